Source: an optimization exercise on an open RTL-to-GDS flow (aim: small area). Production flows keep margins and buffers that such runs may drop. At most, simulation tests tie the RTL to the original design; equivalence was not proved. Order is by start time. A run may have started before the one above it ended, and the first run may already hold edits. Some runs may be left out. An edit can pass the tests and still lose a function that they never use. No functional check of the RTL was part of runs 1, 5 to 11, 13 and 14. No activity file was given, so power comes from the tool's default toggle rates.

--- run.sh ---
#!/bin/bash
# synth_recipe.tcl (not shown) runs the flow's synth.tcl, then flattens the netlist and writes it again
# the make line also repeats each setting of config.mk as NAME=value (left out here)
make -C /OpenROAD-flow-scripts/flow DESIGN_CONFIG=/design/flow/config.mk WORK_HOME=/design/flow/orfs CLKGATE_MAP_FILE= SYNTH_SCRIPT=/design/flow/synth_recipe.tcl finish
--- config.mk ---
export PLATFORM = sky130hd
export DESIGN_NAME = pocsag_rx
export DESIGN_NICKNAME = pocsag_rx
export VERILOG_FILES = /design/flow/design.v
export SDC_FILE = /design/flow/constraint.sdc
export NUM_CORES = 4
export LEC_CHECK = 0
export CAP_MARGIN = 20
export CORE_MARGIN = 2
export CORE_UTILIZATION = 40
export PLACE_DENSITY = 0.6
export SLEW_MARGIN = 20
--- constraint.sdc ---
create_clock -name core_clock -period 10.0 [get_ports {clk}]
set_input_delay 2.0000 -clock core_clock [delete_from_list [all_inputs] [get_ports {clk}]]
set_output_delay 2.0000 -clock core_clock [all_outputs]
set_load 0.01 [all_outputs]
--- design.v ---
module pocsag_rx (
    input  wire        clk,
    input  wire        rst,         
    input  wire [15:0] thresh,      
    input  wire        parity_en,   
    input  wire        in_valid,
    input  wire        in_bit,
    output reg         out_valid,
    output reg  [1:0]  out_kind,
    output reg  [22:0] out_data
);
    localparam [31:0] SYNC_CW = 32'h7CD215D8;
    localparam [31:0] IDLE_CW = 32'h7A89C197;
    localparam [1:0] K_PAGE = 2'd0, K_CHAR = 2'd1, K_BEND = 2'd2;
    localparam [1:0] C_ERR = 2'd0, C_IDLE = 2'd1, C_ADDR = 2'd2, C_MSG = 2'd3;
    function [9:0] bch_syn;
        input [30:0] w;   
        integer i;
        reg [9:0] r;
        reg fb;
        begin
            r = 10'd0;
            for (i = 30; i >= 0; i = i - 1) begin
                fb = r[9];
                r  = {r[8:0], w[i]};
                if (fb) r = r ^ 10'h369;
            end
            bch_syn = r;
        end
    endfunction
    reg  [30:0] win;        
    reg  [5:0]  win_cnt;    
    reg         in_batch;
    reg  [8:0]  bit_idx;    
    reg  [31:0] cw_mem [0:15];
    wire [31:0] win_next = {win, in_bit};
    reg  [5:0]  match_cnt;
    integer j;
    always @* begin
        match_cnt = 6'd0;
        for (j = 0; j < 32; j = j + 1)
            match_cnt = match_cnt + {5'd0, ~(win_next[j] ^ SYNC_CW[j])};
    end
    wire window_full = (win_cnt >= 6'd31);
    wire qualifies   = window_full && ({match_cnt, 10'd0} >= thresh);
    wire batch_done  = in_valid && in_batch && (bit_idx == 9'd511);
    always @(posedge clk) begin
        if (rst) begin
            win_cnt  <= 6'd0;
            in_batch <= 1'b0;
            bit_idx  <= 9'd0;
        end else if (in_valid) begin
            win <= win_next[30:0];
            if (in_batch) begin
                if (bit_idx[4:0] == 5'd31)
                    cw_mem[bit_idx[8:5]] <= win_next;
                bit_idx <= bit_idx + 9'd1;
                if (bit_idx == 9'd511) begin
                    in_batch <= 1'b0;
                    win_cnt  <= 6'd0;
                end
            end else if (qualifies) begin
                in_batch <= 1'b1;
                bit_idx  <= 9'd0;
                win_cnt  <= 6'd0;
            end else if (win_cnt != 6'd32) begin
                win_cnt <= win_cnt + 6'd1;
            end
        end
    end
    localparam [1:0] E_IDLE = 2'd0, E_CW = 2'd1, E_CHAR = 2'd2, E_END = 2'd3;
    reg  [1:0]  est;
    reg  [3:0]  ek;         
    reg         active;     
    reg  [25:0] acc;        
    reg  [4:0]  acc_cnt;
    reg  [31:0] cw_raw;
    reg  [31:0] cw_fix;
    reg  [1:0]  cls;
    reg  [9:0]  syn;
    reg         ok;
    integer p;
    always @* begin
        cw_raw = cw_mem[ek];
        syn    = bch_syn(cw_raw[31:1]);
        cw_fix = cw_raw;
        ok     = (syn == 10'd0);
        for (p = 11; p <= 30; p = p + 1) begin
            if (!ok && syn == bch_syn(31'd1 << (p - 1))) begin
                cw_fix = cw_raw ^ (32'd1 << p);
                ok     = 1'b1;
            end
        end
        if (parity_en && ^cw_fix)
            ok = 1'b0;
        if (!ok)
            cls = C_ERR;
        else if (cw_fix == IDLE_CW)
            cls = C_IDLE;
        else if (!cw_fix[31])
            cls = C_ADDR;
        else
            cls = C_MSG;
    end
    reg  [19:0] msg_bits;
    integer t;
    always @* begin
        for (t = 0; t < 20; t = t + 1)
            msg_bits[t] = cw_fix[30 - t];
    end
    wire [25:0] acc_merged = acc | ({6'd0, msg_bits} << acc_cnt);
    always @(posedge clk) begin
        out_valid <= 1'b0;
        if (rst) begin
            est     <= E_IDLE;
            ek      <= 4'd0;
            active  <= 1'b0;
            acc_cnt <= 5'd0;
        end else begin
            case (est)
                E_IDLE: begin
                    if (batch_done) begin
                        est    <= E_CW;
                        ek     <= 4'd0;
                        active <= 1'b0;
                    end
                end
                E_CW: begin
                    case (cls)
                        C_ADDR: begin
                            out_valid <= 1'b1;
                            out_kind  <= K_PAGE;
                            out_data  <= {cw_fix[12:11], cw_fix[30:13], ek[3:1]};
                            active    <= 1'b1;
                            acc       <= 26'd0;
                            acc_cnt   <= 5'd0;
                        end
                        C_MSG: begin
                            if (active) begin
                                acc     <= acc_merged;
                                acc_cnt <= acc_cnt + 5'd20;
                            end
                        end
                        default: active <= 1'b0;
                    endcase
                    if (cls == C_MSG && active)
                        est <= E_CHAR;
                    else if (ek == 4'd15)
                        est <= E_END;
                    else
                        ek <= ek + 4'd1;
                end
                E_CHAR: begin
                    if (acc_cnt >= 5'd7) begin
                        out_valid <= 1'b1;
                        out_kind  <= K_CHAR;
                        out_data  <= {16'd0, acc[6:0]};
                        acc       <= acc >> 7;
                        acc_cnt   <= acc_cnt - 5'd7;
                    end else if (ek == 4'd15) begin
                        est <= E_END;
                    end else begin
                        est <= E_CW;
                        ek  <= ek + 4'd1;
                    end
                end
                E_END: begin
                    out_valid <= 1'b1;
                    out_kind  <= K_BEND;
                    out_data  <= 23'd0;
                    est       <= E_IDLE;
                end
            endcase
        end
    end
endmodule
==> flow_metrics.env, run 1 <==
export IMPL_seq_area_frac_synth=0.634
export IMPL_drive_gt1_frac=0.215
export IMPL_vias_per_cell=5.69
export IMPL_finalHoldViolCount=0
export IMPL_clk_pin_slew_ps=60
export IMPL_rsz0062_at_grt="no"
export IMPL_setup_slack_ps=1630
export IMPL_grt_ovfl_total=0
export IMPL_cts_root_buffer="clkbuf_16"
export IMPL_drt_iter0_drc=1563
export IMPL_coreArea_um2=72600
export IMPL_start_util=0.402
export IMPL_synth_top_area_share=0.612
export IMPL_drc=0
export IMPL_path_cells="buf_4, mux4_2, nand2_1, nand3_2, xor2_2, xnor3_1, xnor3_2, xnor3_1, xnor2_4, mux2i_2, nor4_1, xnor2_1, inv_1, ha_1, xor2_1, xnor2_1, xnor2_1, xnor2_1, a21oi_1, o41ai_4, o21ai_2, nand2_1, nor2_2, buf_4"
export IMPL_synth_compound_area_share=0.0554
export IMPL_slew_violations=0
export IMPL_synth_simple_area_share=0.0610
export IMPL_slowest_stage="dfxtp_4"
export IMPL_grt_pass1_vias=16500
export IMPL_crit_required_ps=10280
export IMPL_grt_antenna_before_repair=0
export IMPL_ir_worst_vdd_mv=0.125
export IMPL_slew_limit_headroom=0.274
export IMPL_path_class="flip-flop to flip-flop"
export IMPL_grt_start_max_net_pins=61
export IMPL_cts_resized=0
export IMPL_firstDrtPassIters=5
export IMPL_power_frac_seq=0.489
export IMPL_status="finished clean"
export IMPL_detailed_place_area_um2=30900
export IMPL_place_ws_ps=1620
export IMPL_worst_skew_pair_late_latency_ps=630
export IMPL_synth_cell_types=95
export IMPL_syn_area_um2=29200
export IMPL_cts_buffers=69
export IMPL_syn2layout_area_growth_pct=13.7
export IMPL_clkPwrFrac=0.430
export IMPL_final_cell_mix="594 x edfxtp_1, 146 x mux4_2, 90 x nand2_1, 70 x nor2_1, 70 x clkbuf_16"
export IMPL_post_synth_top_area_cell="edfxtp_1"
export IMPL_worst_slew_pin_slew_ps=1090
export IMPL_fin_setup_tns_ps=0
export IMPL_synth_flop_cell="edfxtp_1"
export IMPL_port_buffers=46
export IMPL_postLayoutCellArea_um2=33200
export IMPL_muxShareOfSynthArea=0.129
export IMPL_synthXorXnorAreaFrac=0.0595
export IMPL_final_common_cell="edfxtp_1"
export IMPL_synth_avg_cell_area_um2=16.7
export IMPL_synth_enable_flop_cells=594
export IMPL_num_rows=99
export IMPL_cpMostUsedCell="xnor2_1"
export IMPL_whs_ps=509
export IMPL_die_height_um=274
export IMPL_fin_skew_ps=29.1
export IMPL_ctsHtreeMaxLevel=3
export IMPL_vias=16200
export IMPL_synth_comb_area_leader="multiplexers"
export IMPL_final_net_count=1921
export IMPL_pin_count=47
export IMPL_track_usage=0.195
export IMPL_ys_seq_elements=627
export IMPL_r2r_slack_ps=1630
export IMPL_slowest_delay_ps=910
export IMPL_cts_setup_buffers=0
export IMPL_yosys_top_cells_area="edfxtp_1 61%, mux4_2 11%, dfxtp_1 2.3%, xnor2_1 2.0%, ha_1 1.8%"
export IMPL_switching_share=0.231
export IMPL_dieWidth_um=274
export IMPL_hold_path_class="flip-flop to flip-flop"
export IMPL_fin_cells=2844
export IMPL_p_per_area_nw_per_um2=179
export IMPL_worstPathMaxFanout=39
export IMPL_gp_congestion=0.884
export IMPL_min_period_ps=8370
export IMPL_synthArstFlopShare=0
export IMPL_syn_inst=1748
export IMPL_routedWlPerCell_um=25.3
export IMPL_dieArea_um2=75100
export IMPL_cts_tree="done"
export IMPL_switching_power_mw=1.37
export IMPL_endpoint_kind="flip-flop"
export IMPL_hold_buffers=0
export IMPL_grt_pass1_wl_um=108000
export IMPL_drv_cap=0
export IMPL_synth_fa_ha_area_frac=0.0345
export IMPL_start_kind="flip-flop"
export IMPL_yosysWarnings=1
export IMPL_worstPathArrival_ps=8650
export IMPL_clockBufferDepth=3
export IMPL_setup_viol=0
export IMPL_wl_um=72000
export IMPL_dp_cells=2722
export IMPL_clock_sinks=627
export IMPL_n_fill_cell=6284
export IMPL_min_period_over_period=0.837
export IMPL_dp_hpwl_um=43500
export IMPL_fmax_mhz=119
export IMPL_p_int_mw=4.56
export IMPL_static_leakage_power_nw=10.7
export IMPL_diodes=0
export IMPL_ant_nets=0
export IMPL_p_comb_frac=0.081
final cells by class:
cell class | count | area [µm²] | area share
well taps | 959 | 1200 | 0.0362
clock inverters | 38 | 477 | 0.0144
flip-flops and latches | 627 | 18500 | 0.558
repair buffers | 95 | 853 | 0.0257
inverters | 73 | 274 | 0.00826
clock buffers | 84 | 1810 | 0.0547
multi-input cells | 968 | 10000 | 0.303
stage by stage:
step	utilization	total power, mW
global route	0.457	6.16
global placement	0.425	3.43
detailed placement	0.425	3.44
CTS	0.457	5.98
finish	0.457	5.93
floorplan	-	3.31
synthesized netlist by cell type (7+ instances only):
library cell,n
xnor2_1,68
xor2_1,32
buf_2,22
o211ai_1,7
dfxtp_1,33
or3_1,8
and2_1,12
edfxtp_1,594
xor2_2,11
inv_1,69
buf_6,8
o31ai_1,14
o21ai_0,26
nand3_1,22
xnor2_2,12
xnor3_1,9
nor2b_1,12
clkbuf_1,35
nand2b_1,12
fa_1,24
mux2i_1,26
nand2_1,90
nor3_1,22
nor2_1,83
mux4_2,146
ha_1,42
nor4_1,11
a22o_1,9
a22oi_1,37
mux2_2,8
nand4_1,21
a21oi_1,56
and3_1,7
a31oi_1,8
a211oi_1,11
path summary, 6_finish.rpt:
path	start	end	cells after the start
max	flip-flop	acc[15]	24
min	bit_idx[3]	bit_idx[3]	2
max reg2reg	flip-flop	acc[15]	24
min reg2reg	bit_idx[3]	bit_idx[3]	2
sequential cells by signal (all words and copies together), names as in the netlist, named ones only:
register   cells
acc           26
acc_cnt        5
active         1
bit_idx        9
cw_mem       512
ek             4
est            2
in_batch       1
out_data      23
out_kind       2
out_valid      1
win           31
win_cnt        6
critical path, delay by kind of cell (launching register included):
family                     cells  cell delay [ps]
muxes                          2             1010
AOI/OAI and AO/OA              3              840
and+or+nand+nor                5              680
xor gates and xnor gates      10             3490
adders and majority gates      1              330
DFF                            1              910
buffers and inverters          3              770
kinds of logic (layout without fill, tap and decap cells):
kind of cell	after synthesis	after routing
multiplexers	187	187
AND/OR/NAND/NOR	342	342
flip-flops	627	627
XOR/XNOR	143	143
adder cells (fa/ha/maj)	66	66
buffers and inverters	153	290
AO/OA/AOI/OAI	230	230
power by group through the flow:
stage / logic (mW) / clock network [mW] / registers [mW]
after floorplan: 0.365 / 0 / 2.94
after global placement: 0.477 / 0 / 2.95
after detailed placement: 0.482 / 0 / 2.95
after CTS: 0.489 / 2.60 / 2.90
after global routing: 0.558 / 2.70 / 2.90
final: 0.482 / 2.55 / 2.90
metal layers:
layer | global-route usage | up-vias | routed length [µm]
met2 | 0.326 | 562 | 35500
met3 | 0.0333 | 122 | 4360
met4 | 0.0498 | 0 | 1670
li1 | - | 7053 | -
met1 | 0.265 | 8436 | 30500
met5 | 0 | - | 0
==> inputs of run 2 (changes only) <==
==> design.v (replaced) <==
module pocsag_rx (
    input  wire        clk,
    input  wire        rst,         
    input  wire [15:0] thresh,      
    input  wire        parity_en,   
    input  wire        in_valid,
    input  wire        in_bit,
    output wire        out_valid,
    output wire [1:0]  out_kind,
    output wire [22:0] out_data
);
    localparam [31:0] SYNC_CW = 32'h7CD215D8;
    localparam [31:0] IDLE_CW = 32'h7A89C197;
    function [9:0] xpow;
        input integer e;
        integer i;
        reg [9:0] r;
        begin
            r = 10'd1;
            for (i = 0; i < e; i = i + 1)
                r = r[9] ? ({r[8:0], 1'b0} ^ 10'h369) : {r[8:0], 1'b0};
            xpow = r;
        end
    endfunction
    reg  [30:0] win;        
    reg  [8:0]  cnt;        
    reg         in_batch;
    reg  [9:0]  lf;         
    reg         par;        
    reg  [21:0] stg;        
    wire [31:0] wn = {win, in_bit};
    reg  [5:0]  match_cnt;
    integer j;
    always @* begin
        match_cnt = 6'd0;
        for (j = 0; j < 32; j = j + 1)
            match_cnt = match_cnt + {5'd0, ~(wn[j] ^ SYNC_CW[j])};
    end
    wire window_full = (cnt[4:0] == 5'd31);
    wire qualifies   = window_full && ({match_cnt, 10'd0} >= thresh);
    wire cw_end      = in_valid && in_batch && window_full;
    wire batch_done  = cw_end && (cnt[8:5] == 4'd15);
    wire cw_start    = (cnt[4:0] == 5'd0);
    wire [9:0] lf_in = cw_start ? 10'd0 : lf;
    wire [9:0] lf_nx = lf_in[9] ? ({lf_in[8:0], in_bit} ^ 10'h369) : {lf_in[8:0], in_bit};
    always @(posedge clk) begin
        if (in_valid) begin
            win <= wn[30:0];
            lf  <= lf_nx;
            par <= (par & ~cw_start) ^ in_bit;
        end
        if (rst) begin
            cnt      <= 9'd0;
            in_batch <= 1'b0;
        end else if (in_valid) begin
            if (!in_batch && qualifies) begin
                in_batch <= 1'b1;
                cnt      <= 9'd0;
            end else begin
                if (in_batch || !window_full)
                    cnt <= cnt + 9'd1;
                if (batch_done)
                    in_batch <= 1'b0;
            end
        end
    end
    reg  [31:0] cfix;
    reg         anym;
    integer p;
    always @* begin
        cfix = wn;
        anym = 1'b0;
        for (p = 11; p <= 30; p = p + 1)
            if (lf == xpow(p - 1)) begin
                cfix[p] = ~wn[p];
                anym    = 1'b1;
            end
    end
    wire c_ok   = (lf == 10'd0) | anym;
    wire c_par  = par ^ in_bit ^ anym;
    wire c_val  = c_ok & ~(parity_en & c_par);
    wire c_idle = (cfix == IDLE_CW);
    always @(posedge clk)
        if (cw_end)
            stg <= {c_val & cfix[31], c_val & ~cfix[31] & ~c_idle, cfix[30:11]};
    reg  [21:0] rg [0:14];
    reg  [3:0]  q;
    wire [3:0]  wslot = (cnt[8:5] == 4'd15) ? 4'd0 : cnt[8:5];
    wire [21:0] ring_in = (q == wslot) ? stg : rg[14];
    integer s;
    always @(posedge clk) begin
        rg[0] <= ring_in;
        for (s = 1; s < 15; s = s + 1)
            rg[s] <= rg[s-1];
    end
    always @(posedge clk) begin
        if (rst)
            q <= 4'd0;
        else if (!batch_done)
            q <= (q == 4'd14) ? 4'd0 : q + 4'd1;
    end
    localparam [1:0] R_IDLE = 2'd0, R_CW = 2'd1, R_SER = 2'd2, R_END = 2'd3;
    reg  [1:0]  rs;
    reg  [3:0]  rk;         
    reg         active;     
    reg  [20:0] sr;         
    reg  [6:0]  c7;         
    wire [21:0] rw     = rg[14];
    wire [3:0]  rslot  = (rk == 4'd15) ? 4'd0 : rk;
    wire        rsel   = (rs == R_CW) && (q == rslot);
    wire        r_msg  = rw[21];
    wire        r_addr = rw[20];
    wire        sr_last = ~|sr[20:2];
    reg  [19:0] rw_rev;
    integer t;
    always @* begin
        for (t = 0; t < 20; t = t + 1)
            rw_rev[t] = rw[19 - t];
    end
    always @(posedge clk) begin
        if (rst) begin
            rs <= R_IDLE;
        end else begin
            case (rs)
                R_IDLE: begin
                    if (batch_done) begin
                        rs     <= R_CW;
                        rk     <= 4'd0;
                        active <= 1'b0;
                    end
                end
                R_CW: begin
                    if (rsel) begin
                        active <= r_addr | (r_msg & active);
                        if (r_addr)
                            c7 <= 7'd1;
                        if (r_msg && active) begin
                            sr <= {1'b1, rw_rev};
                            rs <= R_SER;
                        end else if (rk == 4'd15)
                            rs <= R_END;
                        else
                            rk <= rk + 4'd1;
                    end
                end
                R_SER: begin
                    sr <= {1'b0, sr[20:1]};
                    c7 <= c7[6] ? 7'd1 : {c7[5:0], sr[0]};
                    if (sr_last) begin
                        if (rk == 4'd15)
                            rs <= R_END;
                        else begin
                            rk <= rk + 4'd1;
                            rs <= R_CW;
                        end
                    end
                end
                R_END: rs <= R_IDLE;
            endcase
        end
    end
    wire is_page = rsel & r_addr;
    wire is_char = (rs == R_SER) & c7[6];
    wire is_bend = (rs == R_END);
    assign out_valid = is_page | is_char | is_bend;
    assign out_kind  = {is_bend, is_char};
    assign out_data  = is_page ? {rw[1:0], rw[19:2], rk[3:1]}
                     : is_char ? {16'd0, sr[0], c7[0], c7[1], c7[2], c7[3], c7[4], c7[5]}
                     : 23'd0;
endmodule
==> run 2 against run 1 <==
  * Cell area decreased by 52%
  * Clock power decreased by 37%
  * Setup slack improved by 1300 ps
  * Power decreased by 26%
  * Hold slack got worse by 190 ps
  * Final cell count decreased by 47%
  * Combinational power increased by 43%
  * Clock-buffer cell count decreased by 27
  * Sequential share of layout area increased by 6.1 points
  * Via count decreased by 58%
  * First-iteration DRC count decreased by 77%
  * Clock skew decreased by 14 ps
  * Critical path type is now primary input to flip-flop
==> flow_metrics.env, run 2 <==
export IMPL_crit_path_end="cnt[6]"
export IMPL_yosysWarnings=2
export IMPL_syn_area_um2=13500
export IMPL_synth_fa_ha_area_frac=0.0560
export IMPL_worstPathArrival_ps=7550
export IMPL_r2r_slack_ps=3390
export IMPL_track_usage=0.126
export IMPL_dieArea_um2=35200
export IMPL_vias=6864
export IMPL_cts_tree="done"
export IMPL_synth_compound_area_share=0.0419
export IMPL_largest_register_ffs=330
export IMPL_muxShareOfSynthArea=0.0374
export IMPL_slowest_stage="a31oi_1"
export IMPL_drive_gt1_frac=0.128
export IMPL_min_period_ps=7090
export IMPL_slew_limit_headroom=0.293
export IMPL_min_period_over_period=0.709
export IMPL_post_synth_top_area_cell="dfxtp_1"
export IMPL_fin_setup_tns_ps=0
export IMPL_drc=0
export IMPL_utilization=0.476
export IMPL_hold_path_class="flip-flop to flip-flop"
export IMPL_wl_um=21900
export IMPL_start_kind="primary input"
export IMPL_diodes=0
export IMPL_grt_start_max_net_pins=50
export IMPL_clock_sinks=443
export IMPL_syn_inst=952
export IMPL_grt_pass1_vias=6653
export IMPL_cts_root_buffer="clkbuf_16"
export IMPL_slew_violations=0
export IMPL_status="finished clean"
export IMPL_path_cells="clkdlybuf4s50_1, fa_1, inv_1, fa_1, fa_1, inv_1, fa_1, inv_1, ha_1, a21o_1, a21oi_1, xnor2_1, ha_1, a21o_1, a21oi_1, o21ai_0, a31oi_1, o21ai_0, a21oi_1"
export IMPL_clockBufferDepth=3
export IMPL_synthArstFlopShare=0
export IMPL_ir_worst_vdd_mv=0.256
export IMPL_cpMostUsedCell="fa_1"
export IMPL_coreArea_um2=33400
export IMPL_area_sequential_um2=9840
export IMPL_yosysMostFrequentCell="dfxtp_1"
export IMPL_finalHoldViolCount=0
export IMPL_setup_worst_path_start="in_bit"
export IMPL_multi_input_area_um2=3280
export IMPL_synth_comb_area_leader="simple AND/OR/NAND/NOR gates"
export IMPL_num_rows=67
export IMPL_ctsHtreeMaxLevel=2
export IMPL_vias_per_cell=4.58
export IMPL_synth_avg_cell_area_um2=14.2
export IMPL_fin_skew_ps=15.4
export IMPL_port_buffers=46
export IMPL_ant_nets=0
export IMPL_static_leakage_power_nw=6.17
export IMPL_worst_slew_pin_slew_ps=1050
export IMPL_n_fill_cell=3031
export IMPL_final_cell_mix="346 x dfxtp_1, 97 x edfxtp_1, 73 x inv_1, 45 x clkbuf_16, 45 x clkdlybuf4s50_1"
export IMPL_yosys_top_cells_area="dfxtp_1 51%, edfxtp_1 22%, mux2_2 3.6%, fa_1 3.6%, ha_1 2.0%"
export IMPL_drv_cap=0
export IMPL_fmax_mhz=141
export IMPL_hold_buffers=0
export IMPL_worstPathMaxFanout=15
export IMPL_synthXorXnorAreaFrac=0.0208
export IMPL_cts_buffers=43
export IMPL_synthTopCellsByCount="346 x dfxtp_1, 97 x edfxtp_1, 73 x inv_1, 43 x mux2_2, 34 x nand2_1"
export IMPL_cts_setup_buffers=0
export IMPL_drt_iter0_drc=365
export IMPL_firstDrtPassIters=5
export IMPL_dieWidth_um=188
export IMPL_pin_count=47
export IMPL_r2r_start="win[16]"
export IMPL_slowest_delay_ps=820
export IMPL_endpoint_kind="flip-flop"
export IMPL_dp_hpwl_um=14900
export IMPL_final_net_count=1087
export IMPL_worst_skew_pair_late_latency_ps=530
export IMPL_cts_resized=0
export IMPL_grt_ovfl_total=0
export IMPL_start_util=0.405
export IMPL_rsz0062_at_grt="no"
export IMPL_ys_seq_elements=443
export IMPL_synth_enable_flop_cells=97
export IMPL_syn2layout_area_growth_pct=17.8
export IMPL_p_per_area_nw_per_um2=275
export IMPL_routedWlPerCell_um=14.6
export IMPL_final_common_cell="dfxtp_1"
export IMPL_seq_area_frac_synth=0.729
export IMPL_setup_viol=0
export IMPL_synth_flop_cell="dfxtp_1"
export IMPL_gp_congestion=0.846
export IMPL_crit_required_ps=10450
export IMPL_power_mw=4.38
export IMPL_synth_cell_types=61
export IMPL_grt_antenna_before_repair=0
export IMPL_r2r_end="cnt[6]"
export IMPL_synth_simple_area_share=0.0851
export IMPL_synth_top_area_share=0.513
export IMPL_reg2regPathDepth=21
export IMPL_die_height_um=188
export IMPL_grt_pass1_wl_um=35400
export IMPL_clk_pin_slew_ps=60
export IMPL_path_class="primary input to flip-flop"
-- run 2: cell types whose count changed in the layout (fill, tap and decap cells not counted), moves of 35 or more --
cell      change
nor2_1       -45
edfxtp_1    -497
buf_4        -41
nand2_1      -56
dfxtp_1     +316
xnor2_1      -42
mux4_2      -146
mux2_2       +35
-- run 2: worst min path at each step --
stage | startpoint | end | slack (ps) | cells past startpoint
2_1_floorplan | rg[9][0] | rg[10][0] | 310 | 0
3_3_place_gp | rg[0][9] | rg[1][9] | 310 | 0
3_5_place_dp | rg[13][18] | rg[14][18] | 310 | 0
4_1_cts | rg[4][19] | rg[5][19] | 320 | 0
5_1_grt | rg[5][15] | rg[6][15] | 320 | 0
6_report | rg[11][5] | rg[12][5] | 320 | 0
-- run 2: area by class of cell --
| class | count | area share |
|---|---|---|
| Inverter | 73 | 0.0172 |
| Multi-Input combinational cell | 407 | 0.206 |
| Tap cell | 448 | 0.0353 |
| Clock inverter | 20 | 0.0128 |
| Sequential cell | 443 | 0.619 |
| Clock buffer | 57 | 0.0782 |
| Timing Repair Buffer | 52 | 0.0315 |
-- run 2: logic make-up (layout without fill, tap and decap cells) --
logic type / after synthesis / after routing
adders and majority gates: 46 / 46
xor gates and xnor gates: 32 / 32
AOI/OAI and AO/OA: 86 / 86
DFF: 443 / 443
and+or+nand+nor: 198 / 198
buffers and inverters: 102 / 202
muxes: 45 / 45
-- run 2: critical path: cells and delay by family --
kind | cells | cell delay [ps]
XOR/XNOR | 1 | 170
AO/OA/AOI/OAI | 8 | 2040
adder cells (fa/ha/maj) | 6 | 2560
buffers and inverters | 4 | 790
-- run 2: stage by stage --
stage / cells / area [µm²] / hold slack (ps) / setup slack, ps
finish: 1500 / 15900 / 321 / 2910
global route: 1500 / 15900 / 324 / 2600
CTS: 1500 / 15900 / 321 / 2900
detailed placement: 1423 / 14500 / 312 / 2350
global placement: 1423 / 14500 / 310 / 2610
floorplan: 952 / 13500 / 310 / 3680
-- run 2: where the power goes --
| part | internal (mW) | leakage, nW | switching, mW | total [mW] |
|---|---|---|---|---|
| combinational | 0.328 | 1.62 | 0.362 | 0.690 |
| clock | 0.959 | 0.728 | 0.646 | 1.60 |
| sequential | 2.01 | 3.82 | 0.0720 | 2.08 |
-- run 2: metal layers --
layer	wire [µm]	vias up	global-route usage
met2	9680	140	0.191
met1	10900	3293	0.182
li1	-	3388	-
met5	0	-	0
met4	484	0	0.0391
met3	889	43	0.0253
==> inputs of run 3 (changes only) <==
--- a/config.mk
+++ b/config.mk
@@ -7,6 +7,8 @@
 export LEC_CHECK = 0
 export CAP_MARGIN = 20
 export CORE_MARGIN = 2
-export CORE_UTILIZATION = 40
-export PLACE_DENSITY = 0.6
+export CORE_UTILIZATION = 60
+export CTS_BUF_LIST = sky130_fd_sc_hd__clkbuf_2 sky130_fd_sc_hd__clkbuf_4
+export CTS_CLUSTER_SIZE = 30
+export PLACE_DENSITY = 0.75
 export SLEW_MARGIN = 20
==> run 3 against run 2 <==
  * Largest cell class unchanged
  * Global-route usage is 7.1 points higher
  * Highest routed layer unchanged
  * Hold slack worse by 17 ps
  * Largest power group unchanged
  * Combinational power is 0.9% higher
  * Critical endpoint unchanged
  * Clock-buffer cell count is 92 higher
==> flow_metrics.env, run 3 <==
export IMPL_min_period_ps=6910
export IMPL_pin_count=47
export IMPL_yosysMostFrequentCell="dfxtp_1"
export IMPL_status="finished clean"
export IMPL_final_cell_mix="346 x dfxtp_1, 149 x clkbuf_4, 97 x edfxtp_1, 73 x inv_1, 45 x clkdlybuf4s50_1"
export IMPL_worst_slew_pin_slew_ps=1050
export IMPL_coreArea_um2=22000
export IMPL_drv_cap=0
export IMPL_drive_gt1_frac=0.195
export IMPL_drc=0
export IMPL_synth_enable_flop_cells=97
export IMPL_synth_cell_types=61
export IMPL_start_util=0.615
export IMPL_cts_root_buffer="clkbuf_4"
export IMPL_p_comb_frac=0.167
export IMPL_crit_required_ps=10650
export IMPL_switching_share=0.266
export IMPL_start_kind="primary input"
export IMPL_utilization=0.709
export IMPL_syn_inst=952
export IMPL_p_int_mw=3.06
export IMPL_area_sequential_um2=9840
export IMPL_grt_pass1_wl_um=36800
export IMPL_final_net_count=1145
export IMPL_clkPwrFrac=0.333
export IMPL_reg2regPathDepth=21
export IMPL_cpMostUsedCell="fa_1"
export IMPL_path_cells="clkdlybuf4s50_1, fa_1, inv_1, fa_1, fa_1, inv_1, fa_1, inv_1, ha_1, a21o_1, a21oi_1, xnor2_1, ha_1, a21o_1, a21oi_1, o21ai_0, a31oi_1, o21ai_0, a21oi_1"
export IMPL_port_buffers=46
export IMPL_grt_antenna_before_repair=1
export IMPL_wl_um=22800
export IMPL_clock_sinks=443
export IMPL_ctsHtreeMaxLevel=3
export IMPL_die_height_um=154
export IMPL_multi_input_area_um2=3270
export IMPL_cts_tree="done"
export IMPL_r2r_slack_ps=3340
export IMPL_slowest_delay_ps=810
export IMPL_p_per_area_nw_per_um2=268
export IMPL_cts_resized=0
export IMPL_seq_area_frac_synth=0.729
export IMPL_vias_per_cell=5.09
export IMPL_syn2layout_area_growth_pct=15.3
export IMPL_final_common_cell="dfxtp_1"
export IMPL_clockBufferDepth=3
export IMPL_hold_path_class="flip-flop to flip-flop"
export IMPL_largest_register_ffs=330
export IMPL_worstPathMaxFanout=15
export IMPL_worst_skew_pair_late_latency_ps=720
export IMPL_slowest_stage="a31oi_1"
export IMPL_num_rows=54
export IMPL_synthTopCellsByCount="346 x dfxtp_1, 97 x edfxtp_1, 73 x inv_1, 43 x mux2_2, 34 x nand2_1"
export IMPL_path_class="primary input to flip-flop"
export IMPL_synth_avg_cell_area_um2=14.2
export IMPL_switching_power_mw=1.11
export IMPL_cts_setup_buffers=0
export IMPL_n_fill_cell=1560
export IMPL_firstDrtPassIters=5
export IMPL_min_period_over_period=0.691
export IMPL_dieArea_um2=23700
export IMPL_setup_viol=0
export IMPL_ant_nets=0
export IMPL_slew_violations=0
export IMPL_grt_pass1_vias=7480
export IMPL_power_mw=4.17
export IMPL_yosysWarnings=2
export IMPL_dp_hpwl_um=15200
export IMPL_whs_path_depth=0
export IMPL_rsz0062_at_grt="no"
export IMPL_static_leakage_power_nw=6.23
export IMPL_drt_iter0_drc=410
export IMPL_endpoint_kind="flip-flop"
export IMPL_track_usage=0.197
export IMPL_post_synth_top_area_cell="dfxtp_1"
export IMPL_gp_congestion=0.872
export IMPL_fin_setup_tns_ps=0
export IMPL_vias=7345
export IMPL_postLayoutCellArea_um2=15600
export IMPL_ir_worst_vdd_mv=0.339
export IMPL_synth_top_area_share=0.513
export IMPL_cts_buffers=101
export IMPL_syn_area_um2=13500
export IMPL_yosys_top_cells_area="dfxtp_1 51%, edfxtp_1 22%, mux2_2 3.6%, fa_1 3.6%, ha_1 2.0%"
export IMPL_finalHoldViolCount=0
export IMPL_slew_limit_headroom=0.300
export IMPL_fin_skew_ps=29.6
export IMPL_worstPathArrival_ps=7560
export IMPL_synthArstFlopShare=0
export IMPL_power_frac_seq=0.500
export IMPL_dieWidth_um=154
export IMPL_fmax_mhz=145
export IMPL_grt_start_max_net_pins=50
export IMPL_ys_seq_elements=443
export IMPL_hold_buffers=0
export IMPL_clk_pin_slew_ps=80
export IMPL_routedWlPerCell_um=15.8
export IMPL_detailed_place_area_um2=14200
export IMPL_synth_flop_cell="dfxtp_1"
export IMPL_grt_ovfl_total=0
-- run 3: cell counts after synthesis --
Identical to the previous run, type by type.
-- run 3: area by class of cell --
class                   instances  share of cell area
flip-flops and latches        443               0.632
multi-input cells             407               0.210
clock buffers                 149              0.0719
repair buffers                 52              0.0322
well taps                     280              0.0225
inverters                      73              0.0176
clock inverters                37              0.0134
diodes                          1            0.000161
-- run 3: power groups by stage --
stage          Sequential [mW]  Combinational, mW  Clock [mW]
3_3_place_gp              2.12              0.648           0
4_1_cts                   2.09              0.700        1.43
2_1_floorplan             2.08              0.552           0
6_report                  2.09              0.696        1.39
5_1_grt                   2.11              0.808        1.52
3_5_place_dp              2.13              0.686           0
-- run 3: final timing paths --
kind | start | endpoint
worst min-delay path | rg[6][2] | rg[7][2]
worst min register to register | rg[6][2] | rg[7][2]
worst max-delay path | in_bit | cnt[6]
worst max register to register | win[16] | cnt[6]
-- run 3: stage by stage --
step,setup WS [ps],instances,hold WS [ps]
2_1_floorplan,3680,952,310
3_3_place_gp,2630,1255,310
3_5_place_dp,2410,1255,312
4_1_cts,3150,1441,291
5_1_grt,2810,1442,299
6_report,3090,1442,304
-- run 3: cells by family (layout without fill, tap and decap cells) --
logic type               Yosys count  count (layout)  share of synthesized area
AND/OR/NAND/NOR                  198             198                     0.0851
adder cells (fa/ha/maj)           46              46                     0.0560
other                              0               1                          0
multiplexers                      45              45                     0.0374
buffers and inverters            102             311                     0.0300
AO/OA/AOI/OAI                     86              86                     0.0419
flip-flops                       443             443                      0.729
XOR/XNOR                          32              32                     0.0208
-- run 3: critical path, delay by kind of cell --
family,cells,cell delay (ps)
AO/OA/AOI/OAI,8,2130
XOR/XNOR,1,160
adder cells (fa/ha/maj),6,2520
buffers and inverters,4,760
-- run 3: metal layers --
metal | vias up | track usage | part of all wire
met5 | - | 0 | 0
met3 | 33 | 0.0527 | 0.040
met2 | 158 | 0.317 | 0.48
li1 | 3575 | - | -
met4 | 0 | 0.0774 | 0.016
met1 | 3579 | 0.257 | 0.46
==> inputs of run 4 (changes only) <==
==> config.mk (replaced) <==
export PLATFORM = sky130hd
export DESIGN_NAME = pocsag_rx
export DESIGN_NICKNAME = pocsag_rx
export VERILOG_FILES = /design/flow/design.v
export SDC_FILE = /design/flow/constraint.sdc
export NUM_CORES = 4
export LEC_CHECK = 0
export CAP_MARGIN = 20
export CORE_MARGIN = 2
export CORE_UTILIZATION = 40
export CTS_BUF_LIST = sky130_fd_sc_hd__clkbuf_4
export PLACE_DENSITY = 0.6
export SLEW_MARGIN = 20
==> run 4 against run 3 <==
  * Sequential power hardly changed
  * Core utilization fell by 24 points
  * Clock-buffer cell count rose by 7
  * Fmax increased by 0.37%
  * First-iteration DRC count fell by 7.1%
  * Register-to-register slack improved by 90 ps
  * Largest power group unchanged
  * Final cell count grew 12%
  * Highest routed layer unchanged
  * Non-clock buffer count is the same
  * Power fell by 0.46%
  * Area after synthesis is the same
  * Via count shrank 1.1%
  * Hold slack worse by 8.8 ps
==> flow_metrics.env, run 4 <==
export IMPL_status="finished clean"
export IMPL_cts_setup_buffers=0
export IMPL_r2r_start="win[3]"
export IMPL_syn2layout_area_growth_pct=16.9
export IMPL_pin_count=47
export IMPL_finalHoldViolCount=0
export IMPL_largest_register_ffs=330
export IMPL_cts_root_buffer="clkbuf_4"
export IMPL_fmax_mhz=145
export IMPL_clk_pin_slew_ps=70
export IMPL_drv_cap=0
export IMPL_clockBufferDepth=3
export IMPL_p_per_area_nw_per_um2=263
export IMPL_hold_buffers=0
export IMPL_worstPathMaxFanout=15
export IMPL_post_synth_top_area_cell="dfxtp_1"
export IMPL_cts_resized=0
export IMPL_ctsHtreeMaxLevel=3
export IMPL_num_rows=67
export IMPL_dp_hpwl_um=14900
export IMPL_final_cell_mix="346 x dfxtp_1, 156 x clkbuf_4, 97 x edfxtp_1, 73 x inv_1, 45 x clkdlybuf4s50_1"
export IMPL_syn_inst=952
export IMPL_utilization=0.473
export IMPL_worstPathArrival_ps=7530
export IMPL_hold_path_class="flip-flop to flip-flop"
export IMPL_static_leakage_power_nw=6.22
export IMPL_vias_per_cell=4.51
export IMPL_cts_buffers=103
export IMPL_drt_iter0_drc=381
export IMPL_fin_cells=1612
export IMPL_setup_viol=0
export IMPL_detailed_place_area_um2=14500
export IMPL_whs_path_depth=0
export IMPL_start_kind="primary input"
export IMPL_routedWlPerCell_um=14.0
export IMPL_final_common_cell="dfxtp_1"
export IMPL_synth_flop_cell="dfxtp_1"
export IMPL_ant_nets=0
export IMPL_r2r_slack_ps=3430
export IMPL_worst_slew_pin_slew_ps=1040
export IMPL_synthTopCellsByCount="346 x dfxtp_1, 97 x edfxtp_1, 73 x inv_1, 43 x mux2_2, 34 x nand2_1"
export IMPL_synthArstFlopShare=0
export IMPL_reg2regPathDepth=21
export IMPL_yosys_top_cells_area="dfxtp_1 51%, edfxtp_1 22%, mux2_2 3.6%, fa_1 3.6%, ha_1 2.0%"
export IMPL_grt_antenna_before_repair=1
export IMPL_slew_violations=0
export IMPL_cts_tree="done"
export IMPL_start_util=0.405
export IMPL_coreArea_um2=33400
export IMPL_yosysWarnings=2
export IMPL_grt_pass1_vias=7317
export IMPL_postLayoutCellArea_um2=15800
export IMPL_synth_cell_types=61
export IMPL_crit_required_ps=10640
export IMPL_path_class="primary input to flip-flop"
export IMPL_vias=7266
export IMPL_drive_gt1_frac=0.195
export IMPL_syn_area_um2=13500
export IMPL_gp_congestion=0.846
export IMPL_port_buffers=46
export IMPL_track_usage=0.132
export IMPL_wl_um=22600
export IMPL_seq_area_frac_synth=0.729
export IMPL_grt_start_max_net_pins=50
export IMPL_min_period_over_period=0.688
export IMPL_dp_cells=1423
export IMPL_hold_path_startpoint="rg[8][0]"
export IMPL_grt_ovfl_total=0
export IMPL_place_ws_ps=2350
export IMPL_ys_seq_elements=443
export IMPL_fin_skew_ps=30.4
export IMPL_final_net_count=1147
export IMPL_slew_limit_headroom=0.306
export IMPL_dieArea_um2=35200
export IMPL_yosysMostFrequentCell="dfxtp_1"
export IMPL_endpoint_kind="flip-flop"
export IMPL_min_period_ps=6880
export IMPL_synth_enable_flop_cells=97
export IMPL_synth_avg_cell_area_um2=14.2
export IMPL_hold_end="rg[9][0]"
export IMPL_synth_top_area_share=0.513
export IMPL_fin_setup_tns_ps=0
export IMPL_setup_slack_ps=3120
export IMPL_drc=0
export IMPL_die_height_um=188
export IMPL_ir_worst_vdd_mv=0.257
export IMPL_rsz0062_at_grt="no"
export IMPL_firstDrtPassIters=4
export IMPL_worst_skew_pair_late_latency_ps=710
export IMPL_dieWidth_um=188
export IMPL_whs_ps=295
export IMPL_clock_sinks=443
export IMPL_grt_pass1_wl_um=36800
export IMPL_r2r_end="cnt[6]"
export IMPL_power_mw=4.15
## run 4: worst max-delay path by stage
stage | from | endpoint | slack [ps]
floorplan | in_bit | cnt[2] | 3680
detailed placement | in_bit | cnt[6] | 2350
finish | in_bit | cnt[6] | 3120
global route | in_bit | cnt[3] | 2850
global placement | in_bit | cnt[7] | 2610
CTS | in_bit | cnt[6] | 3130
## run 4: final cells by class
type	count	area [µm²]
fillers	3108	17600
diodes	1	2.50
clock buffers	156	1170
clock inverters	32	155
multi-input cells	407	3280
well taps	448	561
repair buffers	52	500
flip-flops and latches	443	9840
inverters	73	274
## run 4: report_power, final
group	total (mW)	switching, mW	internal [mW]	leakage [nW]
sequential	2.08	0.0723	2.01	3.82
clock	1.38	0.663	0.719	0.783
combinational	0.688	0.360	0.327	1.62
total	4.15	1.10	3.06	6.22
## run 4: logic make-up after synthesis
| kind of cell | after synthesis | share of synthesized area |
|---|---|---|
| and+or+nand+nor | 198 | 0.0851 |
| AOI/OAI and AO/OA | 86 | 0.0419 |
| xor gates and xnor gates | 32 | 0.0208 |
| adders and majority gates | 46 | 0.0560 |
| buffers and inverters | 102 | 0.0300 |
| DFF | 443 | 0.729 |
| muxes | 45 | 0.0374 |
## run 4: critical path, cell delays in order
cell	delay [ps]
clkdlybuf4s50_1	580
fa_1	480
inv_1	90
fa_1	410
fa_1	500
inv_1	60
fa_1	590
inv_1	60
ha_1	290
a21o_1	180
a21oi_1	210
xnor2_1	170
ha_1	280
a21o_1	180
a21oi_1	120
o21ai_0	140
a31oi_1	810
o21ai_0	230
a21oi_1	160
## run 4: metal layers
metal  vias to the layer above  GRT usage  wire length (µm)
li1                       3588          -                 -
met1                      3484      0.177             10900
met2                       146      0.199             10300
met3                        48     0.0354               940
met4                         0     0.0609               527
met5                         -          0                 0
==> inputs of run 5 (changes only) <==
--- a/design.v
+++ b/design.v
@@ -103,19 +103,20 @@
     reg  [1:0]  rs;
     reg  [3:0]  rk;         
     reg         active;     
-    reg  [20:0] sr;         
+    reg         half;       
+    reg  [10:0] sr;         
     reg  [6:0]  c7;         
     wire [21:0] rw     = rg[14];
     wire [3:0]  rslot  = (rk == 4'd15) ? 4'd0 : rk;
     wire        rsel   = (rs == R_CW) && (q == rslot);
     wire        r_msg  = rw[21];
     wire        r_addr = rw[20];
-    wire        sr_last = ~|sr[20:2];
-    reg  [19:0] rw_rev;
+    wire        sr_last = ~|sr[10:2];
+    reg  [9:0]  chunk;
     integer t;
     always @* begin
-        for (t = 0; t < 20; t = t + 1)
-            rw_rev[t] = rw[19 - t];
+        for (t = 0; t < 10; t = t + 1)
+            chunk[t] = half ? rw[9 - t] : rw[19 - t];
     end
     always @(posedge clk) begin
         if (rst) begin
@@ -127,27 +128,36 @@
                         rs     <= R_CW;
                         rk     <= 4'd0;
                         active <= 1'b0;
+                        half   <= 1'b0;
                     end
                 end
                 R_CW: begin
                     if (rsel) begin
-                        active <= r_addr | (r_msg & active);
-                        if (r_addr)
-                            c7 <= 7'd1;
-                        if (r_msg && active) begin
-                            sr <= {1'b1, rw_rev};
+                        if (half) begin
+                            sr <= {1'b1, chunk};
                             rs <= R_SER;
-                        end else if (rk == 4'd15)
-                            rs <= R_END;
-                        else
-                            rk <= rk + 4'd1;
+                        end else begin
+                            active <= r_addr | (r_msg & active);
+                            if (r_addr)
+                                c7 <= 7'd1;
+                            if (r_msg && active) begin
+                                sr <= {1'b1, chunk};
+                                rs <= R_SER;
+                            end else if (rk == 4'd15)
+                                rs <= R_END;
+                            else
+                                rk <= rk + 4'd1;
+                        end
                     end
                 end
                 R_SER: begin
-                    sr <= {1'b0, sr[20:1]};
+                    sr <= {1'b0, sr[10:1]};
                     c7 <= c7[6] ? 7'd1 : {c7[5:0], sr[0]};
                     if (sr_last) begin
-                        if (rk == 4'd15)
+                        half <= ~half;
+                        if (!half)
+                            rs <= R_CW;
+                        else if (rk == 4'd15)
                             rs <= R_END;
                         else begin
                             rk <= rk + 4'd1;
==> run 5 against run 4 <==
  * Die area is 1.5% lower
  * Via count is 1.0% lower
  * Non-clock buffer count is 2 lower
  * Critical endpoint is now cnt[8]
  * First-iteration DRC count is 4.7% higher
  * Final cell count stayed put
  * Core utilization is 0.37 points higher
  * Global-route usage is 0.52 points higher
  * Sequential share of layout area is 0.81 points lower
  * Fmax is 3.8% higher
  * Highest routed layer unchanged
  * Largest cell class unchanged
  * Wire length is 0.80% lower
  * Still clean on timing, DRC and antenna
  * Critical path depth is 1 higher
  * Setup slack better by 250 ps
==> flow_metrics.env, run 5 <==
export IMPL_synth_cell_types=64
export IMPL_path_class="primary input to flip-flop"
export IMPL_clock_sinks=434
export IMPL_gp_congestion=0.886
export IMPL_utilization=0.477
export IMPL_p_comb_frac=0.154
export IMPL_port_buffers=46
export IMPL_dieArea_um2=34700
export IMPL_p_int_mw=3.00
export IMPL_worst_skew_pair_late_latency_ps=750
export IMPL_fin_cells=1612
export IMPL_grt_pass1_vias=7158
export IMPL_p_per_area_nw_per_um2=261
export IMPL_num_rows=66
export IMPL_ir_worst_vdd_mv=0.139
export IMPL_firstDrtPassIters=5
export IMPL_vias_per_cell=4.46
export IMPL_final_common_cell="dfxtp_1"
export IMPL_cts_buffers=101
export IMPL_cts_resized=0
export IMPL_drv_cap=0
export IMPL_finalHoldViolCount=0
export IMPL_fin_setup_tns_ps=0
export IMPL_switching_power_mw=1.05
export IMPL_whs_ps=297
export IMPL_rsz0062_at_grt="no"
export IMPL_syn2layout_area_growth_pct=17.0
export IMPL_start_util=0.407
export IMPL_clockBufferDepth=3
export IMPL_grt_pass1_wl_um=36500
export IMPL_ys_seq_elements=434
export IMPL_switching_share=0.260
export IMPL_r2r_start="win[16]"
export IMPL_yosysWarnings=2
export IMPL_fmax_mhz=151
export IMPL_r2r_slack_ps=3630
export IMPL_grt_ovfl_total=0
export IMPL_final_net_count=1152
export IMPL_crit_required_ps=10600
export IMPL_yosys_top_cells_area="dfxtp_1 52%, edfxtp_1 20%, fa_1 3.6%, xnor2_1 2.2%, ha_1 2.1%"
export IMPL_worstPathArrival_ps=7230
export IMPL_wl_um=22500
export IMPL_drc=0
export IMPL_slew_limit_headroom=0.289
export IMPL_power_frac_seq=0.500
export IMPL_power_mw=4.06
export IMPL_synth_enable_flop_cells=88
export IMPL_cts_tree="done"
export IMPL_hold_path_class="flip-flop to flip-flop"
export IMPL_clkPwrFrac=0.346
export IMPL_dp_cells=1424
export IMPL_whs_path_depth=0
export IMPL_drive_gt1_frac=0.182
export IMPL_worstPathBufferInverterCount=4
export IMPL_r2r_end="cnt[8]"
export IMPL_synthArstFlopShare=0
export IMPL_routedWlPerCell_um=13.9
export IMPL_final_cell_mix="346 x dfxtp_1, 156 x clkbuf_4, 88 x edfxtp_1, 72 x inv_1, 45 x clkdlybuf4s50_1"
export IMPL_slowest_delay_ps=670
export IMPL_die_height_um=186
export IMPL_slew_violations=0
export IMPL_ant_nets=0
export IMPL_synth_top_area_share=0.521
export IMPL_syn_inst=961
export IMPL_coreArea_um2=32600
export IMPL_seq_area_frac_synth=0.720
export IMPL_min_period_over_period=0.663
export IMPL_worstPathMaxFanout=12
export IMPL_fin_skew_ps=41.8
export IMPL_synth_avg_cell_area_um2=13.8
export IMPL_synthTopCellsByCount="346 x dfxtp_1, 88 x edfxtp_1, 72 x inv_1, 41 x nor2_1, 40 x nand2_1"
export IMPL_largest_register_ffs=330
export IMPL_status="finished clean"
export IMPL_setup_viol=0
export IMPL_clk_pin_slew_ps=60
export IMPL_ctsHtreeMaxLevel=3
export IMPL_drt_iter0_drc=399
export IMPL_yosysMostFrequentCell="dfxtp_1"
export IMPL_cts_setup_buffers=0
export IMPL_path_delay_family="adder cells"
export IMPL_path_cells="clkdlybuf4s50_1, fa_1, inv_1, fa_1, fa_1, inv_1, fa_1, inv_1, ha_1, a21o_1, a21oi_1, xnor2_1, ha_1, a21o_1, a21oi_1, o21ai_1, a31oi_1, nor3_1, xnor2_1, nor2_1"
export IMPL_dp_hpwl_um=14900
export IMPL_cts_root_buffer="clkbuf_4"
export IMPL_hold_path_startpoint="rg[5][21]"
export IMPL_track_usage=0.137
export IMPL_pin_count=47
export IMPL_hold_end="rg[6][21]"
export IMPL_grt_antenna_before_repair=1
export IMPL_cpMostUsedCell="fa_1"
export IMPL_static_leakage_power_nw=6.22
export IMPL_slowest_stage="a31oi_1"
export IMPL_worst_slew_pin_slew_ps=1060
export IMPL_reg2regPathDepth=22
export IMPL_vias=7192
export IMPL_grt_start_max_net_pins=48
export IMPL_syn_area_um2=13300
export IMPL_hold_buffers=0
export IMPL_start_kind="primary input"
export IMPL_min_period_ps=6630
export IMPL_post_synth_top_area_cell="dfxtp_1"
export IMPL_synth_flop_cell="dfxtp_1"
export IMPL_dieWidth_um=186
export IMPL_cp_depth=20
export IMPL_endpoint_kind="flip-flop"
==> run 5: worst max-delay path by stage <==
stage | start | endpoint | slack (ps)
final | in_bit | cnt[8] | 3370
after global routing | in_bit | cnt[3] | 2990
after CTS | in_bit | cnt[3] | 3380
after detailed placement | in_bit | cnt[8] | 2560
after global placement | in_bit | cnt[5] | 2610
after floorplan | in_bit | cnt[5] | 3760
==> run 5: metal layers <==
layer	up-vias	wire length [µm]	part of all wire	global-route usage
met1	3435	10800	0.48	0.182
met3	43	1000	0.045	0.0403
met5	-	0	0	0
met4	0	468	0.021	0.0646
li1	3573	-	-	-
met2	141	10100	0.45	0.206
==> run 5: worst reg2reg max path, cell delays in order (launching register included) <==
cell	delay (ps)
edfxtp_1	350
inv_1	120
fa_1	550
inv_1	50
fa_1	380
fa_1	500
fa_1	530
fa_1	540
inv_1	50
fa_1	590
inv_1	60
ha_1	280
a21o_1	150
a21oi_1	220
xnor2_1	150
ha_1	250
a21o_1	180
a21oi_1	130
o21ai_1	100
a31oi_1	670
nor3_1	140
xnor2_1	170
nor2_1	60
==> run 5: kinds of logic (layout without fill, tap and decap cells) <==
| kind of cell | after synthesis | after routing | synth area share |
|---|---|---|---|
| flops | 434 | 434 | 0.720 |
| simple gates | 220 | 220 | 0.0948 |
| buf+inv | 101 | 309 | 0.0310 |
| compound gates | 85 | 85 | 0.0422 |
| fa+ha+maj | 46 | 46 | 0.0569 |
| xor+xnor | 38 | 38 | 0.0250 |
| mux | 37 | 37 | 0.0300 |
| other cells | 0 | 1 | 0 |
==> run 5: area by class of cell <==
| class | instances | area [µm²] |
|---|---|---|
| fillers | 2964 | 17100 |
| diodes | 1 | 2.50 |
| repair buffers | 50 | 485 |
| clock inverters | 31 | 179 |
| well taps | 442 | 553 |
| inverters | 72 | 270 |
| clock buffers | 156 | 1170 |
| multi-input cells | 426 | 3320 |
| flip-flops and latches | 434 | 9570 |
==> run 5: power groups by stage <==
stage,clock [mW],combinational (mW),sequential (mW)
finish,1.40,0.625,2.03
detailed placement,0,0.636,2.07
CTS,1.46,0.641,2.03
floorplan,0,0.531,2.03
global placement,0,0.620,2.06
global route,1.56,0.746,2.05
==> run 5: per-stage QoR <==
stage                     worst slack (ps)  area, µm²
after global placement                2610      14200
after detailed placement              2560      14200
after floorplan                       3760      13300
after global routing                  2990      15500
final                                 3370      15500
after CTS                             3380      15500
==> inputs of run 6 (changes only) <==
==> flow/run.sh (new file) <==
#!/bin/bash
set -euo pipefail
export CTS_ARGS="-sink_clustering_enable -repair_clock_nets -dont_use_dummy_load -root_buf sky130_fd_sc_hd__clkbuf_16 -buf_list {sky130_fd_sc_hd__clkbuf_4 sky130_fd_sc_hd__clkbuf_8} -sink_clustering_buffer sky130_fd_sc_hd__clkbuf_4 -sink_clustering_size 12 -sink_clustering_max_diameter 40"
export BUFFER_PORTS_ARGS="-buffer_cell sky130_fd_sc_hd__buf_1"
bash standard.sh > standard.log 2>&1
==> standard.sh (new file) <==
#!/bin/bash
# synth_recipe.tcl (not shown) runs the flow's synth.tcl, then flattens the netlist and writes it again
# the make line also repeats each setting of config.mk as NAME=value (left out here)
make -C /OpenROAD-flow-scripts/flow DESIGN_CONFIG=/design/flow/config.mk WORK_HOME=/design/flow/orfs CLKGATE_MAP_FILE= SYNTH_SCRIPT=/design/flow/synth_recipe.tcl "${@:-finish}"
--- a/config.mk
+++ b/config.mk
@@ -8,6 +8,5 @@
 export CAP_MARGIN = 20
 export CORE_MARGIN = 2
 export CORE_UTILIZATION = 40
-export CTS_BUF_LIST = sky130_fd_sc_hd__clkbuf_4
 export PLACE_DENSITY = 0.6
 export SLEW_MARGIN = 20
removed: run.sh
==> run 6 against run 5 <==
  * Sequential share of layout area is 5.0 points higher
  * Register-to-register slack worse by 90 ps
  * Core utilization shrank 3.6 points
  * Fmax grew 1.5%
  * Die area did not move
  * Critical path type unchanged
  * Largest cell class unchanged
==> flow_metrics.env, run 6 <==
export IMPL_slew_violations=0
export IMPL_final_cell_mix="346 x dfxtp_1, 88 x edfxtp_1, 72 x inv_1, 46 x clkbuf_4, 45 x buf_1"
export IMPL_post_synth_top_area_cell="dfxtp_1"
export IMPL_firstDrtPassIters=5
export IMPL_cts_resized=0
export IMPL_grt_antenna_before_repair=0
export IMPL_yosys_top_cells_area="dfxtp_1 52%, edfxtp_1 20%, fa_1 3.6%, xnor2_1 2.2%, ha_1 2.1%"
export IMPL_synth_avg_cell_area_um2=13.8
export IMPL_finalHoldViolCount=0
export IMPL_setup_viol=0
export IMPL_grt_pass1_wl_um=35200
export IMPL_crit_required_ps=10370
export IMPL_slowest_stage="a31oi_1"
export IMPL_synth_enable_flop_cells=88
export IMPL_wl_um=21800
export IMPL_vias=6839
export IMPL_worst_skew_pair_late_latency_ps=510
export IMPL_fin_setup_tns_ps=0
export IMPL_whs_ps=280
export IMPL_min_period_ps=6540
export IMPL_vias_per_cell=4.64
export IMPL_power_frac_seq=0.583
export IMPL_dp_hpwl_um=15100
export IMPL_track_usage=0.132
export IMPL_drc=0
export IMPL_synth_cell_types=64
export IMPL_port_buffers=46
export IMPL_dieArea_um2=34700
export IMPL_p_per_area_nw_per_um2=241
export IMPL_slowest_delay_ps=670
export IMPL_dieWidth_um=186
export IMPL_num_rows=66
export IMPL_endpoint_kind="flip-flop"
export IMPL_hold_path_class="flip-flop to flip-flop"
export IMPL_ys_seq_elements=434
export IMPL_routedWlPerCell_um=14.8
export IMPL_diodes=0
export IMPL_cts_buffers=51
export IMPL_final_net_count=1102
export IMPL_clock_sinks=434
export IMPL_hold_buffers=0
export IMPL_path_class="primary input to flip-flop"
export IMPL_clockBufferDepth=3
export IMPL_ctsHtreeMaxLevel=2
export IMPL_setup_slack_ps=3460
export IMPL_postLayoutCellArea_um2=14400
export IMPL_syn2layout_area_growth_pct=8.24
export IMPL_seq_area_frac_synth=0.720
export IMPL_detailed_place_area_um2=13900
export IMPL_pin_count=47
export IMPL_drv_cap=0
export IMPL_drive_gt1_frac=0.0939
export IMPL_yosysWarnings=2
export IMPL_min_period_over_period=0.654
export IMPL_ant_nets=0
export IMPL_cpMostUsedCell="fa_1"
export IMPL_ir_worst_vdd_mv=0.131
export IMPL_grt_ovfl_total=0
export IMPL_switching_power_uw=904
export IMPL_fmax_mhz=153
export IMPL_path_cells="buf_1, fa_1, inv_1, fa_1, fa_1, inv_1, fa_1, inv_1, ha_1, a21o_1, a21oi_1, xnor2_1, ha_1, a21o_1, a21oi_1, o21ai_1, a31oi_1, nor4_1, xnor2_1, nor2_1"
export IMPL_multi_input_area_um2=3320
export IMPL_place_ws_ps=2910
export IMPL_fin_skew_ps=59.2
export IMPL_final_common_cell="dfxtp_1"
export IMPL_n_fill_cell=2988
export IMPL_syn_area_um2=13300
export IMPL_drt_iter0_drc=374
export IMPL_yosysMostFrequentCell="dfxtp_1"
export IMPL_p_comb_frac=0.186
export IMPL_synth_flop_cell="dfxtp_1"
export IMPL_syn_inst=961
export IMPL_start_kind="primary input"
export IMPL_status="finished clean"
export IMPL_largest_register_ffs=330
export IMPL_p_int_mw=2.57
export IMPL_synthTopCellsByCount="346 x dfxtp_1, 88 x edfxtp_1, 72 x inv_1, 41 x nor2_1, 40 x nand2_1"
export IMPL_rsz0062_at_grt="no"
export IMPL_worst_slew_pin_slew_ps=1040
export IMPL_switching_share=0.260
export IMPL_clkPwrFrac=0.230
export IMPL_cts_tree="done"
export IMPL_cts_root_buffer="clkbuf_16"
export IMPL_grt_start_max_net_pins=48
export IMPL_clk_pin_slew_ps=110
export IMPL_synth_top_area_share=0.521
export IMPL_worstPathMaxFanout=12
export IMPL_static_leakage_power_nw=5.59
export IMPL_slew_limit_headroom=0.307
export IMPL_coreArea_um2=32600
export IMPL_grt_pass1_vias=6610
export IMPL_start_util=0.407
export IMPL_die_height_um=186
export IMPL_worstPathArrival_ps=6910
export IMPL_synthArstFlopShare=0
export IMPL_gp_congestion=0.863
export IMPL_cts_setup_buffers=0
export IMPL_area_sequential_um2=9570
## run 6: cell counts after synthesis
No cell type changed its count.
## run 6: area by class of cell
type	count	area share
multi-input cells	426	0.231
clock buffers	51	0.0327
repair buffers	50	0.0142
flip-flops and latches	434	0.665
inverters	72	0.0188
well taps	442	0.0384
## run 6: power by group through the flow
stage | registers (mW) | clock network, mW | logic, mW
2_1_floorplan | 2.03 | 0 | 0.531
6_report | 2.03 | 0.799 | 0.647
4_1_cts | 2.03 | 0.847 | 0.664
3_5_place_dp | 2.07 | 0 | 0.661
3_3_place_gp | 2.06 | 0 | 0.619
5_1_grt | 2.05 | 0.917 | 0.766
## run 6: path summary, 6_finish.rpt
path,from,endpoint,slack (ps),cells after the start
worst max-delay path,in_bit,cnt[5],3460,20
worst min-delay path,rg[3][5],rg[4][5],280,0
worst max register to register,win[16],cnt[5],3540,22
worst min register to register,rg[3][5],rg[4][5],280,0
## run 6: cell families after synthesis
kind of cell | Yosys count | synth area share
muxes | 37 | 0.0300
AOI/OAI and AO/OA | 85 | 0.0422
xor gates and xnor gates | 38 | 0.0250
DFF | 434 | 0.720
and+or+nand+nor | 220 | 0.0948
adders and majority gates | 46 | 0.0569
buffers and inverters | 101 | 0.0310
## run 6: routing by layer
layer / track usage / part of all wire / wire length (µm) / up-vias
li1: - / - / - / 3376
met1: 0.179 / 0.47 / 10200 / 3267
met2: 0.206 / 0.46 / 9930 / 145
met3: 0.0312 / 0.046 / 1010 / 51
met4: 0.0513 / 0.027 / 589 / 0
met5: 0 / 0 / 0 / -
## run 6: per-stage QoR
stage	cells	power, mW	util
4_1_cts	1475	3.54	0.441
6_report	1475	3.47	0.441
3_5_place_dp	1424	2.73	0.427
2_1_floorplan	961	2.56	-
5_1_grt	1475	3.73	0.441
3_3_place_gp	1424	2.68	0.427
## run 6: critical path: cells and delay by family
kind / cells / cell delay [ps]
compound gates: 6 / 1440
xor+xnor: 2 / 370
fa+ha+maj: 6 / 2510
buf+inv: 4 / 400
simple gates: 2 / 200
==> inputs of run 7 (changes only) <==
==> flow/run.sh (replaced) <==
#!/bin/bash
set -euo pipefail
export CTS_ARGS="-sink_clustering_enable -repair_clock_nets -dont_use_dummy_load -buf_list sky130_fd_sc_hd__clkbuf_8 -sink_clustering_size 16 -sink_clustering_max_diameter 45"
export BUFFER_PORTS_ARGS="-buffer_cell sky130_fd_sc_hd__buf_1"
bash standard.sh > standard.log 2>&1
==> run 7 against run 6 <==
  * Sequential power hardly changed
  * Power is 2.0% higher
  * Largest cell class unchanged
  * Setup slack better by 23 ps
  * Core utilization is 0.29 points higher
  * Highest routed layer unchanged
  * Combinational power hardly changed
==> flow_metrics.env, run 7 <==
export IMPL_synth_flop_cell="dfxtp_1"
export IMPL_dp_hpwl_um=15100
export IMPL_static_leakage_power_nw=5.61
export IMPL_synth_cell_types=64
export IMPL_yosysWarnings=2
export IMPL_worst_skew_pair_late_latency_ps=560
export IMPL_slew_violations=0
export IMPL_fmax_mhz=154
export IMPL_grt_start_max_net_pins=48
export IMPL_yosysMostFrequentCell="dfxtp_1"
export IMPL_drive_gt1_frac=0.0850
export IMPL_endpoint_kind="flip-flop"
export IMPL_grt_antenna_before_repair=0
export IMPL_drc=0
export IMPL_worstPathBufferInverterCount=4
export IMPL_syn_inst=961
export IMPL_path_delay_family="adder cells"
export IMPL_num_rows=66
export IMPL_cts_buffers=41
export IMPL_coreArea_um2=32600
export IMPL_drt_iter0_drc=408
export IMPL_cts_root_buffer="clkbuf_8"
export IMPL_ir_worst_vdd_mv=0.131
export IMPL_post_synth_top_area_cell="dfxtp_1"
export IMPL_whs_ps=293
export IMPL_largest_register_ffs=330
export IMPL_synth_enable_flop_cells=88
export IMPL_r2r_slack_ps=3530
export IMPL_worstPathArrival_ps=6890
export IMPL_start_kind="primary input"
export IMPL_cts_resized=0
export IMPL_ant_nets=0
export IMPL_port_buffers=46
export IMPL_cts_tree="done"
export IMPL_die_height_um=186
export IMPL_routedWlPerCell_um=14.8
export IMPL_synthArstFlopShare=0
export IMPL_r2r_end="cnt[5]"
export IMPL_diodes=0
export IMPL_synthTopCellsByCount="346 x dfxtp_1, 88 x edfxtp_1, 72 x inv_1, 41 x nor2_1, 40 x nand2_1"
export IMPL_hold_buffers=0
export IMPL_syn_area_um2=13300
export IMPL_grt_pass1_wl_um=34800
export IMPL_yosys_top_cells_area="dfxtp_1 52%, edfxtp_1 20%, fa_1 3.6%, xnor2_1 2.2%, ha_1 2.1%"
export IMPL_final_net_count=1092
export IMPL_track_usage=0.130
export IMPL_gp_congestion=0.863
export IMPL_clockBufferDepth=3
export IMPL_hold_path_startpoint="rg[9][11]"
export IMPL_grt_ovfl_total=0
export IMPL_final_common_cell="dfxtp_1"
export IMPL_wl_um=21700
export IMPL_seq_area_frac_synth=0.720
export IMPL_fin_setup_tns_ps=0
export IMPL_min_period_over_period=0.651
export IMPL_power_mw=3.54
export IMPL_firstDrtPassIters=5
export IMPL_status="finished clean"
export IMPL_synth_top_area_share=0.521
export IMPL_slowest_delay_ps=650
export IMPL_slew_limit_headroom=0.314
export IMPL_clock_sinks=434
export IMPL_p_per_area_nw_per_um2=245
export IMPL_setup_viol=0
export IMPL_ys_seq_elements=434
export IMPL_drv_cap=0
export IMPL_worstPathMaxFanout=12
export IMPL_vias_per_cell=4.63
export IMPL_finalHoldViolCount=0
export IMPL_start_util=0.407
export IMPL_place_ws_ps=2910
export IMPL_slowest_stage="a31oi_1"
export IMPL_reg2regPathDepth=22
export IMPL_pin_count=47
export IMPL_dieArea_um2=34700
export IMPL_rsz0062_at_grt="no"
export IMPL_synth_avg_cell_area_um2=13.8
export IMPL_hold_path_class="flip-flop to flip-flop"
export IMPL_hold_end="rg[10][11]"
export IMPL_setup_slack_ps=3490
export IMPL_grt_pass1_vias=6490
export IMPL_min_period_ps=6510
export IMPL_dieWidth_um=186
export IMPL_cpMostUsedCell="fa_1"
export IMPL_path_class="primary input to flip-flop"
export IMPL_r2r_start="win[16]"
export IMPL_syn2layout_area_growth_pct=8.94
export IMPL_final_cell_mix="346 x dfxtp_1, 88 x edfxtp_1, 72 x inv_1, 45 x buf_1, 41 x clkbuf_8"
export IMPL_ctsHtreeMaxLevel=2
export IMPL_clk_pin_slew_ps=90
export IMPL_cts_setup_buffers=0
export IMPL_fin_skew_ps=62.8
export IMPL_worst_slew_pin_slew_ps=1030
export IMPL_vias=6779
export IMPL_path_cells="buf_1, fa_1, inv_1, fa_1, fa_1, inv_1, fa_1, inv_1, ha_1, a21o_1, a21oi_1, xnor2_1, ha_1, a21o_1, a21oi_1, o21ai_1, a31oi_1, nor4_1, xnor2_1, nor2_1"
export IMPL_crit_required_ps=10370
export IMPL_whs_path_depth=0
-- run 7: layout make-up --
cell class              count  area [µm²]
inverters                  72         270
fillers                  2975       18100
well taps                 442         553
clock buffers              41         564
flip-flops and latches    434        9570
repair buffers             50         204
multi-input cells         426        3320
-- run 7: cell families after synthesis --
logic type      Yosys count  share of synthesized area
compound gates           85                     0.0422
simple gates            220                     0.0948
flops                   434                      0.720
mux                      37                     0.0300
xor+xnor                 38                     0.0250
fa+ha+maj                46                     0.0569
buf+inv                 101                     0.0310
-- run 7: power breakdown --
group | internal [mW] | total, mW | switching [mW]
Sequential | 1.95 | 2.03 | 0.0711
Combinational | 0.310 | 0.647 | 0.337
Clock | 0.366 | 0.869 | 0.504
Total | 2.63 | 3.54 | 0.911
-- run 7: worst max path at each step --
stage	start	to	slack, ps	cells past startpoint
final	in_bit	cnt[5]	3490	20
after global routing	win[16]	cnt[5]	3050	22
after CTS	in_bit	cnt[5]	3460	20
after detailed placement	in_bit	cnt[5]	2910	18
after global placement	in_bit	cnt[5]	3010	18
after floorplan	in_bit	cnt[5]	3760	18
-- run 7: per-stage QoR --
stage	instances	area [µm²]	utilization
6_report	1465	14500	0.444
2_1_floorplan	961	13300	-
3_5_place_dp	1424	13900	0.427
4_1_cts	1465	14500	0.444
3_3_place_gp	1424	13900	0.427
5_1_grt	1465	14500	0.444
-- run 7: layer usage --
layer	track usage	vias up	routed length (µm)
li1	-	3334	-
met1	0.179	3235	10300
met2	0.204	160	9790
met3	0.0259	50	1030
met4	0.0507	0	596
met5	0	-	0
==> inputs of run 8 (changes only) <==
==> flow/run.sh (replaced) <==
#!/bin/bash
set -euo pipefail
export CTS_ARGS="-sink_clustering_enable -repair_clock_nets -dont_use_dummy_load -root_buf sky130_fd_sc_hd__clkbuf_16 -buf_list {sky130_fd_sc_hd__clkbuf_4 sky130_fd_sc_hd__clkbuf_8} -sink_clustering_buffer sky130_fd_sc_hd__clkbuf_8 -sink_clustering_size 20 -sink_clustering_max_diameter 50"
export BUFFER_PORTS_ARGS="-buffer_cell sky130_fd_sc_hd__buf_1"
bash standard.sh > standard.log 2>&1
==> run 8 against run 7 <==
  * Register-to-register slack hardly changed
  * Critical path type unchanged
  * Still clean
  * First-iteration DRC count decreased by 9.8%
  * Via count shrank 0.71%
  * Cell area down 0.18%
  * Sequential power is essentially flat
  * Highest routed layer unchanged
==> flow_metrics.env, run 8 <==
export IMPL_yosysMostFrequentCell="dfxtp_1"
export IMPL_clock_sinks=434
export IMPL_synthArstFlopShare=0
export IMPL_yosysWarnings=2
export IMPL_p_comb_frac=0.183
export IMPL_syn_inst=961
export IMPL_drt_iter0_drc=368
export IMPL_hold_buffers=0
export IMPL_synth_flop_cell="dfxtp_1"
export IMPL_synthTopCellsByCount="346 x dfxtp_1, 88 x edfxtp_1, 72 x inv_1, 41 x nor2_1, 40 x nand2_1"
export IMPL_hold_end="rg[14][21]"
export IMPL_worst_skew_pair_late_latency_ps=500
export IMPL_finalHoldViolCount=0
export IMPL_worstPathBufferInverterCount=4
export IMPL_r2r_end="cnt[5]"
export IMPL_firstDrtPassIters=5
export IMPL_final_common_cell="dfxtp_1"
export IMPL_ctsHtreeMaxLevel=2
export IMPL_largest_register_ffs=330
export IMPL_vias=6731
export IMPL_grt_ovfl_total=0
export IMPL_power_frac_seq=0.575
export IMPL_dieArea_um2=34700
export IMPL_endpoint_kind="flip-flop"
export IMPL_p_per_area_nw_per_um2=244
export IMPL_worstPathArrival_ps=6880
export IMPL_grt_antenna_before_repair=0
export IMPL_r2r_slack_ps=3520
export IMPL_diodes=0
export IMPL_synth_avg_cell_area_um2=13.8
export IMPL_final_net_count=1086
export IMPL_slew_violations=0
export IMPL_hold_path_class="flip-flop to flip-flop"
export IMPL_fmax_mhz=152
export IMPL_drv_cap=0
export IMPL_min_period_ps=6570
export IMPL_dp_hpwl_um=15100
export IMPL_setup_viol=0
export IMPL_status="finished clean"
export IMPL_track_usage=0.130
export IMPL_synth_top_area_share=0.521
export IMPL_slowest_delay_ps=650
export IMPL_grt_pass1_wl_um=34600
export IMPL_ant_nets=0
export IMPL_ir_worst_vdd_mv=0.134
export IMPL_crit_required_ps=10310
export IMPL_clk_pin_slew_ps=100
export IMPL_p_int_mw=2.62
export IMPL_fin_setup_tns_ps=0
export IMPL_clkPwrFrac=0.242
export IMPL_num_rows=66
export IMPL_grt_pass1_vias=6435
export IMPL_start_kind="primary input"
export IMPL_pin_count=47
export IMPL_path_delay_family="adder cells"
export IMPL_slew_limit_headroom=0.302
export IMPL_worst_slew_pin_slew_ps=1050
export IMPL_whs_path_depth=0
export IMPL_grt_start_max_net_pins=48
export IMPL_start_util=0.407
export IMPL_dieWidth_um=186
export IMPL_wl_um=21600
export IMPL_coreArea_um2=32600
export IMPL_cpMostUsedCell="fa_1"
export IMPL_slowest_stage="a31oi_1"
export IMPL_final_cell_mix="346 x dfxtp_1, 88 x edfxtp_1, 72 x inv_1, 45 x buf_1"
export IMPL_r2r_start="win[16]"
export IMPL_rsz0062_at_grt="no"
export IMPL_ys_seq_elements=434
export IMPL_post_synth_top_area_cell="dfxtp_1"
export IMPL_vias_per_cell=4.61
export IMPL_reg2regPathDepth=22
export IMPL_routedWlPerCell_um=14.8
export IMPL_worstPathMaxFanout=12
export IMPL_cts_tree="done"
export IMPL_setup_worst_path_start="in_bit"
export IMPL_synth_enable_flop_cells=88
export IMPL_fin_skew_ps=82.8
export IMPL_utilization=0.443
export IMPL_drive_gt1_frac=0.0796
export IMPL_synth_cell_types=64
export IMPL_drc=0
export IMPL_seq_area_frac_synth=0.720
export IMPL_path_class="primary input to flip-flop"
export IMPL_syn_area_um2=13300
export IMPL_syn2layout_area_growth_pct=8.75
export IMPL_gp_congestion=0.863
export IMPL_hold_path_startpoint="rg[13][21]"
export IMPL_path_cells="buf_1, fa_1, inv_1, fa_1, fa_1, inv_1, fa_1, inv_1, ha_1, a21o_1, a21oi_1, xnor2_1, ha_1, a21o_1, a21oi_1, o21ai_1, a31oi_1, nor4_1, xnor2_1, nor2_1"
export IMPL_cts_setup_buffers=0
export IMPL_port_buffers=46
export IMPL_cts_buffers=35
export IMPL_die_height_um=186
export IMPL_switching_power_uw=902
export IMPL_yosys_top_cells_area="dfxtp_1 52%, edfxtp_1 20%, fa_1 3.6%, xnor2_1 2.2%, ha_1 2.1%"
export IMPL_clockBufferDepth=3
export IMPL_cts_resized=0
export IMPL_switching_share=0.256
export IMPL_min_period_over_period=0.657
export IMPL_n_fill_cell=2991
export IMPL_power_mw=3.53
export IMPL_static_leakage_power_nw=5.59
export IMPL_cts_root_buffer="clkbuf_16"
## run 8: kinds of logic (layout without fill, tap and decap cells)
logic type,after synthesis,after routing,share of synthesized area
and+or+nand+nor,220,220,0.0948
buffers and inverters,101,157,0.0310
muxes,37,37,0.0300
DFF,434,434,0.720
xor gates and xnor gates,38,38,0.0250
adders and majority gates,46,46,0.0569
AOI/OAI and AO/OA,85,85,0.0422
## run 8: how the worst max path moves through the flow
stage / slack, ps / endpoint / cells past startpoint
2_1_floorplan: 3760 / cnt[5] / 18
3_3_place_gp: 3010 / cnt[5] / 18
3_5_place_dp: 2910 / cnt[5] / 18
4_1_cts: 3380 / cnt[5] / 20
5_1_grt: 3000 / cnt[5] / 20
6_report: 3430 / cnt[5] / 20
## run 8: routing by layer
| metal | share of wire | vias to the layer above | global-route usage | routed length, µm |
|---|---|---|---|---|
| li1 | - | 3322 | - | - |
| met3 | 0.043 | 44 | 0.0267 | 939 |
| met1 | 0.48 | 3222 | 0.180 | 10300 |
| met5 | 0 | - | 0 | 0 |
| met2 | 0.45 | 143 | 0.203 | 9830 |
| met4 | 0.024 | 0 | 0.0460 | 517 |
## run 8: power groups by stage
stage	logic (mW)	registers [mW]	clock network [mW]
after floorplan	0.531	2.03	0
after global placement	0.619	2.06	0
after detailed placement	0.661	2.07	0
after CTS	0.664	2.03	0.897
after global routing	0.766	2.05	0.961
final	0.647	2.03	0.853
## run 8: metrics by stage
| stage | setup slack, ps | std cells | area, µm² | hold slack (ps) |
|---|---|---|---|---|
| 2_1_floorplan | 3760 | 961 | 13300 | 310 |
| 3_3_place_gp | 3010 | 1424 | 13900 | 310 |
| 3_5_place_dp | 2910 | 1424 | 13900 | 312 |
| 4_1_cts | 3380 | 1459 | 14500 | 271 |
| 5_1_grt | 3000 | 1459 | 14500 | 270 |
| 6_report | 3430 | 1459 | 14500 | 275 |
## run 8: cell type report
type	count	area, µm²	area share
flip-flops and latches	434	9570	0.662
repair buffers	50	204	0.0141
well taps	442	553	0.0383
multi-input cells	426	3320	0.230
clock buffers	35	538	0.0372
inverters	72	270	0.0187
==> inputs of run 9 (changes only) <==
==> flow/run.sh (replaced) <==
#!/bin/bash
set -euo pipefail
export CTS_ARGS="-sink_clustering_enable -repair_clock_nets -dont_use_dummy_load -root_buf sky130_fd_sc_hd__clkbuf_16 -buf_list {sky130_fd_sc_hd__clkbuf_4 sky130_fd_sc_hd__clkbuf_8} -sink_clustering_buffer sky130_fd_sc_hd__clkbuf_4 -sink_clustering_size 10 -sink_clustering_max_diameter 35"
export BUFFER_PORTS_ARGS="-buffer_cell sky130_fd_sc_hd__buf_1"
bash standard.sh > standard.log 2>&1
==> run 9 against run 8 <==
  * Sequential share of layout area stayed put
  * Hold slack better by 16 ps
  * Clock skew is 28 ps lower
  * Core utilization stayed put
  * Fmax is 0.58% higher
  * Non-clock buffer count stayed put
  * Final cell count is 1.7% higher
  * Flip-flop and latch count stayed put
  * Critical path type unchanged
  * Largest cell class unchanged
==> flow_metrics.env, run 9 <==
export IMPL_status="finished clean"
export IMPL_yosysMostFrequentCell="dfxtp_1"
export IMPL_path_cells="buf_1, fa_1, inv_1, fa_1, fa_1, inv_1, fa_1, inv_1, ha_1, a21o_1, a21oi_1, xnor2_1, ha_1, a21o_1, a21oi_1, o21ai_1, a31oi_1, nor4_1, xnor2_1, nor2_1"
export IMPL_slowest_delay_ps=640
export IMPL_grt_antenna_before_repair=0
export IMPL_grt_start_max_net_pins=48
export IMPL_cts_tree="done"
export IMPL_detailed_place_area_um2=13900
export IMPL_fin_skew_ps=54.7
export IMPL_wl_um=21800
export IMPL_drt_iter0_drc=349
export IMPL_die_height_um=186
export IMPL_min_period_over_period=0.653
export IMPL_setup_viol=0
export IMPL_synth_avg_cell_area_um2=13.8
export IMPL_start_util=0.407
export IMPL_synth_cell_types=64
export IMPL_hold_path_class="flip-flop to flip-flop"
export IMPL_vias=6887
export IMPL_seq_area_frac_synth=0.720
export IMPL_final_common_cell="dfxtp_1"
export IMPL_path_class="primary input to flip-flop"
export IMPL_power_mw=3.52
export IMPL_fin_setup_tns_ps=0
export IMPL_post_synth_top_area_cell="dfxtp_1"
export IMPL_setup_slack_ps=3470
export IMPL_ys_seq_elements=434
export IMPL_met2WireLength_um=9880
export IMPL_fmax_mhz=153
export IMPL_slew_limit_headroom=0.307
export IMPL_rsz0062_at_grt="no"
export IMPL_diodes=0
export IMPL_postLayoutCellArea_um2=14500
export IMPL_dieWidth_um=186
export IMPL_whs_path_depth=0
export IMPL_coreArea_um2=32600
export IMPL_start_kind="primary input"
export IMPL_synthTopCellsByCount="346 x dfxtp_1, 88 x edfxtp_1, 72 x inv_1, 41 x nor2_1, 40 x nand2_1"
export IMPL_grt_ovfl_total=0
export IMPL_dieArea_um2=34700
export IMPL_synthArstFlopShare=0
export IMPL_num_rows=66
export IMPL_fin_cells=1484
export IMPL_vias_per_cell=4.64
export IMPL_ctsHtreeMaxLevel=2
export IMPL_drv_cap=0
export IMPL_port_buffers=46
export IMPL_syn_area_um2=13300
export IMPL_dp_cells=1424
export IMPL_route_met3_wl_um=1030
export IMPL_synth_flop_cell="dfxtp_1"
export IMPL_largest_register_ffs=330
export IMPL_static_leakage_power_nw=5.63
export IMPL_p_per_area_nw_per_um2=244
export IMPL_final_cell_mix="346 x dfxtp_1, 88 x edfxtp_1, 72 x inv_1, 55 x clkbuf_4, 45 x buf_1"
export IMPL_cts_resized=0
export IMPL_routedWlPerCell_um=14.7
export IMPL_reg2regPathDepth=22
export IMPL_drive_gt1_frac=0.102
export IMPL_syn_inst=961
export IMPL_pin_count=47
export IMPL_worst_slew_pin_slew_ps=1040
export IMPL_yosysWarnings=2
export IMPL_crit_required_ps=10350
export IMPL_clockBufferDepth=3
export IMPL_slew_violations=0
export IMPL_dp_hpwl_um=15100
export IMPL_hold_buffers=0
export IMPL_drt_met1_wl_um=10300
export IMPL_clock_sinks=434
export IMPL_cts_root_buffer="clkbuf_16"
export IMPL_gp_congestion=0.863
export IMPL_top_layer="met4"
export IMPL_worstPathArrival_ps=6880
export IMPL_grt_pass1_wl_um=35000
export IMPL_yosys_top_cells_area="dfxtp_1 52%, edfxtp_1 20%, fa_1 3.6%, xnor2_1 2.2%, ha_1 2.1%"
export IMPL_ir_worst_vdd_mv=0.128
export IMPL_cts_buffers=60
export IMPL_endpoint_kind="flip-flop"
export IMPL_final_net_count=1111
export IMPL_grt_pass1_vias=6667
export IMPL_syn2layout_area_growth_pct=8.75
export IMPL_synth_enable_flop_cells=88
export IMPL_worstPathMaxFanout=12
export IMPL_track_usage=0.131
export IMPL_synth_top_area_share=0.521
export IMPL_worst_skew_pair_late_latency_ps=510
export IMPL_firstDrtPassIters=4
export IMPL_cts_setup_buffers=0
export IMPL_clk_pin_slew_ps=90
export IMPL_slowest_stage="a31oi_1"
export IMPL_drc=0
export IMPL_cpMostUsedCell="fa_1"
export IMPL_ant_nets=0
export IMPL_min_period_ps=6530
export IMPL_place_ws_ps=2910
export IMPL_finalHoldViolCount=0
-- run 9: logic make-up after synthesis --
kind of cell | count (synthesis) | share of synthesized area
DFF | 434 | 0.720
adders and majority gates | 46 | 0.0569
buffers and inverters | 101 | 0.0310
xor gates and xnor gates | 38 | 0.0250
muxes | 37 | 0.0300
and+or+nand+nor | 220 | 0.0948
AOI/OAI and AO/OA | 85 | 0.0422
-- run 9: area by class of cell --
| class | instances | area, µm² |
|---|---|---|
| Clock buffer | 60 | 538 |
| Inverter | 72 | 270 |
| Timing Repair Buffer | 50 | 204 |
| Fill cell | 2987 | 18200 |
| Tap cell | 442 | 553 |
| Sequential cell | 434 | 9570 |
| Multi-Input combinational cell | 426 | 3320 |
-- run 9: report_power, final --
part | internal [mW] | switching, mW | total (mW)
Sequential | 1.95 | 0.0716 | 2.03
Combinational | 0.310 | 0.337 | 0.647
Clock | 0.345 | 0.503 | 0.849
Total | 2.61 | 0.912 | 3.52
-- run 9: metal layers --
metal  global-route usage  vias to the layer above
met5                    0                        -
met4               0.0501                        0
met3               0.0300                       46
met2                0.204                      147
met1                0.178                     3289
li1                     -                     3405
-- run 9: critical path, delay by kind of cell --
family,cells,cell delay (ps)
and+or+nand+nor,2,200
AOI/OAI and AO/OA,6,1410
adders and majority gates,6,2510
buffers and inverters,4,400
xor gates and xnor gates,2,360
-- run 9: path summary, 6_finish.rpt --
kind / from / end / slack [ps]
worst max-delay path: in_bit / cnt[5] / 3470
worst min-delay path: rg[1][8] / rg[2][8] / 290
worst max register to register: win[16] / cnt[5] / 3590
worst min register to register: rg[1][8] / rg[2][8] / 290
-- run 9: through the flow --
stage,util,hold slack (ps)
3_5_place_dp,0.427,312
6_report,0.443,291
5_1_grt,0.443,290
2_1_floorplan,-,310
4_1_cts,0.443,282
3_3_place_gp,0.427,310
==> inputs of run 10 (changes only) <==
==> flow/run.sh (replaced) <==
#!/bin/bash
# The standard layout (standard.sh) with three changes to how it is made:
#  - synthesis maps logic with an area-oriented ABC script (flow/abc_speed.script),
#    run from a private copy of the ORFS scripts; registers are mapped as usual;
#  - clock tree: no dummy loads, clkbuf_4 sink clusters under a clkbuf_16 root;
#  - the port buffers are buf_1.
# Each tool's output goes to standard.log and ORFS's own logs under orfs/logs.
set -euo pipefail
here=$(pwd)
rm -rf "$here/scripts"
cp -r "$FLOW_HOME/scripts" "$here/scripts"
cp "$here/flow/abc_speed.script" "$here/scripts/abc_speed.script"
export CTS_ARGS="-sink_clustering_enable -repair_clock_nets -dont_use_dummy_load -root_buf sky130_fd_sc_hd__clkbuf_16 -buf_list {sky130_fd_sc_hd__clkbuf_4 sky130_fd_sc_hd__clkbuf_8} -sink_clustering_buffer sky130_fd_sc_hd__clkbuf_4 -sink_clustering_size 12 -sink_clustering_max_diameter 40"
export BUFFER_PORTS_ARGS="-buffer_cell sky130_fd_sc_hd__buf_1"
bash standard.sh SCRIPTS_DIR="$here/scripts" finish > standard.log 2>&1
==> flow/abc_speed.script (new file) <==
strash
dc2
dch
amap
topo
dnsize -c
==> run 10 against run 9 <==
  * Still clean
  * Area after synthesis down 4.2%
  * Fmax decreased by 4.0%
  * Hold slack worse by 9.9 ps
  * First-iteration DRC count up 17%
  * Flip-flop and latch count did not move
  * Clock skew is 10 ps higher
  * Critical path depth is 4 higher
  * Sequential share of layout area grew 2.6 points
  * Via count rose by 0.42%
  * Critical path type unchanged
  * Critical endpoint is now cnt[7]
==> flow_metrics.env, run 10 <==
export IMPL_slew_violations=0
export IMPL_vias=6916
export IMPL_setup_viol=0
export IMPL_worst_skew_pair_late_latency_ps=510
export IMPL_synth_enable_flop_cells=88
export IMPL_clock_sinks=434
export IMPL_ys_seq_elements=434
export IMPL_vias_per_cell=4.70
export IMPL_gp_congestion=0.835
export IMPL_grt_pass1_vias=6608
export IMPL_grt_pass1_wl_um=33400
export IMPL_fin_setup_tns_ps=0
export IMPL_rsz0062_at_grt="no"
export IMPL_hold_buffers=0
export IMPL_finalHoldViolCount=0
export IMPL_pin_count=47
export IMPL_fin_skew_ps=64.9
export IMPL_whs_path_depth=0
export IMPL_hold_path_startpoint="rg[6][12]"
export IMPL_start_util=0.404
export IMPL_start_kind="primary input"
export IMPL_slew_limit_headroom=0.343
export IMPL_hold_path_class="flip-flop to flip-flop"
export IMPL_ctsHtreeMaxLevel=2
export IMPL_worstPathArrival_ps=7210
export IMPL_largest_register_ffs=330
export IMPL_seq_area_frac_synth=0.752
export IMPL_reg2regPathDepth=28
export IMPL_synthTopCellsByCount="346 x dfxtp_1, 130 x clkinv_1, 113 x nor2_1, 88 x edfxtp_1, 51 x a21oi_1"
export IMPL_crit_required_ps=10410
export IMPL_grt_start_max_net_pins=46
export IMPL_drive_gt1_frac=0.0514
export IMPL_firstDrtPassIters=5
export IMPL_yosysWarnings=2
export IMPL_syn2layout_area_growth_pct=9.26
export IMPL_r2r_start="win[16]"
export IMPL_cts_root_buffer="clkbuf_16"
export IMPL_synth_flop_cell="dfxtp_1"
export IMPL_drt_iter0_drc=409
export IMPL_hold_end="rg[7][12]"
export IMPL_final_cell_mix="346 x dfxtp_1, 130 x clkinv_1, 113 x nor2_1, 88 x edfxtp_1, 51 x a21oi_1"
export IMPL_p_int_mw=2.54
export IMPL_track_usage=0.128
export IMPL_r2r_slack_ps=3250
export IMPL_num_rows=65
export IMPL_worstPathMaxFanout=8
export IMPL_ir_worst_vdd_mv=0.243
export IMPL_final_common_cell="dfxtp_1"
export IMPL_post_synth_top_area_cell="dfxtp_1"
export IMPL_syn_inst=976
export IMPL_status="finished clean"
export IMPL_p_comb_frac=0.181
export IMPL_cts_tree="done"
export IMPL_synth_avg_cell_area_um2=13.0
export IMPL_grt_ovfl_total=0
export IMPL_cts_resized=0
export IMPL_grt_antenna_before_repair=0
export IMPL_coreArea_um2=31500
export IMPL_cts_buffers=47
export IMPL_drv_cap=0
export IMPL_path_class="primary input to flip-flop"
export IMPL_dp_cells=1424
export IMPL_fmax_mhz=147
export IMPL_clockBufferDepth=3
export IMPL_switching_power_uw=898
export IMPL_cts_setup_buffers=0
export IMPL_drc=0
export IMPL_static_leakage_power_nw=5.21
export IMPL_r2r_end="cnt[7]"
export IMPL_p_per_area_nw_per_um2=247
export IMPL_yosys_top_cells_area="dfxtp_1 54%, edfxtp_1 21%, clkinv_1 3.8%, fa_1 3.8%, nor2_1 3.3%"
export IMPL_die_height_um=182
export IMPL_endpoint_kind="flip-flop"
export IMPL_final_net_count=1139
export IMPL_fin_cells=1472
export IMPL_dieArea_um2=33300
export IMPL_clk_pin_slew_ps=120
export IMPL_diodes=0
export IMPL_dp_hpwl_um=14700
export IMPL_routedWlPerCell_um=14.0
export IMPL_clkPwrFrac=0.223
export IMPL_min_period_ps=6810
export IMPL_detailed_place_area_um2=13400
export IMPL_yosysMostFrequentCell="dfxtp_1"
export IMPL_dieWidth_um=182
export IMPL_postLayoutCellArea_um2=13900
export IMPL_port_buffers=46
export IMPL_ant_nets=0
export IMPL_switching_share=0.261
export IMPL_synth_top_area_share=0.544
export IMPL_synth_cell_types=37
export IMPL_min_period_over_period=0.681
export IMPL_power_frac_seq=0.596
export IMPL_wl_um=20600
export IMPL_syn_area_um2=12700
export IMPL_whs_ps=281
export IMPL_synthArstFlopShare=0
export IMPL_worst_slew_pin_slew_ps=983
run 10: cell count changes after synthesis, moves of 23 or more:
cell | before | now
and2_1 | 29 | 0
a21oi_1 | 17 | 51
xnor2_1 | 33 | 0
inv_1 | 72 | 0
nor2_1 | 41 | 113
mux2_2 | 23 | 0
clkinv_1 | 0 | 130
run 10: worst max path at each step:
stage,depth (start not counted),slack (ps),from,end
finish,24,3190,in_bit,cnt[7]
global route,25,2800,in_bit,cnt[7]
CTS,24,3170,in_bit,cnt[7]
detailed placement,25,2670,in_bit,cnt[7]
global placement,25,2740,in_bit,cnt[7]
floorplan,24,3270,in_bit,cnt[7]
run 10: worst max-delay path: stages:
cell      delay, ps
buf_1           300
fa_1            480
fa_1            460
fa_1            540
fa_1            430
clkinv_1         60
ha_1            160
clkinv_1         80
fa_1            480
clkinv_1         80
ha_1            280
o21a_1          100
o21a_1          160
o21a_1          160
o21a_1          170
o21a_1          160
nor2_1           80
nor2b_1          60
nor2_1          250
nor2_1          100
nand3_1         110
nor2_1           70
and3_1          210
a311oi_1        230
run 10: cells by family (layout without fill, tap and decap cells):
kind of cell,after synthesis,count (layout),synth area share
AND/OR/NAND/NOR,234,234,0.0843
flip-flops,434,434,0.752
adder cells (fa/ha/maj),46,46,0.0594
buffers and inverters,132,226,0.0395
XOR/XNOR,1,1,0.000688
AO/OA/AOI/OAI,129,129,0.0644
run 10: layer usage:
metal	wire length, µm	share of wire	track usage
met4	597	0.029	0.0494
met3	1070	0.052	0.0269
met5	0	0	0
met2	8990	0.44	0.196
met1	9950	0.48	0.177
run 10: through the flow:
stage,power (mW),utilization,setup slack (ps)
after floorplan,2.55,-,3270
after global placement,2.69,0.427,2740
after detailed placement,2.72,0.427,2670
after CTS,3.50,0.441,3170
after global routing,3.69,0.442,2800
final,3.44,0.442,3190
run 10: cell type report:
type	count	area [µm²]
Sequential cell	434	9570
Multi-Input combinational cell	410	2690
Fill cell	2862	17600
Tap cell	402	503
Clock buffer	47	440
Timing Repair Buffer	49	216
Inverter	130	488
run 10: power groups by stage:
stage	Clock, mW	Sequential (mW)	Combinational [mW]
6_report	0.765	2.05	0.624
5_1_grt	0.881	2.07	0.735
4_1_cts	0.812	2.05	0.632
3_5_place_dp	0	2.09	0.629
3_3_place_gp	0	2.08	0.602
2_1_floorplan	0	2.07	0.483
==> inputs of run 11 (changes only) <==
==> flow/abc_speed.script (replaced) <==
strash
dch
map -a
topo
dnsize -c
==> run 11 against run 10 <==
  * Cell area increased by 0.85%
  * Setup slack improved by 230 ps
  * Wire length increased by 6.2%
  * Clock-buffer cell count increased by 4
  * Register-to-register slack improved by 180 ps
  * Clock skew decreased by 3.4 ps
  * Largest power group unchanged
==> flow_metrics.env, run 11 <==
export IMPL_cts_setup_buffers=0
export IMPL_synthArstFlopShare=0
export IMPL_min_period_ps=6580
export IMPL_p_per_area_nw_per_um2=250
export IMPL_num_rows=65
export IMPL_synth_enable_flop_cells=88
export IMPL_syn_area_um2=12800
export IMPL_diodes=0
export IMPL_drc=0
export IMPL_grt_pass1_wl_um=35900
export IMPL_start_util=0.407
export IMPL_ant_nets=0
export IMPL_switching_power_uw=916
export IMPL_worst_skew_pair_late_latency_ps=500
export IMPL_die_height_um=183
export IMPL_ctsHtreeMaxLevel=2
export IMPL_n_fill_cell=2929
export IMPL_worstPathArrival_ps=6940
export IMPL_vias=6943
export IMPL_place_ws_ps=2940
export IMPL_p_comb_frac=0.173
export IMPL_dp_cells=1462
export IMPL_clkPwrFrac=0.229
export IMPL_postLayoutCellArea_um2=14000
export IMPL_finalHoldViolCount=0
export IMPL_static_leakage_power_nw=5.32
export IMPL_final_common_cell="dfxtp_1"
export IMPL_yosysMostFrequentCell="dfxtp_1"
export IMPL_switching_share=0.261
export IMPL_pin_count=47
export IMPL_fin_setup_tns_ps=0
export IMPL_hold_buffers=0
export IMPL_status="finished clean"
export IMPL_wl_um=21900
export IMPL_setup_slack_ps=3420
export IMPL_final_cell_mix="346 x dfxtp_1, 148 x clkinv_1, 96 x nor2_1, 88 x edfxtp_1, 64 x nand2_1"
export IMPL_synth_cell_types=31
export IMPL_drive_gt1_frac=0.0558
export IMPL_grt_antenna_before_repair=0
export IMPL_power_mw=3.50
export IMPL_endpoint_kind="flip-flop"
export IMPL_yosysWarnings=2
export IMPL_crit_required_ps=10360
export IMPL_ys_seq_elements=434
export IMPL_post_synth_top_area_cell="dfxtp_1"
export IMPL_detailed_place_area_um2=13600
export IMPL_grt_ovfl_total=0
export IMPL_clock_sinks=434
export IMPL_cts_buffers=51
export IMPL_synthTopCellsByCount="346 x dfxtp_1, 148 x clkinv_1, 96 x nor2_1, 88 x edfxtp_1, 64 x nand2_1"
export IMPL_track_usage=0.136
export IMPL_final_net_count=1180
export IMPL_ir_worst_vdd_mv=0.293
export IMPL_syn2layout_area_growth_pct=9.27
export IMPL_start_kind="primary input"
export IMPL_fin_skew_ps=61.4
export IMPL_hold_path_class="flip-flop to flip-flop"
export IMPL_dieArea_um2=33500
export IMPL_whs_path_depth=0
export IMPL_clk_pin_slew_ps=110
export IMPL_synth_avg_cell_area_um2=12.7
export IMPL_reg2regPathDepth=27
export IMPL_grt_pass1_vias=6909
export IMPL_cts_tree="done"
export IMPL_grt_start_max_net_pins=45
export IMPL_synth_flop_cell="dfxtp_1"
export IMPL_clockBufferDepth=3
export IMPL_routedWlPerCell_um=14.5
export IMPL_cts_resized=0
export IMPL_worstPathMaxFanout=6
export IMPL_path_class="primary input to flip-flop"
export IMPL_rsz0062_at_grt="no"
export IMPL_yosys_top_cells_area="dfxtp_1 54%, edfxtp_1 21%, clkinv_1 4.3%, fa_1 3.7%, nor2_1 2.8%"
export IMPL_drt_iter0_drc=415
export IMPL_coreArea_um2=31600
export IMPL_worst_slew_pin_slew_ps=602
export IMPL_slew_limit_headroom=0.597
export IMPL_power_frac_seq=0.598
export IMPL_vias_per_cell=4.59
export IMPL_seq_area_frac_synth=0.745
export IMPL_slew_violations=0
export IMPL_fin_cells=1513
export IMPL_firstDrtPassIters=5
export IMPL_largest_register_ffs=330
export IMPL_syn_inst=1010
export IMPL_setup_viol=0
export IMPL_port_buffers=46
export IMPL_gp_congestion=0.824
export IMPL_cts_root_buffer="clkbuf_16"
export IMPL_dp_hpwl_um=15700
export IMPL_p_int_mw=2.59
export IMPL_min_period_over_period=0.658
export IMPL_synth_top_area_share=0.540
export IMPL_dieWidth_um=183
export IMPL_drv_cap=0
export IMPL_fmax_mhz=152
run 11: metrics by stage:
step | hold slack [ps] | util
2_1_floorplan | 310 | -
4_1_cts | 260 | 0.444
6_report | 262 | 0.444
5_1_grt | 256 | 0.444
3_5_place_dp | 312 | 0.430
3_3_place_gp | 310 | 0.430
run 11: final timing paths:
check,end,slack (ps),from
setup / recovery,cnt[7],3420,in_bit
hold / removal,rg[4][15],260,rg[3][15]
setup reg to reg,cnt[7],3430,win[3]
hold reg to reg,rg[4][15],260,rg[3][15]
run 11: cells by family after synthesis:
kind of cell | share of synthesized area
XOR/XNOR | 0.0239
adder cells (fa/ha/maj) | 0.0589
flip-flops | 0.745
AND/OR/NAND/NOR | 0.0824
buffers and inverters | 0.0444
AO/OA/AOI/OAI | 0.0441
multiplexers | 0.000877
run 11: final cells by class:
| cell class | instances | area, µm² | area share |
|---|---|---|---|
| clock buffers | 51 | 470 | 0.0335 |
| inverters | 148 | 556 | 0.0396 |
| multi-input cells | 426 | 2710 | 0.193 |
| flip-flops and latches | 434 | 9570 | 0.682 |
| well taps | 402 | 503 | 0.0359 |
| repair buffers | 52 | 219 | 0.0156 |
run 11: worst max-delay path, cell delays in order:
cell and delay (ps):
buf_1 160, fa_1 580, fa_1 440, fa_1 530, fa_1 420, clkinv_1 60, ha_1 160, clkinv_1 80
fa_1 490, clkinv_1 70, ha_1 290, nand2_1 70, nor3_1 40, nand3_1 70, a21oi_1 70, o211ai_1 170
nand2_1 90, o21ai_0 390, clkinv_1 280, nand3_1 160, clkinv_1 120, a31oi_1 140, nor3_1 60
run 11: power by group through the flow:
stage / Combinational (mW) / Clock, mW / Sequential [mW]
after floorplan: 0.475 / 0 / 2.10
after global placement: 0.582 / 0 / 2.13
after detailed placement: 0.613 / 0 / 2.14
after CTS: 0.619 / 0.841 / 2.10
after global routing: 0.717 / 0.916 / 2.12
final: 0.607 / 0.801 / 2.10
run 11: metal layers:
metal / part of all wire / vias to the layer above / track usage / wire [µm]
met5: 0 / - / 0 / 0
met4: 0.028 / 0 / 0.0518 / 623
met2: 0.45 / 158 / 0.212 / 9830
met1: 0.47 / 3242 / 0.186 / 10400
li1: - / 3498 / - / -
met3: 0.048 / 45 / 0.0300 / 1050
==> inputs of run 12 (changes only) <==
--- a/design.v
+++ b/design.v
@@ -29,13 +29,60 @@
     reg         par;        
     reg  [21:0] stg;        
     wire [31:0] wn = {win, in_bit};
-    reg  [5:0]  match_cnt;
-    integer j;
-    always @* begin
-        match_cnt = 6'd0;
-        for (j = 0; j < 32; j = j + 1)
-            match_cnt = match_cnt + {5'd0, ~(wn[j] ^ SYNC_CW[j])};
-    end
+    wire pc1 = wn[4] ^ wn[6] ^ wn[7];
+    wire pc2 = (wn[4] & wn[6]) | (wn[4] & wn[7]) | (wn[6] & wn[7]);
+    wire pc3 = wn[8] ^ wn[10] ^ wn[12];
+    wire pc4 = (wn[8] & wn[10]) | (wn[8] & wn[12]) | (wn[10] & wn[12]);
+    wire pc5 = wn[17] ^ wn[20] ^ wn[22];
+    wire pc6 = (wn[17] & wn[20]) | (wn[17] & wn[22]) | (wn[20] & wn[22]);
+    wire pc7 = wn[23] ^ wn[26] ^ wn[27];
+    wire pc8 = (wn[23] & wn[26]) | (wn[23] & wn[27]) | (wn[26] & wn[27]);
+    wire pc9 = wn[28] ^ wn[29] ^ wn[30];
+    wire pc10 = (wn[28] & wn[29]) | (wn[28] & wn[30]) | (wn[29] & wn[30]);
+    wire pc11 = pc1 ^ pc3 ^ pc5;
+    wire pc12 = (pc1 & pc3) | (pc1 & pc5) | (pc3 & pc5);
+    wire pc13 = pc7 ^ pc9 ^ pc11;
+    wire pc14 = (pc7 & pc9) | (pc7 & pc11) | (pc9 & pc11);
+    wire pc15 = wn[0] ^ wn[1] ^ wn[2];
+    wire pc16 = (wn[0] & wn[1]) | (wn[0] & wn[2]) | (wn[1] & wn[2]);
+    wire pc17 = wn[5] ^ wn[9] ^ wn[11];
+    wire pc18 = (wn[5] & wn[9]) | (wn[5] & wn[11]) | (wn[9] & wn[11]);
+    wire pc19 = wn[13] ^ wn[14] ^ wn[15];
+    wire pc20 = (wn[13] & wn[14]) | (wn[13] & wn[15]) | (wn[14] & wn[15]);
+    wire pc21 = wn[16] ^ wn[18] ^ wn[19];
+    wire pc22 = (wn[16] & wn[18]) | (wn[16] & wn[19]) | (wn[18] & wn[19]);
+    wire pc23 = wn[21] ^ wn[24] ^ wn[25];
+    wire pc24 = (wn[21] & wn[24]) | (wn[21] & wn[25]) | (wn[24] & wn[25]);
+    wire pc25 = wn[31] ^ pc15 ^ pc17;
+    wire pc26 = (wn[31] & pc15) | (wn[31] & pc17) | (pc15 & pc17);
+    wire pc27 = pc19 ^ pc21 ^ pc23;
+    wire pc28 = (pc19 & pc21) | (pc19 & pc23) | (pc21 & pc23);
+    wire pc29 = ~pc13 ^ pc25 ^ pc27;
+    wire pc30 = (~pc13 & pc25) | (~pc13 & pc27) | (pc25 & pc27);
+    wire pc31 = pc2 ^ pc4 ^ pc6;
+    wire pc32 = (pc2 & pc4) | (pc2 & pc6) | (pc4 & pc6);
+    wire pc33 = pc8 ^ pc10 ^ pc12;
+    wire pc34 = (pc8 & pc10) | (pc8 & pc12) | (pc10 & pc12);
+    wire pc35 = pc14 ^ pc31 ^ pc33;
+    wire pc36 = (pc14 & pc31) | (pc14 & pc33) | (pc31 & pc33);
+    wire pc37 = pc16 ^ pc18 ^ pc20;
+    wire pc38 = (pc16 & pc18) | (pc16 & pc20) | (pc18 & pc20);
+    wire pc39 = pc22 ^ pc24 ^ pc26;
+    wire pc40 = (pc22 & pc24) | (pc22 & pc26) | (pc24 & pc26);
+    wire pc41 = pc28 ^ pc30 ^ pc37;
+    wire pc42 = (pc28 & pc30) | (pc28 & pc37) | (pc30 & pc37);
+    wire pc43 = ~pc35 ^ pc39 ^ pc41;
+    wire pc44 = (~pc35 & pc39) | (~pc35 & pc41) | (pc39 & pc41);
+    wire pc45 = pc32 ^ pc34 ^ pc36;
+    wire pc46 = (pc32 & pc34) | (pc32 & pc36) | (pc34 & pc36);
+    wire pc47 = pc38 ^ pc40 ^ pc42;
+    wire pc48 = (pc38 & pc40) | (pc38 & pc42) | (pc40 & pc42);
+    wire pc49 = ~pc45 ^ pc44 ^ pc47;
+    wire pc50 = (~pc45 & pc44) | (~pc45 & pc47) | (pc44 & pc47);
+    wire pc51 = ~pc46 ^ pc48 ^ pc50;
+    wire pc52 = (~pc46 & pc48) | (~pc46 & pc50) | (pc48 & pc50);
+    wire [4:0] pc_sum = {~pc52, ~pc51, ~pc49, ~pc43, ~pc29};
+    wire [5:0] match_cnt = {1'b0, pc_sum} + {5'd0, wn[3]};
     wire window_full = (cnt[4:0] == 5'd31);
     wire qualifies   = window_full && ({match_cnt, 10'd0} >= thresh);
     wire cw_end      = in_valid && in_batch && window_full;
@@ -118,6 +165,9 @@
         for (t = 0; t < 10; t = t + 1)
             chunk[t] = half ? rw[9 - t] : rw[19 - t];
     end
+    wire sr_load = rsel && (half || (r_msg && active));
+    always @(posedge clk)
+        sr <= sr_load ? {1'b1, chunk} : {1'b0, sr[10:1]};
     always @(posedge clk) begin
         if (rst) begin
             rs <= R_IDLE;
@@ -134,14 +184,12 @@
                 R_CW: begin
                     if (rsel) begin
                         if (half) begin
-                            sr <= {1'b1, chunk};
                             rs <= R_SER;
                         end else begin
                             active <= r_addr | (r_msg & active);
                             if (r_addr)
                                 c7 <= 7'd1;
                             if (r_msg && active) begin
-                                sr <= {1'b1, chunk};
                                 rs <= R_SER;
                             end else if (rk == 4'd15)
                                 rs <= R_END;
@@ -151,7 +199,6 @@
                     end
                 end
                 R_SER: begin
-                    sr <= {1'b0, sr[10:1]};
                     c7 <= c7[6] ? 7'd1 : {c7[5:0], sr[0]};
                     if (sr_last) begin
                         half <= ~half;
--- a/flow/run.sh
+++ b/flow/run.sh
@@ -10,6 +10,6 @@
 rm -rf "$here/scripts"
 cp -r "$FLOW_HOME/scripts" "$here/scripts"
 cp "$here/flow/abc_speed.script" "$here/scripts/abc_speed.script"
-export CTS_ARGS="-sink_clustering_enable -repair_clock_nets -dont_use_dummy_load -root_buf sky130_fd_sc_hd__clkbuf_16 -buf_list {sky130_fd_sc_hd__clkbuf_4 sky130_fd_sc_hd__clkbuf_8} -sink_clustering_buffer sky130_fd_sc_hd__clkbuf_4 -sink_clustering_size 12 -sink_clustering_max_diameter 40"
+export CTS_ARGS="-sink_clustering_enable -repair_clock_nets -dont_use_dummy_load -root_buf sky130_fd_sc_hd__clkbuf_16 -buf_list {sky130_fd_sc_hd__clkbuf_4 sky130_fd_sc_hd__clkbuf_8} -sink_clustering_buffer sky130_fd_sc_hd__clkbuf_4 -sink_clustering_size 10 -sink_clustering_max_diameter 35"
 export BUFFER_PORTS_ARGS="-buffer_cell sky130_fd_sc_hd__buf_1"
 bash standard.sh SCRIPTS_DIR="$here/scripts" finish > standard.log 2>&1
==> flow/abc_speed.script (replaced) <==
strash
dc2
dch
amap
topo
dnsize -c
==> run 12 against run 11 <==
  * Fmax decreased by 9.2%
  * Setup slack got worse by 670 ps
  * Die area decreased by 2.1%
  * Sequential share of layout area increased by 0.53 points
  * Wire length decreased by 7.5%
  * Final cell count decreased by 3.8%
  * Clock power increased by 4.0%
  * Register-to-register slack improved by 120 ps
  * Sequential power decreased by 3%
  * Combinational power decreased by 29%
  * Clock skew increased by 3.2 ps
  * Largest power group unchanged
  * Highest routed layer unchanged
==> flow_metrics.env, run 12 <==
export IMPL_status="finished clean"
export IMPL_slew_violations=0
export IMPL_setup_viol=0
export IMPL_hold_path_class="flip-flop to flip-flop"
export IMPL_firstDrtPassIters=6
export IMPL_static_leakage_power_nw=5.20
export IMPL_ctsHtreeMaxLevel=2
export IMPL_track_usage=0.125
export IMPL_ant_nets=0
export IMPL_yosysWarnings=2
export IMPL_ys_seq_elements=434
export IMPL_cts_tree="done"
export IMPL_cts_setup_buffers=0
export IMPL_grt_pass1_wl_um=33100
export IMPL_synthTopCellsByCount="357 x dfxtp_1, 116 x clkinv_1, 107 x nor2_1, 77 x edfxtp_1, 44 x a21oi_1"
export IMPL_dieArea_um2=32800
export IMPL_synth_simple_area_share=0.0851
export IMPL_cts_root_buffer="clkbuf_16"
export IMPL_min_period_ps=7240
export IMPL_syn2layout_area_growth_pct=9.53
export IMPL_slew_limit_headroom=0.281
export IMPL_synth_enable_flop_cells=77
export IMPL_rsz0062_at_grt="no"
export IMPL_final_net_count=1127
export IMPL_gp_congestion=0.851
export IMPL_drv_cap=0
export IMPL_worst_skew_pair_late_latency_ps=510
export IMPL_die_height_um=181
export IMPL_grt_start_max_net_pins=46
export IMPL_vias=6787
export IMPL_coreArea_um2=30700
export IMPL_drive_gt1_frac=0.0594
export IMPL_synth_compound_area_share=0.0631
export IMPL_worst_slew_pin_slew_ps=1070
export IMPL_synth_avg_cell_area_um2=13.1
export IMPL_whs_ps=273
export IMPL_grt_ovfl_total=0
export IMPL_seq_area_frac_synth=0.753
export IMPL_final_cell_mix="357 x dfxtp_1, 115 x clkinv_1, 107 x nor2_1, 77 x edfxtp_1, 53 x clkbuf_4"
export IMPL_dp_hpwl_um=14400
export IMPL_clock_sinks=434
export IMPL_grt_use_met3=0.0284
export IMPL_dieWidth_um=181
export IMPL_syn_area_um2=12600
export IMPL_hold_buffers=0
export IMPL_fin_skew_ps=64.6
export IMPL_post_synth_top_area_cell="dfxtp_1"
export IMPL_start_kind="primary input"
export IMPL_start_util=0.408
export IMPL_fin_setup_tns_ps=0
export IMPL_grt_pass1_vias=6743
export IMPL_p_per_area_nw_per_um2=240
export IMPL_muxShareOfSynthArea=0
export IMPL_cts_buffers=58
export IMPL_largest_register_ffs=330
export IMPL_crit_required_ps=10400
export IMPL_worstPathArrival_ps=7650
export IMPL_drc=0
export IMPL_synth_flop_cell="dfxtp_1"
export IMPL_min_period_over_period=0.724
export IMPL_n_fill_cell=2862
export IMPL_syn_inst=956
export IMPL_endpoint_kind="flip-flop"
export IMPL_synth_cell_types=38
export IMPL_fmax_mhz=138
export IMPL_cts_resized=0
export IMPL_path_class="primary input to flip-flop"
export IMPL_pin_count=47
export IMPL_vias_per_cell=4.66
export IMPL_drt_iter0_drc=382
export IMPL_synth_fa_ha_area_frac=0.0594
export IMPL_synthXorXnorAreaFrac=0.00349
export IMPL_use_met2=0.198
export IMPL_synthArstFlopShare=0
export IMPL_synth_top_area_share=0.569
export IMPL_yosysMostFrequentCell="dfxtp_1"
export IMPL_yosys_top_cells_area="dfxtp_1 57%, edfxtp_1 18%, fa_1 4.1%, clkinv_1 3.5%, nor2_1 3.2%"
export IMPL_wl_um=20200
export IMPL_clk_pin_slew_ps=100
export IMPL_grt_util_met1=0.168
export IMPL_clockBufferDepth=3
export IMPL_diodes=0
export IMPL_synth_comb_area_leader="simple AND/OR/NAND/NOR gates"
export IMPL_finalHoldViolCount=0
export IMPL_final_common_cell="dfxtp_1"
export IMPL_port_buffers=46
export IMPL_top_usage_layer="met2"
export IMPL_num_rows=64
export IMPL_worstPathMaxFanout=7
export IMPL_grt_antenna_before_repair=0
export IMPL_routedWlPerCell_um=13.9
export IMPL_ir_worst_vdd_mv=0.157
[run 12: cell count changes after synthesis, moves of 6 or more]
| cell | change |
|---|---|
| nor2_1 | +11 |
| o22ai_1 | +10 |
| clkinv_1 | -32 |
| o21ai_0 | -24 |
| edfxtp_1 | -11 |
| o22a_1 | +12 |
| nand2_1 | -30 |
| xnor2_1 | -7 |
| nor4_1 | +10 |
| o21a_1 | +6 |
| dfxtp_1 | +11 |
| nand3_1 | -15 |
| xor2_1 | -23 |
[run 12: cell type report]
class,instances,area [µm²],area share
clock buffer,58,523,0.0380
inverter,116,435,0.0317
multi-input combinational,404,2660,0.193
sequential,434,9460,0.688
tap,396,495,0.0360
timing repair buffer,48,189,0.0137
[run 12: per-stage QoR]
| step | power (mW) | instance area [µm²] | setup WS, ps | cells | utilization |
|---|---|---|---|---|---|
| CTS | 3.37 | 13800 | 2700 | 1456 | 0.447 |
| floorplan | 2.39 | 12600 | 2950 | 956 | - |
| global route | 3.52 | 13800 | 2360 | 1456 | 0.447 |
| finish | 3.31 | 13800 | 2760 | 1456 | 0.447 |
| detailed placement | 2.52 | 13200 | 2170 | 1398 | 0.430 |
| global placement | 2.50 | 13200 | 2390 | 1398 | 0.430 |
[run 12: routing by layer]
layer / vias to the layer above / wire (µm) / share of wire
met5: - / 0 / 0
met4: 0 / 407 / 0.020
met3: 42 / 905 / 0.045
met2: 130 / 9230 / 0.46
met1: 3189 / 9690 / 0.48
li1: 3426 / - / -
[run 12: report_power, final]
| group | total, mW | internal, mW | leakage (nW) | switching, mW |
|---|---|---|---|---|
| Clock | 0.833 | 0.336 | 0.305 | 0.497 |
| Sequential | 2.04 | 1.98 | 3.73 | 0.0603 |
| Combinational | 0.434 | 0.182 | 1.17 | 0.252 |
[run 12: path summary, 6_finish.rpt]
check / startpoint / to / slack, ps / depth (start not counted)
min: rg[3][5] / rg[4][5] / 270 / 0
min reg2reg: rg[3][5] / rg[4][5] / 270 / 0
max: in_bit / cnt[7] / 2760 / 27
max reg2reg: win[11] / cnt[7] / 3550 / 28
[run 12: critical path, stage by stage]
cell,delay [ps]
buf_1,220
clkinv_1,190
fa_1,520
fa_1,550
fa_1,180
clkinv_1,80
fa_1,410
fa_1,500
clkinv_1,70
fa_1,370
clkinv_1,60
fa_1,450
nor3_1,210
o21ai_0,130
ha_1,290
o21a_1,110
o21a_1,100
nor2_1,40
nor2b_1,130
nor2_1,120
nor2_1,160
nand3_1,110
nor2_1,140
nand2_1,80
nor2_1,130
nand2_1,80
a211oi_1,210
[run 12: kinds of logic (layout without fill, tap and decap cells)]
group / count (synthesis) / in the layout
DFF: 434 / 434
and+or+nand+nor: 233 / 233
xor gates and xnor gates: 5 / 5
AOI/OAI and AO/OA: 122 / 122
buffers and inverters: 118 / 222
adders and majority gates: 44 / 44
==> inputs of run 13 (changes only) <==
--- a/design.v
+++ b/design.v
@@ -82,9 +82,11 @@
     wire pc51 = ~pc46 ^ pc48 ^ pc50;
     wire pc52 = (~pc46 & pc48) | (~pc46 & pc50) | (pc48 & pc50);
     wire [4:0] pc_sum = {~pc52, ~pc51, ~pc49, ~pc43, ~pc29};
-    wire [5:0] match_cnt = {1'b0, pc_sum} + {5'd0, wn[3]};
+    wire       pc_last = wn[3];
     wire window_full = (cnt[4:0] == 5'd31);
-    wire qualifies   = window_full && ({match_cnt, 10'd0} >= thresh);
+    wire [6:0] th_sum    = {2'd0, pc_sum} + {6'd0, pc_last} + {1'b0, ~thresh[15:10]}
+                         + {6'd0, thresh[9:0] == 10'd0};
+    wire qualifies   = window_full && th_sum[6];
     wire cw_end      = in_valid && in_batch && window_full;
     wire batch_done  = cw_end && (cnt[8:5] == 4'd15);
     wire cw_start    = (cnt[4:0] == 5'd0);
--- a/flow/run.sh
+++ b/flow/run.sh
@@ -10,6 +10,6 @@
 rm -rf "$here/scripts"
 cp -r "$FLOW_HOME/scripts" "$here/scripts"
 cp "$here/flow/abc_speed.script" "$here/scripts/abc_speed.script"
-export CTS_ARGS="-sink_clustering_enable -repair_clock_nets -dont_use_dummy_load -root_buf sky130_fd_sc_hd__clkbuf_16 -buf_list {sky130_fd_sc_hd__clkbuf_4 sky130_fd_sc_hd__clkbuf_8} -sink_clustering_buffer sky130_fd_sc_hd__clkbuf_4 -sink_clustering_size 10 -sink_clustering_max_diameter 35"
+export CTS_ARGS="-sink_clustering_enable -repair_clock_nets -dont_use_dummy_load -root_buf sky130_fd_sc_hd__clkbuf_16 -buf_list {sky130_fd_sc_hd__clkbuf_4 sky130_fd_sc_hd__clkbuf_8} -sink_clustering_buffer sky130_fd_sc_hd__clkbuf_8 -sink_clustering_size 20 -sink_clustering_max_diameter 40"
 export BUFFER_PORTS_ARGS="-buffer_cell sky130_fd_sc_hd__buf_1"
 bash standard.sh SCRIPTS_DIR="$here/scripts" finish > standard.log 2>&1
==> run 13 against run 12 <==
  * Non-clock buffer count did not move
  * Power increased by 0.97%
  * Sequential share of layout area is 0.16 points lower
  * Hold slack worse by 9.8 ps
  * Highest routed layer unchanged
==> flow_metrics.env, run 13 <==
export IMPL_path_class="primary input to flip-flop"
export IMPL_synth_avg_cell_area_um2=13.3
export IMPL_syn2layout_area_growth_pct=10.2
export IMPL_vias_per_cell=4.64
export IMPL_cts_tree="done"
export IMPL_utilization=0.450
export IMPL_port_buffers=46
export IMPL_power_mw=3.34
export IMPL_hold_path_class="flip-flop to flip-flop"
export IMPL_drt_iter0_drc=385
export IMPL_final_cell_mix="357 x dfxtp_1, 112 x clkinv_1, 104 x nor2_1, 77 x edfxtp_1, 48 x a21oi_1"
export IMPL_whs_ps=263
export IMPL_min_period_over_period=0.739
export IMPL_endpoint_kind="flip-flop"
export IMPL_post_synth_top_area_cell="dfxtp_1"
export IMPL_clkPwrFrac=0.268
export IMPL_grt_start_max_net_pins=46
export IMPL_routedWlPerCell_um=14.1
export IMPL_grt_antenna_before_repair=0
export IMPL_wl_um=20000
export IMPL_hold_buffers=0
export IMPL_p_comb_frac=0.119
export IMPL_clock_sinks=434
export IMPL_reg2regPathDepth=27
export IMPL_place_ws_ps=2130
export IMPL_p_per_area_nw_per_um2=242
export IMPL_detailed_place_area_um2=13200
export IMPL_grt_pass1_wl_um=32700
export IMPL_top_usage_layer="met2"
export IMPL_fin_setup_tns_ps=0
export IMPL_switching_share=0.236
export IMPL_track_usage=0.124
export IMPL_syn_area_um2=12500
export IMPL_fin_skew_ps=88.9
export IMPL_clk_pin_slew_ps=110
export IMPL_whs_path_depth=0
export IMPL_die_height_um=181
export IMPL_grt_pass1_vias=6344
export IMPL_coreArea_um2=30700
export IMPL_grt_use_met3=0.0262
export IMPL_largest_register_ffs=330
export IMPL_synthArstFlopShare=0
export IMPL_cts_setup_buffers=0
export IMPL_firstDrtPassIters=5
export IMPL_dp_hpwl_um=14100
export IMPL_final_common_cell="dfxtp_1"
export IMPL_drc=0
export IMPL_static_leakage_power_nw=5.22
export IMPL_ctsHtreeMaxLevel=2
export IMPL_setup_slack_ps=2610
export IMPL_postLayoutCellArea_um2=13800
export IMPL_ys_seq_elements=434
export IMPL_fmax_mhz=135
export IMPL_vias=6594
export IMPL_use_met2=0.193
export IMPL_synth_flop_cell="dfxtp_1"
export IMPL_drive_gt1_frac=0.0430
export IMPL_gp_congestion=0.845
export IMPL_num_rows=64
export IMPL_ir_worst_vdd_mv=0.127
export IMPL_worstPathMaxFanout=7
export IMPL_grt_ovfl_total=0
export IMPL_yosysWarnings=2
export IMPL_start_util=0.408
export IMPL_dieArea_um2=32700
export IMPL_power_frac_seq=0.614
export IMPL_fin_cells=1420
export IMPL_drv_cap=0
export IMPL_synth_enable_flop_cells=77
export IMPL_yosys_top_cells_area="dfxtp_1 57%, edfxtp_1 18%, fa_1 4.3%, clkinv_1 3.4%, nor2_1 3.1%"
export IMPL_worst_slew_pin_slew_ps=925
export IMPL_worst_skew_pair_late_latency_ps=510
export IMPL_finalHoldViolCount=0
export IMPL_slew_limit_headroom=0.368
export IMPL_synthTopCellsByCount="357 x dfxtp_1, 113 x clkinv_1, 104 x nor2_1, 77 x edfxtp_1, 48 x a21oi_1"
export IMPL_crit_required_ps=10360
export IMPL_seq_area_frac_synth=0.756
export IMPL_pin_count=47
export IMPL_min_period_ps=7390
export IMPL_cts_buffers=39
export IMPL_cts_root_buffer="clkbuf_16"
export IMPL_status="finished clean"
export IMPL_slew_violations=0
export IMPL_yosysMostFrequentCell="dfxtp_1"
export IMPL_synth_top_area_share=0.571
export IMPL_dp_cells=1380
export IMPL_setup_viol=0
export IMPL_switching_power_uw=787
export IMPL_syn_inst=939
export IMPL_cts_resized=0
export IMPL_start_kind="primary input"
export IMPL_diodes=0
export IMPL_clockBufferDepth=3
export IMPL_dieWidth_um=181
export IMPL_worstPathArrival_ps=7750
export IMPL_final_net_count=1093
export IMPL_p_int_mw=2.55
export IMPL_n_fill_cell=2771
export IMPL_rsz0062_at_grt="no"
export IMPL_synth_cell_types=39
export IMPL_grt_util_met1=0.175
export IMPL_ant_nets=0
[run 13: final timing paths]
path         slack [ps]  startpoint        to
max                2610      in_bit    cnt[7]
min                 260    rg[1][5]  rg[2][5]
max reg2reg        3450     win[11]    cnt[7]
min reg2reg         260    rg[1][5]  rg[2][5]
[run 13: logic make-up (layout without fill, tap and decap cells)]
family                   after synthesis  after routing  share of synthesized area
flip-flops                           434            434                      0.756
AND/OR/NAND/NOR                      221            221                     0.0822
AO/OA/AOI/OAI                        119            119                     0.0618
buffers and inverters                115            200                     0.0351
adder cells (fa/ha/maj)               46             46                     0.0622
XOR/XNOR                               4              4                    0.00280
[run 13: final cells by class]
cell class,count,area (µm²),share of cell area
clock buffer,39,593,0.0430
timing repair buffer,48,196,0.0142
inverter,113,424,0.0308
sequential,434,9460,0.686
tap,396,495,0.0359
multi-input combinational,390,2620,0.190
[run 13: metal layers]
| layer | vias up | share of wire |
|---|---|---|
| li1 | 3325 | - |
| met1 | 3102 | 0.49 |
| met5 | - | 0 |
| met4 | 0 | 0.024 |
| met2 | 125 | 0.44 |
| met3 | 42 | 0.045 |
[run 13: power groups by stage]
stage,Sequential [mW],Clock (mW),Combinational [mW]
6_report,2.05,0.893,0.396
5_1_grt,2.07,0.994,0.470
4_1_cts,2.05,0.936,0.405
3_5_place_dp,2.09,0,0.399
3_3_place_gp,2.08,0,0.387
2_1_floorplan,2.07,0,0.294
[run 13: critical path, cell delays in order]
cell	delay [ps]
buf_1	220
clkinv_1	170
fa_1	580
fa_1	440
fa_1	400
clkinv_1	70
fa_1	420
fa_1	400
fa_1	400
clkinv_1	60
fa_1	400
ha_1	290
ha_1	290
o21a_1	110
o21a_1	110
o21a_1	100
o21ai_0	100
nand2_1	150
clkinv_1	130
nor2_1	140
nand3_1	110
nor2_1	140
nand2_1	80
nor2_1	130
nand2_1	80
a211oi_1	210
==> inputs of run 14 (changes only) <==
--- a/flow/run.sh
+++ b/flow/run.sh
@@ -10,6 +10,6 @@
 rm -rf "$here/scripts"
 cp -r "$FLOW_HOME/scripts" "$here/scripts"
 cp "$here/flow/abc_speed.script" "$here/scripts/abc_speed.script"
-export CTS_ARGS="-sink_clustering_enable -repair_clock_nets -dont_use_dummy_load -root_buf sky130_fd_sc_hd__clkbuf_16 -buf_list {sky130_fd_sc_hd__clkbuf_4 sky130_fd_sc_hd__clkbuf_8} -sink_clustering_buffer sky130_fd_sc_hd__clkbuf_8 -sink_clustering_size 20 -sink_clustering_max_diameter 40"
+export CTS_ARGS="-sink_clustering_enable -repair_clock_nets -dont_use_dummy_load -root_buf sky130_fd_sc_hd__clkbuf_16 -buf_list {sky130_fd_sc_hd__clkbuf_4 sky130_fd_sc_hd__clkbuf_8} -sink_clustering_buffer sky130_fd_sc_hd__clkbuf_4 -sink_clustering_size 12 -sink_clustering_max_diameter 30"
 export BUFFER_PORTS_ARGS="-buffer_cell sky130_fd_sc_hd__buf_1"
 bash standard.sh SCRIPTS_DIR="$here/scripts" finish > standard.log 2>&1
==> run 14 against run 13 <==
  * Register-to-register slack about the same
  * Setup slack better by 35 ps
  * Non-clock buffer count unchanged
  * Critical path depth unchanged
  * Synthesized cell count unchanged
  * Combinational power about the same
  * Flip-flop and latch count unchanged
  * Area after synthesis unchanged
  * Largest power group unchanged
==> flow_metrics.env, run 14 <==
export IMPL_yosysWarnings=2
export IMPL_port_buffers=46
export IMPL_drv_cap=0
export IMPL_synth_top_area_share=0.571
export IMPL_fin_setup_tns_ps=0
export IMPL_min_period_ps=7350
export IMPL_ctsHtreeMaxLevel=3
export IMPL_grt_antenna_before_repair=0
export IMPL_place_ws_ps=2130
export IMPL_hold_path_class="flip-flop to flip-flop"
export IMPL_clock_sinks=434
export IMPL_r2r_slack_ps=3450
export IMPL_pin_count=47
export IMPL_yosys_top_cells_area="dfxtp_1 57%, edfxtp_1 18%, fa_1 4.3%, clkinv_1 3.4%, nor2_1 3.1%"
export IMPL_start_kind="primary input"
export IMPL_synth_enable_flop_cells=77
export IMPL_grt_start_max_net_pins=46
export IMPL_dp_hpwl_um=14100
export IMPL_wl_um=20500
export IMPL_worst_slew_pin_slew_ps=915
export IMPL_postLayoutCellArea_um2=13900
export IMPL_coreArea_um2=30700
export IMPL_synth_flop_cell="dfxtp_1"
export IMPL_crit_required_ps=10400
export IMPL_slowest_delay_ps=580
export IMPL_status="finished clean"
export IMPL_cpMostUsedCell="fa_1"
export IMPL_grt_ovfl_total=0
export IMPL_slew_limit_headroom=0.374
export IMPL_gp_congestion=0.845
export IMPL_cts_tree="done"
export IMPL_clockBufferDepth=3
export IMPL_diodes=0
export IMPL_syn2layout_area_growth_pct=10.8
export IMPL_track_usage=0.129
export IMPL_dp_cells=1380
export IMPL_ys_seq_elements=434
export IMPL_synth_cell_types=39
export IMPL_min_period_over_period=0.735
export IMPL_grt_pass1_vias=6622
export IMPL_synthArstFlopShare=0
export IMPL_static_leakage_power_nw=5.30
export IMPL_detailed_place_area_um2=13200
export IMPL_hold_buffers=0
export IMPL_cts_root_buffer="clkbuf_16"
export IMPL_vias=6790
export IMPL_cts_setup_buffers=0
export IMPL_setup_viol=0
export IMPL_start_util=0.408
export IMPL_n_fill_cell=2781
export IMPL_endpoint_kind="flip-flop"
export IMPL_die_height_um=181
export IMPL_post_synth_top_area_cell="dfxtp_1"
export IMPL_worstPathMaxFanout=7
export IMPL_drive_gt1_frac=0.0702
export IMPL_largest_register_ffs=330
export IMPL_fmax_mhz=136
export IMPL_final_net_count=1123
export IMPL_dieArea_um2=32700
export IMPL_ir_worst_vdd_mv=0.132
export IMPL_syn_area_um2=12500
export IMPL_final_cell_mix="357 x dfxtp_1, 112 x clkinv_1, 104 x nor2_1, 77 x edfxtp_1, 60 x clkbuf_4"
export IMPL_worst_skew_pair_late_latency_ps=510
export IMPL_fin_skew_ps=60.2
export IMPL_finalHoldViolCount=0
export IMPL_slowest_stage="fa_1"
export IMPL_yosysMostFrequentCell="dfxtp_1"
export IMPL_seq_area_frac_synth=0.756
export IMPL_rsz0062_at_grt="no"
export IMPL_dieWidth_um=181
export IMPL_routedWlPerCell_um=14.1
export IMPL_p_per_area_nw_per_um2=246
export IMPL_synth_avg_cell_area_um2=13.3
export IMPL_worstPathArrival_ps=7760
export IMPL_syn_inst=939
export IMPL_setup_slack_ps=2650
export IMPL_vias_per_cell=4.68
export IMPL_num_rows=64
export IMPL_fin_cells=1450
export IMPL_drt_iter0_drc=366
export IMPL_clk_pin_slew_ps=100
export IMPL_grt_pass1_wl_um=33500
export IMPL_power_mw=3.41
export IMPL_final_common_cell="dfxtp_1"
export IMPL_synthTopCellsByCount="357 x dfxtp_1, 113 x clkinv_1, 104 x nor2_1, 77 x edfxtp_1, 48 x a21oi_1"
export IMPL_firstDrtPassIters=5
export IMPL_ant_nets=0
export IMPL_path_class="primary input to flip-flop"
export IMPL_drc=0
export IMPL_slew_violations=0
export IMPL_cts_resized=0
export IMPL_cts_buffers=69
==> run 14: worst paths after layout <==
path,to,start,depth (start not counted)
hold reg to reg,rg[1][9],rg[0][9],0
hold / removal,rg[1][9],rg[0][9],0
setup / recovery,cnt[7],in_bit,26
setup reg to reg,cnt[7],win[11],27
==> run 14: cell families after synthesis <==
logic type      share of synthesized area
flops                               0.756
simple gates                       0.0822
buf+inv                            0.0351
fa+ha+maj                          0.0622
xor+xnor                          0.00280
compound gates                     0.0618
==> run 14: worst max-delay path, delay by kind of cell <==
family          cells  cell delay, ps
buf+inv             5             650
fa+ha+maj           9            3620
simple gates        7             830
compound gates      5             630
==> run 14: stage by stage <==
step / util / hold WS [ps]
5_1_grt: 0.452 / 276
4_1_cts: 0.452 / 271
6_report: 0.452 / 279
3_5_place_dp: 0.430 / 312
2_1_floorplan: - / 310
3_3_place_gp: 0.430 / 310
==> run 14: final cells by class <==
type                       count  area [µm²]  area share
inverter                     113         424      0.0306
clock buffer                  69         676      0.0487
multi-input combinational    390        2620       0.189
timing repair buffer          48         196      0.0142
sequential                   434        9460       0.682
tap                          396         495      0.0357
==> run 14: power by group <==
part	internal, mW	total (mW)	switching [mW]
Clock	0.437	0.961	0.524
Sequential	1.99	2.05	0.0612
Combinational	0.170	0.399	0.230
==> run 14: per-layer routing <==
| layer | track usage | share of wire | routed length [µm] | up-vias |
|---|---|---|---|---|
| li1 | - | - | - | 3410 |
| met1 | 0.175 | 0.48 | 9840 | 3190 |
| met2 | 0.193 | 0.44 | 9100 | 145 |
| met3 | 0.0361 | 0.048 | 972 | 45 |
| met4 | 0.0545 | 0.027 | 554 | 0 |
| met5 | 0 | 0 | 0 | - |
==> inputs of run 15 (changes only) <==
--- a/design.v
+++ b/design.v
@@ -22,10 +22,9 @@
             xpow = r;
         end
     endfunction
-    reg  [30:0] win;        
+    reg  [30:0] win;
     reg  [8:0]  cnt;        
     reg         in_batch;
-    reg  [9:0]  lf;         
     reg         par;        
     reg  [21:0] stg;        
     wire [31:0] wn = {win, in_bit};
@@ -90,12 +89,14 @@
     wire cw_end      = in_valid && in_batch && window_full;
     wire batch_done  = cw_end && (cnt[8:5] == 4'd15);
     wire cw_start    = (cnt[4:0] == 5'd0);
+    wire [9:0] lf    = win[9:0];
     wire [9:0] lf_in = cw_start ? 10'd0 : lf;
     wire [9:0] lf_nx = lf_in[9] ? ({lf_in[8:0], in_bit} ^ 10'h369) : {lf_in[8:0], in_bit};
     always @(posedge clk) begin
         if (in_valid) begin
-            win <= wn[30:0];
-            lf  <= lf_nx;
+            win[9:0] <= in_batch ? lf_nx : wn[9:0];
+            if (!in_batch || cnt[4:0] <= 5'd20)
+                win[30:10] <= {win[29:10], in_batch ? in_bit : win[9]};
             par <= (par & ~cw_start) ^ in_bit;
         end
         if (rst) begin
@@ -113,22 +114,22 @@
             end
         end
     end
-    reg  [31:0] cfix;
-    reg         anym;
+    reg  [31:11] cfix;
+    reg          anym;
     integer p;
     always @* begin
-        cfix = wn;
+        cfix = win[30:10];
         anym = 1'b0;
         for (p = 11; p <= 30; p = p + 1)
             if (lf == xpow(p - 1)) begin
-                cfix[p] = ~wn[p];
+                cfix[p] = ~win[p - 1];
                 anym    = 1'b1;
             end
     end
     wire c_ok   = (lf == 10'd0) | anym;
     wire c_par  = par ^ in_bit ^ anym;
     wire c_val  = c_ok & ~(parity_en & c_par);
-    wire c_idle = (cfix == IDLE_CW);
+    wire c_idle = (cfix == IDLE_CW[31:11]) & (in_bit == IDLE_CW[0]);
     always @(posedge clk)
         if (cw_end)
             stg <= {c_val & cfix[31], c_val & ~cfix[31] & ~c_idle, cfix[30:11]};
--- a/flow/run.sh
+++ b/flow/run.sh
@@ -10,6 +10,6 @@
 rm -rf "$here/scripts"
 cp -r "$FLOW_HOME/scripts" "$here/scripts"
 cp "$here/flow/abc_speed.script" "$here/scripts/abc_speed.script"
-export CTS_ARGS="-sink_clustering_enable -repair_clock_nets -dont_use_dummy_load -root_buf sky130_fd_sc_hd__clkbuf_16 -buf_list {sky130_fd_sc_hd__clkbuf_4 sky130_fd_sc_hd__clkbuf_8} -sink_clustering_buffer sky130_fd_sc_hd__clkbuf_4 -sink_clustering_size 12 -sink_clustering_max_diameter 30"
+export CTS_ARGS="-sink_clustering_enable -repair_clock_nets -dont_use_dummy_load -root_buf sky130_fd_sc_hd__clkbuf_16 -buf_list {sky130_fd_sc_hd__clkbuf_4 sky130_fd_sc_hd__clkbuf_8} -sink_clustering_buffer sky130_fd_sc_hd__clkbuf_4 -sink_clustering_size 10 -sink_clustering_max_diameter 35"
 export BUFFER_PORTS_ARGS="-buffer_cell sky130_fd_sc_hd__buf_1"
 bash standard.sh SCRIPTS_DIR="$here/scripts" finish > standard.log 2>&1
==> run 15 against run 14 <==
  * Via count fell by 0.63%
  * Critical path type unchanged
  * Synthesized cell count fell by 1.5%
  * Hold slack got worse by 5.2 ps
  * Clock power fell by 16%
  * Clock skew barely moved
  * Global-route usage rose by 0.69 points
  * Critical endpoint unchanged
==> flow_metrics.env, run 15 <==
export IMPL_rsz0062_at_grt="no"
export IMPL_place_ws_ps=2030
export IMPL_pin_count=47
export IMPL_ir_worst_vdd_mv=0.202
export IMPL_cts_buffers=55
export IMPL_start_util=0.409
export IMPL_wl_um=20600
export IMPL_postLayoutCellArea_um2=13400
export IMPL_p_per_area_nw_per_um2=239
export IMPL_dp_cells=1363
export IMPL_drc=0
export IMPL_path_class="primary input to flip-flop"
export IMPL_clk_pin_slew_ps=90
export IMPL_area_sequential_um2=9160
export IMPL_crit_required_ps=10340
export IMPL_cts_resized=0
export IMPL_synth_cell_types=39
export IMPL_port_buffers=46
export IMPL_track_usage=0.135
export IMPL_min_period_ps=7390
export IMPL_yosysWarnings=2
export IMPL_post_synth_top_area_cell="dfxtp_1"
export IMPL_multi_input_area_um2=2620
export IMPL_vias_per_cell=4.76
export IMPL_static_leakage_power_nw=5.12
export IMPL_slew_violations=0
export IMPL_yosys_top_cells_area="dfxtp_1 59%, edfxtp_1 16%, fa_1 4.4%, clkinv_1 3.4%, nor2_1 3.1%"
export IMPL_grt_pass1_wl_um=33200
export IMPL_min_period_over_period=0.739
export IMPL_clock_sinks=424
export IMPL_synthArstFlopShare=0
export IMPL_grt_antenna_before_repair=0
export IMPL_detailed_place_area_um2=12900
export IMPL_fin_skew_ps=59.9
export IMPL_r2r_slack_ps=3110
export IMPL_finalHoldViolCount=0
export IMPL_final_cell_mix="357 x dfxtp_1, 110 x clkinv_1, 102 x nor2_1, 67 x edfxtp_1, 50 x clkbuf_4"
export IMPL_n_fill_cell=2744
export IMPL_final_net_count=1096
export IMPL_synth_enable_flop_cells=67
export IMPL_reg2regPathDepth=26
export IMPL_slew_limit_headroom=0.358
export IMPL_coreArea_um2=29900
export IMPL_drive_gt1_frac=0.0584
export IMPL_diodes=0
export IMPL_seq_area_frac_synth=0.750
export IMPL_clockBufferDepth=3
export IMPL_die_height_um=179
export IMPL_status="finished clean"
export IMPL_vias=6747
export IMPL_ant_nets=0
export IMPL_fmax_mhz=135
export IMPL_fin_cells=1418
export IMPL_firstDrtPassIters=5
export IMPL_syn_inst=925
export IMPL_ctsHtreeMaxLevel=2
export IMPL_synth_top_area_share=0.586
export IMPL_drt_iter0_drc=393
export IMPL_endpoint_kind="flip-flop"
export IMPL_dp_hpwl_um=14800
export IMPL_dieArea_um2=31900
export IMPL_num_rows=63
export IMPL_gp_congestion=0.839
export IMPL_dieWidth_um=179
export IMPL_drv_cap=0
export IMPL_synthTopCellsByCount="357 x dfxtp_1, 110 x clkinv_1, 102 x nor2_1, 67 x edfxtp_1, 45 x a21oi_1"
export IMPL_syn2layout_area_growth_pct=9.84
export IMPL_worst_skew_pair_late_latency_ps=510
export IMPL_worstPathArrival_ps=7730
export IMPL_hold_buffers=0
export IMPL_cts_root_buffer="clkbuf_16"
export IMPL_worst_slew_pin_slew_ps=960
export IMPL_grt_pass1_vias=6527
export IMPL_synth_flop_cell="dfxtp_1"
export IMPL_largest_register_ffs=330
export IMPL_grt_ovfl_total=0
export IMPL_fin_setup_tns_ps=0
export IMPL_cts_tree="done"
export IMPL_grt_start_max_net_pins=30
export IMPL_setup_slack_ps=2610
export IMPL_worstPathMaxFanout=5
export IMPL_whs_ps=274
export IMPL_final_common_cell="dfxtp_1"
export IMPL_hold_path_class="flip-flop to flip-flop"
export IMPL_syn_area_um2=12200
export IMPL_cts_setup_buffers=0
export IMPL_routedWlPerCell_um=14.5
export IMPL_yosysMostFrequentCell="dfxtp_1"
export IMPL_setup_viol=0
export IMPL_start_kind="primary input"
export IMPL_synth_avg_cell_area_um2=13.2
export IMPL_ys_seq_elements=424
export IMPL_whs_path_depth=0
==> run 15: cell types whose count changed after synthesis, sizes merged, moves of 4 or more <==
cell and change:
nand3 -4, edfxtp -10, nand2 +4, o21a -4, nor3 -4
==> run 15: where the power goes <==
| group | switching [mW] | internal, mW | leakage [nW] |
|---|---|---|---|
| sequential | 0.0542 | 1.93 | 3.63 |
| combinational | 0.228 | 0.181 | 1.20 |
| clock | 0.489 | 0.322 | 0.292 |
==> run 15: cell type report <==
type                    count  area share
repair buffers             50      0.0166
multi-input cells         389       0.196
well taps                 390      0.0364
inverters                 110      0.0308
flip-flops and latches    424       0.683
clock buffers              55      0.0373
==> run 15: worst paths after layout <==
kind,start,to
worst max-delay path,in_bit,cnt[7]
worst min-delay path,rg[11][8],rg[12][8]
worst max register to register,win[7],cnt[7]
worst min register to register,rg[11][8],rg[12][8]
==> run 15: logic make-up after synthesis <==
group                    after synthesis  share of synthesized area
XOR/XNOR                               5                    0.00359
AO/OA/AOI/OAI                        122                     0.0660
adder cells (fa/ha/maj)               45                     0.0627
AND/OR/NAND/NOR                      217                     0.0821
flip-flops                           424                      0.750
buffers and inverters                112                     0.0351
==> run 15: routing by layer <==
| metal | GRT usage | up-vias | share of wire |
|---|---|---|---|
| met5 | 0 | - | 0 |
| met4 | 0.0545 | 0 | 0.026 |
| met3 | 0.0305 | 51 | 0.057 |
| met2 | 0.207 | 168 | 0.44 |
| met1 | 0.187 | 3192 | 0.48 |
| li1 | - | 3336 | - |
==> run 15: stage by stage <==
step,utilization,power [mW]
floorplan,-,2.31
global placement,0.431,2.41
detailed placement,0.432,2.45
CTS,0.449,3.27
global route,0.449,3.41
finish,0.449,3.21
==> run 15: worst max-delay path, stage by stage <==
cell and delay [ps]:
buf_1 160, clkinv_1 190, fa_1 600, fa_1 440
fa_1 410, clkinv_1 70, fa_1 420, fa_1 410
fa_1 410, clkinv_1 60, fa_1 400, ha_1 290
ha_1 290, a21o_1 150, a21o_1 170, a21oi_1 250
nor2_1 70, nor2_1 300, nor2_1 100, nand3_1 110
nor2_1 60, nand2_1 80, nor2_1 70, a21oi_1 150
a311oi_1 60
==> inputs of run 16 (changes only) <==
--- a/flow/run.sh
+++ b/flow/run.sh
@@ -10,6 +10,6 @@
 rm -rf "$here/scripts"
 cp -r "$FLOW_HOME/scripts" "$here/scripts"
 cp "$here/flow/abc_speed.script" "$here/scripts/abc_speed.script"
-export CTS_ARGS="-sink_clustering_enable -repair_clock_nets -dont_use_dummy_load -root_buf sky130_fd_sc_hd__clkbuf_16 -buf_list {sky130_fd_sc_hd__clkbuf_4 sky130_fd_sc_hd__clkbuf_8} -sink_clustering_buffer sky130_fd_sc_hd__clkbuf_4 -sink_clustering_size 10 -sink_clustering_max_diameter 35"
+export CTS_ARGS="-sink_clustering_enable -repair_clock_nets -dont_use_dummy_load -root_buf sky130_fd_sc_hd__clkbuf_16 -buf_list {sky130_fd_sc_hd__clkbuf_4 sky130_fd_sc_hd__clkbuf_8} -sink_clustering_buffer sky130_fd_sc_hd__clkbuf_4 -sink_clustering_size 11 -sink_clustering_max_diameter 40"
 export BUFFER_PORTS_ARGS="-buffer_cell sky130_fd_sc_hd__buf_1"
 bash standard.sh SCRIPTS_DIR="$here/scripts" finish > standard.log 2>&1
==> run 16 against run 15 <==
  * Core utilization down 0.18 points
  * Flip-flop and latch count unchanged
  * Global-route usage down 0.18 points
  * Hold slack better by 16 ps
  * Register-to-register slack better by 50 ps
  * Still clean on timing, DRC and antenna
  * Fmax up 0.40%
  * Power down 1.3%
  * Final cell count down 0.49%
  * Clock power down 5.3%
  * Setup slack better by 30 ps
  * Sequential power about the same
==> flow_metrics.env, run 16 <==
export IMPL_min_period_over_period=0.736
export IMPL_worstPathMaxFanout=5
export IMPL_diodes=0
export IMPL_ant_nets=0
export IMPL_ctsHtreeMaxLevel=2
export IMPL_dp_cells=1363
export IMPL_whs_ps=290
export IMPL_hold_path_class="flip-flop to flip-flop"
export IMPL_slew_limit_headroom=0.365
export IMPL_drc=0
export IMPL_crit_required_ps=10370
export IMPL_path_class="primary input to flip-flop"
export IMPL_final_net_count=1089
export IMPL_coreArea_um2=29900
export IMPL_track_usage=0.134
export IMPL_wl_um=20400
export IMPL_fin_setup_tns_ps=0
export IMPL_grt_start_max_net_pins=30
export IMPL_final_common_cell="dfxtp_1"
export IMPL_rsz0062_at_grt="no"
export IMPL_syn2layout_area_growth_pct=9.41
export IMPL_yosysWarnings=2
export IMPL_synth_cell_types=39
export IMPL_worst_slew_pin_slew_ps=950
export IMPL_dp_hpwl_um=14800
export IMPL_slowest_stage="fa_1"
export IMPL_grt_pass1_wl_um=32900
export IMPL_cts_tree="done"
export IMPL_dieArea_um2=31900
export IMPL_fin_cells=1411
export IMPL_p_per_area_nw_per_um2=237
export IMPL_ys_seq_elements=424
export IMPL_drv_cap=0
export IMPL_area_sequential_um2=9160
export IMPL_port_buffers=46
export IMPL_finalHoldViolCount=0
export IMPL_path_delay_family="adder cells"
export IMPL_grt_ovfl_total=0
export IMPL_slowest_delay_ps=600
export IMPL_fmax_mhz=136
export IMPL_worst_skew_pair_late_latency_ps=490
export IMPL_syn_inst=925
export IMPL_clockBufferDepth=3
export IMPL_synthArstFlopShare=0
export IMPL_routedWlPerCell_um=14.4
export IMPL_ir_worst_vdd_mv=0.202
export IMPL_cts_root_buffer="clkbuf_16"
export IMPL_synth_flop_cell="dfxtp_1"
export IMPL_status="finished clean"
export IMPL_cts_buffers=48
export IMPL_static_leakage_power_nw=5.09
export IMPL_grt_antenna_before_repair=0
export IMPL_cpMostUsedCell="fa_1"
export IMPL_start_util=0.409
export IMPL_gp_congestion=0.839
export IMPL_synth_enable_flop_cells=67
export IMPL_yosys_top_cells_area="dfxtp_1 59%, edfxtp_1 16%, fa_1 4.4%, clkinv_1 3.4%, nor2_1 3.1%"
export IMPL_worstPathArrival_ps=7730
export IMPL_final_cell_mix="357 x dfxtp_1, 110 x clkinv_1, 102 x nor2_1, 67 x edfxtp_1, 46 x buf_1"
export IMPL_fin_skew_ps=46.7
export IMPL_clk_pin_slew_ps=110
export IMPL_min_period_ps=7360
export IMPL_grt_pass1_vias=6436
export IMPL_slew_violations=0
export IMPL_synth_top_area_share=0.586
export IMPL_vias_per_cell=4.73
export IMPL_cts_resized=0
export IMPL_synthTopCellsByCount="357 x dfxtp_1, 110 x clkinv_1, 102 x nor2_1, 67 x edfxtp_1, 45 x a21oi_1"
export IMPL_worstPathBufferInverterCount=4
export IMPL_pin_count=47
export IMPL_largest_register_ffs=330
export IMPL_setup_viol=0
export IMPL_syn_area_um2=12200
export IMPL_firstDrtPassIters=5
export IMPL_yosysMostFrequentCell="dfxtp_1"
export IMPL_die_height_um=179
export IMPL_clock_sinks=424
export IMPL_num_rows=63
export IMPL_drt_iter0_drc=435
export IMPL_post_synth_top_area_cell="dfxtp_1"
export IMPL_hold_buffers=0
export IMPL_multi_input_area_um2=2620
export IMPL_seq_area_frac_synth=0.750
export IMPL_dieWidth_um=179
export IMPL_vias=6676
export IMPL_cts_setup_buffers=0
export IMPL_n_fill_cell=2737
export IMPL_start_kind="primary input"
export IMPL_synth_avg_cell_area_um2=13.2
export IMPL_drive_gt1_frac=0.0519
export IMPL_endpoint_kind="flip-flop"
==> run 16: logic make-up after synthesis <==
kind of cell	share of synthesized area
compound gates	0.0660
xor+xnor	0.00359
fa+ha+maj	0.0627
buf+inv	0.0351
flops	0.750
simple gates	0.0821
==> run 16: metal layers <==
metal | up-vias | share of wire | GRT usage
li1 | 3320 | - | -
met1 | 3147 | 0.49 | 0.187
met2 | 156 | 0.44 | 0.206
met3 | 53 | 0.048 | 0.0288
met4 | 0 | 0.026 | 0.0437
met5 | - | 0 | 0
==> run 16: final timing paths <==
| check | startpoint | end | slack [ps] | cells after the start |
|---|---|---|---|---|
| worst max-delay path | in_bit | cnt[7] | 2640 | 25 |
| worst min-delay path | rg[1][15] | rg[2][15] | 290 | 0 |
| worst max register to register | win[7] | cnt[7] | 3160 | 26 |
| worst min register to register | rg[1][15] | rg[2][15] | 290 | 0 |
==> run 16: where the power goes <==
group / switching [mW] / total, mW / internal (mW)
clock network: 0.478 / 0.769 / 0.291
logic: 0.228 / 0.409 / 0.181
registers: 0.0543 / 1.99 / 1.93
total: 0.760 / 3.16 / 2.40
==> run 16: final cells by class <==
class	count	share of cell area
Tap cell	390	0.0365
Inverter	110	0.0309
Clock buffer	48	0.0335
Multi-Input combinational cell	389	0.196
Sequential cell	424	0.686
Timing Repair Buffer	50	0.0167
==> run 16: metrics by stage <==
step / setup WS, ps / util / instance area [µm²] / total power [mW]
after floorplan: 2820 / - / 12200 / 2.31
after global placement: 2200 / 0.431 / 12900 / 2.41
after detailed placement: 2030 / 0.432 / 12900 / 2.45
after CTS: 2560 / 0.447 / 13400 / 3.22
after global routing: 2180 / 0.447 / 13400 / 3.37
final: 2640 / 0.447 / 13400 / 3.16
==> run 16: worst register-to-register path: stages, from the launching register on <==
cell	delay (ps)
edfxtp_1	460
clkinv_1	270
fa_1	580
clkinv_1	80
fa_1	520
fa_1	470
fa_1	450
clkinv_1	70
fa_1	420
fa_1	410
fa_1	410
clkinv_1	60
fa_1	400
ha_1	290
ha_1	290
a21o_1	150
a21o_1	170
a21oi_1	250
nor2_1	70
nor2_1	300
nor2_1	100
nand3_1	110
nor2_1	60
nand2_1	80
nor2_1	70
a21oi_1	150
a311oi_1	60
==> inputs of run 17 (changes only) <==
--- a/flow/run.sh
+++ b/flow/run.sh
@@ -10,6 +10,6 @@
 rm -rf "$here/scripts"
 cp -r "$FLOW_HOME/scripts" "$here/scripts"
 cp "$here/flow/abc_speed.script" "$here/scripts/abc_speed.script"
-export CTS_ARGS="-sink_clustering_enable -repair_clock_nets -dont_use_dummy_load -root_buf sky130_fd_sc_hd__clkbuf_16 -buf_list {sky130_fd_sc_hd__clkbuf_4 sky130_fd_sc_hd__clkbuf_8} -sink_clustering_buffer sky130_fd_sc_hd__clkbuf_4 -sink_clustering_size 11 -sink_clustering_max_diameter 40"
+export CTS_ARGS="-sink_clustering_enable -repair_clock_nets -dont_use_dummy_load -root_buf sky130_fd_sc_hd__clkbuf_8 -buf_list {sky130_fd_sc_hd__clkbuf_4 sky130_fd_sc_hd__clkbuf_8} -sink_clustering_buffer sky130_fd_sc_hd__clkbuf_4 -sink_clustering_size 10 -sink_clustering_max_diameter 35"
 export BUFFER_PORTS_ARGS="-buffer_cell sky130_fd_sc_hd__buf_1"
 bash standard.sh SCRIPTS_DIR="$here/scripts" finish > standard.log 2>&1
==> run 17 against run 16 <==
  * Still clean
  * Sequential power barely moved
  * Clock skew grew 33 ps
  * Wire length is 0.53% higher
  * Cell area barely moved
  * Combinational power is essentially flat
  * Setup slack gained 19 ps
  * Die area is the same
  * First-iteration DRC count is 25% lower
  * Core utilization about the same
  * Area after synthesis unchanged
  * Critical path type unchanged
  * Highest routed layer unchanged
==> flow_metrics.env, run 17 <==
export IMPL_ant_nets=0
export IMPL_final_common_cell="dfxtp_1"
export IMPL_track_usage=0.135
export IMPL_r2r_start="win[7]"
export IMPL_vias_per_cell=4.74
export IMPL_grt_start_max_net_pins=30
export IMPL_n_fill_cell=2752
export IMPL_ys_seq_elements=424
export IMPL_dieArea_um2=31900
export IMPL_synth_avg_cell_area_um2=13.2
export IMPL_grt_pass1_vias=6502
export IMPL_synth_top_area_share=0.586
export IMPL_pin_count=47
export IMPL_setup_viol=0
export IMPL_p_per_area_nw_per_um2=236
export IMPL_fmax_mhz=136
export IMPL_drt_iter0_drc=326
export IMPL_drive_gt1_frac=0.0584
export IMPL_clock_sinks=424
export IMPL_grt_ovfl_total=0
export IMPL_hold_path_class="flip-flop to flip-flop"
export IMPL_endpoint_kind="flip-flop"
export IMPL_clk_pin_slew_ps=100
export IMPL_synthArstFlopShare=0
export IMPL_synth_enable_flop_cells=67
export IMPL_seq_area_frac_synth=0.750
export IMPL_wl_um=20500
export IMPL_dp_hpwl_um=14800
export IMPL_utilization=0.447
export IMPL_routedWlPerCell_um=14.5
export IMPL_drv_cap=0
export IMPL_drc=0
export IMPL_port_buffers=46
export IMPL_clockBufferDepth=3
export IMPL_setup_worst_path_start="in_bit"
export IMPL_diodes=0
export IMPL_post_synth_top_area_cell="dfxtp_1"
export IMPL_worst_slew_pin_slew_ps=966
export IMPL_worst_skew_pair_late_latency_ps=560
export IMPL_num_rows=63
export IMPL_yosysWarnings=2
export IMPL_power_mw=3.16
export IMPL_slew_violations=0
export IMPL_path_class="primary input to flip-flop"
export IMPL_crit_required_ps=10390
export IMPL_worstPathArrival_ps=7730
export IMPL_grt_pass1_wl_um=33200
export IMPL_fin_skew_ps=79.3
export IMPL_gp_congestion=0.839
export IMPL_syn_inst=925
export IMPL_synthTopCellsByCount="357 x dfxtp_1, 110 x clkinv_1, 102 x nor2_1, 67 x edfxtp_1, 45 x a21oi_1"
export IMPL_synth_flop_cell="dfxtp_1"
export IMPL_final_cell_mix="357 x dfxtp_1, 110 x clkinv_1, 102 x nor2_1, 67 x edfxtp_1, 50 x clkbuf_4"
export IMPL_hold_path_startpoint="rg[12][16]"
export IMPL_slew_limit_headroom=0.339
export IMPL_cts_tree="done"
export IMPL_place_ws_ps=2030
export IMPL_start_util=0.409
export IMPL_finalHoldViolCount=0
export IMPL_setup_slack_ps=2660
export IMPL_cts_buffers=55
export IMPL_ir_worst_vdd_mv=0.202
export IMPL_synth_cell_types=39
export IMPL_firstDrtPassIters=5
export IMPL_hold_buffers=0
export IMPL_static_leakage_power_nw=5.10
export IMPL_start_kind="primary input"
export IMPL_min_period_ps=7340
export IMPL_status="finished clean"
export IMPL_final_net_count=1096
export IMPL_largest_register_ffs=330
export IMPL_cts_setup_buffers=0
export IMPL_coreArea_um2=29900
export IMPL_ctsHtreeMaxLevel=2
export IMPL_min_period_over_period=0.734
export IMPL_dieWidth_um=179
export IMPL_grt_antenna_before_repair=0
export IMPL_vias=6723
export IMPL_worstPathMaxFanout=5
export IMPL_syn_area_um2=12200
export IMPL_cts_root_buffer="clkbuf_8"
export IMPL_fin_setup_tns_ps=0
export IMPL_cts_resized=0
export IMPL_syn2layout_area_growth_pct=9.38
export IMPL_yosysMostFrequentCell="dfxtp_1"
export IMPL_die_height_um=179
export IMPL_yosys_top_cells_area="dfxtp_1 59%, edfxtp_1 16%, fa_1 4.4%, clkinv_1 3.4%, nor2_1 3.1%"
export IMPL_rsz0062_at_grt="no"
export IMPL_whs_ps=265
run 17: final cells by class:
cell class	count	area [µm²]	area share
flip-flops and latches	424	9160	0.686
multi-input cells	389	2620	0.196
well taps	390	488	0.0366
clock buffers	55	444	0.0333
inverters	110	413	0.0309
repair buffers	50	223	0.0167
run 17: through the flow:
stage | cells | area, µm²
6_report | 1418 | 13300
5_1_grt | 1418 | 13300
4_1_cts | 1418 | 13300
3_5_place_dp | 1363 | 12900
3_3_place_gp | 1362 | 12900
2_1_floorplan | 925 | 12200
run 17: kinds of logic after synthesis:
logic type      Yosys count  share of synthesized area
fa+ha+maj                45                     0.0627
simple gates            217                     0.0821
xor+xnor                  5                    0.00359
flops                   424                      0.750
buf+inv                 112                     0.0351
compound gates          122                     0.0660
run 17: report_power, final:
| part | total, mW | switching, mW | internal [mW] |
|---|---|---|---|
| registers | 1.99 | 0.0543 | 1.93 |
| logic | 0.408 | 0.228 | 0.181 |
| clock network | 0.761 | 0.484 | 0.277 |
run 17: worst max-delay path: stages:
cell and delay [ps]:
buf_1 160, clkinv_1 190, fa_1 600, fa_1 440, fa_1 410, clkinv_1 70
fa_1 420, fa_1 410, fa_1 410, clkinv_1 60, fa_1 400, ha_1 290
ha_1 290, a21o_1 150, a21o_1 170, a21oi_1 250, nor2_1 70, nor2_1 300
nor2_1 100, nand3_1 110, nor2_1 60, nand2_1 80, nor2_1 70, a21oi_1 150
a311oi_1 60
run 17: metal layers:
layer | global-route usage | up-vias | part of all wire
met2 | 0.207 | 186 | 0.44
met4 | 0.0532 | 0 | 0.025
met1 | 0.187 | 3155 | 0.48
met3 | 0.0297 | 52 | 0.055
met5 | 0 | - | 0
li1 | - | 3330 | -
run 17: final timing paths:
check | slack, ps | to | depth (start not counted)
max | 2660 | cnt[7] | 25
min | 260 | rg[13][16] | 0
max reg2reg | 3110 | cnt[7] | 26
min reg2reg | 260 | rg[13][16] | 0
==> inputs of run 18 (changes only) <==
--- a/design.v
+++ b/design.v
@@ -28,64 +28,80 @@
     reg         par;        
     reg  [21:0] stg;        
     wire [31:0] wn = {win, in_bit};
-    wire pc1 = wn[4] ^ wn[6] ^ wn[7];
-    wire pc2 = (wn[4] & wn[6]) | (wn[4] & wn[7]) | (wn[6] & wn[7]);
-    wire pc3 = wn[8] ^ wn[10] ^ wn[12];
-    wire pc4 = (wn[8] & wn[10]) | (wn[8] & wn[12]) | (wn[10] & wn[12]);
-    wire pc5 = wn[17] ^ wn[20] ^ wn[22];
-    wire pc6 = (wn[17] & wn[20]) | (wn[17] & wn[22]) | (wn[20] & wn[22]);
-    wire pc7 = wn[23] ^ wn[26] ^ wn[27];
-    wire pc8 = (wn[23] & wn[26]) | (wn[23] & wn[27]) | (wn[26] & wn[27]);
-    wire pc9 = wn[28] ^ wn[29] ^ wn[30];
-    wire pc10 = (wn[28] & wn[29]) | (wn[28] & wn[30]) | (wn[29] & wn[30]);
-    wire pc11 = pc1 ^ pc3 ^ pc5;
-    wire pc12 = (pc1 & pc3) | (pc1 & pc5) | (pc3 & pc5);
-    wire pc13 = pc7 ^ pc9 ^ pc11;
-    wire pc14 = (pc7 & pc9) | (pc7 & pc11) | (pc9 & pc11);
-    wire pc15 = wn[0] ^ wn[1] ^ wn[2];
-    wire pc16 = (wn[0] & wn[1]) | (wn[0] & wn[2]) | (wn[1] & wn[2]);
-    wire pc17 = wn[5] ^ wn[9] ^ wn[11];
-    wire pc18 = (wn[5] & wn[9]) | (wn[5] & wn[11]) | (wn[9] & wn[11]);
-    wire pc19 = wn[13] ^ wn[14] ^ wn[15];
-    wire pc20 = (wn[13] & wn[14]) | (wn[13] & wn[15]) | (wn[14] & wn[15]);
-    wire pc21 = wn[16] ^ wn[18] ^ wn[19];
-    wire pc22 = (wn[16] & wn[18]) | (wn[16] & wn[19]) | (wn[18] & wn[19]);
-    wire pc23 = wn[21] ^ wn[24] ^ wn[25];
-    wire pc24 = (wn[21] & wn[24]) | (wn[21] & wn[25]) | (wn[24] & wn[25]);
-    wire pc25 = wn[31] ^ pc15 ^ pc17;
-    wire pc26 = (wn[31] & pc15) | (wn[31] & pc17) | (pc15 & pc17);
-    wire pc27 = pc19 ^ pc21 ^ pc23;
-    wire pc28 = (pc19 & pc21) | (pc19 & pc23) | (pc21 & pc23);
-    wire pc29 = ~pc13 ^ pc25 ^ pc27;
-    wire pc30 = (~pc13 & pc25) | (~pc13 & pc27) | (pc25 & pc27);
-    wire pc31 = pc2 ^ pc4 ^ pc6;
-    wire pc32 = (pc2 & pc4) | (pc2 & pc6) | (pc4 & pc6);
-    wire pc33 = pc8 ^ pc10 ^ pc12;
-    wire pc34 = (pc8 & pc10) | (pc8 & pc12) | (pc10 & pc12);
-    wire pc35 = pc14 ^ pc31 ^ pc33;
-    wire pc36 = (pc14 & pc31) | (pc14 & pc33) | (pc31 & pc33);
-    wire pc37 = pc16 ^ pc18 ^ pc20;
-    wire pc38 = (pc16 & pc18) | (pc16 & pc20) | (pc18 & pc20);
-    wire pc39 = pc22 ^ pc24 ^ pc26;
-    wire pc40 = (pc22 & pc24) | (pc22 & pc26) | (pc24 & pc26);
-    wire pc41 = pc28 ^ pc30 ^ pc37;
-    wire pc42 = (pc28 & pc30) | (pc28 & pc37) | (pc30 & pc37);
-    wire pc43 = ~pc35 ^ pc39 ^ pc41;
-    wire pc44 = (~pc35 & pc39) | (~pc35 & pc41) | (pc39 & pc41);
-    wire pc45 = pc32 ^ pc34 ^ pc36;
-    wire pc46 = (pc32 & pc34) | (pc32 & pc36) | (pc34 & pc36);
-    wire pc47 = pc38 ^ pc40 ^ pc42;
-    wire pc48 = (pc38 & pc40) | (pc38 & pc42) | (pc40 & pc42);
-    wire pc49 = ~pc45 ^ pc44 ^ pc47;
-    wire pc50 = (~pc45 & pc44) | (~pc45 & pc47) | (pc44 & pc47);
-    wire pc51 = ~pc46 ^ pc48 ^ pc50;
-    wire pc52 = (~pc46 & pc48) | (~pc46 & pc50) | (pc48 & pc50);
-    wire [4:0] pc_sum = {~pc52, ~pc51, ~pc49, ~pc43, ~pc29};
-    wire       pc_last = wn[3];
+    wire th_z = (thresh[9:0] == 10'd0);
+    wire sc1, sc2;
+    pocsag_fa u_sc1 (.a(wn[3]), .b(wn[4]), .c(wn[6]), .s(sc1), .co(sc2));
+    wire sc3, sc4;
+    pocsag_fa u_sc3 (.a(wn[7]), .b(wn[8]), .c(wn[10]), .s(sc3), .co(sc4));
+    wire sc5, sc6;
+    pocsag_fa u_sc5 (.a(wn[12]), .b(wn[17]), .c(wn[20]), .s(sc5), .co(sc6));
+    wire sc7, sc8;
+    pocsag_fa u_sc7 (.a(wn[22]), .b(wn[23]), .c(wn[26]), .s(sc7), .co(sc8));
+    wire sc9, sc10;
+    pocsag_fa u_sc9 (.a(wn[27]), .b(wn[28]), .c(wn[29]), .s(sc9), .co(sc10));
+    wire sc11, sc12;
+    pocsag_fa u_sc11 (.a(wn[30]), .b(th_z), .c(sc1), .s(sc11), .co(sc12));
+    wire sc13, sc14;
+    pocsag_fa u_sc13 (.a(sc3), .b(sc5), .c(sc7), .s(sc13), .co(sc14));
+    wire sc15, sc16;
+    pocsag_fa u_sc15 (.a(sc9), .b(sc11), .c(sc13), .s(sc15), .co(sc16));
+    wire sc17, sc18;
+    pocsag_fa u_sc17 (.a(wn[0]), .b(wn[1]), .c(wn[2]), .s(sc17), .co(sc18));
+    wire sc19, sc20;
+    pocsag_fa u_sc19 (.a(wn[5]), .b(wn[9]), .c(wn[11]), .s(sc19), .co(sc20));
+    wire sc21, sc22;
+    pocsag_fa u_sc21 (.a(wn[13]), .b(wn[14]), .c(wn[15]), .s(sc21), .co(sc22));
+    wire sc23, sc24;
+    pocsag_fa u_sc23 (.a(wn[16]), .b(wn[18]), .c(wn[19]), .s(sc23), .co(sc24));
+    wire sc25, sc26;
+    pocsag_fa u_sc25 (.a(wn[21]), .b(wn[24]), .c(wn[25]), .s(sc25), .co(sc26));
+    wire sc27, sc28;
+    pocsag_fa u_sc27 (.a(wn[31]), .b(sc17), .c(sc19), .s(sc27), .co(sc28));
+    wire sc29, sc30;
+    pocsag_fa u_sc29 (.a(sc21), .b(sc23), .c(sc25), .s(sc29), .co(sc30));
+    wire sc31, sc32;
+    pocsag_fa u_sc31 (.a(~sc15), .b(sc27), .c(sc29), .s(sc31), .co(sc32));
+    wire sc33, sc34;
+    pocsag_fa u_sc33 (.a(sc2), .b(sc4), .c(sc6), .s(sc33), .co(sc34));
+    wire sc35, sc36;
+    pocsag_fa u_sc35 (.a(sc8), .b(sc10), .c(sc12), .s(sc35), .co(sc36));
+    wire sc37, sc38;
+    pocsag_fa u_sc37 (.a(sc14), .b(sc16), .c(sc33), .s(sc37), .co(sc38));
+    wire sc39, sc40;
+    pocsag_fa u_sc39 (.a(sc18), .b(sc20), .c(sc22), .s(sc39), .co(sc40));
+    wire sc41, sc42;
+    pocsag_fa u_sc41 (.a(sc24), .b(sc26), .c(sc28), .s(sc41), .co(sc42));
+    wire sc43, sc44;
+    pocsag_fa u_sc43 (.a(sc30), .b(sc32), .c(sc39), .s(sc43), .co(sc44));
+    wire sc45, sc46;
+    pocsag_fa u_sc45 (.a(sc35), .b(sc37), .c(~sc41), .s(sc45), .co(sc46));
+    wire sc47, sc48;
+    pocsag_ha u_sc47 (.a(sc45), .b(~sc43), .s(sc47), .co(sc48));
+    wire sc49, sc50;
+    pocsag_fa u_sc49 (.a(sc34), .b(sc36), .c(sc38), .s(sc49), .co(sc50));
+    wire sc51, sc52;
+    pocsag_fa u_sc51 (.a(sc46), .b(sc48), .c(sc49), .s(sc51), .co(sc52));
+    wire sc53, sc54;
+    pocsag_fa u_sc53 (.a(sc40), .b(sc42), .c(sc44), .s(sc53), .co(sc54));
+    wire sc55, sc56;
+    pocsag_ha u_sc55 (.a(sc51), .b(~sc53), .s(sc55), .co(sc56));
+    wire sc57, sc58;
+    pocsag_fa u_sc57 (.a(sc50), .b(sc52), .c(sc56), .s(sc57), .co(sc58));
+    wire sc59, sc60;
+    pocsag_ha u_sc59 (.a(sc57), .b(~sc54), .s(sc59), .co(sc60));
+    wire sc61, sc62;
+    pocsag_ha u_sc61 (.a(sc58), .b(sc60), .s(sc61), .co(sc62));
+    wire [5:0] sync_sum = {sc62, sc61, sc59, sc55, sc47, ~sc31};
+    wire [6:0] gtc;
+    assign gtc[0] = 1'b0;
+    genvar gi;
+    generate
+        for (gi = 0; gi < 6; gi = gi + 1) begin : g_gt
+            pocsag_gtc u_gtc (.a(sync_sum[gi]), .b(thresh[10 + gi]), .c(gtc[gi]), .co(gtc[gi + 1]));
+        end
+    endgenerate
     wire window_full = (cnt[4:0] == 5'd31);
-    wire [6:0] th_sum    = {2'd0, pc_sum} + {6'd0, pc_last} + {1'b0, ~thresh[15:10]}
-                         + {6'd0, thresh[9:0] == 10'd0};
-    wire qualifies   = window_full && th_sum[6];
+    wire qualifies   = window_full && gtc[6];
     wire cw_end      = in_valid && in_batch && window_full;
     wire batch_done  = cw_end && (cnt[8:5] == 4'd15);
     wire cw_start    = (cnt[4:0] == 5'd0);
@@ -228,3 +244,30 @@
                      : is_char ? {16'd0, sr[0], c7[0], c7[1], c7[2], c7[3], c7[4], c7[5]}
                      : 23'd0;
 endmodule
+module pocsag_fa (
+    input  wire a,
+    input  wire b,
+    input  wire c,
+    output wire s,
+    output wire co
+);
+    assign s  = a ^ b ^ c;
+    assign co = (a & b) | (a & c) | (b & c);
+endmodule
+module pocsag_ha (
+    input  wire a,
+    input  wire b,
+    output wire s,
+    output wire co
+);
+    assign s  = a ^ b;
+    assign co = a & b;
+endmodule
+module pocsag_gtc (
+    input  wire a,
+    input  wire b,
+    input  wire c,
+    output wire co
+);
+    assign co = (a & ~b) | (a & c) | (~b & c);
+endmodule
--- a/flow/run.sh
+++ b/flow/run.sh
@@ -10,6 +10,6 @@
 rm -rf "$here/scripts"
 cp -r "$FLOW_HOME/scripts" "$here/scripts"
 cp "$here/flow/abc_speed.script" "$here/scripts/abc_speed.script"
-export CTS_ARGS="-sink_clustering_enable -repair_clock_nets -dont_use_dummy_load -root_buf sky130_fd_sc_hd__clkbuf_8 -buf_list {sky130_fd_sc_hd__clkbuf_4 sky130_fd_sc_hd__clkbuf_8} -sink_clustering_buffer sky130_fd_sc_hd__clkbuf_4 -sink_clustering_size 10 -sink_clustering_max_diameter 35"
+export CTS_ARGS="-sink_clustering_enable -repair_clock_nets -dont_use_dummy_load -root_buf sky130_fd_sc_hd__clkbuf_16 -buf_list {sky130_fd_sc_hd__clkbuf_4 sky130_fd_sc_hd__clkbuf_8} -sink_clustering_buffer sky130_fd_sc_hd__clkbuf_4 -sink_clustering_size 10 -sink_clustering_max_diameter 35"
 export BUFFER_PORTS_ARGS="-buffer_cell sky130_fd_sc_hd__buf_1"
 bash standard.sh SCRIPTS_DIR="$here/scripts" finish > standard.log 2>&1
--- a/config.mk
+++ b/config.mk
@@ -10,3 +10,4 @@
 export CORE_UTILIZATION = 40
 export PLACE_DENSITY = 0.6
 export SLEW_MARGIN = 20
+export SYNTH_HIERARCHICAL = 1
==> run 18 against run 17 <==
  * Still clean
  * First-iteration DRC count increased by 46%
  * Power increased by 2.5%
  * Clock power increased by 8.7%
  * Wire length decreased by 4.0%
  * Sequential power about the same
  * Critical path depth increased by 3
  * Flip-flop and latch count unchanged
  * Synthesized cell count decreased by 2.4%
  * Core utilization increased by 0.20 points
  * Sequential share of layout area increased by 0.23 points
  * Clock-buffer cell count increased by 4
==> flow_metrics.env, run 18 <==
export IMPL_status="finished clean"
export IMPL_hold_path_class="flip-flop to flip-flop"
export IMPL_yosysWarnings=8
export IMPL_routedWlPerCell_um=14.0
export IMPL_synthTopCellsByCount="357 x dfxtp_1, 113 x nor2_1, 78 x clkinv_1, 67 x edfxtp_1, 49 x a21oi_1"
export IMPL_hold_buffers=0
export IMPL_synthArstFlopShare=0
export IMPL_syn_area_um2=12100
export IMPL_vias_per_cell=4.71
export IMPL_r2r_end="cnt[7]"
export IMPL_r2r_slack_ps=3010
export IMPL_slew_limit_headroom=0.345
export IMPL_yosysMostFrequentCell="dfxtp_1"
export IMPL_drc=0
export IMPL_ant_nets=0
export IMPL_fin_cells=1401
export IMPL_path_class="primary input to flip-flop"
export IMPL_cts_buffers=59
export IMPL_synth_cell_types=37
export IMPL_cts_root_buffer="clkbuf_16"
export IMPL_final_cell_mix="357 x dfxtp_1, 113 x nor2_1, 78 x clkinv_1, 67 x edfxtp_1, 54 x clkbuf_4"
export IMPL_clock_sinks=424
export IMPL_cts_tree="done"
export IMPL_worstPathArrival_ps=8700
export IMPL_grt_ovfl_total=0
export IMPL_setup_slack_ps=1680
export IMPL_fmax_mhz=120
export IMPL_worstPathMaxFanout=4
export IMPL_whs_ps=291
export IMPL_synth_top_area_share=0.592
export IMPL_reg2regPathDepth=26
export IMPL_start_kind="primary input"
export IMPL_finalHoldViolCount=0
export IMPL_hold_end="rg[1][18]"
export IMPL_cts_resized=0
export IMPL_synth_enable_flop_cells=67
export IMPL_grt_pass1_wl_um=32300
export IMPL_drv_cap=0
export IMPL_vias=6603
export IMPL_slowest_stage="fa_1"
export IMPL_min_period_over_period=0.832
export IMPL_clockBufferDepth=3
export IMPL_p_per_area_nw_per_um2=243
export IMPL_start_util=0.407
export IMPL_drt_iter0_drc=477
export IMPL_worst_slew_pin_slew_ps=974
export IMPL_coreArea_um2=29600
export IMPL_min_period_ps=8320
export IMPL_post_synth_top_area_cell="dfxtp_1"
export IMPL_hold_path_startpoint="rg[0][18]"
export IMPL_clk_pin_slew_ps=90
export IMPL_die_height_um=178
export IMPL_syn_inst=903
export IMPL_track_usage=0.130
export IMPL_final_net_count=1074
export IMPL_largest_register_ffs=330
export IMPL_pin_count=47
export IMPL_worst_skew_pair_late_latency_ps=510
export IMPL_setup_viol=0
export IMPL_fin_skew_ps=64.1
export IMPL_ys_seq_elements=424
export IMPL_dp_cells=1341
export IMPL_fin_setup_tns_ps=0
export IMPL_num_rows=63
export IMPL_synth_flop_cell="dfxtp_1"
export IMPL_diodes=0
export IMPL_slowest_delay_ps=520
export IMPL_static_leakage_power_nw=5.06
export IMPL_grt_start_max_net_pins=42
export IMPL_dieWidth_um=178
export IMPL_r2r_start="win[6]"
export IMPL_grt_pass1_vias=6341
export IMPL_ir_worst_vdd_mv=0.307
export IMPL_final_common_cell="dfxtp_1"
export IMPL_gp_congestion=0.836
export IMPL_dp_hpwl_um=13900
export IMPL_cts_setup_buffers=0
export IMPL_endpoint_kind="flip-flop"
export IMPL_seq_area_frac_synth=0.759
export IMPL_drive_gt1_frac=0.0643
export IMPL_cpMostUsedCell="fa_1"
export IMPL_port_buffers=46
export IMPL_place_ws_ps=1070
export IMPL_yosys_top_cells_area="dfxtp_1 59%, edfxtp_1 17%, fa_1 4.5%, nor2_1 3.5%, clkinv_1 2.4%"
export IMPL_rsz0062_at_grt="no"
export IMPL_synth_avg_cell_area_um2=13.4
export IMPL_dieArea_um2=31600
export IMPL_wl_um=19700
export IMPL_whs_path_depth=0
export IMPL_syn2layout_area_growth_pct=10.3
export IMPL_slew_violations=0
export IMPL_power_mw=3.24
export IMPL_ctsHtreeMaxLevel=2
export IMPL_grt_antenna_before_repair=0
export IMPL_crit_required_ps=10380
export IMPL_firstDrtPassIters=5
## run 18: cell types whose count changed after synthesis, sizes merged, moves of 4 or more
cell    change
nor3        +7
a21oi       +4
nor4        -7
nor2       +11
clkinv     -32
ha          -5
## run 18: modules after synthesis, one instance, submodules excluded
module | flip-flops and latches | area (µm²) | copies in the design | cells inside
pocsag_rx | 424 | 11400 | 1 | 854
pocsag_fa | 0 | 20.0 | 27 | 1
pocsag_gtc | 0 | 12.5 | 6 | 3
pocsag_ha | 0 | 12.5 | 4 | 1
## run 18: critical path, delay by kind of cell
kind	cells	cell delay, ps
buffers and inverters	3	200
AND/OR/NAND/NOR	10	1740
adder cells (fa/ha/maj)	9	3620
AO/OA/AOI/OAI	6	1120
## run 18: how the worst max path moves through the flow
stage / from / to / slack (ps)
detailed placement: thresh[3] / cnt[7] / 1070
finish: thresh[3] / cnt[7] / 1680
floorplan: thresh[3] / cnt[7] / 1780
global placement: thresh[3] / cnt[7] / 1260
CTS: thresh[3] / cnt[7] / 1570
global route: thresh[3] / cnt[8] / 1060
## run 18: routing by layer
layer  global-route usage  part of all wire  up-vias
met5                    0                 0        -
met4               0.0471             0.022        0
li1                     -                 -     3294
met3               0.0287             0.047       40
met1                0.180              0.49     3111
met2                0.202              0.45      158
## run 18: kinds of logic after synthesis
| logic type | share of synthesized area |
|---|---|
| compound gates | 0.0640 |
| xor+xnor | 0.00581 |
| fa+ha+maj | 0.0583 |
| buf+inv | 0.0255 |
| flops | 0.759 |
| other cells | 0.000311 |
| simple gates | 0.0868 |
## run 18: area by class of cell
class                           instances  area [µm²]
Timing Repair Buffer                   50         223
Tap cell                              390         488
Multi-Input combinational cell        400        2610
Inverter                               78         293
Clock buffer                           59         531
Sequential cell                       424        9160
Fill cell                            2755       16300
## run 18: stage by stage
stage / util / cell area (µm²)
after floorplan: - / 12100
after global placement: 0.430 / 12700
after detailed placement: 0.430 / 12700
after CTS: 0.448 / 13300
after global routing: 0.449 / 13300
final: 0.449 / 13300
## run 18: report_power, final
| part | total (mW) | internal (mW) | leakage [nW] | switching, mW |
|---|---|---|---|---|
| Sequential | 1.99 | 1.94 | 3.63 | 0.0576 |
| Combinational | 0.415 | 0.171 | 1.12 | 0.244 |
| Clock | 0.827 | 0.340 | 0.310 | 0.487 |
==> inputs of run 19 (changes only) <==
--- a/flow/run.sh
+++ b/flow/run.sh
@@ -10,6 +10,6 @@
 rm -rf "$here/scripts"
 cp -r "$FLOW_HOME/scripts" "$here/scripts"
 cp "$here/flow/abc_speed.script" "$here/scripts/abc_speed.script"
-export CTS_ARGS="-sink_clustering_enable -repair_clock_nets -dont_use_dummy_load -root_buf sky130_fd_sc_hd__clkbuf_16 -buf_list {sky130_fd_sc_hd__clkbuf_4 sky130_fd_sc_hd__clkbuf_8} -sink_clustering_buffer sky130_fd_sc_hd__clkbuf_4 -sink_clustering_size 10 -sink_clustering_max_diameter 35"
+export CTS_ARGS="-sink_clustering_enable -repair_clock_nets -dont_use_dummy_load -root_buf sky130_fd_sc_hd__clkbuf_8 -buf_list {sky130_fd_sc_hd__clkbuf_4 sky130_fd_sc_hd__clkbuf_8} -sink_clustering_buffer sky130_fd_sc_hd__clkbuf_4 -sink_clustering_size 10 -sink_clustering_max_diameter 35"
 export BUFFER_PORTS_ARGS="-buffer_cell sky130_fd_sc_hd__buf_1"
 bash standard.sh SCRIPTS_DIR="$here/scripts" finish > standard.log 2>&1
==> run 19 against run 18 <==
  * Highest routed layer unchanged
  * Cell area decreased by 0.42%
  * Clock skew is 8.0 ps higher
  * Largest power group unchanged
  * Area after synthesis unchanged
  * Register-to-register slack is essentially flat
  * Core utilization is 0.19 points lower
  * Final cell count unchanged
==> flow_metrics.env, run 19 <==
export IMPL_status="finished clean"
export IMPL_slowest_stage="fa_1"
export IMPL_num_rows=63
export IMPL_power_frac_seq=0.627
export IMPL_ctsHtreeMaxLevel=2
export IMPL_synth_avg_cell_area_um2=13.4
export IMPL_wl_um=19600
export IMPL_drv_cap=0
export IMPL_n_fill_cell=2764
export IMPL_final_common_cell="dfxtp_1"
export IMPL_coreArea_um2=29600
export IMPL_gp_congestion=0.836
export IMPL_vias_per_cell=4.72
export IMPL_dp_hpwl_um=13900
export IMPL_ir_worst_vdd_mv=0.307
export IMPL_fmax_mhz=121
export IMPL_pin_count=47
export IMPL_synth_enable_flop_cells=67
export IMPL_static_leakage_power_nw=5.04
export IMPL_fin_setup_tns_ps=0
export IMPL_crit_required_ps=10420
export IMPL_slew_limit_headroom=0.338
export IMPL_worst_slew_pin_slew_ps=984
export IMPL_drc=0
export IMPL_clockBufferDepth=3
export IMPL_switching_share=0.245
export IMPL_final_net_count=1074
export IMPL_slowest_delay_ps=520
export IMPL_multi_input_area_um2=2610
export IMPL_yosysMostFrequentCell="dfxtp_1"
export IMPL_setup_slack_ps=1720
export IMPL_die_height_um=178
export IMPL_ant_nets=0
export IMPL_worstPathArrival_ps=8700
export IMPL_hold_path_class="flip-flop to flip-flop"
export IMPL_clock_sinks=424
export IMPL_synthArstFlopShare=0
export IMPL_finalHoldViolCount=0
export IMPL_seq_area_frac_synth=0.759
export IMPL_synth_cell_types=37
export IMPL_drt_iter0_drc=477
export IMPL_ys_seq_elements=424
export IMPL_start_kind="primary input"
export IMPL_cts_setup_buffers=0
export IMPL_grt_ovfl_total=0
export IMPL_hold_buffers=0
export IMPL_fin_skew_ps=72.1
export IMPL_synth_flop_cell="dfxtp_1"
export IMPL_place_ws_ps=1070
export IMPL_setup_worst_path_start="thresh[3]"
export IMPL_slew_violations=0
export IMPL_grt_pass1_wl_um=32300
export IMPL_r2r_start="win[6]"
export IMPL_grt_pass1_vias=6330
export IMPL_synth_top_area_share=0.592
export IMPL_clkPwrFrac=0.243
export IMPL_routedWlPerCell_um=14.0
export IMPL_syn2layout_area_growth_pct=9.82
export IMPL_cts_tree="done"
export IMPL_min_period_over_period=0.828
export IMPL_area_sequential_um2=9160
export IMPL_vias=6616
export IMPL_rsz0062_at_grt="no"
export IMPL_syn_inst=903
export IMPL_setup_viol=0
export IMPL_hold_path_startpoint="rg[13][21]"
export IMPL_min_period_ps=8280
export IMPL_start_util=0.407
export IMPL_yosys_top_cells_area="dfxtp_1 59%, edfxtp_1 17%, fa_1 4.5%, nor2_1 3.5%, clkinv_1 2.4%"
export IMPL_post_synth_top_area_cell="dfxtp_1"
export IMPL_cts_resized=0
export IMPL_worstPathMaxFanout=4
export IMPL_synthTopCellsByCount="357 x dfxtp_1, 113 x nor2_1, 78 x clkinv_1, 67 x edfxtp_1, 49 x a21oi_1"
export IMPL_diodes=0
export IMPL_largest_register_ffs=330
export IMPL_endpoint_kind="flip-flop"
export IMPL_yosysWarnings=8
export IMPL_track_usage=0.130
export IMPL_cts_root_buffer="clkbuf_8"
export IMPL_grt_antenna_before_repair=0
export IMPL_path_class="primary input to flip-flop"
export IMPL_worst_skew_pair_late_latency_ps=550
export IMPL_drive_gt1_frac=0.0643
export IMPL_dieArea_um2=31600
export IMPL_cpMostUsedCell="fa_1"
export IMPL_port_buffers=46
export IMPL_final_cell_mix="357 x dfxtp_1, 113 x nor2_1, 78 x clkinv_1, 67 x edfxtp_1, 54 x clkbuf_4"
export IMPL_clk_pin_slew_ps=100
export IMPL_grt_start_max_net_pins=42
export IMPL_firstDrtPassIters=6
export IMPL_p_comb_frac=0.130
export IMPL_p_per_area_nw_per_um2=240
export IMPL_switching_power_uw=781
export IMPL_p_int_mw=2.40
export IMPL_syn_area_um2=12100
export IMPL_dieWidth_um=178
export IMPL_cts_buffers=59
[run 19: worst paths after layout]
check / slack, ps / to / depth (start not counted)
min reg2reg: 290 / rg[14][21] / 0
max reg2reg: 3000 / cnt[7] / 26
max: 1720 / cnt[7] / 28
min: 290 / rg[14][21] / 0
[run 19: layer usage]
layer / wire (µm) / track usage
met4: 410 / 0.0464
met2: 8750 / 0.202
met5: 0 / 0
met1: 9440 / 0.180
met3: 1000 / 0.0298
[run 19: kinds of logic (layout without fill, tap and decap cells)]
family | count (synthesis) | count (layout) | synth area share
DFF | 424 | 424 | 0.759
and+or+nand+nor | 231 | 231 | 0.0868
AOI/OAI and AO/OA | 119 | 119 | 0.0640
buffers and inverters | 80 | 187 | 0.0255
adders and majority gates | 40 | 40 | 0.0583
xor gates and xnor gates | 8 | 8 | 0.00581
other | 1 | 2 | 0.000311
[run 19: power groups by stage]
| stage | registers, mW | logic [mW] | clock network (mW) |
|---|---|---|---|
| after detailed placement | 2.03 | 0.418 | 0 |
| final | 1.99 | 0.415 | 0.773 |
| after global placement | 2.03 | 0.402 | 0 |
| after global routing | 2.02 | 0.495 | 0.889 |
| after floorplan | 2.01 | 0.318 | 0 |
| after CTS | 2.00 | 0.423 | 0.822 |
[run 19: critical path: cells and delay by family]
family	cells	cell delay, ps
buffers and inverters	3	200
adders and majority gates	9	3620
AOI/OAI and AO/OA	6	1120
and+or+nand+nor	10	1740
[run 19: final cells by class]
class                           instances  area share
Tap cell                              390      0.0368
Multi-Input combinational cell        400       0.197
Timing Repair Buffer                   50      0.0168
Sequential cell                       424       0.691
Clock buffer                           59      0.0358
Inverter                               78      0.0221
[run 19: per-module statistics from Yosys (local to each module, per instance)]
module / cells / flip-flops and latches / copies in the design
pocsag_fa: 1 / 0 / 27
pocsag_ha: 1 / 0 / 4
pocsag_gtc: 3 / 0 / 6
pocsag_rx: 854 / 424 / 1
[run 19: through the flow]
stage,power (mW),hold slack [ps],instance area (µm²),util,instances
2_1_floorplan,2.33,310,12100,-,904
4_1_cts,3.24,284,13200,0.446,1400
3_3_place_gp,2.43,310,12700,0.430,1341
5_1_grt,3.40,268,13200,0.447,1401
6_report,3.18,290,13200,0.447,1401
3_5_place_dp,2.45,312,12700,0.430,1341
==> inputs of run 20 (changes only) <==
--- a/config.mk
+++ b/config.mk
@@ -5,9 +5,9 @@
 export SDC_FILE = /design/flow/constraint.sdc
 export NUM_CORES = 4
 export LEC_CHECK = 0
-export CAP_MARGIN = 20
+export CAP_MARGIN = 0
 export CORE_MARGIN = 2
 export CORE_UTILIZATION = 40
 export PLACE_DENSITY = 0.6
-export SLEW_MARGIN = 20
+export SLEW_MARGIN = 0
 export SYNTH_HIERARCHICAL = 1
==> run 20 against run 19 <==
  * Highest routed layer unchanged
  * Hold slack got worse by 0.72 ps
  * Wire length up 0.24%
  * Sequential power about the same
  * Still clean
  * Register-to-register slack barely moved
  * Largest power group unchanged
  * Final cell count hardly changed
  * Flip-flop and latch count unchanged
==> flow_metrics.env, run 20 <==
export IMPL_vias_per_cell=4.72
export IMPL_syn_area_um2=12100
export IMPL_cts_buffers=59
export IMPL_crit_required_ps=10420
export IMPL_hold_buffers=0
export IMPL_start_util=0.407
export IMPL_pin_count=47
export IMPL_worst_slew_pin_slew_ps=1070
export IMPL_postLayoutCellArea_um2=13200
export IMPL_ys_seq_elements=424
export IMPL_min_period_over_period=0.829
export IMPL_seq_area_frac_synth=0.759
export IMPL_cts_root_buffer="clkbuf_8"
export IMPL_n_fill_cell=2768
export IMPL_synth_avg_cell_area_um2=13.4
export IMPL_wl_um=19700
export IMPL_start_kind="primary input"
export IMPL_slew_limit_headroom=0.284
export IMPL_cpMostUsedCell="fa_1"
export IMPL_num_rows=63
export IMPL_drt_iter0_drc=470
export IMPL_power_frac_seq=0.627
export IMPL_reg2regPathDepth=26
export IMPL_setup_viol=0
export IMPL_fin_setup_tns_ps=0
export IMPL_r2r_end="cnt[7]"
export IMPL_detailed_place_area_um2=12700
export IMPL_r2r_start="win[6]"
export IMPL_r2r_slack_ps=3000
export IMPL_syn2layout_area_growth_pct=9.54
export IMPL_worstPathMaxFanout=4
export IMPL_whs_path_depth=0
export IMPL_gp_congestion=0.836
export IMPL_rsz0062_at_grt="no"
export IMPL_drc=0
export IMPL_coreArea_um2=29600
export IMPL_grt_antenna_before_repair=0
export IMPL_worstPathArrival_ps=8700
export IMPL_largest_register_ffs=330
export IMPL_dp_hpwl_um=13900
export IMPL_final_net_count=1073
export IMPL_final_cell_mix="357 x dfxtp_1, 113 x nor2_1, 78 x clkinv_1, 67 x edfxtp_1, 54 x clkbuf_4"
export IMPL_p_int_mw=2.40
export IMPL_static_leakage_power_nw=5.02
export IMPL_hold_path_startpoint="rg[2][5]"
export IMPL_worst_skew_pair_late_latency_ps=550
export IMPL_drv_cap=0
export IMPL_synth_flop_cell="dfxtp_1"
export IMPL_grt_ovfl_total=0
export IMPL_hold_end="rg[3][5]"
export IMPL_clockBufferDepth=3
export IMPL_fin_skew_ps=72.3
export IMPL_drive_gt1_frac=0.0624
export IMPL_clk_pin_slew_ps=100
export IMPL_dieWidth_um=178
export IMPL_dieArea_um2=31600
export IMPL_firstDrtPassIters=5
export IMPL_diodes=0
export IMPL_min_period_ps=8290
export IMPL_fmax_mhz=121
export IMPL_p_comb_frac=0.130
export IMPL_vias=6611
export IMPL_status="finished clean"
export IMPL_slowest_delay_ps=520
export IMPL_slowest_stage="fa_1"
export IMPL_clock_sinks=424
export IMPL_synth_top_area_share=0.592
export IMPL_clkPwrFrac=0.244
export IMPL_synthTopCellsByCount="357 x dfxtp_1, 113 x nor2_1, 78 x clkinv_1, 67 x edfxtp_1, 49 x a21oi_1"
export IMPL_syn_inst=903
export IMPL_slew_violations=0
export IMPL_synth_enable_flop_cells=67
export IMPL_grt_pass1_wl_um=32300
export IMPL_ant_nets=0
export IMPL_die_height_um=178
export IMPL_cts_tree="done"
export IMPL_power_mw=3.18
export IMPL_switching_power_uw=781
export IMPL_yosysMostFrequentCell="dfxtp_1"
export IMPL_grt_start_max_net_pins=42
export IMPL_yosys_top_cells_area="dfxtp_1 59%, edfxtp_1 17%, fa_1 4.5%, nor2_1 3.5%, clkinv_1 2.4%"
export IMPL_ctsHtreeMaxLevel=2
export IMPL_grt_pass1_vias=6330
export IMPL_synth_cell_types=37
export IMPL_endpoint_kind="flip-flop"
export IMPL_synthArstFlopShare=0
export IMPL_track_usage=0.130
export IMPL_ir_worst_vdd_mv=0.307
export IMPL_routedWlPerCell_um=14.0
export IMPL_cts_setup_buffers=0
export IMPL_final_common_cell="dfxtp_1"
export IMPL_port_buffers=46
export IMPL_hold_path_class="flip-flop to flip-flop"
export IMPL_finalHoldViolCount=0
export IMPL_p_per_area_nw_per_um2=241
export IMPL_whs_ps=289
export IMPL_cts_resized=0
export IMPL_post_synth_top_area_cell="dfxtp_1"
export IMPL_path_class="primary input to flip-flop"
export IMPL_yosysWarnings=8
export IMPL_switching_share=0.246
==> run 20: cell counts after synthesis <==
Identical to the previous run, type by type.
==> run 20: how the worst max path moves through the flow <==
stage,slack [ps],cells after the start,to,start
final,1710,28,cnt[7],thresh[3]
after detailed placement,1070,28,cnt[7],thresh[3]
after global placement,1260,28,cnt[7],thresh[3]
after floorplan,1780,27,cnt[7],thresh[3]
after global routing,1120,28,cnt[8],thresh[3]
after CTS,1620,28,cnt[7],thresh[3]
==> run 20: power groups by stage <==
| stage | clock, mW | combinational, mW | sequential, mW |
|---|---|---|---|
| 6_report | 0.774 | 0.412 | 1.99 |
| 5_1_grt | 0.889 | 0.492 | 2.02 |
| 3_3_place_gp | 0 | 0.402 | 2.03 |
| 3_5_place_dp | 0 | 0.418 | 2.03 |
| 2_1_floorplan | 0 | 0.318 | 2.01 |
| 4_1_cts | 0.822 | 0.423 | 2.00 |
==> run 20: area by class of cell <==
cell class	count	area [µm²]	share of cell area
Timing Repair Buffer	49	195	0.0148
Inverter	78	293	0.0222
Multi-Input combinational cell	400	2610	0.197
Sequential cell	424	9160	0.693
Clock buffer	59	474	0.0359
Tap cell	390	488	0.0369
==> run 20: cell families after synthesis <==
family / count (synthesis) / synth area share
DFF: 424 / 0.759
adders and majority gates: 40 / 0.0583
xor gates and xnor gates: 8 / 0.00581
AOI/OAI and AO/OA: 119 / 0.0640
buffers and inverters: 80 / 0.0255
and+or+nand+nor: 231 / 0.0868
other: 1 / 0.000311
==> run 20: metal layers <==
layer / vias up / wire [µm] / GRT usage
li1: 3286 / - / -
met1: 3107 / 9590 / 0.180
met5: - / 0 / 0
met4: 0 / 427 / 0.0464
met3: 42 / 927 / 0.0298
met2: 176 / 8700 / 0.202
==> run 20: worst max-delay path, delay by kind of cell <==
| family | cells | cell delay [ps] |
|---|---|---|
| adders and majority gates | 9 | 3620 |
| AOI/OAI and AO/OA | 6 | 1120 |
| and+or+nand+nor | 10 | 1740 |
| buffers and inverters | 3 | 200 |
==> run 20: through the flow <==
| step | setup WS [ps] | instances | util |
|---|---|---|---|
| after floorplan | 1780 | 904 | - |
| after global placement | 1260 | 1341 | 0.430 |
| after detailed placement | 1070 | 1341 | 0.430 |
| after CTS | 1620 | 1400 | 0.446 |
| after global routing | 1120 | 1400 | 0.446 |
| final | 1710 | 1400 | 0.446 |
==> run 20: Yosys stat by module, one instance, submodules excluded <==
module | area [µm²] | cells inside | flip-flops and latches | times used
pocsag_fa | 20.0 | 1 | 0 | 27
pocsag_ha | 12.5 | 1 | 0 | 4
pocsag_rx | 11400 | 854 | 424 | 1
pocsag_gtc | 12.5 | 3 | 0 | 6
==> inputs of run 21 (changes only) <==
--- a/design.v
+++ b/design.v
@@ -169,24 +169,22 @@
     reg  [1:0]  rs;
     reg  [3:0]  rk;         
     reg         active;     
-    reg         half;       
-    reg  [10:0] sr;         
+    reg  [4:0]  st;         
     reg  [6:0]  c7;         
     wire [21:0] rw     = rg[14];
     wire [3:0]  rslot  = (rk == 4'd15) ? 4'd0 : rk;
     wire        rsel   = (rs == R_CW) && (q == rslot);
     wire        r_msg  = rw[21];
     wire        r_addr = rw[20];
-    wire        sr_last = ~|sr[10:2];
-    reg  [9:0]  chunk;
+    reg  [19:0] diag;
     integer t;
     always @* begin
-        for (t = 0; t < 10; t = t + 1)
-            chunk[t] = half ? rw[9 - t] : rw[19 - t];
-    end
-    wire sr_load = rsel && (half || (r_msg && active));
+        for (t = 0; t < 20; t = t + 1)
+            diag[t] = rg[t % 15][19 - t];
+    end
+    wire        sbit = diag[st];
     always @(posedge clk)
-        sr <= sr_load ? {1'b1, chunk} : {1'b0, sr[10:1]};
+        st <= (rs == R_SER) ? st + 5'd1 : 5'd0;
     always @(posedge clk) begin
         if (rst) begin
             rs <= R_IDLE;
@@ -197,33 +195,25 @@
                         rs     <= R_CW;
                         rk     <= 4'd0;
                         active <= 1'b0;
-                        half   <= 1'b0;
                     end
                 end
                 R_CW: begin
                     if (rsel) begin
-                        if (half) begin
+                        active <= r_addr | (r_msg & active);
+                        if (r_addr)
+                            c7 <= 7'd1;
+                        if (r_msg && active)
                             rs <= R_SER;
-                        end else begin
-                            active <= r_addr | (r_msg & active);
-                            if (r_addr)
-                                c7 <= 7'd1;
-                            if (r_msg && active) begin
-                                rs <= R_SER;
-                            end else if (rk == 4'd15)
-                                rs <= R_END;
-                            else
-                                rk <= rk + 4'd1;
-                        end
+                        else if (rk == 4'd15)
+                            rs <= R_END;
+                        else
+                            rk <= rk + 4'd1;
                     end
                 end
                 R_SER: begin
-                    c7 <= c7[6] ? 7'd1 : {c7[5:0], sr[0]};
-                    if (sr_last) begin
-                        half <= ~half;
-                        if (!half)
-                            rs <= R_CW;
-                        else if (rk == 4'd15)
+                    c7 <= c7[6] ? 7'd1 : {c7[5:0], sbit};
+                    if (st == 5'd19) begin
+                        if (rk == 4'd15)
                             rs <= R_END;
                         else begin
                             rk <= rk + 4'd1;
@@ -241,7 +231,7 @@
     assign out_valid = is_page | is_char | is_bend;
     assign out_kind  = {is_bend, is_char};
     assign out_data  = is_page ? {rw[1:0], rw[19:2], rk[3:1]}
-                     : is_char ? {16'd0, sr[0], c7[0], c7[1], c7[2], c7[3], c7[4], c7[5]}
+                     : is_char ? {16'd0, sbit, c7[0], c7[1], c7[2], c7[3], c7[4], c7[5]}
                      : 23'd0;
 endmodule
 module pocsag_fa (
==> run 21 against run 20 <==
  * Clock-buffer cell count grew 1
  * Sequential share of layout area down 0.37 points
  * Hold slack worse by 18 ps
  * Critical path depth decreased by 1
  * Core utilization shrank 0.26 points
  * First-iteration DRC count rose by 3.0%
  * Synthesized cell count down 4.2%
  * Non-clock buffer count did not move
  * Combinational power is 5% lower
==> flow_metrics.env, run 21 <==
export IMPL_largest_register_ffs=330
export IMPL_dp_hpwl_um=14300
export IMPL_vias=6440
export IMPL_grt_pass1_wl_um=33300
export IMPL_num_rows=63
export IMPL_routedWlPerCell_um=14.9
export IMPL_yosysMostFrequentCell="dfxtp_1"
export IMPL_slew_violations=0
export IMPL_hold_end="rg[5][20]"
export IMPL_hold_buffers=0
export IMPL_synthTopCellsByCount="351 x dfxtp_1, 77 x nor2_1, 66 x edfxtp_1, 62 x clkinv_1, 39 x nand2_1"
export IMPL_firstDrtPassIters=5
export IMPL_start_kind="primary input"
export IMPL_rsz0062_at_grt="no"
export IMPL_synth_enable_flop_cells=66
export IMPL_fin_setup_tns_ps=0
export IMPL_vias_per_cell=4.72
export IMPL_hold_path_startpoint="rg[4][20]"
export IMPL_synth_flop_cell="dfxtp_1"
export IMPL_drive_gt1_frac=0.0668
export IMPL_grt_antenna_before_repair=0
export IMPL_clockBufferDepth=3
export IMPL_fmax_mhz=119
export IMPL_cts_tree="done"
export IMPL_r2r_end="cnt[8]"
export IMPL_setup_viol=0
export IMPL_grt_start_max_net_pins=25
export IMPL_ys_seq_elements=417
export IMPL_yosys_top_cells_area="dfxtp_1 59%, edfxtp_1 17%, fa_1 4.5%, nor2_1 2.4%, clkinv_1 2.0%"
export IMPL_dp_cells=1303
export IMPL_worstPathMaxFanout=4
export IMPL_grt_ovfl_total=0
export IMPL_setup_worst_path_start="thresh[3]"
export IMPL_r2r_start="win[6]"
export IMPL_fin_cells=1363
export IMPL_worst_slew_pin_slew_ps=1130
export IMPL_ant_nets=0
export IMPL_synth_top_area_share=0.590
export IMPL_clk_pin_slew_ps=100
export IMPL_hold_path_class="flip-flop to flip-flop"
export IMPL_post_synth_top_area_cell="dfxtp_1"
export IMPL_syn2layout_area_growth_pct=9.79
export IMPL_drc=0
export IMPL_whs_ps=271
export IMPL_track_usage=0.137
export IMPL_wl_um=20300
export IMPL_final_cell_mix="351 x dfxtp_1, 77 x nor2_1, 66 x edfxtp_1, 62 x clkinv_1, 55 x clkbuf_4"
export IMPL_power_mw=3.19
export IMPL_synth_cell_types=39
export IMPL_n_fill_cell=2731
export IMPL_pin_count=47
export IMPL_final_common_cell="dfxtp_1"
export IMPL_grt_pass1_vias=6451
export IMPL_yosysWarnings=8
export IMPL_clock_sinks=417
export IMPL_area_sequential_um2=9010
export IMPL_r2r_slack_ps=2950
export IMPL_multi_input_area_um2=2660
export IMPL_dieArea_um2=31100
export IMPL_diodes=0
export IMPL_path_class="primary input to flip-flop"
export IMPL_postLayoutCellArea_um2=13100
export IMPL_slew_limit_headroom=0.241
export IMPL_min_period_over_period=0.842
export IMPL_worstPathArrival_ps=8860
export IMPL_ctsHtreeMaxLevel=2
export IMPL_ir_worst_vdd_mv=0.299
export IMPL_cts_buffers=60
export IMPL_fin_skew_ps=67.6
export IMPL_gp_congestion=0.866
export IMPL_syn_inst=865
export IMPL_min_period_ps=8420
export IMPL_drv_cap=0
export IMPL_p_per_area_nw_per_um2=244
export IMPL_die_height_um=176
export IMPL_reg2regPathDepth=25
export IMPL_synthArstFlopShare=0
export IMPL_cts_resized=0
export IMPL_detailed_place_area_um2=12600
export IMPL_seq_area_frac_synth=0.757
export IMPL_syn_area_um2=11900
export IMPL_dieWidth_um=176
export IMPL_worst_skew_pair_late_latency_ps=560
export IMPL_endpoint_kind="flip-flop"
export IMPL_status="finished clean"
export IMPL_whs_path_depth=0
export IMPL_finalHoldViolCount=0
export IMPL_final_net_count=1037
export IMPL_coreArea_um2=29500
export IMPL_start_util=0.404
export IMPL_cts_root_buffer="clkbuf_8"
export IMPL_cts_setup_buffers=0
export IMPL_port_buffers=46
export IMPL_drt_iter0_drc=484
export IMPL_static_leakage_power_nw=4.92
export IMPL_synth_avg_cell_area_um2=13.8
export IMPL_crit_required_ps=10440
run 21: cell types whose count changed in the layout (fill, tap and decap cells not counted), moves of 4 or more:
cell,change
o22a_1,+8
a21oi_1,-21
o32ai_1,-6
nor4_1,+5
nand2_1,+4
nor2b_1,+18
dfxtp_1,-6
nor3_1,-6
clkinv_1,-16
nor2_1,-36
run 21: how the worst max path moves through the flow:
stage / depth (start not counted) / to
after floorplan: 27 / cnt[7]
after global placement: 27 / cnt[8]
after detailed placement: 27 / cnt[8]
after CTS: 27 / cnt[8]
after global routing: 28 / cnt[8]
final: 27 / cnt[8]
run 21: through the flow:
step	worst slack [ps]	utilization
after floorplan	1780	-
after global placement	1180	0.427
after detailed placement	995	0.427
after CTS	1570	0.443
after global routing	878	0.443
final	1580	0.443
run 21: per-module statistics from Yosys (local to each module, per instance):
module,times used,flip-flops and latches
pocsag_gtc,6,0
pocsag_ha,4,0
pocsag_rx,1,417
pocsag_fa,27,0
run 21: power breakdown:
group          internal (mW)  switching, mW  total (mW)
registers               1.94         0.0788        2.01
logic                  0.170          0.223       0.393
clock network          0.299          0.481       0.780
run 21: routing by layer:
metal | part of all wire | vias up | global-route usage
li1 | - | 3197 | -
met1 | 0.47 | 3042 | 0.184
met2 | 0.46 | 154 | 0.215
met3 | 0.049 | 47 | 0.0325
met4 | 0.028 | 0 | 0.0558
met5 | 0 | - | 0
run 21: final cells by class:
class	count	area share
multi-input combinational	385	0.204
timing repair buffer	49	0.0149
sequential	417	0.689
inverter	62	0.0178
clock buffer	60	0.0369
tap	390	0.0373
run 21: worst max-delay path, stage by stage:
cell	delay (ps)
buf_1	60
or4_1	510
nor4_1	440
fa_1	520
fa_1	540
clkinv_1	90
fa_1	440
fa_1	540
clkinv_1	70
ha_1	190
fa_1	470
ha_1	220
fa_1	430
ha_1	310
nand2_1	50
a21oi_1	190
nand2_1	70
a21oi_1	180
nand2_1	70
a21oi_1	270
a21oi_1	190
nor2_1	170
nand2_1	80
nor4_1	360
nand3_1	160
a21oi_1	170
nor2_1	50
run 21: cell families (layout without fill, tap and decap cells):
group / count (synthesis) / in the layout / share of synthesized area
flip-flops: 417 / 417 / 0.757
XOR/XNOR: 11 / 11 / 0.00809
adder cells (fa/ha/maj): 41 / 41 / 0.0601
AND/OR/NAND/NOR: 218 / 218 / 0.0879
buffers and inverters: 64 / 171 / 0.0208
other: 1 / 2 / 0.000315
AO/OA/AOI/OAI: 113 / 113 / 0.0658
==> inputs of run 22 (changes only) <==
--- a/flow/run.sh
+++ b/flow/run.sh
@@ -10,6 +10,6 @@
 rm -rf "$here/scripts"
 cp -r "$FLOW_HOME/scripts" "$here/scripts"
 cp "$here/flow/abc_speed.script" "$here/scripts/abc_speed.script"
-export CTS_ARGS="-sink_clustering_enable -repair_clock_nets -dont_use_dummy_load -root_buf sky130_fd_sc_hd__clkbuf_8 -buf_list {sky130_fd_sc_hd__clkbuf_4 sky130_fd_sc_hd__clkbuf_8} -sink_clustering_buffer sky130_fd_sc_hd__clkbuf_4 -sink_clustering_size 10 -sink_clustering_max_diameter 35"
+export CTS_ARGS="-sink_clustering_enable -repair_clock_nets -dont_use_dummy_load -root_buf sky130_fd_sc_hd__clkbuf_8 -buf_list {sky130_fd_sc_hd__clkbuf_4 sky130_fd_sc_hd__clkbuf_8} -sink_clustering_buffer sky130_fd_sc_hd__clkbuf_4 -sink_clustering_size 11 -sink_clustering_max_diameter 38"
 export BUFFER_PORTS_ARGS="-buffer_cell sky130_fd_sc_hd__buf_1"
 bash standard.sh SCRIPTS_DIR="$here/scripts" finish > standard.log 2>&1
==> run 22 against run 21 <==
  * Still clean on timing, DRC and antenna
  * Clock power shrank 5.5%
  * Global-route usage is essentially flat
  * Register-to-register slack gained 20 ps
  * Sequential power is essentially flat
  * Area after synthesis is the same
  * Hold slack lost 6.1 ps
  * Wire length shrank 0.30%
  * Via count shrank 0.33%
  * Non-clock buffer count is the same
  * Critical path type unchanged
  * Largest power group unchanged
  * Highest routed layer unchanged
==> flow_metrics.env, run 22 <==
export IMPL_grt_ovfl_total=0
export IMPL_vias=6419
export IMPL_start_util=0.404
export IMPL_post_synth_top_area_cell="dfxtp_1"
export IMPL_power_mw=3.14
export IMPL_min_period_over_period=0.839
export IMPL_synth_top_area_share=0.590
export IMPL_grt_start_max_net_pins=25
export IMPL_synth_cell_types=39
export IMPL_cts_resized=0
export IMPL_synthXorXnorAreaFrac=0.00810
export IMPL_die_height_um=176
export IMPL_crit_required_ps=10430
export IMPL_muxShareOfSynthArea=0
export IMPL_finalHoldViolCount=0
export IMPL_n_fill_cell=2738
export IMPL_synth_compound_area_share=0.0658
export IMPL_slew_limit_headroom=0.259
export IMPL_worstPathMaxFanout=4
export IMPL_ys_seq_elements=417
export IMPL_num_rows=63
export IMPL_rsz0062_at_grt="no"
export IMPL_syn_inst=865
export IMPL_grt_antenna_before_repair=0
export IMPL_hold_buffers=0
export IMPL_cts_buffers=52
export IMPL_routedWlPerCell_um=14.9
export IMPL_syn2layout_area_growth_pct=9.28
export IMPL_endpoint_kind="flip-flop"
export IMPL_ctsHtreeMaxLevel=2
export IMPL_vias_per_cell=4.74
export IMPL_gp_congestion=0.866
export IMPL_min_period_ps=8390
export IMPL_grt_pass1_vias=6427
export IMPL_seq_area_frac_synth=0.757
export IMPL_firstDrtPassIters=5
export IMPL_port_buffers=46
export IMPL_cts_tree="done"
export IMPL_final_common_cell="dfxtp_1"
export IMPL_ir_worst_vdd_mv=0.299
export IMPL_synth_avg_cell_area_um2=13.8
export IMPL_drv_cap=0
export IMPL_r2r_slack_ps=2970
export IMPL_clockBufferDepth=3
export IMPL_fin_skew_ps=59.0
export IMPL_r2r_start="win[6]"
export IMPL_dp_cells=1303
export IMPL_hold_path_class="flip-flop to flip-flop"
export IMPL_worstPathArrival_ps=8820
export IMPL_synthTopCellsByCount="351 x dfxtp_1, 77 x nor2_1, 66 x edfxtp_1, 62 x clkinv_1, 39 x nand2_1"
export IMPL_yosysMostFrequentCell="dfxtp_1"
export IMPL_syn_area_um2=11900
export IMPL_drc=0
export IMPL_clock_sinks=417
export IMPL_synth_fa_ha_area_frac=0.0601
export IMPL_fin_setup_tns_ps=0
export IMPL_final_net_count=1029
export IMPL_slew_violations=0
export IMPL_fmax_mhz=119
export IMPL_yosys_top_cells_area="dfxtp_1 59%, edfxtp_1 17%, fa_1 4.5%, nor2_1 2.4%, clkinv_1 2.0%"
export IMPL_pin_count=47
export IMPL_track_usage=0.137
export IMPL_start_kind="primary input"
export IMPL_coreArea_um2=29500
export IMPL_p_per_area_nw_per_um2=242
export IMPL_synth_simple_area_share=0.0879
export IMPL_clk_pin_slew_ps=100
export IMPL_worst_slew_pin_slew_ps=1100
export IMPL_drive_gt1_frac=0.0591
export IMPL_ant_nets=0
export IMPL_static_leakage_power_nw=4.89
export IMPL_worst_skew_pair_late_latency_ps=560
export IMPL_synth_flop_cell="dfxtp_1"
export IMPL_setup_viol=0
export IMPL_dieWidth_um=176
export IMPL_cts_root_buffer="clkbuf_8"
export IMPL_cts_setup_buffers=0
export IMPL_diodes=0
export IMPL_whs_ps=265
export IMPL_status="finished clean"
export IMPL_dieArea_um2=31100
export IMPL_fin_cells=1355
export IMPL_grt_pass1_wl_um=33200
export IMPL_setup_worst_path_start="thresh[3]"
export IMPL_hold_path_startpoint="rg[9][20]"
export IMPL_largest_register_ffs=330
export IMPL_synth_comb_area_leader="simple AND/OR/NAND/NOR gates"
export IMPL_wl_um=20200
export IMPL_drt_iter0_drc=486
export IMPL_path_class="primary input to flip-flop"
export IMPL_synthArstFlopShare=0
export IMPL_final_cell_mix="351 x dfxtp_1, 77 x nor2_1, 66 x edfxtp_1, 62 x clkinv_1, 47 x clkbuf_4"
export IMPL_synth_enable_flop_cells=66
export IMPL_dp_hpwl_um=14300
export IMPL_yosysWarnings=8
-- run 22: area by class of cell --
class	count	area, µm²	area share
clock buffers	52	422	0.0324
inverters	62	233	0.0179
multi-input cells	385	2660	0.205
flip-flops and latches	417	9010	0.693
well taps	390	488	0.0375
repair buffers	49	195	0.0150
-- run 22: layer usage --
metal	global-route usage	wire (µm)
met4	0.0575	591
met3	0.0306	952
met2	0.217	9200
met1	0.183	9460
met5	0	0
-- run 22: worst max-delay path: stages --
cell	delay [ps]
buf_1	60
or4_1	510
nor4_1	440
fa_1	520
fa_1	540
clkinv_1	90
fa_1	440
fa_1	540
clkinv_1	70
ha_1	190
fa_1	470
ha_1	220
fa_1	430
ha_1	310
nand2_1	50
a21oi_1	190
nand2_1	70
a21oi_1	180
nand2_1	70
a21oi_1	240
a21oi_1	170
nor2_1	170
nand2_1	80
nor4_1	360
nand3_1	160
a21oi_1	170
nor2_1	50
-- run 22: stage by stage --
stage | worst slack, ps | util | cell area (µm²)
after detailed placement | 995 | 0.427 | 12600
after CTS | 1550 | 0.441 | 13000
after global routing | 863 | 0.441 | 13000
after global placement | 1180 | 0.427 | 12600
after floorplan | 1780 | - | 11900
final | 1610 | 0.441 | 13000
-- run 22: cells by family after synthesis --
| kind of cell | after synthesis |
|---|---|
| flip-flops | 417 |
| other | 1 |
| AND/OR/NAND/NOR | 218 |
| XOR/XNOR | 11 |
| AO/OA/AOI/OAI | 113 |
| buffers and inverters | 64 |
| adder cells (fa/ha/maj) | 41 |
-- run 22: modules after synthesis (local to each module, per instance) --
module	times used	area, µm²	cells	flip-flops and latches
pocsag_gtc	6	12.5	3	0
pocsag_fa	27	20.0	1	0
pocsag_rx	1	11200	816	417
pocsag_ha	4	12.5	1	0
-- run 22: path summary, 6_finish.rpt --
path	to	cells after the start
min reg2reg	rg[10][20]	0
max reg2reg	cnt[8]	25
max	cnt[8]	27
min	rg[10][20]	0
-- run 22: power by group --
part           internal, mW  switching [mW]
logic                 0.170           0.222
clock network         0.263           0.473
registers              1.93          0.0787
==> inputs of run 23 (changes only) <==
--- a/flow/run.sh
+++ b/flow/run.sh
@@ -10,6 +10,6 @@
 rm -rf "$here/scripts"
 cp -r "$FLOW_HOME/scripts" "$here/scripts"
 cp "$here/flow/abc_speed.script" "$here/scripts/abc_speed.script"
-export CTS_ARGS="-sink_clustering_enable -repair_clock_nets -dont_use_dummy_load -root_buf sky130_fd_sc_hd__clkbuf_8 -buf_list {sky130_fd_sc_hd__clkbuf_4 sky130_fd_sc_hd__clkbuf_8} -sink_clustering_buffer sky130_fd_sc_hd__clkbuf_4 -sink_clustering_size 11 -sink_clustering_max_diameter 38"
+export CTS_ARGS="-sink_clustering_enable -repair_clock_nets -dont_use_dummy_load -root_buf sky130_fd_sc_hd__clkbuf_8 -buf_list {sky130_fd_sc_hd__clkbuf_4 sky130_fd_sc_hd__clkbuf_8} -sink_clustering_buffer sky130_fd_sc_hd__clkbuf_4 -sink_clustering_size 10 -sink_clustering_max_diameter 50"
 export BUFFER_PORTS_ARGS="-buffer_cell sky130_fd_sc_hd__buf_1"
 bash standard.sh SCRIPTS_DIR="$here/scripts" finish > standard.log 2>&1
==> run 23 against run 22 <==
  * Final cell count about the same
  * Sequential power about the same
  * Via count decreased by 0.50%
  * Flip-flop and latch count unchanged
  * Critical path type unchanged
  * Critical endpoint unchanged
==> flow_metrics.env, run 23 <==
export IMPL_worst_skew_pair_late_latency_ps=540
export IMPL_cpMostUsedCell="fa_1"
export IMPL_hold_path_class="flip-flop to flip-flop"
export IMPL_synth_enable_flop_cells=66
export IMPL_ir_worst_vdd_mv=0.299
export IMPL_num_rows=63
export IMPL_final_net_count=1027
export IMPL_min_period_over_period=0.843
export IMPL_seq_area_frac_synth=0.757
export IMPL_syn_inst=865
export IMPL_status="finished clean"
export IMPL_worstPathBufferInverterCount=3
export IMPL_multi_input_area_um2=2660
export IMPL_dieArea_um2=31100
export IMPL_cts_buffers=50
export IMPL_slew_limit_headroom=0.260
export IMPL_grt_ovfl_total=0
export IMPL_port_buffers=46
export IMPL_drv_cap=0
export IMPL_synth_avg_cell_area_um2=13.8
export IMPL_synthXorXnorAreaFrac=0.00810
export IMPL_slowest_stage="fa_1"
export IMPL_slew_violations=0
export IMPL_drive_gt1_frac=0.0571
export IMPL_min_period_ps=8430
export IMPL_synthTopCellsByCount="351 x dfxtp_1, 77 x nor2_1, 66 x edfxtp_1, 62 x clkinv_1, 39 x nand2_1"
export IMPL_start_util=0.404
export IMPL_synthArstFlopShare=0
export IMPL_vias_per_cell=4.72
export IMPL_p_per_area_nw_per_um2=241
export IMPL_die_height_um=176
export IMPL_synth_compound_area_share=0.0658
export IMPL_syn2layout_area_growth_pct=9.18
export IMPL_muxShareOfSynthArea=0
export IMPL_ys_seq_elements=417
export IMPL_static_leakage_power_nw=4.88
export IMPL_synth_simple_area_share=0.0879
export IMPL_firstDrtPassIters=5
export IMPL_area_sequential_um2=9010
export IMPL_wl_um=20100
export IMPL_grt_pass1_wl_um=33100
export IMPL_gp_congestion=0.866
export IMPL_final_cell_mix="351 x dfxtp_1, 77 x nor2_1, 66 x edfxtp_1, 62 x clkinv_1, 46 x buf_1"
export IMPL_post_synth_top_area_cell="dfxtp_1"
export IMPL_dp_hpwl_um=14300
export IMPL_largest_register_ffs=330
export IMPL_yosys_top_cells_area="dfxtp_1 59%, edfxtp_1 17%, fa_1 4.5%, nor2_1 2.4%, clkinv_1 2.0%"
export IMPL_pin_count=47
export IMPL_syn_area_um2=11900
export IMPL_synth_top_area_share=0.590
export IMPL_ant_nets=0
export IMPL_cts_tree="done"
export IMPL_postLayoutCellArea_um2=13000
export IMPL_start_kind="primary input"
export IMPL_grt_pass1_vias=6357
export IMPL_vias=6387
export IMPL_clk_pin_slew_ps=90
export IMPL_synth_cell_types=39
export IMPL_yosysWarnings=8
export IMPL_setup_viol=0
export IMPL_ctsHtreeMaxLevel=2
export IMPL_fmax_mhz=119
export IMPL_endpoint_kind="flip-flop"
export IMPL_drc=0
export IMPL_clockBufferDepth=3
export IMPL_fin_setup_tns_ps=0
export IMPL_worstPathArrival_ps=8830
export IMPL_synth_comb_area_leader="simple AND/OR/NAND/NOR gates"
export IMPL_track_usage=0.137
export IMPL_cts_root_buffer="clkbuf_8"
export IMPL_yosysMostFrequentCell="dfxtp_1"
export IMPL_coreArea_um2=29500
export IMPL_fin_skew_ps=41.1
export IMPL_dieWidth_um=176
export IMPL_detailed_place_area_um2=12600
export IMPL_crit_required_ps=10390
export IMPL_synth_fa_ha_area_frac=0.0601
export IMPL_n_fill_cell=2733
export IMPL_finalHoldViolCount=0
export IMPL_drt_iter0_drc=430
export IMPL_path_class="primary input to flip-flop"
export IMPL_cts_resized=0
export IMPL_grt_antenna_before_repair=1
export IMPL_worst_slew_pin_slew_ps=1100
export IMPL_final_common_cell="dfxtp_1"
export IMPL_cts_setup_buffers=0
export IMPL_worstPathMaxFanout=4
export IMPL_grt_start_max_net_pins=25
export IMPL_hold_buffers=0
export IMPL_clock_sinks=417
export IMPL_slowest_delay_ps=540
export IMPL_path_delay_family="adder cells"
export IMPL_synth_flop_cell="dfxtp_1"
export IMPL_rsz0062_at_grt="no"
export IMPL_routedWlPerCell_um=14.8
[run 23: routing by layer]
layer	vias up	GRT usage	part of all wire
met1	3014	0.185	0.47
met3	49	0.0308	0.043
met4	0	0.0527	0.030
li1	3180	-	-
met2	144	0.216	0.45
met5	-	0	0
[run 23: power by group]
part | internal (mW) | switching (mW) | total [mW]
Combinational | 0.170 | 0.222 | 0.391
Sequential | 1.93 | 0.0788 | 2.01
Clock | 0.255 | 0.470 | 0.725
Total | 2.36 | 0.771 | 3.13
[run 23: per-stage QoR]
step	cells	utilization	power (mW)	hold slack (ps)	setup WS, ps
after floorplan	866	-	2.33	310	1780
after global routing	1354	0.441	3.36	313	827
after CTS	1353	0.441	3.19	312	1520
after detailed placement	1303	0.427	2.45	312	995
after global placement	1303	0.427	2.43	310	1180
final	1354	0.441	3.13	304	1570
[run 23: per-module statistics from Yosys (local to each module, per instance)]
| module | cell area [µm²] | times used | flops+latches |
|---|---|---|---|
| pocsag_ha | 12.5 | 4 | 0 |
| pocsag_gtc | 12.5 | 6 | 0 |
| pocsag_fa | 20.0 | 27 | 0 |
| pocsag_rx | 11200 | 1 | 417 |
[run 23: area by class of cell]
cell class,instances,area share
inverter,62,0.0179
multi-input combinational,385,0.205
antenna,1,0.000193
tap,390,0.0376
sequential,417,0.693
clock buffer,50,0.0313
timing repair buffer,49,0.0150
[run 23: cells by family (layout without fill, tap and decap cells)]
logic type,Yosys count,after routing
flip-flops,417,417
AND/OR/NAND/NOR,218,218
buffers and inverters,64,161
adder cells (fa/ha/maj),41,41
XOR/XNOR,11,11
other,1,3
AO/OA/AOI/OAI,113,113
[run 23: worst paths after layout]
check              end      start  cells past startpoint  slack (ps)
max             cnt[8]  thresh[3]                     27        1570
min          rg[10][8]   rg[9][8]                      0         300
max reg2reg     cnt[8]     win[6]                     25        2960
min reg2reg  rg[10][8]   rg[9][8]                      0         300
==> inputs of run 24 (changes only) <==
--- a/flow/run.sh
+++ b/flow/run.sh
@@ -10,6 +10,6 @@
 rm -rf "$here/scripts"
 cp -r "$FLOW_HOME/scripts" "$here/scripts"
 cp "$here/flow/abc_speed.script" "$here/scripts/abc_speed.script"
-export CTS_ARGS="-sink_clustering_enable -repair_clock_nets -dont_use_dummy_load -root_buf sky130_fd_sc_hd__clkbuf_8 -buf_list {sky130_fd_sc_hd__clkbuf_4 sky130_fd_sc_hd__clkbuf_8} -sink_clustering_buffer sky130_fd_sc_hd__clkbuf_4 -sink_clustering_size 10 -sink_clustering_max_diameter 50"
+export CTS_ARGS="-sink_clustering_enable -repair_clock_nets -dont_use_dummy_load -root_buf sky130_fd_sc_hd__clkbuf_8 -buf_list {sky130_fd_sc_hd__clkbuf_4 sky130_fd_sc_hd__clkbuf_8} -sink_clustering_buffer sky130_fd_sc_hd__clkbuf_4 -sink_clustering_size 10 -sink_clustering_max_diameter 80"
 export BUFFER_PORTS_ARGS="-buffer_cell sky130_fd_sc_hd__buf_1"
 bash standard.sh SCRIPTS_DIR="$here/scripts" finish > standard.log 2>&1
==> run 24 against run 23 <==
  * Power is 0.52% lower
  * Largest power group unchanged
  * Still clean on timing, DRC and antenna
  * Global-route usage shrank 0.093 points
  * Non-clock buffer count stayed put
  * First-iteration DRC count up 12%
  * Highest routed layer unchanged
  * Area after synthesis did not move
  * Cell area fell by 0.19%
  * Critical path type unchanged
  * Clock-buffer cell count shrank 3
  * Register-to-register slack is essentially flat
  * Via count down 0.31%
  * Sequential share of layout area grew 0.13 points
  * Setup slack improved by 39 ps
==> flow_metrics.env, run 24 <==
export IMPL_final_common_cell="dfxtp_1"
export IMPL_cpMostUsedCell="fa_1"
export IMPL_routedWlPerCell_um=14.9
export IMPL_synth_top_area_share=0.590
export IMPL_worst_skew_pair_late_latency_ps=540
export IMPL_slew_limit_headroom=0.270
export IMPL_grt_ovfl_total=0
export IMPL_cts_buffers=47
export IMPL_worst_slew_pin_slew_ps=1090
export IMPL_start_util=0.404
export IMPL_reg2regPathDepth=26
export IMPL_syn2layout_area_growth_pct=8.97
export IMPL_hold_path_startpoint="rg[11][9]"
export IMPL_cts_tree="done"
export IMPL_clock_sinks=417
export IMPL_fin_skew_ps=25.6
export IMPL_synthArstFlopShare=0
export IMPL_drv_cap=0
export IMPL_final_net_count=1024
export IMPL_num_rows=63
export IMPL_endpoint_kind="flip-flop"
export IMPL_final_cell_mix="351 x dfxtp_1, 77 x nor2_1, 66 x edfxtp_1, 62 x clkinv_1, 46 x buf_1"
export IMPL_whs_ps=322
export IMPL_dp_hpwl_um=14300
export IMPL_place_ws_ps=995
export IMPL_drt_iter0_drc=483
export IMPL_status="finished clean"
export IMPL_cts_root_buffer="clkbuf_8"
export IMPL_setup_slack_ps=1600
export IMPL_p_per_area_nw_per_um2=240
export IMPL_start_kind="primary input"
export IMPL_whs_path_depth=0
export IMPL_crit_required_ps=10450
export IMPL_synth_flop_cell="dfxtp_1"
export IMPL_slew_violations=0
export IMPL_dieWidth_um=176
export IMPL_clockBufferDepth=3
export IMPL_syn_area_um2=11900
export IMPL_finalHoldViolCount=0
export IMPL_rsz0062_at_grt="no"
export IMPL_dp_cells=1303
export IMPL_yosys_top_cells_area="dfxtp_1 59%, edfxtp_1 17%, fa_1 4.5%, nor2_1 2.4%, clkinv_1 2.0%"
export IMPL_hold_end="rg[12][9]"
export IMPL_dieArea_um2=31100
export IMPL_syn_inst=865
export IMPL_path_delay_family="adder cells"
export IMPL_setup_viol=0
export IMPL_firstDrtPassIters=5
export IMPL_drc=0
export IMPL_vias_per_cell=4.72
export IMPL_coreArea_um2=29500
export IMPL_port_buffers=46
export IMPL_grt_antenna_before_repair=0
export IMPL_static_leakage_power_nw=4.86
export IMPL_gp_congestion=0.866
export IMPL_ant_nets=0
export IMPL_hold_buffers=0
export IMPL_slowest_stage="fa_1"
export IMPL_ir_worst_vdd_mv=0.301
export IMPL_fmax_mhz=119
export IMPL_largest_register_ffs=330
export IMPL_synth_enable_flop_cells=66
export IMPL_seq_area_frac_synth=0.757
export IMPL_grt_pass1_vias=6357
export IMPL_yosysWarnings=8
export IMPL_wl_um=20100
export IMPL_die_height_um=176
export IMPL_synthTopCellsByCount="351 x dfxtp_1, 77 x nor2_1, 66 x edfxtp_1, 62 x clkinv_1, 39 x nand2_1"
export IMPL_postLayoutCellArea_um2=13000
export IMPL_detailed_place_area_um2=12600
export IMPL_min_period_ps=8400
export IMPL_worstPathMaxFanout=4
export IMPL_ys_seq_elements=417
export IMPL_r2r_slack_ps=2960
export IMPL_worstPathBufferInverterCount=3
export IMPL_slowest_delay_ps=540
export IMPL_drive_gt1_frac=0.0542
export IMPL_vias=6367
export IMPL_track_usage=0.136
export IMPL_power_mw=3.11
export IMPL_yosysMostFrequentCell="dfxtp_1"
export IMPL_pin_count=47
export IMPL_diodes=0
export IMPL_path_class="primary input to flip-flop"
export IMPL_r2r_start="win[6]"
export IMPL_synth_avg_cell_area_um2=13.8
export IMPL_hold_path_class="flip-flop to flip-flop"
export IMPL_utilization=0.440
export IMPL_cts_resized=0
export IMPL_post_synth_top_area_cell="dfxtp_1"
export IMPL_cts_setup_buffers=0
export IMPL_ctsHtreeMaxLevel=2
export IMPL_fin_setup_tns_ps=0
export IMPL_synth_cell_types=39
export IMPL_fin_cells=1350
export IMPL_grt_start_max_net_pins=25
export IMPL_worstPathArrival_ps=8850
export IMPL_clk_pin_slew_ps=100
export IMPL_grt_pass1_wl_um=32900
export IMPL_r2r_end="cnt[7]"
export IMPL_min_period_over_period=0.840
run 24: cell counts after synthesis:
No cell type changed its count.
run 24: how the worst max path moves through the flow:
stage / startpoint / endpoint / slack [ps] / depth (start not counted)
6_report: thresh[3] / cnt[7] / 1600 / 28
5_1_grt: thresh[3] / cnt[8] / 860 / 28
4_1_cts: thresh[3] / cnt[7] / 1550 / 28
3_5_place_dp: thresh[3] / cnt[8] / 1000 / 27
3_3_place_gp: thresh[3] / cnt[8] / 1180 / 27
2_1_floorplan: thresh[3] / cnt[7] / 1780 / 27
run 24: cell families after synthesis:
group | Yosys count | share of synthesized area
AO/OA/AOI/OAI | 113 | 0.0658
XOR/XNOR | 11 | 0.00809
adder cells (fa/ha/maj) | 41 | 0.0601
buffers and inverters | 64 | 0.0208
flip-flops | 417 | 0.757
other | 1 | 0.000315
AND/OR/NAND/NOR | 218 | 0.0879
run 24: area by class of cell:
type                    count  area [µm²]
fillers                  2753       16500
multi-input cells         385        2660
flip-flops and latches    417        9010
well taps                 390         488
inverters                  62         233
clock buffers              47         384
repair buffers             49         195
run 24: routing by layer:
layer  global-route usage  up-vias  wire [µm]
met3               0.0263       53        925
met2                0.217      144       9220
met4               0.0565        0        674
met1                0.183     3009       9290
met5                    0        -          0
li1                     -     3161          -
run 24: Yosys stat by module, one instance, submodules excluded:
module      cells inside  flops+latches  cell area (µm²)  times used
pocsag_fa              1              0             20.0          27
pocsag_gtc             3              0             12.5           6
pocsag_ha              1              0             12.5           4
pocsag_rx            816            417            11200           1
run 24: worst register-to-register path, cell delays in order (launching register included):
cell and delay [ps]:
edfxtp_1 570, fa_1 570, fa_1 530, fa_1 520
clkinv_1 90, fa_1 440, fa_1 540, clkinv_1 70
ha_1 190, fa_1 470, ha_1 220, fa_1 430
ha_1 310, nand2_1 50, a21oi_1 190, nand2_1 70
a21oi_1 180, nand2_1 70, a21oi_1 250, a21oi_1 180
nor2_1 190, nand3_1 120, nor2_1 140, nand2_1 80
nor2_1 160, a21oi_1 90, a311oi_1 230
run 24: power by group:
| group | internal (mW) | leakage, nW | switching, mW |
|---|---|---|---|
| logic | 0.170 | 1.06 | 0.222 |
| clock network | 0.242 | 0.229 | 0.467 |
| registers | 1.93 | 3.58 | 0.0786 |
==> inputs of run 25 (changes only) <==
--- a/design.v
+++ b/design.v
@@ -229,9 +229,9 @@
     wire is_char = (rs == R_SER) & c7[6];
     wire is_bend = (rs == R_END);
     assign out_valid = is_page | is_char | is_bend;
-    assign out_kind  = {is_bend, is_char};
-    assign out_data  = is_page ? {rw[1:0], rw[19:2], rk[3:1]}
-                     : is_char ? {16'd0, sbit, c7[0], c7[1], c7[2], c7[3], c7[4], c7[5]}
+    assign out_kind  = {rs == R_END, rs == R_SER};
+    assign out_data  = (rs == R_CW)  ? {rw[1:0], rw[19:2], rk[3:1]}
+                     : (rs == R_SER) ? {16'd0, sbit, c7[0], c7[1], c7[2], c7[3], c7[4], c7[5]}
                      : 23'd0;
 endmodule
 module pocsag_fa (
--- a/flow/run.sh
+++ b/flow/run.sh
@@ -10,6 +10,6 @@
 rm -rf "$here/scripts"
 cp -r "$FLOW_HOME/scripts" "$here/scripts"
 cp "$here/flow/abc_speed.script" "$here/scripts/abc_speed.script"
-export CTS_ARGS="-sink_clustering_enable -repair_clock_nets -dont_use_dummy_load -root_buf sky130_fd_sc_hd__clkbuf_8 -buf_list {sky130_fd_sc_hd__clkbuf_4 sky130_fd_sc_hd__clkbuf_8} -sink_clustering_buffer sky130_fd_sc_hd__clkbuf_4 -sink_clustering_size 10 -sink_clustering_max_diameter 80"
+export CTS_ARGS="-sink_clustering_enable -repair_clock_nets -dont_use_dummy_load -root_buf sky130_fd_sc_hd__clkbuf_8 -buf_list {sky130_fd_sc_hd__clkbuf_4 sky130_fd_sc_hd__clkbuf_8} -sink_clustering_buffer sky130_fd_sc_hd__clkbuf_4 -sink_clustering_size 10 -sink_clustering_max_diameter 50"
 export BUFFER_PORTS_ARGS="-buffer_cell sky130_fd_sc_hd__buf_1"
 bash standard.sh SCRIPTS_DIR="$here/scripts" finish > standard.log 2>&1
==> run 25 against run 24 <==
  * Combinational power up 7.1%
  * Clock skew up 40 ps
  * Register-to-register slack better by 60 ps
  * Non-clock buffer count unchanged
  * Flip-flop and latch count unchanged
  * Die area down 0.13%
  * Wire length up 0.32%
  * Final cell count down 0.30%
  * Sequential share of layout area about the same
  * Synthesized cell count down 0.81%
==> flow_metrics.env, run 25 <==
export IMPL_syn2layout_area_growth_pct=9.17
export IMPL_clkPwrFrac=0.230
export IMPL_clock_sinks=417
export IMPL_worstPathMaxFanout=4
export IMPL_drv_cap=0
export IMPL_rsz0062_at_grt="no"
export IMPL_setup_worst_path_start="thresh[3]"
export IMPL_fmax_mhz=121
export IMPL_grt_pass1_vias=6268
export IMPL_ys_seq_elements=417
export IMPL_synth_enable_flop_cells=66
export IMPL_final_cell_mix="351 x dfxtp_1, 76 x nor2_1, 66 x edfxtp_1, 62 x clkinv_1, 46 x buf_1"
export IMPL_r2r_start="win[6]"
export IMPL_coreArea_um2=29500
export IMPL_cts_buffers=49
export IMPL_drt_iter0_drc=461
export IMPL_grt_ovfl_total=0
export IMPL_post_synth_top_area_cell="dfxtp_1"
export IMPL_hold_buffers=0
export IMPL_min_period_over_period=0.825
export IMPL_die_height_um=176
export IMPL_grt_antenna_before_repair=0
export IMPL_grt_pass1_wl_um=32900
export IMPL_whs_ps=291
export IMPL_reg2regPathDepth=25
export IMPL_wl_um=20200
export IMPL_clk_pin_slew_ps=100
export IMPL_switching_power_uw=794
export IMPL_ctsHtreeMaxLevel=2
export IMPL_grt_start_max_net_pins=27
export IMPL_worst_slew_pin_slew_ps=1050
export IMPL_slew_limit_headroom=0.294
export IMPL_seq_area_frac_synth=0.758
export IMPL_dp_hpwl_um=14200
export IMPL_cts_setup_buffers=0
export IMPL_largest_register_ffs=330
export IMPL_switching_share=0.252
export IMPL_ant_nets=0
export IMPL_crit_path_end="cnt[8]"
export IMPL_worstPathArrival_ps=8660
export IMPL_routedWlPerCell_um=15.0
export IMPL_p_per_area_nw_per_um2=243
export IMPL_r2r_slack_ps=3020
export IMPL_slew_violations=0
export IMPL_min_period_ps=8250
export IMPL_endpoint_kind="flip-flop"
export IMPL_clockBufferDepth=3
export IMPL_pin_count=47
export IMPL_synth_cell_types=40
export IMPL_firstDrtPassIters=5
export IMPL_synth_top_area_share=0.591
export IMPL_vias=6334
export IMPL_yosysMostFrequentCell="dfxtp_1"
export IMPL_syn_inst=858
export IMPL_synth_flop_cell="dfxtp_1"
export IMPL_fin_setup_tns_ps=0
export IMPL_worst_skew_pair_late_latency_ps=560
export IMPL_final_common_cell="dfxtp_1"
export IMPL_port_buffers=46
export IMPL_cts_root_buffer="clkbuf_8"
export IMPL_hold_path_class="flip-flop to flip-flop"
export IMPL_track_usage=0.136
export IMPL_diodes=0
export IMPL_drc=0
export IMPL_r2r_end="cnt[8]"
export IMPL_final_net_count=1020
export IMPL_start_kind="primary input"
export IMPL_path_class="primary input to flip-flop"
export IMPL_synthArstFlopShare=0
export IMPL_synthTopCellsByCount="351 x dfxtp_1, 76 x nor2_1, 66 x edfxtp_1, 62 x clkinv_1, 34 x nand2_1"
export IMPL_finalHoldViolCount=0
export IMPL_ir_worst_vdd_mv=0.231
export IMPL_p_comb_frac=0.133
export IMPL_vias_per_cell=4.71
export IMPL_gp_congestion=0.889
export IMPL_yosys_top_cells_area="dfxtp_1 59%, edfxtp_1 17%, fa_1 4.5%, nor2_1 2.4%, clkinv_1 2.0%"
export IMPL_power_frac_seq=0.637
export IMPL_crit_required_ps=10410
export IMPL_drive_gt1_frac=0.0565
export IMPL_start_util=0.403
export IMPL_num_rows=63
export IMPL_syn_area_um2=11900
export IMPL_setup_viol=0
export IMPL_status="finished clean"
export IMPL_cts_tree="done"
export IMPL_static_leakage_power_nw=4.88
export IMPL_dieArea_um2=31100
export IMPL_p_int_mw=2.36
export IMPL_fin_skew_ps=65.3
export IMPL_dieWidth_um=176
export IMPL_yosysWarnings=8
export IMPL_cts_resized=0
export IMPL_synth_avg_cell_area_um2=13.9
## run 25: per-layer routing
metal | vias up | part of all wire | GRT usage
met2 | 156 | 0.45 | 0.212
met4 | 0 | 0.036 | 0.0599
met3 | 47 | 0.046 | 0.0319
met5 | - | 0 | 0
met1 | 2979 | 0.47 | 0.182
li1 | 3152 | - | -
## run 25: power groups by stage
stage | Combinational, mW | Clock, mW | Sequential, mW
2_1_floorplan | 0.329 | 0 | 2.01
3_3_place_gp | 0.414 | 0 | 2.04
3_5_place_dp | 0.426 | 0 | 2.05
4_1_cts | 0.430 | 0.767 | 2.01
5_1_grt | 0.504 | 0.831 | 2.03
6_report | 0.420 | 0.727 | 2.01
## run 25: how the worst min path moves through the flow
stage	from	cells past startpoint	slack (ps)	endpoint
finish	rg[11][13]	0	290	rg[12][13]
floorplan	rg[9][0]	0	310	rg[10][0]
detailed placement	rg[5][0]	0	310	rg[6][0]
CTS	rg[11][13]	0	290	rg[12][13]
global placement	rg[12][17]	0	310	rg[13][17]
global route	rg[11][13]	0	290	rg[12][13]
## run 25: stage by stage
step                utilization  cells  cell area, µm²  setup WS, ps  power [mW]
floorplan                     -    859           11900          1780        2.34
global placement          0.427   1297           12600          1290        2.46
detailed placement        0.427   1297           12600          1140        2.48
CTS                       0.440   1346           13000          1720        3.21
global route              0.440   1346           13000          1210        3.37
finish                    0.440   1346           13000          1750        3.16
## run 25: Yosys stat by module, one instance, submodules excluded
module | area (µm²) | flops+latches | cells | times used
pocsag_fa | 20.0 | 0 | 1 | 27
pocsag_gtc | 12.5 | 0 | 3 | 6
pocsag_ha | 12.5 | 0 | 1 | 4
pocsag_rx | 11200 | 417 | 809 | 1
## run 25: cell type report
cell class	instances	area (µm²)
Fill cell	2673	16500
Tap cell	390	488
Timing Repair Buffer	49	195
Inverter	62	233
Clock buffer	49	399
Sequential cell	417	9010
Multi-Input combinational cell	379	2650
## run 25: kinds of logic after synthesis
logic type | synth area share
and+or+nand+nor | 0.0850
other | 0.000316
AOI/OAI and AO/OA | 0.0682
DFF | 0.758
adders and majority gates | 0.0602
xor gates and xnor gates | 0.00811
buffers and inverters | 0.0202
## run 25: critical path, stage by stage
cell	delay [ps]
buf_1	60
or4_1	510
nor4_1	350
fa_1	500
fa_1	520
clkinv_1	80
fa_1	440
fa_1	520
clkinv_1	80
ha_1	210
fa_1	470
ha_1	220
fa_1	450
ha_1	310
nand2_1	50
a21oi_1	180
nand2_1	70
a21oi_1	170
nand2_1	70
a21oi_1	230
a21oi_1	170
nor2_1	160
nand2_1	80
nor4_1	380
nand3_1	160
a21oi_1	170
nor2_1	50
==> inputs of run 26 (changes only) <==
--- a/config.mk
+++ b/config.mk
@@ -7,7 +7,7 @@
 export LEC_CHECK = 0
 export CAP_MARGIN = 0
 export CORE_MARGIN = 2
-export CORE_UTILIZATION = 40
-export PLACE_DENSITY = 0.6
+export CORE_UTILIZATION = 55
+export PLACE_DENSITY = 0.7
 export SLEW_MARGIN = 0
 export SYNTH_HIERARCHICAL = 1
==> run 26 against run 25 <==
  * Setup slack lost 30 ps
  * Clock-buffer cell count shrank 1
  * Core utilization grew 17 points
  * Flip-flop and latch count is the same
  * Fmax shrank 0.37%
  * Power shrank 0.25%
  * Via count grew 0.46%
  * Synthesized cell count is the same
  * Critical endpoint unchanged
  * Largest cell class unchanged
==> flow_metrics.env, run 26 <==
export IMPL_final_net_count=1019
export IMPL_worstPathBufferInverterCount=3
export IMPL_crit_required_ps=10410
export IMPL_grt_start_max_net_pins=27
export IMPL_synth_top_area_share=0.591
export IMPL_diodes=0
export IMPL_p_per_area_nw_per_um2=246
export IMPL_gp_congestion=0.888
export IMPL_fin_setup_tns_ps=0
export IMPL_min_period_ps=8280
export IMPL_wl_um=19500
export IMPL_vias=6363
export IMPL_clock_sinks=417
export IMPL_endpoint_kind="flip-flop"
export IMPL_dp_hpwl_um=13600
export IMPL_synth_enable_flop_cells=66
export IMPL_worst_skew_pair_late_latency_ps=550
export IMPL_syn_inst=858
export IMPL_seq_area_frac_synth=0.758
export IMPL_hold_path_class="flip-flop to flip-flop"
export IMPL_synthTopCellsByCount="351 x dfxtp_1, 76 x nor2_1, 66 x edfxtp_1, 62 x clkinv_1, 34 x nand2_1"
export IMPL_p_comb_frac=0.132
export IMPL_multi_input_area_um2=2650
export IMPL_drt_iter0_drc=409
export IMPL_drive_gt1_frac=0.0555
export IMPL_cts_buffers=48
export IMPL_start_util=0.564
export IMPL_worstPathMaxFanout=4
export IMPL_vias_per_cell=5.17
export IMPL_synth_cell_types=40
export IMPL_final_cell_mix="351 x dfxtp_1, 76 x nor2_1, 66 x edfxtp_1, 62 x clkinv_1, 46 x buf_1"
export IMPL_worst_slew_pin_slew_ps=873
export IMPL_dieArea_um2=22800
export IMPL_finalHoldViolCount=0
export IMPL_yosysWarnings=8
export IMPL_slowest_stage="fa_1"
export IMPL_fin_skew_ps=31.3
export IMPL_slowest_delay_ps=530
export IMPL_cts_root_buffer="clkbuf_8"
export IMPL_path_delay_family="adder cells"
export IMPL_static_leakage_power_nw=4.87
export IMPL_ir_worst_vdd_mv=0.244
export IMPL_cts_setup_buffers=0
export IMPL_port_buffers=46
export IMPL_switching_power_uw=793
export IMPL_final_common_cell="dfxtp_1"
export IMPL_min_period_over_period=0.828
export IMPL_num_rows=53
export IMPL_grt_pass1_wl_um=31900
export IMPL_slew_violations=0
export IMPL_drv_cap=0
export IMPL_setup_viol=0
export IMPL_synthArstFlopShare=0
export IMPL_syn_area_um2=11900
export IMPL_fmax_mhz=121
export IMPL_track_usage=0.183
export IMPL_p_int_mw=2.36
export IMPL_routedWlPerCell_um=15.8
export IMPL_grt_ovfl_total=0
export IMPL_start_kind="primary input"
export IMPL_path_class="primary input to flip-flop"
export IMPL_firstDrtPassIters=5
export IMPL_ys_seq_elements=417
export IMPL_clockBufferDepth=3
export IMPL_yosys_top_cells_area="dfxtp_1 59%, edfxtp_1 17%, fa_1 4.5%, nor2_1 2.4%, clkinv_1 2.0%"
export IMPL_synth_avg_cell_area_um2=13.9
export IMPL_die_height_um=151
export IMPL_cts_resized=0
export IMPL_largest_register_ffs=330
export IMPL_hold_buffers=0
export IMPL_pin_count=47
export IMPL_switching_share=0.252
export IMPL_cpMostUsedCell="fa_1"
export IMPL_power_frac_seq=0.639
export IMPL_synth_flop_cell="dfxtp_1"
export IMPL_coreArea_um2=21100
export IMPL_ant_nets=0
export IMPL_grt_pass1_vias=6197
export IMPL_worstPathArrival_ps=8690
export IMPL_grt_antenna_before_repair=0
export IMPL_rsz0062_at_grt="no"
export IMPL_clk_pin_slew_ps=110
export IMPL_ctsHtreeMaxLevel=2
export IMPL_area_sequential_um2=9010
export IMPL_yosysMostFrequentCell="dfxtp_1"
export IMPL_syn2layout_area_growth_pct=7.90
export IMPL_n_fill_cell=1680
export IMPL_utilization=0.608
export IMPL_post_synth_top_area_cell="dfxtp_1"
export IMPL_clkPwrFrac=0.229
export IMPL_dieWidth_um=151
export IMPL_status="finished clean"
export IMPL_slew_limit_headroom=0.413
export IMPL_cts_tree="done"
export IMPL_whs_ps=308
export IMPL_drc=0
-- run 26: changes by cell type in the layout (fill, tap and decap cells not counted) --
cell      previous run  this run
clkbuf_4            44        43
-- run 26: modules after synthesis, one instance, submodules excluded --
module,cells,flip-flops and latches
pocsag_rx,809,417
pocsag_ha,1,0
pocsag_fa,1,0
pocsag_gtc,3,0
-- run 26: final cells by class --
cell class / instances / share of cell area
Multi-Input combinational cell: 379 / 0.207
Timing Repair Buffer: 49 / 0.0152
Clock buffer: 48 / 0.0305
Tap cell: 275 / 0.0268
Inverter: 62 / 0.0181
Sequential cell: 417 / 0.703
-- run 26: cells by family after synthesis --
group	share of synthesized area
flops	0.758
fa+ha+maj	0.0602
buf+inv	0.0202
xor+xnor	0.00811
other cells	0.000316
simple gates	0.0850
compound gates	0.0682
-- run 26: worst register-to-register path: cells and delay by family, from the launching register on --
family	cells	cell delay, ps
flip-flops	1	550
adder cells (fa/ha/maj)	10	4210
buffers and inverters	2	150
AO/OA/AOI/OAI	5	930
AND/OR/NAND/NOR	8	1010
-- run 26: metrics by stage --
stage	instances	setup WS, ps	area (µm²)	power (mW)
after floorplan	859	1780	11900	2.34
after global placement	1182	1340	12400	2.45
after detailed placement	1182	1120	12400	2.47
after CTS	1230	1660	12800	3.20
after global routing	1230	1130	12800	3.35
final	1230	1720	12800	3.15
-- run 26: power groups by stage --
| stage | registers (mW) | logic [mW] | clock network [mW] |
|---|---|---|---|
| after floorplan | 2.01 | 0.329 | 0 |
| after global placement | 2.04 | 0.406 | 0 |
| after detailed placement | 2.05 | 0.422 | 0 |
| after CTS | 2.02 | 0.427 | 0.752 |
| after global routing | 2.04 | 0.502 | 0.816 |
| final | 2.01 | 0.416 | 0.719 |
-- run 26: worst paths after layout --
| path | depth (start not counted) | start | slack, ps | end |
|---|---|---|---|---|
| setup / recovery | 27 | thresh[3] | 1720 | cnt[8] |
| hold / removal | 0 | rg[0][20] | 310 | rg[1][20] |
| setup reg to reg | 25 | win[6] | 3020 | cnt[8] |
| hold reg to reg | 0 | rg[0][20] | 310 | rg[1][20] |
-- run 26: layer usage --
layer  global-route usage  up-vias  wire length, µm
met5                    0        -                0
met1                0.256     2992             9260
li1                     -     3151                -
met2                0.287      176             8850
met4               0.0636        0              471
met3               0.0358       44              912

==> static timing again, ports no longer ideal <==
The flow's constraints put no driver on any port. The routed layouts listed below were extracted and timed again, unchanged, in two steps. Step 1, drivers: a clkbuf_16 drives clk and a buf_2 each remaining input, both assumed. Step 2 also shifts input and output timing later by t, the mid clock arrival at the registers, as if the neighbouring blocks saw the same clock. Slacks: ideal / step 1 / step 2; pairs: ideal / step 1.
run	t (ns)	setup slack, ns	hold WS [ns]	worst register clock-pin slew, ns	pins driven straight from the clock port
run 1	0.676	1.629 / 1.629 / 1.629	0.509 / 0.509 / 0.509	0.06 / 0.06	1
run 2	0.567	2.907 / 2.932 / 2.365	0.321 / 0.321 / 0.321	0.06 / 0.06	1
run 3	0.742	3.091 / 3.112 / 2.370	0.304 / 0.304 / 0.304	0.08 / 0.08	1
run 4	0.742	3.116 / 3.138 / 2.395	0.295 / 0.295 / 0.295	0.07 / 0.07	1
run 5	0.766	3.368 / 3.389 / 2.623	0.297 / 0.297 / 0.297	0.08 / 0.08	1
run 6	0.537	3.465 / 3.494 / 2.956	0.280 / 0.280 / 0.280	0.11 / 0.11	1
run 7	0.571	3.488 / 3.513 / 2.942	0.293 / 0.293 / 0.293	0.09 / 0.09	1
run 8	0.513	3.429 / 3.456 / 2.943	0.275 / 0.275 / 0.275	0.11 / 0.11	1
run 9	0.533	3.467 / 3.494 / 2.961	0.291 / 0.291 / 0.291	0.10 / 0.10	1
run 10	0.526	3.192 / 3.223 / 2.697	0.281 / 0.281 / 0.281	0.12 / 0.12	1
run 11	0.524	3.424 / 3.429 / 2.930	0.262 / 0.262 / 0.262	0.12 / 0.12	1
run 12	0.524	2.758 / 2.781 / 2.257	0.273 / 0.273 / 0.273	0.10 / 0.10	1
run 13	0.514	2.610 / 2.634 / 2.121	0.263 / 0.263 / 0.263	0.11 / 0.11	1
run 14	0.536	2.645 / 2.668 / 2.131	0.279 / 0.279 / 0.279	0.11 / 0.11	1
run 15	0.531	2.610 / 2.634 / 2.103	0.274 / 0.274 / 0.274	0.10 / 0.10	1
run 16	0.520	2.640 / 2.659 / 2.140	0.290 / 0.290 / 0.290	0.12 / 0.12	1
run 17	0.571	2.659 / 2.678 / 2.107	0.265 / 0.265 / 0.265	0.10 / 0.10	1
run 18	0.517	1.679 / 1.703 / 1.186	0.291 / 0.291 / 0.291	0.10 / 0.10	1
run 19	0.553	1.715 / 1.735 / 1.182	0.290 / 0.290 / 0.290	0.10 / 0.10	1
run 20	0.554	1.711 / 1.731 / 1.176	0.289 / 0.289 / 0.289	0.10 / 0.10	1
run 21	0.574	1.582 / 1.603 / 1.029	0.271 / 0.271 / 0.271	0.10 / 0.10	1
run 22	0.575	1.612 / 1.632 / 1.058	0.265 / 0.265 / 0.265	0.11 / 0.11	1
run 23	0.557	1.565 / 1.583 / 1.026	0.304 / 0.304 / 0.304	0.10 / 0.10	1
run 24	0.575	1.604 / 1.624 / 1.049	0.322 / 0.322 / 0.322	0.12 / 0.12	1
run 25	0.575	1.755 / 1.777 / 1.202	0.291 / 0.291 / 0.291	0.10 / 0.10	1
run 26	0.572	1.724 / 1.740 / 1.168	0.308 / 0.308 / 0.308	0.11 / 0.11	1
After both steps every run listed still meets setup and hold. The setup slack of run 5, which loses most, moves by +0.021 ns with the drivers and by -0.745 ns with both steps.
